Source: an optimization exercise on an open RTL-to-GDS flow (aim: small area and a short achievable clock period). Production flows keep margins and buffers that such runs may drop. At most, simulation tests tie the RTL to the original design; equivalence was not proved. Runs are listed by start time; runs that overlapped did not see each other's results, and the first one shown may already differ from the original design. Some runs may be left out. An edit can pass the tests and still lose a function that they never use. No functional check of the RTL was part of run 1. No driver is modelled on the clock port, so clocking that relies on it looks cheaper here than on a real chip.

### config.mk
export PLATFORM = sky130hd
export DESIGN_NAME = env_amp_dp
export DESIGN_NICKNAME = env_amp_dp
export VERILOG_FILES = /design/flow/design.v
export SDC_FILE = /design/flow/constraint.sdc
export NUM_CORES = 8
export LEC_CHECK = 0
export CAP_MARGIN = 20
export CORE_MARGIN = 2
export CORE_UTILIZATION = 40
export SLEW_MARGIN = 20
### constraint.sdc
create_clock -name core_clock -period 48.0 [get_ports {clk}]
set_input_delay 9.6000 -clock core_clock [delete_from_list [all_inputs] [get_ports {clk}]]
set_output_delay 9.6000 -clock core_clock [all_outputs]
set_load 0.01 [all_outputs]
### design.v
module fp64_round #(
    parameter W = 106
) (
    input  wire              sign,
    input  wire signed [13:0] exp_top,
    input  wire [W-1:0]      m,
    output wire [63:0]       result
);
    integer i;
    reg [7:0] lzc;
    always @* begin
        lzc = W;
        for (i = 0; i < W; i = i + 1)
            if (m[i]) lzc = W - 1 - i;
    end
    wire [W-1:0]       mn = m << lzc;
    wire signed [14:0] e  = exp_top - $signed({7'd0, lzc});
    wire signed [14:0] rsh_s = 15'sd1 - e;
    wire [8:0]         rsh   = (e >= 15'sd1) ? 9'd0 :
                               (rsh_s > (W + 1)) ? (W + 1) : rsh_s[8:0];
    wire [W-1:0]       ms        = mn >> rsh;
    wire [W-1:0]       lost_mask = ~({W{1'b1}} << rsh);
    wire               sh_sticky = |(mn & lost_mask);
    wire [10:0] e_field  = (e >= 15'sd1) ? e[10:0] : 11'd0;
    wire [51:0] frac     = ms[W-2:W-53];
    wire        guard    = ms[W-54];
    wire        sticky   = (|ms[W-55:0]) | sh_sticky;
    wire        round_up = guard & (sticky | frac[0]);
    wire [62:0] mag      = {e_field, frac} + {62'd0, round_up};
    wire        overflow = (e >= 15'sd2047);
    assign result = overflow ? {sign, 11'h7FF, 52'd0} : {sign, mag};
endmodule
module fp64_mul (
    input  wire [63:0] a,
    input  wire [63:0] b,
    output reg  [63:0] y
);
    localparam [63:0] QNAN = 64'h7FF8000000000000;
    wire        sa = a[63], sb = b[63];
    wire [10:0] ea = a[62:52], eb = b[62:52];
    wire [51:0] fa = a[51:0],  fb = b[51:0];
    wire        sy = sa ^ sb;
    wire a_nan  = (ea == 11'h7FF) && (fa != 52'd0);
    wire b_nan  = (eb == 11'h7FF) && (fb != 52'd0);
    wire a_inf  = (ea == 11'h7FF) && (fa == 52'd0);
    wire b_inf  = (eb == 11'h7FF) && (fb == 52'd0);
    wire a_zero = (ea == 11'd0) && (fa == 52'd0);
    wire b_zero = (eb == 11'd0) && (fb == 52'd0);
    wire [52:0] ma = {ea != 11'd0, fa};
    wire [52:0] mb = {eb != 11'd0, fb};
    wire [12:0] xa = (ea == 11'd0) ? 13'd1 : {2'd0, ea};
    wire [12:0] xb = (eb == 11'd0) ? 13'd1 : {2'd0, eb};
    wire [105:0]        prod    = ma * mb;
    wire signed [13:0]  exp_top = $signed({1'b0, xa}) + $signed({1'b0, xb}) - 14'sd1022;
    wire [63:0]         rounded;
    fp64_round #(.W(106)) u_round (
        .sign   (sy),
        .exp_top(exp_top),
        .m      (prod),
        .result (rounded)
    );
    always @* begin
        if (a_nan || b_nan || (a_inf && b_zero) || (b_inf && a_zero))
            y = QNAN;
        else if (a_inf || b_inf)
            y = {sy, 11'h7FF, 52'd0};
        else if (a_zero || b_zero)
            y = {sy, 63'd0};
        else
            y = rounded;
    end
endmodule
module fp64_add (
    input  wire [63:0] a,
    input  wire [63:0] b,
    output reg  [63:0] y
);
    localparam [63:0] QNAN = 64'h7FF8000000000000;
    wire a_nan  = (a[62:52] == 11'h7FF) && (a[51:0] != 52'd0);
    wire b_nan  = (b[62:52] == 11'h7FF) && (b[51:0] != 52'd0);
    wire a_inf  = (a[62:52] == 11'h7FF) && (a[51:0] == 52'd0);
    wire b_inf  = (b[62:52] == 11'h7FF) && (b[51:0] == 52'd0);
    wire a_zero = (a[62:0] == 63'd0);
    wire b_zero = (b[62:0] == 63'd0);
    wire        swap = b[62:0] > a[62:0];
    wire [63:0] x = swap ? b : a;
    wire [63:0] z = swap ? a : b;
    wire        sx = x[63], sz = z[63];
    wire [10:0] ex = x[62:52], ez = z[62:52];
    wire [52:0] mx = {ex != 11'd0, x[51:0]};
    wire [52:0] mz = {ez != 11'd0, z[51:0]};
    wire [10:0] xx = (ex == 11'd0) ? 11'd1 : ex;
    wire [10:0] xz = (ez == 11'd0) ? 11'd1 : ez;
    wire [10:0] d  = xx - xz;
    wire [55:0] wide_z = {mz, 3'b000};
    wire [55:0] al_z      = (d > 11'd56) ? 56'd0 : (wide_z >> d);
    wire [55:0] lost_mask = ~({56{1'b1}} << d);
    wire        al_sticky = |(wide_z & lost_mask);
    wire        sub   = sx ^ sz;
    wire [56:0] bg   = {1'b0, mx, 3'b000};
    wire [56:0] sml = {1'b0, al_z[55:1], al_z[0] | al_sticky};
    wire [56:0] sum   = sub ? (bg - sml) : (bg + sml);
    wire signed [13:0] exp_top = $signed({3'd0, xx}) + 14'sd1;
    wire [63:0]        rounded;
    fp64_round #(.W(57)) u_round (
        .sign   (sx),
        .exp_top(exp_top),
        .m      (sum),
        .result (rounded)
    );
    always @* begin
        if (a_nan || b_nan || (a_inf && b_inf && (a[63] != b[63])))
            y = QNAN;
        else if (a_inf)
            y = a;
        else if (b_inf)
            y = b;
        else if (a_zero && b_zero)
            y = {a[63] & b[63], 63'd0};
        else if (sum == 57'd0)
            y = 64'd0;
        else
            y = rounded;
    end
endmodule
module env_amp_dp (
    input  wire        clk,
    input  wire        rst,
    input  wire        in_valid,
    input  wire [63:0] base,
    input  wire [63:0] delta,
    input  wire [63:0] p,
    output reg         out_valid,
    output reg  [63:0] out
);
    localparam [63:0] ONE = 64'h3FF0000000000000;
    reg        v1;
    reg [63:0] base_r, delta_r, p_r;
    always @(posedge clk) begin
        if (rst) v1 <= 1'b0;
        else     v1 <= in_valid;
        if (in_valid) begin
            base_r  <= base;
            delta_r <= delta;
            p_r     <= p;
        end
    end
    wire [63:0] prod, sum;
    fp64_mul u_mul (.a(delta_r), .b(p_r),  .y(prod));
    fp64_add u_add (.a(base_r),  .b(prod), .y(sum));
    wire sum_nan  = (sum[62:52] == 11'h7FF) && (sum[51:0] != 52'd0);
    wire sum_gt1  = !sum[63] && (sum[62:0] > ONE[62:0]);
    wire sum_ge0  = !sum[63] || (sum[62:0] == 63'd0);
    reg [63:0] clamped;
    always @* begin
        if (sum_nan)      clamped = 64'd0;
        else if (sum_gt1) clamped = ONE;
        else if (sum_ge0) clamped = sum;
        else              clamped = 64'd0;
    end
    always @(posedge clk) begin
        if (rst) out_valid <= 1'b0;
        else     out_valid <= v1;
        if (v1) out <= clamped;
    end
endmodule
### run.sh
#!/bin/bash
# synth_recipe.tcl (not shown) runs the flow's synth.tcl, then flattens the netlist and writes it again
# the make line also repeats each setting of config.mk as NAME=value (left out here)
make -C /OpenROAD-flow-scripts/flow DESIGN_CONFIG=/design/flow/config.mk WORK_HOME=/design/flow/orfs CLKGATE_MAP_FILE= SYNTH_SCRIPT=/design/flow/synth_recipe.tcl finish
==> results of run 1 <==
==> stage by stage <==
stage                     area, sq um  std cells  setup WS, ps   util  setup TNS, ps
after floorplan                169000      21500          3920      -              0
after global placement         192000      28300           305  0.456              0
after detailed placement       192000      28300          1290  0.457              0
after CTS                      194000      28400          1040  0.460              0
after global routing           195000      28500         -50.5  0.462          -69.5
final                          195000      28500          1680  0.463              0
==> sequential cells by signal, indices dropped and copies added (netlist names) <==
| name | flops |
|---|---|
| base_r | 64 |
| delta_r | 64 |
| out | 64 |
| out_valid | 1 |
| p_r | 64 |
| v1 | 1 |
==> layout make-up <==
cell class,instances,area share
multi-input cells,17100,0.751
repair buffers,2744,0.113
inverters,2680,0.0517
flip-flops and latches,258,0.0397
well taps,5640,0.0362
clock buffers,44,0.00522
clock inverters,29,0.00179
diodes,75,0.000964
==> cells in the final DEF, fill, tap and decap left out, types with 555 or more instances in the layout <==
cell	n
inv_1	2661
fa_1	2605
buf_4	2411
and2_1	2234
nand2_1	2106
nor2_1	1227
a21oi_1	929
o21ai_0	755
ha_1	702
nand3_1	555
==> what timing repair did <==
action / 4_1_cts / 5_1_grt
setup buffers: 0 / 43
setup endpoints to repair: 0 / 63
gates resized for setup: 0 / 62
==> metal layers <==
| layer | global-route usage | vias to the layer above |
|---|---|---|
| met5 | 0.00385 | - |
| met3 | 0.192 | 3218 |
| met4 | 0.259 | 84 |
| met2 | 0.672 | 15500 |
| met1 | 0.653 | 96700 |
| li1 | - | 77000 |
==> kinds of logic (layout without fill, tap and decap cells) <==
group           Yosys count  in the layout  share of synthesized area
simple gates           8134           8134                      0.248
compound gates         5075           5075                      0.215
buf+inv                4221           5497                     0.0984
fa+ha+maj              3317           3317                      0.361
xor+xnor                289            289                     0.0151
flops                   258            258                     0.0457
mux                     243            243                     0.0166
other cells               1             76                  0.0000222
==> final timing paths <==
| kind | from | end | slack [ps] | cells past startpoint |
|---|---|---|---|---|
| max | delta_r[52]$_DFFE_PP_ | out[9]$_SDFFCE_PP0P_ | 1680 | 193 |
| min | v1$_SDFF_PP0_ | out[62]$_SDFFCE_PP0P_ | 950 | 1 |
| max reg2reg | delta_r[52]$_DFFE_PP_ | out[9]$_SDFFCE_PP0P_ | 1680 | 193 |
| min reg2reg | v1$_SDFF_PP0_ | out[62]$_SDFFCE_PP0P_ | 950 | 1 |
==> flow_metrics.py, run 1 <==
metrics = {
    "sta": {
        "maxSlewViolCount": 0,
        "tightest_slew_ps": 1400,
        "max_freq_ghz": 0.0216,
        "hold_violations": 0,
        "min_period_ps": 46320,
        "whs_ps": 951,
        "skew_ps": 71.4,
        "finalSetupViolations": 0,
        "max_slew_margin": 0.0642,
        "period_share": 0.965,
    },
    "global_routing": {
        "grtUsageTotal": 0.489,
        "grt_max_degree": 134,
        "grt_overflow_total": 0,
        "grt_pass1_vias": 185000,
        "grt_pass1_wl_mm": 1490,
        "antenna_found_initial": 133,
    },
    "routing": {
        "met1Wirelength_mm": 424,
        "dr.pass1.iters": 9,
        "wirelength_mm": 1070,
        "first_iter_violations": 29500,
        "wl_per_cell_um": 37.7,
        "route.detailed.drc": 0,
        "routed-wl-met3_mm": 158,
        "num_vias": 192000,
        "highest_layer": "met5",
        "antenna_left": 0,
        "wl_met2_mm": 421,
        "vias_per_cell": 6.74,
    },
    "flow_run": {
        "drv_cap": 0,
    },
    "clock_tree": {
        "cts_sinks": 258,
        "cts_tree": "done",
        "cts_hold_buf": 0,
        "cts.clk_slew.worst_paths_ps": 60,
        "clock_tree.buffer_depth": 3,
        "htree_levels": 2,
        "cts_buffers": 40,
        "clk_latency_ps": 790,
        "root_buffer": "clkbuf_16",
    },
    "synth": {
        "yosysUniqueCellTypes": 159,
        "async_reset_ff_frac": 0,
        "synth_ff_type": "edfxtp_1",
        "syn_area_per_cell_sq_um": 7.85,
        "ys_ff_latch": 258,
        "ys_top_cells_by_count": "inv_1 (2663), fa_1 (2607), and2_1 (2233)",
        "synth_seq_area_share": 0.0457,
        "synth_top_cell_area_share": 0.309,
        "synthesis.area_sq_um": 169000,
        "yosysMostFrequentCell": "inv_1",
        "ys_warn_count": 5,
        "yosys-top-cells-area": "fa_1 (31%), and2_1 (8.3%), inv_1 (5.9%), ha_1 (5.2%), nand2_1 (4.7%)",
        "synth_top_cell_by_area": "fa_1",
        "synth_cells": 21500,
        "synth_edf_count": 256,
    },
    "finish": {
        "layout.nets": 26300,
        "multiInputGateArea_sq_um": 146000,
        "n_fill_cell": 42300,
        "layout-area-overhead-vs-synth_pct": 15.1,
        "drive_gt1_frac": 0.142,
        "regArea_sq_um": 7730,
    },
    "worst_setup_path": {
        "cp_data_arrival_time_ps": 46910,
        "path_delay_family": "compound AO/OA/AOI/OAI gates",
        "crit_path_end_kind": "register",
        "cp.required_ps": 48590,
        "criticalPathCategory": "reg2reg",
        "cp-start-kind": "register",
        "cp_slowest_cell": "o31ai_1",
        "critPathMaxStageDelay_ps": 910,
        "path_max_fanout": 26,
        "path_buf_inv": 32,
        "cp_common_cell": "a21oi_1",
    },
    "place": {
        "dpl.hpwl_mm": 880,
        "numPortBuffers": 259,
        "finalWeightedCongestion": 1.13,
    },
    "floorplanning": {
        "rows": 238,
        "die_w_um": 654,
        "io-pin-count": 260,
        "start_util": 0.402,
        "die-height_um": 654,
        "die_area_sq_um": 428000,
        "core_area_sq_um": 421000,
    },
    "worst_hold_path": {
        "holdCritPathClass": "reg2reg",
    },
    "run_status": {
        "outcome": "finished clean",
    },
}
Power of run 1 is not shown: default switching activity piles up to over one toggle a cycle in this logic, so the estimate is an artifact.
## Run 2: large edit since run 1, in outline
design.v: 166 -> 6330 lines; modules unchanged: 0
  lzc53: new, 143 lines, not shown
  lzc56: new, 143 lines, not shown
  addbk55: new, 211 lines, not shown
  addbk57: new, 221 lines, not shown
  addbk63: new, 241 lines, not shown
  addbk106: new, 415 lines, not shown
  shr56: new, 27 lines
  fp64_mul_front: new, 39 lines
  fp64_mul_cpa: new, 13 lines
  fp64_mul_round: new, 34 lines
  fp64_booth_enc: new, 89 lines
  fp64_mul_tree: new, 4511 lines, shown in part
  fp64_add_pre: new, 27 lines
  fp64_add_align: new, 45 lines
  fp64_add_norm: new, 42 lines
  env_amp_dp: edited, 41 -> 129 lines
  removed: fp64_round, fp64_mul, fp64_add
==> module shr56 as of run 2 <==
module shr56 (
    input  wire [55:0] a,
    input  wire [5:0] amt,
    output wire [55:0] y,
    output wire        st
);
    wire [55:0] r5;
    assign r5 = amt[5] ? {32'b0, a[55:32]} : a;
    wire s5 = amt[5] & (|a[31:0]);
    wire [55:0] r4;
    assign r4 = amt[4] ? {16'b0, r5[55:16]} : r5;
    wire s4 = amt[4] & (|r5[15:0]);
    wire [55:0] r3;
    assign r3 = amt[3] ? {8'b0, r4[55:8]} : r4;
    wire s3 = amt[3] & (|r4[7:0]);
    wire [55:0] r2;
    assign r2 = amt[2] ? {4'b0, r3[55:4]} : r3;
    wire s2 = amt[2] & (|r3[3:0]);
    wire [55:0] r1;
    assign r1 = amt[1] ? {2'b0, r2[55:2]} : r2;
    wire s1 = amt[1] & (|r2[1:0]);
    wire [55:0] r0;
    assign r0 = amt[0] ? {1'b0, r1[55:1]} : r1;
    wire s0 = amt[0] & (|r1[0:0]);
    assign y = r0;
    assign st = s5 | s4 | s3 | s2 | s1 | s0;
endmodule
==> module fp64_mul_front as of run 2 <==
module fp64_mul_front (
    input  wire [63:0]        a,
    input  wire [63:0]        b,
    output wire [51:0]        xf,       
    output wire [26:0]        one,      
    output wire [26:0]        two,
    output wire [25:0]        neg,
    output wire signed [12:0] e_pre,    
    output wire               sm,
    output wire               m_nan,
    output wire               m_inf,    
    output wire               m_zero    
);
    wire [10:0] ea = a[62:52], eb = b[62:52];
    wire [51:0] fa = a[51:0],  fb = b[51:0];
    wire a_sub = (ea == 11'd0), b_sub = (eb == 11'd0);
    wire a_max = (ea == 11'h7FF), b_max = (eb == 11'h7FF);
    wire a_fz = (fa == 52'd0), b_fz = (fb == 52'd0);
    wire a_zero = a_sub & a_fz, b_zero = b_sub & b_fz;
    wire a_inf = a_max & a_fz,  b_inf = b_max & b_fz;
    assign sm     = a[63] ^ b[63];
    assign m_nan  = (a_max & ~a_fz) | (b_max & ~b_fz) | (a_inf & b_zero) | (b_inf & a_zero);
    assign m_inf  = a_inf | b_inf;
    assign m_zero = a_zero | b_zero | (a_sub & b_sub);
    wire        x_sub = a_sub | b_sub;
    wire [51:0] fx = a_sub ? fa : fb;
    wire [51:0] fy = a_sub ? fb : fa;
    wire [10:0] ey = a_sub ? eb : ea;
    wire [10:0] ex = a_sub ? ea : eb;       
    wire [52:0] mx = {~x_sub, fx};
    wire [5:0]  lz;
    lzc53 u_lz (.a(mx), .cnt(lz));
    wire [52:0] xn = mx << lz;
    assign xf = xn[51:0];
    fp64_booth_enc u_enc (.yf(fy), .kill(m_zero), .one(one), .two(two), .neg(neg));
    wire [12:0] ex_eff = x_sub ? 13'd1 : {2'b00, ex};
    wire [12:0] e_sum  = ex_eff - {7'd0, lz} + {2'b00, ey} - 13'd1023;
    assign e_pre = m_zero ? 13'h1000 : e_sum;
endmodule
==> module fp64_mul_cpa as of run 2 <==
module fp64_mul_cpa (
    input  wire [105:0] pa,
    input  wire [105:0] pb,
    output wire [54:0]  w,
    output wire         st_lo
);
    wire [105:0] s;
    wire         co;
    addbk106 u_add (.a(pa), .b(pb), .cin(1'b0), .s(s), .cout(co));
    assign w = s[105:51];
    wire [50:0] pz = (pa[50:0] ^ pb[50:0]) ^ {pa[49:0] | pb[49:0], 1'b0};
    assign st_lo = |pz;
endmodule
==> module fp64_mul_round as of run 2 <==
module fp64_mul_round (
    input  wire [54:0]        w,
    input  wire               st_lo,
    input  wire signed [12:0] e_pre,
    output wire [52:0]        sig,
    output wire signed [12:0] em,
    output wire [1:0]         inc       
);
    wire norm = (e_pre > 13'sd0);
    wire m105 = w[54];
    wire signed [12:0] ks_full = 13'sd2 - e_pre;
    wire [5:0]  ks = (ks_full > 13'sd56) ? 6'd56 : ks_full[5:0];
    wire [55:0] ts = ~({56{1'b1}} << ks);             
    wire [54:0] gs = ts[54:0] & ~ts[55:1];            
    wire [54:0] ls = {ts[53:0], 1'b0} & ~ts[54:0];    
    wire g_s  = |(w & gs);
    wire l_s  = |(w & ls);
    wire st_s = |(w & ts[54:0] & ~gs);
    wire g_n  = m105 ? w[1] : w[0];
    wire l_n  = m105 ? w[2] : w[1];
    wire st_n = m105 & w[0];
    wire g   = norm ? g_n : g_s;
    wire lsb = norm ? l_n : l_s;
    wire st  = st_lo | (norm ? st_n : st_s);
    wire ru  = g & (st | lsb);
    wire [54:0] t = norm ? {53'd0, m105, 1'b1} : ts[54:0];
    wire [54:0] up;
    wire        up_co;
    addbk55 u_inc (.a(w | t), .b(55'd0), .cin(1'b1), .s(up), .cout(up_co));
    wire [55:0] r = ru ? {up_co, up} : {1'b0, w & ~t};
    assign sig = r[54] ? r[54:2] : {r[55] | r[53], r[52:1]};
    assign inc = {r[55], r[54]};
    assign em  = e_pre + (r[55] ? 13'sd2 : r[54] ? 13'sd1 : 13'sd0);
endmodule
==> module fp64_booth_enc as of run 2 <==
module fp64_booth_enc (
    input  wire [51:0] yf,
    input  wire        kill,
    output wire [26:0] one,
    output wire [26:0] two,
    output wire [25:0] neg
);
    wire [54:0] y = {2'b01, yf, 1'b0};    
    assign one[0] = ~kill & (y[1] ^ y[0]);
    assign two[0] = ~kill & ((y[2] & ~y[1] & ~y[0]) | (~y[2] & y[1] & y[0]));
    assign neg[0] = ~kill & y[2];
    assign one[1] = ~kill & (y[3] ^ y[2]);
    assign two[1] = ~kill & ((y[4] & ~y[3] & ~y[2]) | (~y[4] & y[3] & y[2]));
    assign neg[1] = ~kill & y[4];
    assign one[2] = ~kill & (y[5] ^ y[4]);
    assign two[2] = ~kill & ((y[6] & ~y[5] & ~y[4]) | (~y[6] & y[5] & y[4]));
    assign neg[2] = ~kill & y[6];
    assign one[3] = ~kill & (y[7] ^ y[6]);
    assign two[3] = ~kill & ((y[8] & ~y[7] & ~y[6]) | (~y[8] & y[7] & y[6]));
    assign neg[3] = ~kill & y[8];
    assign one[4] = ~kill & (y[9] ^ y[8]);
    assign two[4] = ~kill & ((y[10] & ~y[9] & ~y[8]) | (~y[10] & y[9] & y[8]));
    assign neg[4] = ~kill & y[10];
    assign one[5] = ~kill & (y[11] ^ y[10]);
    assign two[5] = ~kill & ((y[12] & ~y[11] & ~y[10]) | (~y[12] & y[11] & y[10]));
    assign neg[5] = ~kill & y[12];
    assign one[6] = ~kill & (y[13] ^ y[12]);
    assign two[6] = ~kill & ((y[14] & ~y[13] & ~y[12]) | (~y[14] & y[13] & y[12]));
    assign neg[6] = ~kill & y[14];
    assign one[7] = ~kill & (y[15] ^ y[14]);
    assign two[7] = ~kill & ((y[16] & ~y[15] & ~y[14]) | (~y[16] & y[15] & y[14]));
    assign neg[7] = ~kill & y[16];
    assign one[8] = ~kill & (y[17] ^ y[16]);
    assign two[8] = ~kill & ((y[18] & ~y[17] & ~y[16]) | (~y[18] & y[17] & y[16]));
    assign neg[8] = ~kill & y[18];
    assign one[9] = ~kill & (y[19] ^ y[18]);
    assign two[9] = ~kill & ((y[20] & ~y[19] & ~y[18]) | (~y[20] & y[19] & y[18]));
    assign neg[9] = ~kill & y[20];
    assign one[10] = ~kill & (y[21] ^ y[20]);
    assign two[10] = ~kill & ((y[22] & ~y[21] & ~y[20]) | (~y[22] & y[21] & y[20]));
    assign neg[10] = ~kill & y[22];
    assign one[11] = ~kill & (y[23] ^ y[22]);
    assign two[11] = ~kill & ((y[24] & ~y[23] & ~y[22]) | (~y[24] & y[23] & y[22]));
    assign neg[11] = ~kill & y[24];
    assign one[12] = ~kill & (y[25] ^ y[24]);
    assign two[12] = ~kill & ((y[26] & ~y[25] & ~y[24]) | (~y[26] & y[25] & y[24]));
    assign neg[12] = ~kill & y[26];
    assign one[13] = ~kill & (y[27] ^ y[26]);
    assign two[13] = ~kill & ((y[28] & ~y[27] & ~y[26]) | (~y[28] & y[27] & y[26]));
    assign neg[13] = ~kill & y[28];
    assign one[14] = ~kill & (y[29] ^ y[28]);
    assign two[14] = ~kill & ((y[30] & ~y[29] & ~y[28]) | (~y[30] & y[29] & y[28]));
    assign neg[14] = ~kill & y[30];
    assign one[15] = ~kill & (y[31] ^ y[30]);
    assign two[15] = ~kill & ((y[32] & ~y[31] & ~y[30]) | (~y[32] & y[31] & y[30]));
    assign neg[15] = ~kill & y[32];
    assign one[16] = ~kill & (y[33] ^ y[32]);
    assign two[16] = ~kill & ((y[34] & ~y[33] & ~y[32]) | (~y[34] & y[33] & y[32]));
    assign neg[16] = ~kill & y[34];
    assign one[17] = ~kill & (y[35] ^ y[34]);
    assign two[17] = ~kill & ((y[36] & ~y[35] & ~y[34]) | (~y[36] & y[35] & y[34]));
    assign neg[17] = ~kill & y[36];
    assign one[18] = ~kill & (y[37] ^ y[36]);
    assign two[18] = ~kill & ((y[38] & ~y[37] & ~y[36]) | (~y[38] & y[37] & y[36]));
    assign neg[18] = ~kill & y[38];
    assign one[19] = ~kill & (y[39] ^ y[38]);
    assign two[19] = ~kill & ((y[40] & ~y[39] & ~y[38]) | (~y[40] & y[39] & y[38]));
    assign neg[19] = ~kill & y[40];
    assign one[20] = ~kill & (y[41] ^ y[40]);
    assign two[20] = ~kill & ((y[42] & ~y[41] & ~y[40]) | (~y[42] & y[41] & y[40]));
    assign neg[20] = ~kill & y[42];
    assign one[21] = ~kill & (y[43] ^ y[42]);
    assign two[21] = ~kill & ((y[44] & ~y[43] & ~y[42]) | (~y[44] & y[43] & y[42]));
    assign neg[21] = ~kill & y[44];
    assign one[22] = ~kill & (y[45] ^ y[44]);
    assign two[22] = ~kill & ((y[46] & ~y[45] & ~y[44]) | (~y[46] & y[45] & y[44]));
    assign neg[22] = ~kill & y[46];
    assign one[23] = ~kill & (y[47] ^ y[46]);
    assign two[23] = ~kill & ((y[48] & ~y[47] & ~y[46]) | (~y[48] & y[47] & y[46]));
    assign neg[23] = ~kill & y[48];
    assign one[24] = ~kill & (y[49] ^ y[48]);
    assign two[24] = ~kill & ((y[50] & ~y[49] & ~y[48]) | (~y[50] & y[49] & y[48]));
    assign neg[24] = ~kill & y[50];
    assign one[25] = ~kill & (y[51] ^ y[50]);
    assign two[25] = ~kill & ((y[52] & ~y[51] & ~y[50]) | (~y[52] & y[51] & y[50]));
    assign neg[25] = ~kill & y[52];
    assign one[26] = ~kill & ~y[52];
    assign two[26] = ~kill & y[52];
endmodule
==> module fp64_mul_tree as of run 2, first 33 of 4511 lines <==
module fp64_mul_tree (
    input  wire [51:0]  xf,
    input  wire [26:0]  one,
    input  wire [26:0]  two,
    input  wire [25:0]  neg,
    output wire [105:0] pa,
    output wire [105:0] pb
);
    wire [52:0] x = {1'b1, xf};
    wire [53:0] pp0;
    assign pp0[0] = ((one[0] & x[0])) ^ neg[0];
    assign pp0[1] = ((one[0] & x[1]) | (two[0] & x[0])) ^ neg[0];
    assign pp0[2] = ((one[0] & x[2]) | (two[0] & x[1])) ^ neg[0];
    assign pp0[3] = ((one[0] & x[3]) | (two[0] & x[2])) ^ neg[0];
    assign pp0[4] = ((one[0] & x[4]) | (two[0] & x[3])) ^ neg[0];
    assign pp0[5] = ((one[0] & x[5]) | (two[0] & x[4])) ^ neg[0];
    assign pp0[6] = ((one[0] & x[6]) | (two[0] & x[5])) ^ neg[0];
    assign pp0[7] = ((one[0] & x[7]) | (two[0] & x[6])) ^ neg[0];
    assign pp0[8] = ((one[0] & x[8]) | (two[0] & x[7])) ^ neg[0];
    assign pp0[9] = ((one[0] & x[9]) | (two[0] & x[8])) ^ neg[0];
    assign pp0[10] = ((one[0] & x[10]) | (two[0] & x[9])) ^ neg[0];
    assign pp0[11] = ((one[0] & x[11]) | (two[0] & x[10])) ^ neg[0];
    assign pp0[12] = ((one[0] & x[12]) | (two[0] & x[11])) ^ neg[0];
    assign pp0[13] = ((one[0] & x[13]) | (two[0] & x[12])) ^ neg[0];
    assign pp0[14] = ((one[0] & x[14]) | (two[0] & x[13])) ^ neg[0];
    assign pp0[15] = ((one[0] & x[15]) | (two[0] & x[14])) ^ neg[0];
    assign pp0[16] = ((one[0] & x[16]) | (two[0] & x[15])) ^ neg[0];
    assign pp0[17] = ((one[0] & x[17]) | (two[0] & x[16])) ^ neg[0];
    assign pp0[18] = ((one[0] & x[18]) | (two[0] & x[17])) ^ neg[0];
    assign pp0[19] = ((one[0] & x[19]) | (two[0] & x[18])) ^ neg[0];
    assign pp0[20] = ((one[0] & x[20]) | (two[0] & x[19])) ^ neg[0];
    assign pp0[21] = ((one[0] & x[21]) | (two[0] & x[20])) ^ neg[0];
    assign pp0[22] = ((one[0] & x[22]) | (two[0] & x[21])) ^ neg[0];
==> module fp64_add_pre as of run 2 <==
module fp64_add_pre (
    input  wire [10:0]        ec,       
    input  wire signed [12:0] e_pre,
    input  wire [1:0]         inc,
    output wire               swap,     
    output wire [5:0]         d         
);
    wire [13:0] Ec = {3'b000, (ec == 11'd0) ? 11'd1 : ec};
    wire [13:0] e0 = {e_pre[12], e_pre};
    wire [13:0] dm0 = e0 - Ec;                  
    wire [13:0] dm1 = e0 - Ec + 14'd1;
    wire [13:0] dm2 = e0 - Ec + 14'd2;
    wire [13:0] dc0 = Ec - e0;                  
    wire [13:0] dc1 = Ec - e0 - 14'd1;
    wire [13:0] dc2 = Ec - e0 - 14'd2;
    wire sw0 = ~dm0[13] & (dm0 != 14'd0);
    wire sw1 = ~dm1[13] & (dm1 != 14'd0);
    wire sw2 = ~dm2[13] & (dm2 != 14'd0);
    wire [13:0] dd0 = sw0 ? dm0 : dc0;
    wire [13:0] dd1 = sw1 ? dm1 : dc1;
    wire [13:0] dd2 = sw2 ? dm2 : dc2;
    wire [5:0] d0 = (dd0[13:6] != 8'd0) ? 6'd63 : dd0[5:0];
    wire [5:0] d1 = (dd1[13:6] != 8'd0) ? 6'd63 : dd1[5:0];
    wire [5:0] d2 = (dd2[13:6] != 8'd0) ? 6'd63 : dd2[5:0];
    assign swap = inc[1] ? sw2 : inc[0] ? sw1 : sw0;
    assign d    = inc[1] ? d2  : inc[0] ? d1  : d0;
endmodule
==> module fp64_add_align as of run 2 <==
module fp64_add_align (
    input  wire [63:0]        c,
    input  wire               sm,
    input  wire signed [12:0] em,
    input  wire [52:0]        sigm,
    input  wire               m_nan,
    input  wire               m_inf,
    input  wire               swap,
    input  wire [5:0]         d,
    output wire [56:0]        S,
    output wire [11:0]        EX,
    output wire               sub,
    output wire               sX,
    output wire               spec,       
    output wire               spec_one
);
    wire        sc = c[63];
    wire [10:0] ec = c[62:52];
    wire        c_sub = (ec == 11'd0);
    wire        c_max = (ec == 11'h7FF);
    wire        c_fz  = (c[51:0] == 52'd0);
    wire        c_nan = c_max & ~c_fz;
    wire        c_inf = c_max & c_fz;
    wire [12:0] Ec    = {2'b00, c_sub ? 11'd1 : ec};
    wire [52:0] sigc  = {~c_sub, c[51:0]};
    wire [52:0] sigX = swap ? sigm : sigc;
    wire [52:0] sigY = swap ? sigc : sigm;
    assign      sX   = swap ? sm : sc;
    wire        sY   = swap ? sc : sm;
    assign      EX   = swap ? em[11:0] : Ec[11:0];
    wire [55:0] yal;
    wire        yst;
    shr56 u_al (.a({sigY, 3'b000}), .amt(d), .y(yal), .st(yst));
    wire [56:0] y57 = {1'b0, yal[55:1], yal[0] | yst};
    wire [56:0] x57 = {1'b0, sigX, 3'b000};
    assign sub = sX ^ sY;
    wire [56:0] a_in = x57 ^ {57{sub & sX}};
    wire [56:0] b_in = y57 ^ {57{sub & sY}};
    wire        co;
    addbk57 u_add (.a(a_in), .b(b_in), .cin(sub), .s(S), .cout(co));
    wire m_ovf = ~em[12] & (em[11:0] >= 12'd2047);
    wire s_nan = c_nan | m_nan | (c_inf & (m_inf | m_ovf) & (sc ^ sm));
    assign spec     = s_nan | c_inf | m_inf;
    assign spec_one = ~s_nan & (c_inf ? ~sc : ~sm);
endmodule
==> module fp64_add_norm as of run 2 <==
module fp64_add_norm (
    input  wire [56:0] S,
    input  wire [11:0] EX,
    input  wire        sub,
    input  wire        sX,
    input  wire        spec,
    input  wire        spec_one,
    output wire [63:0] v
);
    localparam [63:0] ONE = 64'h3FF0000000000000;
    wire pos     = sub ? ~S[56] : ~sX;
    wire negzero = ~sub & sX & (S == 57'd0);
    wire ovf1    = ~sub & S[56];
    wire [55:0] lim;
    genvar k;
    generate for (k = 0; k < 56; k = k + 1) begin : g_lim
        assign lim[k] = (EX == 12'd56 - k);
    end endgenerate
    wire [5:0]  lz;
    lzc56 u_lz (.a(S[55:0] | lim), .cnt(lz));
    wire [55:0] N = S[55:0] << lz;
    wire [55:0] hm;
    generate for (k = 0; k < 56; k = k + 1) begin : g_hm
        assign hm[k] = (EX >= 12'd1078 - k);
    end endgenerate
    wire big = ovf1 ? (EX >= 12'd1022) : (|(S[55:0] & hm));
    wire [52:0] sig = ovf1 ? S[56:4] : N[55:3];
    wire        g   = ovf1 ? S[3]    : N[2];
    wire        st  = ovf1 ? (|S[2:0]) : (|N[1:0]);
    wire [11:0] Er  = ovf1 ? EX + 12'd1 : EX - {6'd0, lz};
    wire        ru  = g & (st | sig[0]);
    wire [10:0] ef  = sig[52] ? Er[10:0] : 11'd0;
    wire [62:0] mb  = {ef, sig[51:0]};
    wire [62:0] mi;
    wire        mco;
    addbk63 u_inc (.a(mb), .b(63'd0), .cin(1'b1), .s(mi), .cout(mco));
    wire [62:0] mag = ru ? mi : mb;
    assign v = spec  ? (spec_one ? ONE : 64'd0) :
               ~pos  ? {negzero, 63'd0} :
               big   ? ONE :
                       {1'b0, mag};
endmodule
==> module env_amp_dp as of run 2 <==
module env_amp_dp (
    input  wire        clk,
    input  wire        rst,
    input  wire        in_valid,
    input  wire [63:0] base,
    input  wire [63:0] delta,
    input  wire [63:0] p,
    output wire        out_valid,
    output wire [63:0] out
);
    localparam CUT_A = 1;    
    localparam CUT_B = 0;    
    localparam CUT_C = 1;    
    localparam CUT_D = 1;    
    localparam CUT_E = 1;    
    localparam NST = 2 + CUT_A + CUT_B + CUT_C + CUT_D + CUT_E;
    reg [NST-1:0] vld;
    always @(posedge clk) begin
        if (rst) vld <= {NST{1'b0}};
        else     vld <= {vld[NST-2:0], in_valid};
    end
    assign out_valid = vld[NST-1];
    reg [63:0] c0, a0, b0;
    always @(posedge clk) begin
        c0 <= base;
        a0 <= delta;
        b0 <= p;
    end
    wire [51:0]        xf;
    wire [26:0]        one, two;
    wire [25:0]        neg;
    wire signed [12:0] e_pre;
    wire               sm, m_nan, m_inf, m_zero;
    fp64_mul_front u_front (.a(a0), .b(b0), .xf(xf), .one(one), .two(two), .neg(neg),
                            .e_pre(e_pre), .sm(sm), .m_nan(m_nan), .m_inf(m_inf),
                            .m_zero(m_zero));
    localparam WA = 52 + 80 + 13 + 3 + 64;
    wire [WA-1:0] ra;
    generate if (CUT_A) begin : g_a
        reg [WA-1:0] r;
        always @(posedge clk) r <= {xf, one, two, neg, e_pre, sm, m_nan, m_inf, c0};
        assign ra = r;
    end else begin : g_a
        assign ra = {xf, one, two, neg, e_pre, sm, m_nan, m_inf, c0};
    end endgenerate
    wire [51:0]        xf_a  = ra[WA-1 -: 52];
    wire [26:0]        one_a = ra[WA-53 -: 27];
    wire [26:0]        two_a = ra[WA-80 -: 27];
    wire [25:0]        neg_a = ra[WA-107 -: 26];
    wire signed [12:0] e_a  = ra[79:67];
    wire               sm_a = ra[66], nan_a = ra[65], inf_a = ra[64];
    wire [63:0]        c_a  = ra[63:0];
    wire [105:0] pa, pb;
    fp64_mul_tree u_tree (.xf(xf_a), .one(one_a), .two(two_a), .neg(neg_a), .pa(pa), .pb(pb));
    localparam WB = 212 + 13 + 3 + 64;
    wire [WB-1:0] rb;
    generate if (CUT_B) begin : g_b
        reg [WB-1:0] r;
        always @(posedge clk) r <= {pa, pb, e_a, sm_a, nan_a, inf_a, c_a};
        assign rb = r;
    end else begin : g_b
        assign rb = {pa, pb, e_a, sm_a, nan_a, inf_a, c_a};
    end endgenerate
    wire [105:0]       pa_b = rb[WB-1 -: 106];
    wire [105:0]       pb_b = rb[WB-107 -: 106];
    wire signed [12:0] e_b  = rb[79:67];
    wire               sm_b = rb[66], nan_b = rb[65], inf_b = rb[64];
    wire [63:0]        c_b  = rb[63:0];
    wire [54:0] w;
    wire        st_lo;
    fp64_mul_cpa u_cpa (.pa(pa_b), .pb(pb_b), .w(w), .st_lo(st_lo));
    localparam WC = 55 + 1 + 13 + 3 + 64;
    wire [WC-1:0] rc;
    generate if (CUT_C) begin : g_c
        reg [WC-1:0] r;
        always @(posedge clk) r <= {w, st_lo, e_b, sm_b, nan_b, inf_b, c_b};
        assign rc = r;
    end else begin : g_c
        assign rc = {w, st_lo, e_b, sm_b, nan_b, inf_b, c_b};
    end endgenerate
    wire [54:0]        w_c  = rc[WC-1 -: 55];
    wire               st_c = rc[80];
    wire signed [12:0] e_c  = rc[79:67];
    wire               sm_c = rc[66], nan_c = rc[65], inf_c = rc[64];
    wire [63:0]        c_c  = rc[63:0];
    wire [52:0]        sig;
    wire signed [12:0] em;
    wire [1:0]         inc;
    fp64_mul_round u_rnd (.w(w_c), .st_lo(st_c), .e_pre(e_c), .sig(sig), .em(em), .inc(inc));
    wire               swap;
    wire [5:0]         d;
    fp64_add_pre u_pre (.ec(c_c[62:52]), .e_pre(e_c), .inc(inc), .swap(swap), .d(d));
    localparam WD = 53 + 13 + 7 + 3 + 64;
    wire [WD-1:0] rd;
    generate if (CUT_D) begin : g_d
        reg [WD-1:0] r;
        always @(posedge clk) r <= {sig, em, swap, d, sm_c, nan_c, inf_c, c_c};
        assign rd = r;
    end else begin : g_d
        assign rd = {sig, em, swap, d, sm_c, nan_c, inf_c, c_c};
    end endgenerate
    wire [52:0]        sig_d  = rd[WD-1 -: 53];
    wire signed [12:0] em_d   = rd[86:74];
    wire               swap_d = rd[73];
    wire [5:0]         d_d    = rd[72:67];
    wire               sm_d = rd[66], nan_d = rd[65], inf_d = rd[64];
    wire [63:0]        c_d  = rd[63:0];
    wire [56:0] S;
    wire [11:0] EX;
    wire        sub, sX, spec, spec_one;
    fp64_add_align u_align (.c(c_d), .sm(sm_d), .em(em_d), .sigm(sig_d), .m_nan(nan_d),
                            .m_inf(inf_d), .swap(swap_d), .d(d_d), .S(S), .EX(EX), .sub(sub), .sX(sX),
                            .spec(spec), .spec_one(spec_one));
    localparam WE = 57 + 12 + 4;
    wire [WE-1:0] re;
    generate if (CUT_E) begin : g_e
        reg [WE-1:0] r;
        always @(posedge clk) r <= {S, EX, sub, sX, spec, spec_one};
        assign re = r;
    end else begin : g_e
        assign re = {S, EX, sub, sX, spec, spec_one};
    end endgenerate
    wire [63:0] vres;
    fp64_add_norm u_norm (.S(re[72:16]), .EX(re[15:4]), .sub(re[3]), .sX(re[2]),
                          .spec(re[1]), .spec_one(re[0]), .v(vres));
    reg [63:0] o;
    always @(posedge clk) o <= vres;
    assign out = o;
endmodule
removed: run.sh
==> flow/run.sh (new file) <==
#!/bin/bash
# Layout flow: the standard synthesis; then a netlist pass (polarity.py)
# that re-assigns the polarity of the full adders, removing the inverters
# synthesis leaves between them, and drops synthesis buffers; then the standard flow's
# standard layout, with plain buffers (buf_2) on the ports. Registers are
# not touched. Each tool's output goes to a log_*.log file here.
# An optional argument is the last ORFS make target (default finish).
set -euo pipefail
RES=orfs/results/sky130hd/env_amp_dp/base
bash standard.sh synth > log_1_synth.log 2>&1
cp $RES/1_2_yosys.v log_netlist_standard.v.log
python3 flow/polarity.py $RES/1_2_yosys.v $RES/1_2_yosys_pol.v > log_2_polarity.log 2>&1
mv $RES/1_2_yosys_pol.v $RES/1_2_yosys.v
rm -f $RES/1_synth.odb
bash standard.sh synth > log_3_synth_odb.log 2>&1
bash standard.sh "BUFFER_PORTS_ARGS=-buffer_cell sky130_fd_sc_hd__buf_2" "${1:-finish}" > log_4_layout.log 2>&1
==> flow/polarity.py (new file) <==
#!/usr/bin/env python3
"""Re-assign the polarity of full adders in a flat gate-level netlist.

Buffers from synthesis are removed too (placement buffers nets as needed).

A full adder is self-dual: FA(~a, ~b, ~c) = (~sum, ~cout). Synthesis often
leaves inverters between adders of a carry-save tree; this pass removes every
inverter, picks for each full adder whether it works on true or inverted
signals (a local search that minimises the number of signals needed in both
polarities), and adds back one inverter per signal that some load needs in
the polarity its driver does not give. The function of the netlist is
unchanged; only combinational cells change, registers are untouched.

usage: polarity.py IN.v OUT.v
"""
import re
import sys
import collections

INV_RE = re.compile(r"^sky130_fd_sc_hd__(inv|clkinv)_\d+$")
BUF_RE = re.compile(r"^sky130_fd_sc_hd__(buf|clkbuf)_\d+$")
FA = "sky130_fd_sc_hd__fa_1"
FA_OUT = ("SUM", "COUT")
FA_IN = ("A", "B", "CIN")
OUT_PINS = {"X", "Y", "Q", "Q_N", "SUM", "COUT", "HI", "LO"}

def main(src, dst):
    text = open(src).read()
    m = re.search(r"^module\s+(\S+)\s*\((.*?)\);", text, re.S | re.M)
    body_start = m.end()
    end = text.rindex("endmodule")
    body = text[body_start:end]
    # split body into statements
    stmts = [s.strip() for s in body.split(";") if s.strip()]
    decls, cells = [], []
    ports_in, ports_out = set(), set()
    cell_re = re.compile(r"^(\S+)\s+(\S+)\s*\((.*)\)$", re.S)
    for s in stmts:
        if s.startswith(("wire", "input", "output", "reg")):
            decls.append(s)
            kind = s.split()[0]
            if kind in ("input", "output"):
                toks = s.split()
                name = toks[-1]
                width = None
                if toks[1].startswith("["):
                    hi, lo = re.match(r"\[(\d+):(\d+)\]", toks[1]).groups()
                    names = [f"{name}[{i}]" for i in range(int(lo), int(hi) + 1)]
                else:
                    names = [name]
                (ports_in if kind == "input" else ports_out).update(names)
            continue
        if s.startswith("assign"):
            raise SystemExit("assign statements not supported: " + s[:80])
        cm = cell_re.match(s)
        if not cm:
            raise SystemExit("cannot parse: " + s[:120])
        typ, name, pins = cm.groups()
        pm = collections.OrderedDict()
        for pn, net in re.findall(r"\.(\w+)\(\s*([^()]*?)\s*\)", pins):
            pm[pn] = net
        cells.append([typ, name, pm])

    def norm(net):
        return net.strip()

    # drivers and loads
    driver = {}
    loads = collections.defaultdict(list)
    for idx, (typ, name, pm) in enumerate(cells):
        for pn, net in pm.items():
            if net == "":
                continue
            if pn in OUT_PINS:
                driver[net] = (idx, pn)
            else:
                loads[net].append((idx, pn))
    is_inv = [bool(INV_RE.match(c[0])) for c in cells]
    is_buf = [bool(BUF_RE.match(c[0])) and c[2].get("A", "") not in ports_in for c in cells]
    is_tr = [a or b for a, b in zip(is_inv, is_buf)]

    # root signal and polarity of each net through inverter chains
    root, pol = {}, {}
    def resolve(net):
        if net in root:
            return root[net], pol[net]
        chain = []
        n = net
        p = 0
        while True:
            d = driver.get(n)
            if d is not None and is_tr[d[0]]:
                chain.append((n, is_inv[d[0]]))
                n = cells[d[0]][2]["A"]
                p ^= is_inv[d[0]]
                continue
            break
        r = n
        # assign polarities along the chain
        q = p
        for c, inv in chain:
            root[c], pol[c] = r, q
            q ^= inv
        root[r], pol[r] = r, 0
        return root[net], pol[net]

    allnets = set(driver) | set(loads)
    for n in allnets:
        resolve(n)

    # load pins per root signal (excluding inverter inputs): (cell, pin, polarity)
    rloads = collections.defaultdict(list)
    for n, ls in loads.items():
        r, p = root[n], pol[n]
        for (ci, pn) in ls:
            if is_tr[ci]:
                continue
            rloads[r].append((ci, pn, p))
    for n in ports_out:
        r, p = root[n], pol[n]
        rloads[r].append((-1, n, p))

    fa_cells = [i for i, c in enumerate(cells) if c[0] == FA]
    flip = collections.defaultdict(int)
    # FAs that drive a port net directly or whose output root is a port stay as they are
    fixed = set()
    for i in fa_cells:
        for pn in FA_OUT:
            net = cells[i][2].get(pn, "")
            if net in ports_out:
                fixed.add(i)

    def drv_pol(r):
        d = driver.get(r)
        if d is None:
            return 0
        ci, pn = d
        return flip[ci] if (cells[ci][0] == FA and pn in FA_OUT) else 0

    def cost(r):
        dp = drv_pol(r)
        for (ci, pn, p) in rloads[r]:
            need = p ^ (flip[ci] if ci >= 0 and cells[ci][0] == FA and pn in FA_IN else 0)
            if need != dp:
                return 1
        return 0

    def touched(i):
        rs = set()
        pm = cells[i][2]
        for pn in FA_OUT:
            if pm.get(pn):
                rs.add(root[pm[pn]])
        for pn in FA_IN:
            if pm.get(pn):
                rs.add(root[pm[pn]])
        return rs

    roots = set(rloads) | set(r for r in root.values())
    total0 = sum(cost(r) for r in roots)
    n_inv0 = sum(is_inv)
    n_buf0 = sum(is_buf)
    # local search, then simulated annealing with a fixed seed (deterministic)
    import random, math
    rng = random.Random(12345)
    free = [i for i in fa_cells if i not in fixed]
    tch = {i: touched(i) for i in free}
    def delta(i):
        rs = tch[i]
        before = sum(cost(r) for r in rs)
        flip[i] ^= 1
        after = sum(cost(r) for r in rs)
        flip[i] ^= 1
        return after - before
    cur = total0
    best = cur
    best_flip = dict(flip)
    it = 0
    steps = 60 * len(free)
    for step in range(steps):
        T = 1.5 * (1.0 - step / steps) + 0.01
        i = free[rng.randrange(len(free))]
        dl = delta(i)
        if dl <= 0 or rng.random() < math.exp(-dl / T):
            flip[i] ^= 1
            cur += dl
            if cur < best:
                best = cur
                best_flip = dict(flip)
    flip.clear()
    flip.update(best_flip)
    improved = True
    while improved:
        improved = False
        it += 1
        for i in free:
            if delta(i) < 0:
                flip[i] ^= 1
                improved = True
    total1 = sum(cost(r) for r in roots)

    # rebuild: drop all inverters, add one per root signal that needs it
    new_cells = []
    inv_net = {}
    new_wires = []
    k = 0
    for r in sorted(roots):
        if cost(r):
            k += 1
            nn = f"_polinv_{k}_"
            inv_net[r] = nn
            new_wires.append(nn)
            new_cells.append(["sky130_fd_sc_hd__inv_1", f"_polinv_cell_{k}_",
                              collections.OrderedDict([("A", r), ("Y", nn)])])
    for i, (typ, name, pm) in enumerate(cells):
        if is_tr[i]:
            continue
        npm = collections.OrderedDict()
        for pn, net in pm.items():
            if net == "" or pn in OUT_PINS:
                npm[pn] = net
                continue
            r, p = root[net], pol[net]
            need = p ^ (flip[i] if typ == FA and pn in FA_IN else 0)
            npm[pn] = r if need == drv_pol(r) else inv_net[r]
        new_cells.append([typ, name, npm])
    # output ports: a port net must carry its true value; if its root differs
    # (it was driven through inverters) keep a driver for it
    extra = []
    for n in sorted(ports_out):
        r, p = root[n], pol[n]
        if r == n:
            if drv_pol(r) != 0:
                raise SystemExit("port driven by a flipped adder: " + n)
            continue
        src_net = r if p == drv_pol(r) else inv_net[r]
        extra.append(["sky130_fd_sc_hd__buf_1", f"_polbuf_{len(extra)+1}_",
                      collections.OrderedDict([("A", src_net), ("X", n)])])
    new_cells += extra

    out = [text[:body_start], "\n"]
    for d in decls:
        out.append("  " + d + " ;\n")
    for w in new_wires:
        out.append(f"  wire {w};\n")
    for typ, name, pm in new_cells:
        pins = ",\n".join(f"    .{pn}({net}{' ' if net.startswith(chr(92)) else ''})" for pn, net in pm.items())
        out.append(f"  {typ} {name} (\n{pins}\n  );\n")
    out.append("endmodule\n")
    open(dst, "w").write("".join(out))
    nflip = sum(flip[i] for i in fa_cells)
    print(f"cells {len(cells)} inverters {n_inv0} -> {k}, buffers {n_buf0} -> {len(extra)} (port buffers); "
          f"signals needing both polarities {total0} -> {total1}; flipped adders {nflip}/{len(fa_cells)}; passes {it}")

if __name__ == "__main__":
    main(sys.argv[1], sys.argv[2])
==> standard.sh (new file) <==
#!/bin/bash
# synth_recipe.tcl (not shown) runs the flow's synth.tcl, then flattens the netlist and writes it again
# the make line also repeats each setting of config.mk as NAME=value (left out here)
make -C /OpenROAD-flow-scripts/flow DESIGN_CONFIG=/design/flow/config.mk WORK_HOME=/design/flow/orfs CLKGATE_MAP_FILE= SYNTH_SCRIPT=/design/flow/synth_recipe.tcl "${@:-finish}"
--- a/config.mk
+++ b/config.mk
@@ -5,7 +5,8 @@
 export SDC_FILE = /design/flow/constraint.sdc
 export NUM_CORES = 8
 export LEC_CHECK = 0
-export CAP_MARGIN = 20
+export ABC_AREA = 1
+export CAP_MARGIN = 40
 export CORE_MARGIN = 2
 export CORE_UTILIZATION = 40
-export SLEW_MARGIN = 20
+export SLEW_MARGIN = 30
==> run 2 against run 1 <==
Effect of this change: still clean; area after synthesis fell by 39%; count of clock-buffer cells in the layout rose by 69; design area fell by 41%; final cell count fell by 42%; via count fell by 48%; synthesized cell count fell by 42%; maximum frequency rose to 4.3 times the previous value; worst hold slack got worse by 630 ps; critical path depth fell by 192; die area fell by 39%; largest cell class unchanged.
==> flow_metrics.py, run 2 <==
metrics = {
    "sta": {
        "setup_tns_ps": 0,
        "min_period_ps": 10810,
        "maxSlewViolCount": 0,
        "period_share": 0.225,
        "skew_ps": 73.4,
        "hold_violations": 0,
        "finalSetupViolations": 0,
        "max_freq_ghz": 0.0925,
        "rsz0062_at_grt": "false",
        "max_slew_margin": 0.280,
        "tightest_slew_ps": 1080,
    },
    "worst_setup_path": {
        "worstPathCellList": "buf_2",
        "cp-start-kind": "register",
        "path_buf_inv": 1,
        "r2r_cells": 28,
        "timing.rr.end": "g_c.r[135]$_DFF_P_",
        "criticalPathCategory": "reg2out",
        "path_delay_family": "flip-flops",
        "cp_data_arrival_time_ps": 1210,
        "cp-startpoint": "o[49]$_SDFF_PP0_",
        "cp.required_ps": 38400,
        "reg2reg_from": "g_a.r[89]$_DFF_P_",
        "crit_path_end_kind": "primary output",
        "critPathMaxStageDelay_ps": 310,
        "cp.depth": 1,
        "crit_path_end": "out[49]",
        "rrSetupSlack_ps": 38360,
        "path_max_fanout": 1,
        "cp_slowest_cell": "dfxtp_1",
    },
    "finish": {
        "final_cell_mix": "nand2_1 (2147), xor2_1 (1634), inv_1 (1436)",
        "n_fill_cell": 25700,
        "layout.nets": 15100,
        "largest_reg_flops": 211,
        "final_common_cell": "nand2_1",
        "drive_gt1_frac": 0.0749,
        "layout-area-overhead-vs-synth_pct": 11.3,
        "largestRegisters": "g_a.r: 211 flops, g_d.r: 140 flops, g_c.r: 136 flops",
        "largest-register": "g_a.r",
    },
    "synth": {
        "ys_warn_count": 1,
        "synth_cells": 12500,
        "synthesis.area_sq_um": 103000,
        "syn_area_per_cell_sq_um": 8.23,
    },
    "global_routing": {
        "antenna_found_initial": 16,
        "grt_pass1_vias": 97300,
        "grtUsageTotal": 0.346,
        "grt_max_degree": 103,
        "grt_pass1_wl_mm": 665,
        "grt_overflow_total": 0,
    },
    "clock_tree": {
        "cts_tree": "done",
        "cts.clk_slew.worst_paths_ps": 70,
        "cts_hold_buf": 0,
        "clock_tree.buffer_depth": 3,
        "htree_levels": 3,
        "cts_setup_buffers": 0,
        "cts_sinks": 822,
        "clk_latency_ps": 820,
        "ctsResizeCount": 0,
        "cts_buffers": 96,
        "root_buffer": "clkbuf_16",
    },
    "routing": {
        "num_vias": 100000,
        "wirelength_mm": 461,
        "antenna_left": 0,
        "dr.pass1.iters": 11,
        "vias_per_cell": 6.04,
        "route.detailed.drc": 0,
        "wl_per_cell_um": 27.8,
        "first_iter_violations": 13400,
    },
    "run_status": {
        "outcome": "finished clean",
    },
    "place": {
        "finalWeightedCongestion": 1.02,
        "dpl.hpwl_mm": 337,
        "numPortBuffers": 259,
    },
    "floorplanning": {
        "start_util": 0.403,
        "rows": 185,
        "io-pin-count": 260,
        "die-height_um": 511,
        "core_area_sq_um": 255000,
        "die_area_sq_um": 261000,
        "die_w_um": 511,
    },
    "worst_hold_path": {
        "holdCritPathClass": "reg2reg",
    },
    "flow_run": {
        "drv_cap": 0,
    },
}
## run 2: through the flow
step	worst slack (ps)	hold slack [ps]	instances	utilization	cell area, sq um
6_report	37190	317	16600	0.449	114000
5_1_grt	37110	307	16600	0.449	114000
4_1_cts	37140	306	16600	0.447	114000
3_5_place_dp	37970	312	16400	0.434	110000
3_3_place_gp	37420	311	16400	0.433	110000
2_1_floorplan	37390	310	12500	-	103000
## run 2: cell type report
type	count	area [sq um]	area share
Clock inverter	67	902	0.00790
Clock buffer	113	2540	0.0222
Multi-Input combinational cell	10100	80500	0.705
Sequential cell	822	16500	0.144
Antenna cell	6	15.0	0.000131
Tap cell	3366	4210	0.0369
Timing Repair Buffer	560	3750	0.0328
Inverter	1550	5830	0.0510
## run 2: worst min-delay path by stage
stage	startpoint	depth (start not counted)	slack, ps	end
2_1_floorplan	c0[0]$_DFF_P_	0	310	g_a.r[0]$_DFF_P_
3_3_place_gp	g_a.r[0]$_DFF_P_	0	310	g_c.r[0]$_DFF_P_
3_5_place_dp	c0[26]$_DFF_P_	0	310	g_a.r[26]$_DFF_P_
4_1_cts	g_a.r[73]$_SDFF_PN0_	0	310	g_c.r[73]$_DFF_P_
5_1_grt	g_a.r[73]$_SDFF_PN0_	0	310	g_c.r[73]$_DFF_P_
6_report	c0[38]$_DFF_P_	0	320	g_a.r[38]$_DFF_P_
## run 2: per-layer routing
layer	up-vias	GRT usage	share of wire
met1	47700	0.430	0.37
met3	1888	0.120	0.13
met2	7152	0.508	0.42
met5	-	0	0.00022
met4	12	0.224	0.081
li1	43500	-	-
Power of run 2 is left out for the same reason.
## Run 3: large edit since run 2, in outline
design.v: 6330 -> 6242 lines; modules unchanged: 11
  incbk55: new, 161 lines
  incbk63: new, 184 lines
  fp64_mul_round: edited, 34 -> 34 lines
  fp64_mul_tree: edited, 4511 -> 4511 lines, shown in part
  fp64_fa: new, 10 lines
  fp64_ha: new, 9 lines
  fp64_add_norm: edited, 42 -> 42 lines
  removed: addbk55, addbk63
==> module incbk55 as of run 3 <==
module incbk55 (
    input  wire [54:0] a,
    output wire [54:0] s,
    output wire        cout
);
    wire q1 = a[1] & a[0];
    wire q2 = a[3] & a[2];
    wire q3 = a[5] & a[4];
    wire q4 = a[7] & a[6];
    wire q5 = a[9] & a[8];
    wire q6 = a[11] & a[10];
    wire q7 = a[13] & a[12];
    wire q8 = a[15] & a[14];
    wire q9 = a[17] & a[16];
    wire q10 = a[19] & a[18];
    wire q11 = a[21] & a[20];
    wire q12 = a[23] & a[22];
    wire q13 = a[25] & a[24];
    wire q14 = a[27] & a[26];
    wire q15 = a[29] & a[28];
    wire q16 = a[31] & a[30];
    wire q17 = a[33] & a[32];
    wire q18 = a[35] & a[34];
    wire q19 = a[37] & a[36];
    wire q20 = a[39] & a[38];
    wire q21 = a[41] & a[40];
    wire q22 = a[43] & a[42];
    wire q23 = a[45] & a[44];
    wire q24 = a[47] & a[46];
    wire q25 = a[49] & a[48];
    wire q26 = a[51] & a[50];
    wire q27 = a[53] & a[52];
    wire q28 = q2 & q1;
    wire q29 = q4 & q3;
    wire q30 = q6 & q5;
    wire q31 = q8 & q7;
    wire q32 = q10 & q9;
    wire q33 = q12 & q11;
    wire q34 = q14 & q13;
    wire q35 = q16 & q15;
    wire q36 = q18 & q17;
    wire q37 = q20 & q19;
    wire q38 = q22 & q21;
    wire q39 = q24 & q23;
    wire q40 = q26 & q25;
    wire q41 = q29 & q28;
    wire q42 = q31 & q30;
    wire q43 = q33 & q32;
    wire q44 = q35 & q34;
    wire q45 = q37 & q36;
    wire q46 = q39 & q38;
    wire q47 = q42 & q41;
    wire q48 = q44 & q43;
    wire q49 = q46 & q45;
    wire q50 = q48 & q47;
    wire q51 = q49 & q50;
    wire q52 = q43 & q47;
    wire q53 = q45 & q50;
    wire q54 = q30 & q41;
    wire q55 = q32 & q47;
    wire q56 = q34 & q52;
    wire q57 = q36 & q50;
    wire q58 = q38 & q53;
    wire q59 = q40 & q51;
    wire q60 = q3 & q28;
    wire q61 = q5 & q41;
    wire q62 = q7 & q54;
    wire q63 = q9 & q47;
    wire q64 = q11 & q55;
    wire q65 = q13 & q52;
    wire q66 = q15 & q56;
    wire q67 = q17 & q50;
    wire q68 = q19 & q57;
    wire q69 = q21 & q53;
    wire q70 = q23 & q58;
    wire q71 = q25 & q51;
    wire q72 = q27 & q59;
    wire q73 = a[2] & q1;
    wire q74 = a[4] & q28;
    wire q75 = a[6] & q60;
    wire q76 = a[8] & q41;
    wire q77 = a[10] & q61;
    wire q78 = a[12] & q54;
    wire q79 = a[14] & q62;
    wire q80 = a[16] & q47;
    wire q81 = a[18] & q63;
    wire q82 = a[20] & q55;
    wire q83 = a[22] & q64;
    wire q84 = a[24] & q52;
    wire q85 = a[26] & q65;
    wire q86 = a[28] & q56;
    wire q87 = a[30] & q66;
    wire q88 = a[32] & q50;
    wire q89 = a[34] & q67;
    wire q90 = a[36] & q57;
    wire q91 = a[38] & q68;
    wire q92 = a[40] & q53;
    wire q93 = a[42] & q69;
    wire q94 = a[44] & q58;
    wire q95 = a[46] & q70;
    wire q96 = a[48] & q51;
    wire q97 = a[50] & q71;
    wire q98 = a[52] & q59;
    wire q99 = a[54] & q72;
    assign s[0] = a[0] ^ 1'b1;
    assign s[1] = a[1] ^ a[0];
    assign s[2] = a[2] ^ q1;
    assign s[3] = a[3] ^ q73;
    assign s[4] = a[4] ^ q28;
    assign s[5] = a[5] ^ q74;
    assign s[6] = a[6] ^ q60;
    assign s[7] = a[7] ^ q75;
    assign s[8] = a[8] ^ q41;
    assign s[9] = a[9] ^ q76;
    assign s[10] = a[10] ^ q61;
    assign s[11] = a[11] ^ q77;
    assign s[12] = a[12] ^ q54;
    assign s[13] = a[13] ^ q78;
    assign s[14] = a[14] ^ q62;
    assign s[15] = a[15] ^ q79;
    assign s[16] = a[16] ^ q47;
    assign s[17] = a[17] ^ q80;
    assign s[18] = a[18] ^ q63;
    assign s[19] = a[19] ^ q81;
    assign s[20] = a[20] ^ q55;
    assign s[21] = a[21] ^ q82;
    assign s[22] = a[22] ^ q64;
    assign s[23] = a[23] ^ q83;
    assign s[24] = a[24] ^ q52;
    assign s[25] = a[25] ^ q84;
    assign s[26] = a[26] ^ q65;
    assign s[27] = a[27] ^ q85;
    assign s[28] = a[28] ^ q56;
    assign s[29] = a[29] ^ q86;
    assign s[30] = a[30] ^ q66;
    assign s[31] = a[31] ^ q87;
    assign s[32] = a[32] ^ q50;
    assign s[33] = a[33] ^ q88;
    assign s[34] = a[34] ^ q67;
    assign s[35] = a[35] ^ q89;
    assign s[36] = a[36] ^ q57;
    assign s[37] = a[37] ^ q90;
    assign s[38] = a[38] ^ q68;
    assign s[39] = a[39] ^ q91;
    assign s[40] = a[40] ^ q53;
    assign s[41] = a[41] ^ q92;
    assign s[42] = a[42] ^ q69;
    assign s[43] = a[43] ^ q93;
    assign s[44] = a[44] ^ q58;
    assign s[45] = a[45] ^ q94;
    assign s[46] = a[46] ^ q70;
    assign s[47] = a[47] ^ q95;
    assign s[48] = a[48] ^ q51;
    assign s[49] = a[49] ^ q96;
    assign s[50] = a[50] ^ q71;
    assign s[51] = a[51] ^ q97;
    assign s[52] = a[52] ^ q59;
    assign s[53] = a[53] ^ q98;
    assign s[54] = a[54] ^ q72;
    assign cout = q99;
endmodule
==> module incbk63 as of run 3 <==
module incbk63 (
    input  wire [62:0] a,
    output wire [62:0] s,
    output wire        cout
);
    wire q1 = a[1] & a[0];
    wire q2 = a[3] & a[2];
    wire q3 = a[5] & a[4];
    wire q4 = a[7] & a[6];
    wire q5 = a[9] & a[8];
    wire q6 = a[11] & a[10];
    wire q7 = a[13] & a[12];
    wire q8 = a[15] & a[14];
    wire q9 = a[17] & a[16];
    wire q10 = a[19] & a[18];
    wire q11 = a[21] & a[20];
    wire q12 = a[23] & a[22];
    wire q13 = a[25] & a[24];
    wire q14 = a[27] & a[26];
    wire q15 = a[29] & a[28];
    wire q16 = a[31] & a[30];
    wire q17 = a[33] & a[32];
    wire q18 = a[35] & a[34];
    wire q19 = a[37] & a[36];
    wire q20 = a[39] & a[38];
    wire q21 = a[41] & a[40];
    wire q22 = a[43] & a[42];
    wire q23 = a[45] & a[44];
    wire q24 = a[47] & a[46];
    wire q25 = a[49] & a[48];
    wire q26 = a[51] & a[50];
    wire q27 = a[53] & a[52];
    wire q28 = a[55] & a[54];
    wire q29 = a[57] & a[56];
    wire q30 = a[59] & a[58];
    wire q31 = a[61] & a[60];
    wire q32 = q2 & q1;
    wire q33 = q4 & q3;
    wire q34 = q6 & q5;
    wire q35 = q8 & q7;
    wire q36 = q10 & q9;
    wire q37 = q12 & q11;
    wire q38 = q14 & q13;
    wire q39 = q16 & q15;
    wire q40 = q18 & q17;
    wire q41 = q20 & q19;
    wire q42 = q22 & q21;
    wire q43 = q24 & q23;
    wire q44 = q26 & q25;
    wire q45 = q28 & q27;
    wire q46 = q30 & q29;
    wire q47 = q33 & q32;
    wire q48 = q35 & q34;
    wire q49 = q37 & q36;
    wire q50 = q39 & q38;
    wire q51 = q41 & q40;
    wire q52 = q43 & q42;
    wire q53 = q45 & q44;
    wire q54 = q48 & q47;
    wire q55 = q50 & q49;
    wire q56 = q52 & q51;
    wire q57 = q55 & q54;
    wire q58 = q56 & q57;
    wire q59 = q49 & q54;
    wire q60 = q51 & q57;
    wire q61 = q53 & q58;
    wire q62 = q34 & q47;
    wire q63 = q36 & q54;
    wire q64 = q38 & q59;
    wire q65 = q40 & q57;
    wire q66 = q42 & q60;
    wire q67 = q44 & q58;
    wire q68 = q46 & q61;
    wire q69 = q3 & q32;
    wire q70 = q5 & q47;
    wire q71 = q7 & q62;
    wire q72 = q9 & q54;
    wire q73 = q11 & q63;
    wire q74 = q13 & q59;
    wire q75 = q15 & q64;
    wire q76 = q17 & q57;
    wire q77 = q19 & q65;
    wire q78 = q21 & q60;
    wire q79 = q23 & q66;
    wire q80 = q25 & q58;
    wire q81 = q27 & q67;
    wire q82 = q29 & q61;
    wire q83 = q31 & q68;
    wire q84 = a[2] & q1;
    wire q85 = a[4] & q32;
    wire q86 = a[6] & q69;
    wire q87 = a[8] & q47;
    wire q88 = a[10] & q70;
    wire q89 = a[12] & q62;
    wire q90 = a[14] & q71;
    wire q91 = a[16] & q54;
    wire q92 = a[18] & q72;
    wire q93 = a[20] & q63;
    wire q94 = a[22] & q73;
    wire q95 = a[24] & q59;
    wire q96 = a[26] & q74;
    wire q97 = a[28] & q64;
    wire q98 = a[30] & q75;
    wire q99 = a[32] & q57;
    wire q100 = a[34] & q76;
    wire q101 = a[36] & q65;
    wire q102 = a[38] & q77;
    wire q103 = a[40] & q60;
    wire q104 = a[42] & q78;
    wire q105 = a[44] & q66;
    wire q106 = a[46] & q79;
    wire q107 = a[48] & q58;
    wire q108 = a[50] & q80;
    wire q109 = a[52] & q67;
    wire q110 = a[54] & q81;
    wire q111 = a[56] & q61;
    wire q112 = a[58] & q82;
    wire q113 = a[60] & q68;
    wire q114 = a[62] & q83;
    assign s[0] = a[0] ^ 1'b1;
    assign s[1] = a[1] ^ a[0];
    assign s[2] = a[2] ^ q1;
    assign s[3] = a[3] ^ q84;
    assign s[4] = a[4] ^ q32;
    assign s[5] = a[5] ^ q85;
    assign s[6] = a[6] ^ q69;
    assign s[7] = a[7] ^ q86;
    assign s[8] = a[8] ^ q47;
    assign s[9] = a[9] ^ q87;
    assign s[10] = a[10] ^ q70;
    assign s[11] = a[11] ^ q88;
    assign s[12] = a[12] ^ q62;
    assign s[13] = a[13] ^ q89;
    assign s[14] = a[14] ^ q71;
    assign s[15] = a[15] ^ q90;
    assign s[16] = a[16] ^ q54;
    assign s[17] = a[17] ^ q91;
    assign s[18] = a[18] ^ q72;
    assign s[19] = a[19] ^ q92;
    assign s[20] = a[20] ^ q63;
    assign s[21] = a[21] ^ q93;
    assign s[22] = a[22] ^ q73;
    assign s[23] = a[23] ^ q94;
    assign s[24] = a[24] ^ q59;
    assign s[25] = a[25] ^ q95;
    assign s[26] = a[26] ^ q74;
    assign s[27] = a[27] ^ q96;
    assign s[28] = a[28] ^ q64;
    assign s[29] = a[29] ^ q97;
    assign s[30] = a[30] ^ q75;
    assign s[31] = a[31] ^ q98;
    assign s[32] = a[32] ^ q57;
    assign s[33] = a[33] ^ q99;
    assign s[34] = a[34] ^ q76;
    assign s[35] = a[35] ^ q100;
    assign s[36] = a[36] ^ q65;
    assign s[37] = a[37] ^ q101;
    assign s[38] = a[38] ^ q77;
    assign s[39] = a[39] ^ q102;
    assign s[40] = a[40] ^ q60;
    assign s[41] = a[41] ^ q103;
    assign s[42] = a[42] ^ q78;
    assign s[43] = a[43] ^ q104;
    assign s[44] = a[44] ^ q66;
    assign s[45] = a[45] ^ q105;
    assign s[46] = a[46] ^ q79;
    assign s[47] = a[47] ^ q106;
    assign s[48] = a[48] ^ q58;
    assign s[49] = a[49] ^ q107;
    assign s[50] = a[50] ^ q80;
    assign s[51] = a[51] ^ q108;
    assign s[52] = a[52] ^ q67;
    assign s[53] = a[53] ^ q109;
    assign s[54] = a[54] ^ q81;
    assign s[55] = a[55] ^ q110;
    assign s[56] = a[56] ^ q61;
    assign s[57] = a[57] ^ q111;
    assign s[58] = a[58] ^ q82;
    assign s[59] = a[59] ^ q112;
    assign s[60] = a[60] ^ q68;
    assign s[61] = a[61] ^ q113;
    assign s[62] = a[62] ^ q83;
    assign cout = q114;
endmodule
==> module fp64_mul_round, changes in run 3 <==
@@ -26,7 +26,7 @@
     wire [54:0] t = norm ? {53'd0, m105, 1'b1} : ts[54:0];
     wire [54:0] up;
     wire        up_co;
-    addbk55 u_inc (.a(w | t), .b(55'd0), .cin(1'b1), .s(up), .cout(up_co));
+    incbk55 u_inc (.a(w | t), .s(up), .cout(up_co));
     wire [55:0] r = ru ? {up_co, up} : {1'b0, w & ~t};
     assign sig = r[54] ? r[54:2] : {r[55] | r[53], r[52:1]};
     assign inc = {r[55], r[54]};
==> module fp64_mul_tree as of run 3, first 33 of 4511 lines <==
module fp64_mul_tree (
    input  wire [51:0]  xf,
    input  wire [26:0]  one,
    input  wire [26:0]  two,
    input  wire [25:0]  neg,
    output wire [105:0] pa,
    output wire [105:0] pb
);
    wire [52:0] x = {1'b1, xf};
    wire [53:0] pp0;
    assign pp0[0] = ((one[0] & x[0])) ^ neg[0];
    assign pp0[1] = ((one[0] & x[1]) | (two[0] & x[0])) ^ neg[0];
    assign pp0[2] = ((one[0] & x[2]) | (two[0] & x[1])) ^ neg[0];
    assign pp0[3] = ((one[0] & x[3]) | (two[0] & x[2])) ^ neg[0];
    assign pp0[4] = ((one[0] & x[4]) | (two[0] & x[3])) ^ neg[0];
    assign pp0[5] = ((one[0] & x[5]) | (two[0] & x[4])) ^ neg[0];
    assign pp0[6] = ((one[0] & x[6]) | (two[0] & x[5])) ^ neg[0];
    assign pp0[7] = ((one[0] & x[7]) | (two[0] & x[6])) ^ neg[0];
    assign pp0[8] = ((one[0] & x[8]) | (two[0] & x[7])) ^ neg[0];
    assign pp0[9] = ((one[0] & x[9]) | (two[0] & x[8])) ^ neg[0];
    assign pp0[10] = ((one[0] & x[10]) | (two[0] & x[9])) ^ neg[0];
    assign pp0[11] = ((one[0] & x[11]) | (two[0] & x[10])) ^ neg[0];
    assign pp0[12] = ((one[0] & x[12]) | (two[0] & x[11])) ^ neg[0];
    assign pp0[13] = ((one[0] & x[13]) | (two[0] & x[12])) ^ neg[0];
    assign pp0[14] = ((one[0] & x[14]) | (two[0] & x[13])) ^ neg[0];
    assign pp0[15] = ((one[0] & x[15]) | (two[0] & x[14])) ^ neg[0];
    assign pp0[16] = ((one[0] & x[16]) | (two[0] & x[15])) ^ neg[0];
    assign pp0[17] = ((one[0] & x[17]) | (two[0] & x[16])) ^ neg[0];
    assign pp0[18] = ((one[0] & x[18]) | (two[0] & x[17])) ^ neg[0];
    assign pp0[19] = ((one[0] & x[19]) | (two[0] & x[18])) ^ neg[0];
    assign pp0[20] = ((one[0] & x[20]) | (two[0] & x[19])) ^ neg[0];
    assign pp0[21] = ((one[0] & x[21]) | (two[0] & x[20])) ^ neg[0];
    assign pp0[22] = ((one[0] & x[22]) | (two[0] & x[21])) ^ neg[0];
==> module fp64_fa as of run 3 <==
module fp64_fa (
    input  wire a,
    input  wire b,
    input  wire c,
    output wire s,
    output wire co
);
    assign s  = a ^ b ^ c;
    assign co = (a & b) | (a & c) | (b & c);
endmodule
==> module fp64_ha as of run 3 <==
module fp64_ha (
    input  wire a,
    input  wire b,
    output wire s,
    output wire co
);
    assign s  = a ^ b;
    assign co = a & b;
endmodule
==> module fp64_add_norm, changes in run 3 <==
@@ -33,7 +33,7 @@
     wire [62:0] mb  = {ef, sig[51:0]};
     wire [62:0] mi;
     wire        mco;
-    addbk63 u_inc (.a(mb), .b(63'd0), .cin(1'b1), .s(mi), .cout(mco));
+    incbk63 u_inc (.a(mb), .s(mi), .cout(mco));
     wire [62:0] mag = ru ? mi : mb;
     assign v = spec  ? (spec_one ? ONE : 64'd0) :
                ~pos  ? {negzero, 63'd0} :
==> flow/run.sh (replaced) <==
#!/bin/bash
# Layout flow: the standard synthesis except that the final ABC mapping
# runs per module with the scripts flow/abc_map.txt assigns (flow/synth.tcl);
# then a netlist pass (flow/polarity.py) that re-assigns the polarity of the
# full adders, removing inverters between them, and drops synthesis buffers;
# then the standard layout with plain buffers (buf_2) on the ports.
# Registers are as the standard synthesis makes them. Each tool's output
# goes to a log_*.log file here. An optional argument is the last ORFS make
# target (default finish).
set -euo pipefail
RES=orfs/results/sky130hd/env_amp_dp/base
export FLOW_FLOW_DIR=$(pwd)/flow
bash standard.sh "SYNTH_SCRIPT=$(pwd)/flow/synth.tcl" synth > log_1_synth.log 2>&1
cp $RES/1_2_yosys.v log_netlist_synth.v.log
python3 flow/polarity.py $RES/1_2_yosys.v $RES/1_2_yosys_pol.v > log_2_polarity.log 2>&1
mv $RES/1_2_yosys_pol.v $RES/1_2_yosys.v
rm -f $RES/1_synth.odb
bash standard.sh "SYNTH_SCRIPT=$(pwd)/flow/synth.tcl" synth > log_3_synth_odb.log 2>&1
bash standard.sh "SYNTH_SCRIPT=$(pwd)/flow/synth.tcl" "BUFFER_PORTS_ARGS=-buffer_cell sky130_fd_sc_hd__buf_2" "${1:-finish}" > log_4_layout.log 2>&1
==> flow/abc_amap.script (new file) <==
strash
dch
amap
topo
stime -c
==> flow/abc_map.txt (new file) <==
# ABC script per module (script file in flow/, then module names)
abc_amap.script env_amp_dp fp64_mul_front lzc53 fp64_booth_enc fp64_fa fp64_ha
abc_mapa.script fp64_mul_tree fp64_add_align shr56 addbk57 fp64_add_norm lzc56 incbk63
abc_nf.script fp64_mul_cpa addbk106 fp64_mul_round incbk55 fp64_add_pre
==> flow/abc_mapa.script (new file) <==
strash
dch
map -a
topo
stime -c
==> flow/abc_nf.script (new file) <==
strash
&get -n
&dch
&nf
&put
topo
stime -c
--- a/flow/polarity.py
+++ b/flow/polarity.py
@@ -32,7 +32,7 @@
     body = text[body_start:end]
     # split body into statements
     stmts = [s.strip() for s in body.split(";") if s.strip()]
-    decls, cells = [], []
+    decls, cells, assigns = [], [], []
     ports_in, ports_out = set(), set()
     cell_re = re.compile(r"^(\S+)\s+(\S+)\s*\((.*)\)$", re.S)
     for s in stmts:
@@ -51,7 +51,8 @@
                 (ports_in if kind == "input" else ports_out).update(names)
             continue
         if s.startswith("assign"):
-            raise SystemExit("assign statements not supported: " + s[:80])
+            assigns.append(s)
+            continue
         cm = cell_re.match(s)
         if not cm:
             raise SystemExit("cannot parse: " + s[:120])
@@ -61,8 +62,62 @@
             pm[pn] = net
         cells.append([typ, name, pm])
 
-    def norm(net):
-        return net.strip()
+    # widths of declared vectors, to expand part selects in assigns
+    vec = {}
+    for d in decls:
+        toks = d.split()
+        if len(toks) >= 3 and toks[1].startswith("["):
+            hi, lo = re.match(r"\[(\d+):(\d+)\]", toks[1]).groups()
+            vec[toks[-1]] = (int(hi), int(lo))
+
+    def bits(expr):
+        """List of bit-level net names (MSB first) of an assign operand."""
+        expr = expr.strip()
+        if expr.startswith("{"):
+            out = []
+            for part in split_top(expr[1:-1]):
+                out += bits(part)
+            return out
+        m = re.match(r"^(\d+)'([bhd])([0-9a-fA-FxXzZ_]+)$", expr)
+        if m:
+            w, base, val = int(m.group(1)), m.group(2), m.group(3).replace("_", "")
+            v = int(val, {"b": 2, "h": 16, "d": 10}[base])
+            return [f"1'b{(v >> i) & 1}" for i in reversed(range(w))]
+        m = re.match(r"^(\\\S+|[A-Za-z_][\w$]*)\s*\[(\d+):(\d+)\]$", expr)
+        sep = lambda b: " " if b.startswith(chr(92)) else ""
+        if m:
+            b, hi, lo = m.group(1), int(m.group(2)), int(m.group(3))
+            return [f"{b}{sep(b)}[{i}]" for i in range(hi, lo - 1, -1)]
+        m = re.match(r"^(\\\S+|[A-Za-z_][\w$]*)\s*\[(\d+)\]$", expr)
+        if m:
+            b = m.group(1)
+            return [f"{b}{sep(b)}[{m.group(2)}]"]
+        if expr in vec:
+            hi, lo = vec[expr]
+            return [f"{expr}{sep(expr)}[{i}]" for i in range(hi, lo - 1, -1)]
+        return [expr]
+
+    def split_top(s):
+        parts, depth, cur = [], 0, ""
+        for ch in s:
+            if ch == "{": depth += 1
+            if ch == "}": depth -= 1
+            if ch == "," and depth == 0:
+                parts.append(cur); cur = ""
+            else:
+                cur += ch
+        if cur.strip():
+            parts.append(cur)
+        return parts
+
+    alias = {}
+    for a in assigns:
+        lhs, rhs = a[len("assign"):].split("=", 1)
+        lb, rb = bits(lhs), bits(rhs)
+        if len(lb) != len(rb):
+            raise SystemExit("assign width mismatch: " + a[:100])
+        for l, r in zip(lb, rb):
+            alias[l] = r
 
     # drivers and loads
     driver = {}
@@ -88,6 +143,10 @@
         n = net
         p = 0
         while True:
+            if n in alias:
+                chain.append((n, 0))
+                n = alias[n]
+                continue
             d = driver.get(n)
             if d is not None and is_tr[d[0]]:
                 chain.append((n, is_inv[d[0]]))
@@ -104,7 +163,7 @@
         root[r], pol[r] = r, 0
         return root[net], pol[net]
 
-    allnets = set(driver) | set(loads)
+    allnets = set(driver) | set(loads) | set(alias)
     for n in allnets:
         resolve(n)
 
@@ -227,6 +286,7 @@
     # output ports: a port net must carry its true value; if its root differs
     # (it was driven through inverters) keep a driver for it
     extra = []
+    port_assigns = []
     for n in sorted(ports_out):
         r, p = root[n], pol[n]
         if r == n:
@@ -234,8 +294,7 @@
                 raise SystemExit("port driven by a flipped adder: " + n)
             continue
         src_net = r if p == drv_pol(r) else inv_net[r]
-        extra.append(["sky130_fd_sc_hd__buf_1", f"_polbuf_{len(extra)+1}_",
-                      collections.OrderedDict([("A", src_net), ("X", n)])])
+        port_assigns.append((n, src_net))
     new_cells += extra
 
     out = [text[:body_start], "\n"]
@@ -243,13 +302,15 @@
         out.append("  " + d + " ;\n")
     for w in new_wires:
         out.append(f"  wire {w};\n")
+    for n, src_net in port_assigns:
+        out.append(f"  assign {n}{' ' if n.startswith(chr(92)) else ''} = {src_net}{' ' if src_net.startswith(chr(92)) else ''};\n")
     for typ, name, pm in new_cells:
         pins = ",\n".join(f"    .{pn}({net}{' ' if net.startswith(chr(92)) else ''})" for pn, net in pm.items())
         out.append(f"  {typ} {name} (\n{pins}\n  );\n")
     out.append("endmodule\n")
     open(dst, "w").write("".join(out))
     nflip = sum(flip[i] for i in fa_cells)
-    print(f"cells {len(cells)} inverters {n_inv0} -> {k}, buffers {n_buf0} -> {len(extra)} (port buffers); "
+    print(f"cells {len(cells)} inverters {n_inv0} -> {k}, buffers {n_buf0} -> 0, assigns {len(assigns)} -> {len(port_assigns)}; "
           f"signals needing both polarities {total0} -> {total1}; flipped adders {nflip}/{len(fa_cells)}; passes {it}")
 
 if __name__ == "__main__":
==> flow/synth.tcl (new file) <==
# The standard flow's synthesis (synth_recipe.tcl) with one change: the final ABC mapping
# runs module by module with the ABC scripts that flow/abc_map.txt assigns
# (area-oriented mapping where timing allows); modules it does not list get
# ORFS's script as in the standard synthesis. This needs SYNTH_HIERARCHICAL 1,
# which keeps the modules apart until the flatten below.
proc synth {args} { yosys synth -nofsm -noshare {*}$args }
proc abc {args} {
  set i [lsearch -exact $args -script]
  set fh [open $::env(FLOW_FLOW_DIR)/abc_map.txt r]
  set rest "*"
  while {[gets $fh line] >= 0} {
    set line [string trim $line]
    if {$line eq "" || [string index $line 0] eq "#"} { continue }
    set script [lindex $line 0]
    set mods [lrange $line 1 end]
    set margs [lreplace $args [expr {$i + 1}] [expr {$i + 1}] $::env(FLOW_FLOW_DIR)/$script]
    yosys abc {*}$margs {*}$mods
    foreach m $mods { append rest " $m %d" }
  }
  close $fh
  yosys abc {*}$args {*}$rest
}
source $::env(SCRIPTS_DIR)/synth.tcl
# left out here: clear keep_hierarchy, flatten, clean up, hide names made inside functions, write 1_2_yosys.v
--- a/config.mk
+++ b/config.mk
@@ -10,3 +10,4 @@
 export CORE_MARGIN = 2
 export CORE_UTILIZATION = 40
 export SLEW_MARGIN = 30
+export SYNTH_HIERARCHICAL = 1
==> run 3 against run 2 <==
Effect of this change: clock skew shrank 11 ps; routed wire length grew 2.2%; final cell count fell by 9.4%; maximum frequency up 0.42%; via count is 0.58% lower; design area down 2.5%; area after synthesis fell by 2.9%; worst setup slack better by 45 ps; core utilization barely moved; still clean on timing, DRC and antenna; worst hold slack gained 3.2 ps; synthesized cell count down 13%; sequential share of layout area up 0.44 points; highest routed layer unchanged.
==> flow_metrics.py, run 3 <==
metrics = {
    "worst_setup_path": {
        "criticalPathCategory": "reg2out",
        "crit_path_end_kind": "primary output",
        "cp_slowest_cell": "dfxtp_1",
        "path_delay_family": "flip-flops",
        "cp.required_ps": 38400,
        "path_max_fanout": 1,
        "cp_data_arrival_time_ps": 1170,
        "reg2reg_from": "g_a.r[112]$_DFF_P_",
        "cp-startpoint": "o[16]$_DFF_P_",
        "path_buf_inv": 1,
        "cp-start-kind": "register",
        "critPathMaxStageDelay_ps": 320,
        "worstPathCellList": "buf_2",
    },
    "global_routing": {
        "grt_overflow_total": 0,
        "grt_max_degree": 112,
        "grt_pass1_wl_mm": 677,
        "grtUsageTotal": 0.361,
        "antenna_found_initial": 18,
        "grt_pass1_vias": 100000,
    },
    "routing": {
        "vias_per_cell": 6.63,
        "wirelength_mm": 471,
        "antenna_left": 0,
        "num_vias": 99600,
        "dr.pass1.iters": 14,
        "wl_per_cell_um": 31.3,
        "route.detailed.drc": 0,
        "first_iter_violations": 13600,
    },
    "place": {
        "dpl.hpwl_mm": 330,
        "finalWeightedCongestion": 1.05,
        "numPlacedInstances": 14800,
        "numPortBuffers": 259,
    },
    "finish": {
        "drive_gt1_frac": 0.0733,
        "layout.cells.non_filler": 15000,
        "multiInputGateArea_sq_um": 80500,
        "layout.nets": 13600,
        "layout-area-overhead-vs-synth_pct": 11.8,
        "largest-register": "g_a.r",
        "largest_reg_flops": 212,
        "final_common_cell": "xor2_1",
        "n_fill_cell": 24300,
        "largestRegisters": "g_a.r: 212 flops, g_d.r: 140 flops, g_c.r: 136 flops",
        "regArea_sq_um": 16600,
        "final_cell_mix": "xor2_1 (1629), o22ai_1 (1596), fa_1 (1391)",
    },
    "run_status": {
        "outcome": "finished clean",
    },
    "synth": {
        "syn_area_per_cell_sq_um": 9.13,
        "ys_warn_count": 7,
        "synthesis.area_sq_um": 99700,
        "synth_cells": 10900,
    },
    "sta": {
        "skew_ps": 62.6,
        "tightest_slew_ps": 1040,
        "min_period_ps": 10770,
        "finalSetupViolations": 0,
        "max_slew_margin": 0.303,
        "setup_tns_ps": 0,
        "hold_violations": 0,
        "period_share": 0.224,
        "maxSlewViolCount": 0,
        "max_freq_ghz": 0.0929,
        "rsz0062_at_grt": "false",
    },
    "clock_tree": {
        "cts.clk_slew.worst_paths_ps": 60,
        "clk_latency_ps": 760,
        "htree_levels": 3,
        "root_buffer": "clkbuf_16",
        "cts_tree": "done",
        "clock_tree.buffer_depth": 3,
        "cts_setup_buffers": 0,
        "ctsResizeCount": 0,
        "cts_sinks": 823,
        "cts_buffers": 85,
        "cts_hold_buf": 0,
    },
    "worst_hold_path": {
        "holdCritPathClass": "reg2reg",
        "hp-start": "g_a.r[33]$_DFF_P_",
    },
    "floorplanning": {
        "io-pin-count": 260,
        "core_area_sq_um": 248000,
        "start_util": 0.402,
        "die_w_um": 503,
        "die_area_sq_um": 253000,
        "rows": 183,
        "die-height_um": 503,
    },
    "flow_run": {
        "drv_cap": 0,
    },
}
==> run 3: stage by stage <==
step	setup WS (ps)	utilization	cell area (sq um)	hold WS, ps
finish	37230	0.449	111000	320
CTS	37160	0.447	111000	323
floorplan	27830	-	99800	310
detailed placement	37960	0.435	108000	312
global route	37170	0.449	111000	330
global placement	37990	0.433	108000	310
==> run 3: area by class of cell <==
cell class / instances / area share
clock inverters: 55 / 0.00624
repair buffers: 580 / 0.0365
inverters: 803 / 0.0272
flip-flops and latches: 823 / 0.149
well taps: 3330 / 0.0374
multi-input cells: 9316 / 0.722
clock buffers: 104 / 0.0212
diodes: 12 / 0.000270
==> run 3: path summary, 6_finish.rpt <==
| path | end | slack, ps | cells after the start |
|---|---|---|---|
| worst min register to register | g_c.r[33]$_DFF_P_ | 320 | 0 |
| worst max register to register | g_c.r[133]$_DFF_P_ | 38550 | 26 |
| worst max-delay path | out[16] | 37230 | 1 |
| worst min-delay path | g_c.r[33]$_DFF_P_ | 320 | 0 |
==> run 3: per-layer routing <==
layer,GRT usage,up-vias,share of wire
met5,0.0188,-,0.0017
met4,0.227,33,0.076
met2,0.530,8012,0.42
met3,0.141,2295,0.13
met1,0.441,48700,0.37
li1,-,40600,-
Power of run 3 is left out for the same reason.
--- run 4: outline of the changes from run 3 ---
design.v: 6242 -> 6247 lines; modules unchanged: 8
  lzc57: new, 143 lines
  addbk57: edited, 221 -> 224 lines
  addbk106: edited, 415 -> 418 lines
  incbk62: new, 182 lines
  fp64_mul_front: edited, 39 -> 39 lines
  fp64_mul_round: edited, 34 -> 36 lines
  fp64_booth_enc: edited, 89 -> 89 lines
  fp64_mul_tree: edited, 4511 -> 4511 lines, shown in part
  fp64_add_norm: edited, 42 -> 41 lines
  env_amp_dp: edited, 129 -> 129 lines
  removed: lzc56, incbk63
==> module lzc57 as of run 4 <==
module lzc57 (
    input  wire [56:0] a,
    output wire [5:0] cnt
);
    wire [63:0] z0 = ~{a, 7'b1111111};
    wire [31:0] z1;
    wire [31:0] c1;
    assign z1[0] = z0[1] & z0[0];
    assign c1[0] = z0[1];
    assign z1[1] = z0[3] & z0[2];
    assign c1[1] = z0[3];
    assign z1[2] = z0[5] & z0[4];
    assign c1[2] = z0[5];
    assign z1[3] = z0[7] & z0[6];
    assign c1[3] = z0[7];
    assign z1[4] = z0[9] & z0[8];
    assign c1[4] = z0[9];
    assign z1[5] = z0[11] & z0[10];
    assign c1[5] = z0[11];
    assign z1[6] = z0[13] & z0[12];
    assign c1[6] = z0[13];
    assign z1[7] = z0[15] & z0[14];
    assign c1[7] = z0[15];
    assign z1[8] = z0[17] & z0[16];
    assign c1[8] = z0[17];
    assign z1[9] = z0[19] & z0[18];
    assign c1[9] = z0[19];
    assign z1[10] = z0[21] & z0[20];
    assign c1[10] = z0[21];
    assign z1[11] = z0[23] & z0[22];
    assign c1[11] = z0[23];
    assign z1[12] = z0[25] & z0[24];
    assign c1[12] = z0[25];
    assign z1[13] = z0[27] & z0[26];
    assign c1[13] = z0[27];
    assign z1[14] = z0[29] & z0[28];
    assign c1[14] = z0[29];
    assign z1[15] = z0[31] & z0[30];
    assign c1[15] = z0[31];
    assign z1[16] = z0[33] & z0[32];
    assign c1[16] = z0[33];
    assign z1[17] = z0[35] & z0[34];
    assign c1[17] = z0[35];
    assign z1[18] = z0[37] & z0[36];
    assign c1[18] = z0[37];
    assign z1[19] = z0[39] & z0[38];
    assign c1[19] = z0[39];
    assign z1[20] = z0[41] & z0[40];
    assign c1[20] = z0[41];
    assign z1[21] = z0[43] & z0[42];
    assign c1[21] = z0[43];
    assign z1[22] = z0[45] & z0[44];
    assign c1[22] = z0[45];
    assign z1[23] = z0[47] & z0[46];
    assign c1[23] = z0[47];
    assign z1[24] = z0[49] & z0[48];
    assign c1[24] = z0[49];
    assign z1[25] = z0[51] & z0[50];
    assign c1[25] = z0[51];
    assign z1[26] = z0[53] & z0[52];
    assign c1[26] = z0[53];
    assign z1[27] = z0[55] & z0[54];
    assign c1[27] = z0[55];
    assign z1[28] = z0[57] & z0[56];
    assign c1[28] = z0[57];
    assign z1[29] = z0[59] & z0[58];
    assign c1[29] = z0[59];
    assign z1[30] = z0[61] & z0[60];
    assign c1[30] = z0[61];
    assign z1[31] = z0[63] & z0[62];
    assign c1[31] = z0[63];
    wire [15:0] z2;
    wire [31:0] c2;
    assign z2[0] = z1[1] & z1[0];
    assign c2[1:0] = z1[1] ? {1'b1, c1[0:0]} : {1'b0, c1[1:1]};
    assign z2[1] = z1[3] & z1[2];
    assign c2[3:2] = z1[3] ? {1'b1, c1[2:2]} : {1'b0, c1[3:3]};
    assign z2[2] = z1[5] & z1[4];
    assign c2[5:4] = z1[5] ? {1'b1, c1[4:4]} : {1'b0, c1[5:5]};
    assign z2[3] = z1[7] & z1[6];
    assign c2[7:6] = z1[7] ? {1'b1, c1[6:6]} : {1'b0, c1[7:7]};
    assign z2[4] = z1[9] & z1[8];
    assign c2[9:8] = z1[9] ? {1'b1, c1[8:8]} : {1'b0, c1[9:9]};
    assign z2[5] = z1[11] & z1[10];
    assign c2[11:10] = z1[11] ? {1'b1, c1[10:10]} : {1'b0, c1[11:11]};
    assign z2[6] = z1[13] & z1[12];
    assign c2[13:12] = z1[13] ? {1'b1, c1[12:12]} : {1'b0, c1[13:13]};
    assign z2[7] = z1[15] & z1[14];
    assign c2[15:14] = z1[15] ? {1'b1, c1[14:14]} : {1'b0, c1[15:15]};
    assign z2[8] = z1[17] & z1[16];
    assign c2[17:16] = z1[17] ? {1'b1, c1[16:16]} : {1'b0, c1[17:17]};
    assign z2[9] = z1[19] & z1[18];
    assign c2[19:18] = z1[19] ? {1'b1, c1[18:18]} : {1'b0, c1[19:19]};
    assign z2[10] = z1[21] & z1[20];
    assign c2[21:20] = z1[21] ? {1'b1, c1[20:20]} : {1'b0, c1[21:21]};
    assign z2[11] = z1[23] & z1[22];
    assign c2[23:22] = z1[23] ? {1'b1, c1[22:22]} : {1'b0, c1[23:23]};
    assign z2[12] = z1[25] & z1[24];
    assign c2[25:24] = z1[25] ? {1'b1, c1[24:24]} : {1'b0, c1[25:25]};
    assign z2[13] = z1[27] & z1[26];
    assign c2[27:26] = z1[27] ? {1'b1, c1[26:26]} : {1'b0, c1[27:27]};
    assign z2[14] = z1[29] & z1[28];
    assign c2[29:28] = z1[29] ? {1'b1, c1[28:28]} : {1'b0, c1[29:29]};
    assign z2[15] = z1[31] & z1[30];
    assign c2[31:30] = z1[31] ? {1'b1, c1[30:30]} : {1'b0, c1[31:31]};
    wire [7:0] z3;
    wire [23:0] c3;
    assign z3[0] = z2[1] & z2[0];
    assign c3[2:0] = z2[1] ? {1'b1, c2[1:0]} : {1'b0, c2[3:2]};
    assign z3[1] = z2[3] & z2[2];
    assign c3[5:3] = z2[3] ? {1'b1, c2[5:4]} : {1'b0, c2[7:6]};
    assign z3[2] = z2[5] & z2[4];
    assign c3[8:6] = z2[5] ? {1'b1, c2[9:8]} : {1'b0, c2[11:10]};
    assign z3[3] = z2[7] & z2[6];
    assign c3[11:9] = z2[7] ? {1'b1, c2[13:12]} : {1'b0, c2[15:14]};
    assign z3[4] = z2[9] & z2[8];
    assign c3[14:12] = z2[9] ? {1'b1, c2[17:16]} : {1'b0, c2[19:18]};
    assign z3[5] = z2[11] & z2[10];
    assign c3[17:15] = z2[11] ? {1'b1, c2[21:20]} : {1'b0, c2[23:22]};
    assign z3[6] = z2[13] & z2[12];
    assign c3[20:18] = z2[13] ? {1'b1, c2[25:24]} : {1'b0, c2[27:26]};
    assign z3[7] = z2[15] & z2[14];
    assign c3[23:21] = z2[15] ? {1'b1, c2[29:28]} : {1'b0, c2[31:30]};
    wire [3:0] z4;
    wire [15:0] c4;
    assign z4[0] = z3[1] & z3[0];
    assign c4[3:0] = z3[1] ? {1'b1, c3[2:0]} : {1'b0, c3[5:3]};
    assign z4[1] = z3[3] & z3[2];
    assign c4[7:4] = z3[3] ? {1'b1, c3[8:6]} : {1'b0, c3[11:9]};
    assign z4[2] = z3[5] & z3[4];
    assign c4[11:8] = z3[5] ? {1'b1, c3[14:12]} : {1'b0, c3[17:15]};
    assign z4[3] = z3[7] & z3[6];
    assign c4[15:12] = z3[7] ? {1'b1, c3[20:18]} : {1'b0, c3[23:21]};
    wire [1:0] z5;
    wire [9:0] c5;
    assign z5[0] = z4[1] & z4[0];
    assign c5[4:0] = z4[1] ? {1'b1, c4[3:0]} : {1'b0, c4[7:4]};
    assign z5[1] = z4[3] & z4[2];
    assign c5[9:5] = z4[3] ? {1'b1, c4[11:8]} : {1'b0, c4[15:12]};
    wire [5:0] c6;
    assign c6[5:0] = z5[1] ? {1'b1, c5[4:0]} : {1'b0, c5[9:5]};
    assign cnt = c6;
endmodule
==> module addbk57, changes in run 4 <==
@@ -5,8 +5,11 @@
     output wire [56:0] s,
     output wire        cout
 );
-    wire [56:0] p = a ^ b;
-    wire [56:0] g0 = a & b;
+    wire [56:0] p, g0;
+    genvar i;
+    generate for (i = 0; i < 57; i = i + 1) begin : g_pg
+        fp64_ha u_pg (.a(a[i]), .b(b[i]), .s(p[i]), .co(g0[i]));
+    end endgenerate
     wire gc = g0[0] | (p[0] & cin);
     wire gg1 = g0[1] | (p[1] & gc);
     wire gg2 = g0[3] | (p[3] & g0[2]);
==> module addbk106, changes in run 4 <==
@@ -5,8 +5,11 @@
     output wire [105:0] s,
     output wire        cout
 );
-    wire [105:0] p = a ^ b;
-    wire [105:0] g0 = a & b;
+    wire [105:0] p, g0;
+    genvar i;
+    generate for (i = 0; i < 106; i = i + 1) begin : g_pg
+        fp64_ha u_pg (.a(a[i]), .b(b[i]), .s(p[i]), .co(g0[i]));
+    end endgenerate
     wire gc = g0[0] | (p[0] & cin);
     wire gg1 = g0[1] | (p[1] & gc);
     wire gg2 = g0[3] | (p[3] & g0[2]);
==> module incbk62 as of run 4 <==
module incbk62 (
    input  wire [61:0] a,
    output wire [61:0] s,
    output wire        cout
);
    wire q1 = a[1] & a[0];
    wire q2 = a[3] & a[2];
    wire q3 = a[5] & a[4];
    wire q4 = a[7] & a[6];
    wire q5 = a[9] & a[8];
    wire q6 = a[11] & a[10];
    wire q7 = a[13] & a[12];
    wire q8 = a[15] & a[14];
    wire q9 = a[17] & a[16];
    wire q10 = a[19] & a[18];
    wire q11 = a[21] & a[20];
    wire q12 = a[23] & a[22];
    wire q13 = a[25] & a[24];
    wire q14 = a[27] & a[26];
    wire q15 = a[29] & a[28];
    wire q16 = a[31] & a[30];
    wire q17 = a[33] & a[32];
    wire q18 = a[35] & a[34];
    wire q19 = a[37] & a[36];
    wire q20 = a[39] & a[38];
    wire q21 = a[41] & a[40];
    wire q22 = a[43] & a[42];
    wire q23 = a[45] & a[44];
    wire q24 = a[47] & a[46];
    wire q25 = a[49] & a[48];
    wire q26 = a[51] & a[50];
    wire q27 = a[53] & a[52];
    wire q28 = a[55] & a[54];
    wire q29 = a[57] & a[56];
    wire q30 = a[59] & a[58];
    wire q31 = a[61] & a[60];
    wire q32 = q2 & q1;
    wire q33 = q4 & q3;
    wire q34 = q6 & q5;
    wire q35 = q8 & q7;
    wire q36 = q10 & q9;
    wire q37 = q12 & q11;
    wire q38 = q14 & q13;
    wire q39 = q16 & q15;
    wire q40 = q18 & q17;
    wire q41 = q20 & q19;
    wire q42 = q22 & q21;
    wire q43 = q24 & q23;
    wire q44 = q26 & q25;
    wire q45 = q28 & q27;
    wire q46 = q30 & q29;
    wire q47 = q33 & q32;
    wire q48 = q35 & q34;
    wire q49 = q37 & q36;
    wire q50 = q39 & q38;
    wire q51 = q41 & q40;
    wire q52 = q43 & q42;
    wire q53 = q45 & q44;
    wire q54 = q48 & q47;
    wire q55 = q50 & q49;
    wire q56 = q52 & q51;
    wire q57 = q55 & q54;
    wire q58 = q56 & q57;
    wire q59 = q49 & q54;
    wire q60 = q51 & q57;
    wire q61 = q53 & q58;
    wire q62 = q34 & q47;
    wire q63 = q36 & q54;
    wire q64 = q38 & q59;
    wire q65 = q40 & q57;
    wire q66 = q42 & q60;
    wire q67 = q44 & q58;
    wire q68 = q46 & q61;
    wire q69 = q3 & q32;
    wire q70 = q5 & q47;
    wire q71 = q7 & q62;
    wire q72 = q9 & q54;
    wire q73 = q11 & q63;
    wire q74 = q13 & q59;
    wire q75 = q15 & q64;
    wire q76 = q17 & q57;
    wire q77 = q19 & q65;
    wire q78 = q21 & q60;
    wire q79 = q23 & q66;
    wire q80 = q25 & q58;
    wire q81 = q27 & q67;
    wire q82 = q29 & q61;
    wire q83 = q31 & q68;
    wire q84 = a[2] & q1;
    wire q85 = a[4] & q32;
    wire q86 = a[6] & q69;
    wire q87 = a[8] & q47;
    wire q88 = a[10] & q70;
    wire q89 = a[12] & q62;
    wire q90 = a[14] & q71;
    wire q91 = a[16] & q54;
    wire q92 = a[18] & q72;
    wire q93 = a[20] & q63;
    wire q94 = a[22] & q73;
    wire q95 = a[24] & q59;
    wire q96 = a[26] & q74;
    wire q97 = a[28] & q64;
    wire q98 = a[30] & q75;
    wire q99 = a[32] & q57;
    wire q100 = a[34] & q76;
    wire q101 = a[36] & q65;
    wire q102 = a[38] & q77;
    wire q103 = a[40] & q60;
    wire q104 = a[42] & q78;
    wire q105 = a[44] & q66;
    wire q106 = a[46] & q79;
    wire q107 = a[48] & q58;
    wire q108 = a[50] & q80;
    wire q109 = a[52] & q67;
    wire q110 = a[54] & q81;
    wire q111 = a[56] & q61;
    wire q112 = a[58] & q82;
    wire q113 = a[60] & q68;
    assign s[0] = a[0] ^ 1'b1;
    assign s[1] = a[1] ^ a[0];
    assign s[2] = a[2] ^ q1;
    assign s[3] = a[3] ^ q84;
    assign s[4] = a[4] ^ q32;
    assign s[5] = a[5] ^ q85;
    assign s[6] = a[6] ^ q69;
    assign s[7] = a[7] ^ q86;
    assign s[8] = a[8] ^ q47;
    assign s[9] = a[9] ^ q87;
    assign s[10] = a[10] ^ q70;
    assign s[11] = a[11] ^ q88;
    assign s[12] = a[12] ^ q62;
    assign s[13] = a[13] ^ q89;
    assign s[14] = a[14] ^ q71;
    assign s[15] = a[15] ^ q90;
    assign s[16] = a[16] ^ q54;
    assign s[17] = a[17] ^ q91;
    assign s[18] = a[18] ^ q72;
    assign s[19] = a[19] ^ q92;
    assign s[20] = a[20] ^ q63;
    assign s[21] = a[21] ^ q93;
    assign s[22] = a[22] ^ q73;
    assign s[23] = a[23] ^ q94;
    assign s[24] = a[24] ^ q59;
    assign s[25] = a[25] ^ q95;
    assign s[26] = a[26] ^ q74;
    assign s[27] = a[27] ^ q96;
    assign s[28] = a[28] ^ q64;
    assign s[29] = a[29] ^ q97;
    assign s[30] = a[30] ^ q75;
    assign s[31] = a[31] ^ q98;
    assign s[32] = a[32] ^ q57;
    assign s[33] = a[33] ^ q99;
    assign s[34] = a[34] ^ q76;
    assign s[35] = a[35] ^ q100;
    assign s[36] = a[36] ^ q65;
    assign s[37] = a[37] ^ q101;
    assign s[38] = a[38] ^ q77;
    assign s[39] = a[39] ^ q102;
    assign s[40] = a[40] ^ q60;
    assign s[41] = a[41] ^ q103;
    assign s[42] = a[42] ^ q78;
    assign s[43] = a[43] ^ q104;
    assign s[44] = a[44] ^ q66;
    assign s[45] = a[45] ^ q105;
    assign s[46] = a[46] ^ q79;
    assign s[47] = a[47] ^ q106;
    assign s[48] = a[48] ^ q58;
    assign s[49] = a[49] ^ q107;
    assign s[50] = a[50] ^ q80;
    assign s[51] = a[51] ^ q108;
    assign s[52] = a[52] ^ q67;
    assign s[53] = a[53] ^ q109;
    assign s[54] = a[54] ^ q81;
    assign s[55] = a[55] ^ q110;
    assign s[56] = a[56] ^ q61;
    assign s[57] = a[57] ^ q111;
    assign s[58] = a[58] ^ q82;
    assign s[59] = a[59] ^ q112;
    assign s[60] = a[60] ^ q68;
    assign s[61] = a[61] ^ q113;
    assign cout = q83;
endmodule
==> module fp64_mul_front, changes in run 4 <==
@@ -1,9 +1,9 @@
 module fp64_mul_front (
     input  wire [63:0]        a,
     input  wire [63:0]        b,
-    output wire [51:0]        xf,       
-    output wire [26:0]        one,      
-    output wire [26:0]        two,
+    output wire [51:0]        xf_n,     
+    output wire [26:0]        one_n,    
+    output wire [26:0]        two_n,
     output wire [25:0]        neg,
     output wire signed [12:0] e_pre,    
     output wire               sm,
@@ -31,8 +31,8 @@
     wire [5:0]  lz;
     lzc53 u_lz (.a(mx), .cnt(lz));
     wire [52:0] xn = mx << lz;
-    assign xf = xn[51:0];
-    fp64_booth_enc u_enc (.yf(fy), .kill(m_zero), .one(one), .two(two), .neg(neg));
+    assign xf_n = ~xn[51:0];
+    fp64_booth_enc u_enc (.yf(fy), .kill(m_zero), .one_n(one_n), .two_n(two_n), .neg(neg));
     wire [12:0] ex_eff = x_sub ? 13'd1 : {2'b00, ex};
     wire [12:0] e_sum  = ex_eff - {7'd0, lz} + {2'b00, ey} - 13'd1023;
     assign e_pre = m_zero ? 13'h1000 : e_sum;
==> module fp64_mul_round, changes in run 4 <==
@@ -30,5 +30,7 @@
     wire [55:0] r = ru ? {up_co, up} : {1'b0, w & ~t};
     assign sig = r[54] ? r[54:2] : {r[55] | r[53], r[52:1]};
     assign inc = {r[55], r[54]};
-    assign em  = e_pre + (r[55] ? 13'sd2 : r[54] ? 13'sd1 : 13'sd0);
+    wire signed [12:0] e_p1 = e_pre + 13'sd1;
+    wire signed [12:0] e_p2 = e_pre + 13'sd2;
+    assign em  = r[55] ? e_p2 : r[54] ? e_p1 : e_pre;
 endmodule
==> module fp64_booth_enc as of run 4 <==
module fp64_booth_enc (
    input  wire [51:0] yf,
    input  wire        kill,
    output wire [26:0] one_n,    
    output wire [26:0] two_n,    
    output wire [25:0] neg
);
    wire [54:0] y = {2'b01, yf, 1'b0};    
    assign one_n[0] = ~(~kill & (y[1] ^ y[0]));
    assign two_n[0] = ~(~kill & ((y[2] & ~y[1] & ~y[0]) | (~y[2] & y[1] & y[0])));
    assign neg[0] = ~kill & y[2];
    assign one_n[1] = ~(~kill & (y[3] ^ y[2]));
    assign two_n[1] = ~(~kill & ((y[4] & ~y[3] & ~y[2]) | (~y[4] & y[3] & y[2])));
    assign neg[1] = ~kill & y[4];
    assign one_n[2] = ~(~kill & (y[5] ^ y[4]));
    assign two_n[2] = ~(~kill & ((y[6] & ~y[5] & ~y[4]) | (~y[6] & y[5] & y[4])));
    assign neg[2] = ~kill & y[6];
    assign one_n[3] = ~(~kill & (y[7] ^ y[6]));
    assign two_n[3] = ~(~kill & ((y[8] & ~y[7] & ~y[6]) | (~y[8] & y[7] & y[6])));
    assign neg[3] = ~kill & y[8];
    assign one_n[4] = ~(~kill & (y[9] ^ y[8]));
    assign two_n[4] = ~(~kill & ((y[10] & ~y[9] & ~y[8]) | (~y[10] & y[9] & y[8])));
    assign neg[4] = ~kill & y[10];
    assign one_n[5] = ~(~kill & (y[11] ^ y[10]));
    assign two_n[5] = ~(~kill & ((y[12] & ~y[11] & ~y[10]) | (~y[12] & y[11] & y[10])));
    assign neg[5] = ~kill & y[12];
    assign one_n[6] = ~(~kill & (y[13] ^ y[12]));
    assign two_n[6] = ~(~kill & ((y[14] & ~y[13] & ~y[12]) | (~y[14] & y[13] & y[12])));
    assign neg[6] = ~kill & y[14];
    assign one_n[7] = ~(~kill & (y[15] ^ y[14]));
    assign two_n[7] = ~(~kill & ((y[16] & ~y[15] & ~y[14]) | (~y[16] & y[15] & y[14])));
    assign neg[7] = ~kill & y[16];
    assign one_n[8] = ~(~kill & (y[17] ^ y[16]));
    assign two_n[8] = ~(~kill & ((y[18] & ~y[17] & ~y[16]) | (~y[18] & y[17] & y[16])));
    assign neg[8] = ~kill & y[18];
    assign one_n[9] = ~(~kill & (y[19] ^ y[18]));
    assign two_n[9] = ~(~kill & ((y[20] & ~y[19] & ~y[18]) | (~y[20] & y[19] & y[18])));
    assign neg[9] = ~kill & y[20];
    assign one_n[10] = ~(~kill & (y[21] ^ y[20]));
    assign two_n[10] = ~(~kill & ((y[22] & ~y[21] & ~y[20]) | (~y[22] & y[21] & y[20])));
    assign neg[10] = ~kill & y[22];
    assign one_n[11] = ~(~kill & (y[23] ^ y[22]));
    assign two_n[11] = ~(~kill & ((y[24] & ~y[23] & ~y[22]) | (~y[24] & y[23] & y[22])));
    assign neg[11] = ~kill & y[24];
    assign one_n[12] = ~(~kill & (y[25] ^ y[24]));
    assign two_n[12] = ~(~kill & ((y[26] & ~y[25] & ~y[24]) | (~y[26] & y[25] & y[24])));
    assign neg[12] = ~kill & y[26];
    assign one_n[13] = ~(~kill & (y[27] ^ y[26]));
    assign two_n[13] = ~(~kill & ((y[28] & ~y[27] & ~y[26]) | (~y[28] & y[27] & y[26])));
    assign neg[13] = ~kill & y[28];
    assign one_n[14] = ~(~kill & (y[29] ^ y[28]));
    assign two_n[14] = ~(~kill & ((y[30] & ~y[29] & ~y[28]) | (~y[30] & y[29] & y[28])));
    assign neg[14] = ~kill & y[30];
    assign one_n[15] = ~(~kill & (y[31] ^ y[30]));
    assign two_n[15] = ~(~kill & ((y[32] & ~y[31] & ~y[30]) | (~y[32] & y[31] & y[30])));
    assign neg[15] = ~kill & y[32];
    assign one_n[16] = ~(~kill & (y[33] ^ y[32]));
    assign two_n[16] = ~(~kill & ((y[34] & ~y[33] & ~y[32]) | (~y[34] & y[33] & y[32])));
    assign neg[16] = ~kill & y[34];
    assign one_n[17] = ~(~kill & (y[35] ^ y[34]));
    assign two_n[17] = ~(~kill & ((y[36] & ~y[35] & ~y[34]) | (~y[36] & y[35] & y[34])));
    assign neg[17] = ~kill & y[36];
    assign one_n[18] = ~(~kill & (y[37] ^ y[36]));
    assign two_n[18] = ~(~kill & ((y[38] & ~y[37] & ~y[36]) | (~y[38] & y[37] & y[36])));
    assign neg[18] = ~kill & y[38];
    assign one_n[19] = ~(~kill & (y[39] ^ y[38]));
    assign two_n[19] = ~(~kill & ((y[40] & ~y[39] & ~y[38]) | (~y[40] & y[39] & y[38])));
    assign neg[19] = ~kill & y[40];
    assign one_n[20] = ~(~kill & (y[41] ^ y[40]));
    assign two_n[20] = ~(~kill & ((y[42] & ~y[41] & ~y[40]) | (~y[42] & y[41] & y[40])));
    assign neg[20] = ~kill & y[42];
    assign one_n[21] = ~(~kill & (y[43] ^ y[42]));
    assign two_n[21] = ~(~kill & ((y[44] & ~y[43] & ~y[42]) | (~y[44] & y[43] & y[42])));
    assign neg[21] = ~kill & y[44];
    assign one_n[22] = ~(~kill & (y[45] ^ y[44]));
    assign two_n[22] = ~(~kill & ((y[46] & ~y[45] & ~y[44]) | (~y[46] & y[45] & y[44])));
    assign neg[22] = ~kill & y[46];
    assign one_n[23] = ~(~kill & (y[47] ^ y[46]));
    assign two_n[23] = ~(~kill & ((y[48] & ~y[47] & ~y[46]) | (~y[48] & y[47] & y[46])));
    assign neg[23] = ~kill & y[48];
    assign one_n[24] = ~(~kill & (y[49] ^ y[48]));
    assign two_n[24] = ~(~kill & ((y[50] & ~y[49] & ~y[48]) | (~y[50] & y[49] & y[48])));
    assign neg[24] = ~kill & y[50];
    assign one_n[25] = ~(~kill & (y[51] ^ y[50]));
    assign two_n[25] = ~(~kill & ((y[52] & ~y[51] & ~y[50]) | (~y[52] & y[51] & y[50])));
    assign neg[25] = ~kill & y[52];
    assign one_n[26] = ~(~kill & ~y[52]);
    assign two_n[26] = ~(~kill & y[52]);
endmodule
==> module fp64_mul_tree, changes in run 4, first 35 of 2960 lines <==
@@ -1,1497 +1,1497 @@
 module fp64_mul_tree (
-    input  wire [51:0]  xf,
-    input  wire [26:0]  one,
-    input  wire [26:0]  two,
+    input  wire [51:0]  xf_n,     
+    input  wire [26:0]  one_n,
+    input  wire [26:0]  two_n,
     input  wire [25:0]  neg,
     output wire [105:0] pa,
     output wire [105:0] pb
 );
-    wire [52:0] x = {1'b1, xf};
+    wire [52:0] xn = {1'b0, xf_n};    
     wire [53:0] pp0;
-    assign pp0[0] = ((one[0] & x[0])) ^ neg[0];
-    assign pp0[1] = ((one[0] & x[1]) | (two[0] & x[0])) ^ neg[0];
-    assign pp0[2] = ((one[0] & x[2]) | (two[0] & x[1])) ^ neg[0];
-    assign pp0[3] = ((one[0] & x[3]) | (two[0] & x[2])) ^ neg[0];
-    assign pp0[4] = ((one[0] & x[4]) | (two[0] & x[3])) ^ neg[0];
-    assign pp0[5] = ((one[0] & x[5]) | (two[0] & x[4])) ^ neg[0];
-    assign pp0[6] = ((one[0] & x[6]) | (two[0] & x[5])) ^ neg[0];
-    assign pp0[7] = ((one[0] & x[7]) | (two[0] & x[6])) ^ neg[0];
-    assign pp0[8] = ((one[0] & x[8]) | (two[0] & x[7])) ^ neg[0];
-    assign pp0[9] = ((one[0] & x[9]) | (two[0] & x[8])) ^ neg[0];
-    assign pp0[10] = ((one[0] & x[10]) | (two[0] & x[9])) ^ neg[0];
-    assign pp0[11] = ((one[0] & x[11]) | (two[0] & x[10])) ^ neg[0];
-    assign pp0[12] = ((one[0] & x[12]) | (two[0] & x[11])) ^ neg[0];
-    assign pp0[13] = ((one[0] & x[13]) | (two[0] & x[12])) ^ neg[0];
-    assign pp0[14] = ((one[0] & x[14]) | (two[0] & x[13])) ^ neg[0];
-    assign pp0[15] = ((one[0] & x[15]) | (two[0] & x[14])) ^ neg[0];
-    assign pp0[16] = ((one[0] & x[16]) | (two[0] & x[15])) ^ neg[0];
-    assign pp0[17] = ((one[0] & x[17]) | (two[0] & x[16])) ^ neg[0];
-    assign pp0[18] = ((one[0] & x[18]) | (two[0] & x[17])) ^ neg[0];
-    assign pp0[19] = ((one[0] & x[19]) | (two[0] & x[18])) ^ neg[0];
==> module fp64_add_norm as of run 4 <==
module fp64_add_norm (
    input  wire [56:0] S,
    input  wire [11:0] EX,
    input  wire        sub,
    input  wire        sX,
    input  wire        spec,
    input  wire        spec_one,
    output wire [63:0] v
);
    localparam [63:0] ONE = 64'h3FF0000000000000;
    wire pos     = sub ? ~S[56] : ~sX;
    wire negzero = ~sub & sX & (S == 57'd0);
    wire [56:0] lim;
    genvar k;
    generate for (k = 0; k < 57; k = k + 1) begin : g_lim
        assign lim[k] = (EX == 12'd56 - k);
    end endgenerate
    wire [5:0]  lz;
    lzc57 u_lz (.a(S | lim), .cnt(lz));
    wire [56:0] N = S << lz;
    wire [56:0] hm;
    generate for (k = 0; k < 57; k = k + 1) begin : g_hm
        assign hm[k] = (EX >= 12'd1078 - k);
    end endgenerate
    wire big = |(S & hm);
    wire [52:0] sig = N[56:4];
    wire        g   = N[3];
    wire        st  = |N[2:0];
    wire [11:0] Er  = EX + 12'd1 - {6'd0, lz};
    wire        ru  = g & (st | sig[0]);
    wire [9:0]  ef  = sig[52] ? Er[9:0] : 10'd0;
    wire [61:0] mb  = {ef, sig[51:0]};
    wire [61:0] mi;
    wire        mco;
    incbk62 u_inc (.a(mb), .s(mi), .cout(mco));
    wire [61:0] mag = ru ? mi : mb;
    assign v = spec  ? (spec_one ? ONE : 64'd0) :
               ~pos  ? {negzero, 63'd0} :
               big   ? ONE :
                       {2'b00, mag};
endmodule
==> module env_amp_dp, changes in run 4 <==
@@ -27,11 +27,11 @@
         b0 <= p;
     end
     wire [51:0]        xf;
-    wire [26:0]        one, two;
+    wire [26:0]        one, two;    
     wire [25:0]        neg;
     wire signed [12:0] e_pre;
     wire               sm, m_nan, m_inf, m_zero;
-    fp64_mul_front u_front (.a(a0), .b(b0), .xf(xf), .one(one), .two(two), .neg(neg),
+    fp64_mul_front u_front (.a(a0), .b(b0), .xf_n(xf), .one_n(one), .two_n(two), .neg(neg),
                             .e_pre(e_pre), .sm(sm), .m_nan(m_nan), .m_inf(m_inf),
                             .m_zero(m_zero));
     localparam WA = 52 + 80 + 13 + 3 + 64;
@@ -51,7 +51,7 @@
     wire               sm_a = ra[66], nan_a = ra[65], inf_a = ra[64];
     wire [63:0]        c_a  = ra[63:0];
     wire [105:0] pa, pb;
-    fp64_mul_tree u_tree (.xf(xf_a), .one(one_a), .two(two_a), .neg(neg_a), .pa(pa), .pb(pb));
+    fp64_mul_tree u_tree (.xf_n(xf_a), .one_n(one_a), .two_n(two_a), .neg(neg_a), .pa(pa), .pb(pb));
     localparam WB = 212 + 13 + 3 + 64;
     wire [WB-1:0] rb;
     generate if (CUT_B) begin : g_b
==> flow/abc_map.txt (replaced) <==
# ABC script per module (script file in flow/, then module names)
abc_amap.script env_amp_dp fp64_mul_front lzc53 fp64_booth_enc fp64_fa fp64_ha fp64_add_align shr56 addbk57 fp64_add_norm lzc57 incbk62 fp64_mul_cpa fp64_add_pre
abc_mapa.script fp64_mul_tree fp64_mul_round incbk55
abc_nf.script addbk106
==> run 4 against run 3 <==
Effect of this change: via count fell by 1.1%; final cell count down 3.7%; global-route usage is 0.57 points lower; sequential cell count unchanged; critical path depth unchanged; critical endpoint is now out[62]; area after synthesis is 2.2% lower; count of clock-buffer cells in the layout is 11 higher; first-iteration DRC count increased by 5.5%.
==> flow_metrics.py, run 4 <==
metrics = {
    "floorplanning": {
        "core_area_sq_um": 243000,
        "rows": 181,
        "die_area_sq_um": 248000,
        "io-pin-count": 260,
        "die_w_um": 498,
        "die-height_um": 498,
        "start_util": 0.401,
    },
    "sta": {
        "max_slew_margin": 0.293,
        "rsz0062_at_grt": "false",
        "period_share": 0.225,
        "max_freq_ghz": 0.0925,
        "skew_ps": 63.6,
        "finalSetupViolations": 0,
        "min_period_ps": 10810,
        "maxSlewViolCount": 0,
        "tightest_slew_ps": 1060,
        "hold_violations": 0,
        "setup_tns_ps": 0,
    },
    "clock_tree": {
        "cts_tree": "done",
        "cts_setup_buffers": 0,
        "clock_tree.buffer_depth": 3,
        "ctsResizeCount": 0,
        "cts_hold_buf": 0,
        "cts_sinks": 823,
        "root_buffer": "clkbuf_16",
        "cts_buffers": 89,
        "htree_levels": 3,
        "clk_latency_ps": 770,
        "cts.clk_slew.worst_paths_ps": 70,
    },
    "worst_setup_path": {
        "cp-start-kind": "register",
        "criticalPathCategory": "reg2out",
        "cp-startpoint": "o[62]$_DFF_P_",
        "cp.required_ps": 38400,
        "crit_path_end": "out[62]",
        "timing.rr.end": "o[60]$_DFF_P_",
        "cp.depth": 1,
        "cp_data_arrival_time_ps": 1210,
        "critPathMaxStageDelay_ps": 320,
        "path_buf_inv": 1,
        "r2r_cells": 30,
        "worstPathCellList": "buf_2",
        "path_max_fanout": 1,
        "reg2reg_from": "g_e.r[8]$_DFF_P_",
        "rrSetupSlack_ps": 37940,
        "cp_slowest_cell": "dfxtp_1",
        "path_delay_family": "flip-flops",
        "crit_path_end_kind": "primary output",
    },
    "global_routing": {
        "antenna_found_initial": 17,
        "grt_overflow_total": 0,
        "grt_pass1_vias": 99200,
        "grt_pass1_wl_mm": 662,
        "grtUsageTotal": 0.356,
        "grt_max_degree": 102,
    },
    "synth": {
        "ys_warn_count": 7,
        "synth_cells": 10500,
        "syn_area_per_cell_sq_um": 9.24,
        "synthesis.area_sq_um": 97400,
    },
    "finish": {
        "drive_gt1_frac": 0.0739,
        "largest-register": "g_a.r",
        "largest_reg_flops": 212,
        "largestRegisters": "g_a.r: 212 flops, g_d.r: 140 flops, g_c.r: 136 flops",
        "final_common_cell": "o22ai_1",
        "final_cell_mix": "o22ai_1 (1884), xor2_1 (1417), fa_1 (1330)",
        "layout-area-overhead-vs-synth_pct": 12.3,
        "layout.nets": 13200,
    },
    "routing": {
        "wl_per_cell_um": 31.5,
        "first_iter_violations": 14300,
        "dr.pass1.iters": 12,
        "antenna_left": 0,
        "num_vias": 98500,
        "vias_per_cell": 6.81,
        "route.detailed.drc": 0,
        "wirelength_mm": 456,
    },
    "flow_run": {
        "drv_cap": 0,
    },
    "place": {
        "dpl.hpwl_mm": 311,
        "finalWeightedCongestion": 1.01,
        "numPortBuffers": 259,
    },
    "run_status": {
        "outcome": "finished clean",
    },
    "worst_hold_path": {
        "holdCritPathClass": "reg2reg",
    },
}
[run 4: worst min-delay path by stage]
stage | start | end | slack (ps) | depth (start not counted)
2_1_floorplan | c0[0]$_DFF_P_ | g_a.r[0]$_DFF_P_ | 310 | 0
3_3_place_gp | g_a.r[37]$_DFF_P_ | g_c.r[37]$_DFF_P_ | 310 | 0
3_5_place_dp | c0[29]$_DFF_P_ | g_a.r[29]$_DFF_P_ | 310 | 0
4_1_cts | g_a.r[27]$_DFF_P_ | g_c.r[27]$_DFF_P_ | 320 | 0
5_1_grt | g_c.r[7]$_DFF_P_ | g_d.r[7]$_DFF_P_ | 320 | 0
6_report | g_a.r[27]$_DFF_P_ | g_c.r[27]$_DFF_P_ | 320 | 0
[run 4: stage by stage]
| stage | worst slack, ps | util | instances | area [sq um] | hold slack, ps |
|---|---|---|---|---|---|
| 6_report | 37190 | 0.451 | 14500 | 109000 | 317 |
| 5_1_grt | 37140 | 0.450 | 14500 | 109000 | 325 |
| 4_1_cts | 37130 | 0.449 | 14400 | 109000 | 323 |
| 3_5_place_dp | 37970 | 0.436 | 14300 | 106000 | 312 |
| 3_3_place_gp | 37990 | 0.431 | 14200 | 105000 | 313 |
| 2_1_floorplan | 29490 | - | 10600 | 97500 | 310 |
[run 4: cell type report]
type,instances,area (sq um)
inverter,762,2870
clock inverter,51,664
clock buffer,115,2500
antenna,12,30.0
sequential,823,16800
multi-input combinational,8989,78400
fill,23600,133000
timing repair buffer,515,4140
tap,3202,4010
[run 4: metal layers]
| layer | share of wire | track usage | routed length [um] | up-vias |
|---|---|---|---|---|
| met3 | 0.13 | 0.130 | 58200 | 2465 |
| met2 | 0.42 | 0.526 | 191000 | 8105 |
| met5 | 0.00057 | 0.0102 | 259 | - |
| met4 | 0.080 | 0.227 | 36400 | 22 |
| met1 | 0.37 | 0.436 | 170000 | 47800 |
| li1 | - | - | - | 40100 |
Power of run 4 is left out for the same reason.
==> run 5: changes to the inputs <==
--- a/design.v
+++ b/design.v
@@ -508,20 +508,20 @@
     assign s[56] = p[56] ^ gg57;
     assign cout = gg104;
 endmodule
-module addbk106 (
+module cpa106_51 (
     input  wire [105:0] a,
     input  wire [105:0] b,
-    input  wire        cin,
-    output wire [105:0] s,
-    output wire        cout
+    output wire [54:0] s,
+    output wire        st
 );
     wire [105:0] p, g0;
     genvar i;
     generate for (i = 0; i < 106; i = i + 1) begin : g_pg
         fp64_ha u_pg (.a(a[i]), .b(b[i]), .s(p[i]), .co(g0[i]));
     end endgenerate
-    wire gc = g0[0] | (p[0] & cin);
-    wire gg1 = g0[1] | (p[1] & gc);
+    wire [50:0] z = p[50:0] ^ {p[49:0] | g0[49:0], 1'b0};
+    assign st = |z;
+    wire gg1 = g0[1] | (p[1] & g0[0]);
     wire gg2 = g0[3] | (p[3] & g0[2]);
     wire pp2 = p[3] & p[2];
     wire gg3 = g0[5] | (p[5] & g0[4]);
@@ -818,113 +818,61 @@
     wire gg199 = g0[100] | (p[100] & gg123);
     wire gg200 = g0[102] | (p[102] & gg148);
     wire gg201 = g0[104] | (p[104] & gg111);
-    assign s[0] = p[0] ^ cin;
-    assign s[1] = p[1] ^ gc;
-    assign s[2] = p[2] ^ gg1;
-    assign s[3] = p[3] ^ gg150;
-    assign s[4] = p[4] ^ gg54;
-    assign s[5] = p[5] ^ gg151;
-    assign s[6] = p[6] ^ gg124;
-    assign s[7] = p[7] ^ gg152;
-    assign s[8] = p[8] ^ gg80;
-    assign s[9] = p[9] ^ gg153;
-    assign s[10] = p[10] ^ gg125;
-    assign s[11] = p[11] ^ gg154;
-    assign s[12] = p[12] ^ gg112;
-    assign s[13] = p[13] ^ gg155;
-    assign s[14] = p[14] ^ gg126;
-    assign s[15] = p[15] ^ gg156;
-    assign s[16] = p[16] ^ gg93;
-    assign s[17] = p[17] ^ gg157;
-    assign s[18] = p[18] ^ gg127;
-    assign s[19] = p[19] ^ gg158;
-    assign s[20] = p[20] ^ gg113;
-    assign s[21] = p[21] ^ gg159;
-    assign s[22] = p[22] ^ gg128;
-    assign s[23] = p[23] ^ gg160;
-    assign s[24] = p[24] ^ gg106;
-    assign s[25] = p[25] ^ gg161;
-    assign s[26] = p[26] ^ gg129;
-    assign s[27] = p[27] ^ gg162;
-    assign s[28] = p[28] ^ gg114;
-    assign s[29] = p[29] ^ gg163;
-    assign s[30] = p[30] ^ gg130;
-    assign s[31] = p[31] ^ gg164;
-    assign s[32] = p[32] ^ gg99;
-    assign s[33] = p[33] ^ gg165;
-    assign s[34] = p[34] ^ gg131;
-    assign s[35] = p[35] ^ gg166;
-    assign s[36] = p[36] ^ gg115;
-    assign s[37] = p[37] ^ gg167;
-    assign s[38] = p[38] ^ gg132;
-    assign s[39] = p[39] ^ gg168;
-    assign s[40] = p[40] ^ gg107;
-    assign s[41] = p[41] ^ gg169;
-    assign s[42] = p[42] ^ gg133;
-    assign s[43] = p[43] ^ gg170;
-    assign s[44] = p[44] ^ gg116;
-    assign s[45] = p[45] ^ gg171;
-    assign s[46] = p[46] ^ gg134;
-    assign s[47] = p[47] ^ gg172;
-    assign s[48] = p[48] ^ gg104;
-    assign s[49] = p[49] ^ gg173;
-    assign s[50] = p[50] ^ gg135;
-    assign s[51] = p[51] ^ gg174;
-    assign s[52] = p[52] ^ gg117;
-    assign s[53] = p[53] ^ gg175;
-    assign s[54] = p[54] ^ gg136;
-    assign s[55] = p[55] ^ gg176;
-    assign s[56] = p[56] ^ gg108;
-    assign s[57] = p[57] ^ gg177;
-    assign s[58] = p[58] ^ gg137;
-    assign s[59] = p[59] ^ gg178;
-    assign s[60] = p[60] ^ gg118;
-    assign s[61] = p[61] ^ gg179;
-    assign s[62] = p[62] ^ gg138;
-    assign s[63] = p[63] ^ gg180;
-    assign s[64] = p[64] ^ gg102;
-    assign s[65] = p[65] ^ gg181;
-    assign s[66] = p[66] ^ gg139;
-    assign s[67] = p[67] ^ gg182;
-    assign s[68] = p[68] ^ gg119;
-    assign s[69] = p[69] ^ gg183;
-    assign s[70] = p[70] ^ gg140;
-    assign s[71] = p[71] ^ gg184;
-    assign s[72] = p[72] ^ gg109;
-    assign s[73] = p[73] ^ gg185;
-    assign s[74] = p[74] ^ gg141;
-    assign s[75] = p[75] ^ gg186;
-    assign s[76] = p[76] ^ gg120;
-    assign s[77] = p[77] ^ gg187;
-    assign s[78] = p[78] ^ gg142;
-    assign s[79] = p[79] ^ gg188;
-    assign s[80] = p[80] ^ gg105;
-    assign s[81] = p[81] ^ gg189;
-    assign s[82] = p[82] ^ gg143;
-    assign s[83] = p[83] ^ gg190;
-    assign s[84] = p[84] ^ gg121;
-    assign s[85] = p[85] ^ gg191;
-    assign s[86] = p[86] ^ gg144;
-    assign s[87] = p[87] ^ gg192;
-    assign s[88] = p[88] ^ gg110;
-    assign s[89] = p[89] ^ gg193;
-    assign s[90] = p[90] ^ gg145;
-    assign s[91] = p[91] ^ gg194;
-    assign s[92] = p[92] ^ gg122;
-    assign s[93] = p[93] ^ gg195;
-    assign s[94] = p[94] ^ gg146;
-    assign s[95] = p[95] ^ gg196;
-    assign s[96] = p[96] ^ gg103;
-    assign s[97] = p[97] ^ gg197;
-    assign s[98] = p[98] ^ gg147;
-    assign s[99] = p[99] ^ gg198;
-    assign s[100] = p[100] ^ gg123;
-    assign s[101] = p[101] ^ gg199;
-    assign s[102] = p[102] ^ gg148;
-    assign s[103] = p[103] ^ gg200;
-    assign s[104] = p[104] ^ gg111;
-    assign s[105] = p[105] ^ gg201;
-    assign cout = gg149;
+    assign s[0] = p[51] ^ gg174;
+    assign s[1] = p[52] ^ gg117;
+    assign s[2] = p[53] ^ gg175;
+    assign s[3] = p[54] ^ gg136;
+    assign s[4] = p[55] ^ gg176;
+    assign s[5] = p[56] ^ gg108;
+    assign s[6] = p[57] ^ gg177;
+    assign s[7] = p[58] ^ gg137;
+    assign s[8] = p[59] ^ gg178;
+    assign s[9] = p[60] ^ gg118;
+    assign s[10] = p[61] ^ gg179;
+    assign s[11] = p[62] ^ gg138;
+    assign s[12] = p[63] ^ gg180;
+    assign s[13] = p[64] ^ gg102;
+    assign s[14] = p[65] ^ gg181;
+    assign s[15] = p[66] ^ gg139;
+    assign s[16] = p[67] ^ gg182;
+    assign s[17] = p[68] ^ gg119;
+    assign s[18] = p[69] ^ gg183;
+    assign s[19] = p[70] ^ gg140;
+    assign s[20] = p[71] ^ gg184;
+    assign s[21] = p[72] ^ gg109;
+    assign s[22] = p[73] ^ gg185;
+    assign s[23] = p[74] ^ gg141;
+    assign s[24] = p[75] ^ gg186;
+    assign s[25] = p[76] ^ gg120;
+    assign s[26] = p[77] ^ gg187;
+    assign s[27] = p[78] ^ gg142;
+    assign s[28] = p[79] ^ gg188;
+    assign s[29] = p[80] ^ gg105;
+    assign s[30] = p[81] ^ gg189;
+    assign s[31] = p[82] ^ gg143;
+    assign s[32] = p[83] ^ gg190;
+    assign s[33] = p[84] ^ gg121;
+    assign s[34] = p[85] ^ gg191;
+    assign s[35] = p[86] ^ gg144;
+    assign s[36] = p[87] ^ gg192;
+    assign s[37] = p[88] ^ gg110;
+    assign s[38] = p[89] ^ gg193;
+    assign s[39] = p[90] ^ gg145;
+    assign s[40] = p[91] ^ gg194;
+    assign s[41] = p[92] ^ gg122;
+    assign s[42] = p[93] ^ gg195;
+    assign s[43] = p[94] ^ gg146;
+    assign s[44] = p[95] ^ gg196;
+    assign s[45] = p[96] ^ gg103;
+    assign s[46] = p[97] ^ gg197;
+    assign s[47] = p[98] ^ gg147;
+    assign s[48] = p[99] ^ gg198;
+    assign s[49] = p[100] ^ gg123;
+    assign s[50] = p[101] ^ gg199;
+    assign s[51] = p[102] ^ gg148;
+    assign s[52] = p[103] ^ gg200;
+    assign s[53] = p[104] ^ gg111;
+    assign s[54] = p[105] ^ gg201;
 endmodule
 module incbk55 (
     input  wire [54:0] a,
@@ -1341,18 +1289,13 @@
     output wire [54:0]  w,
     output wire         st_lo
 );
-    wire [105:0] s;
-    wire         co;
-    addbk106 u_add (.a(pa), .b(pb), .cin(1'b0), .s(s), .cout(co));
-    assign w = s[105:51];
-    wire [50:0] pz = (pa[50:0] ^ pb[50:0]) ^ {pa[49:0] | pb[49:0], 1'b0};
-    assign st_lo = |pz;
+    cpa106_51 u_add (.a(pa), .b(pb), .s(w), .st(st_lo));
 endmodule
 module fp64_mul_round (
     input  wire [54:0]        w,
     input  wire               st_lo,
     input  wire signed [12:0] e_pre,
-    output wire [52:0]        sig,
+    output wire [52:0]        sig_n,    
     output wire signed [12:0] em,
     output wire [1:0]         inc       
 );
@@ -1378,7 +1321,7 @@
     wire        up_co;
     incbk55 u_inc (.a(w | t), .s(up), .cout(up_co));
     wire [55:0] r = ru ? {up_co, up} : {1'b0, w & ~t};
-    assign sig = r[54] ? r[54:2] : {r[55] | r[53], r[52:1]};
+    assign sig_n = ~(r[54] ? r[54:2] : {r[55] | r[53], r[52:1]});
     assign inc = {r[55], r[54]};
     wire signed [12:0] e_p1 = e_pre + 13'sd1;
     wire signed [12:0] e_p2 = e_pre + 13'sd2;
@@ -6011,30 +5954,29 @@
     output wire [5:0]         d         
 );
     wire [13:0] Ec = {3'b000, (ec == 11'd0) ? 11'd1 : ec};
-    wire [13:0] e0 = {e_pre[12], e_pre};
-    wire [13:0] dm0 = e0 - Ec;                  
-    wire [13:0] dm1 = e0 - Ec + 14'd1;
-    wire [13:0] dm2 = e0 - Ec + 14'd2;
-    wire [13:0] dc0 = Ec - e0;                  
-    wire [13:0] dc1 = Ec - e0 - 14'd1;
-    wire [13:0] dc2 = Ec - e0 - 14'd2;
-    wire sw0 = ~dm0[13] & (dm0 != 14'd0);
-    wire sw1 = ~dm1[13] & (dm1 != 14'd0);
-    wire sw2 = ~dm2[13] & (dm2 != 14'd0);
-    wire [13:0] dd0 = sw0 ? dm0 : dc0;
-    wire [13:0] dd1 = sw1 ? dm1 : dc1;
-    wire [13:0] dd2 = sw2 ? dm2 : dc2;
-    wire [5:0] d0 = (dd0[13:6] != 8'd0) ? 6'd63 : dd0[5:0];
-    wire [5:0] d1 = (dd1[13:6] != 8'd0) ? 6'd63 : dd1[5:0];
-    wire [5:0] d2 = (dd2[13:6] != 8'd0) ? 6'd63 : dd2[5:0];
-    assign swap = inc[1] ? sw2 : inc[0] ? sw1 : sw0;
-    assign d    = inc[1] ? d2  : inc[0] ? d1  : d0;
+    wire signed [13:0] D = $signed({e_pre[12], e_pre}) - $signed(Ec);    
+    wire far_p = (D > 14'sd63);
+    wire far_n = (D < -14'sd66);
+    wire signed [7:0] t0 = D[7:0];
+    wire signed [7:0] t1 = t0 + 8'sd1;
+    wire signed [7:0] t2 = t0 + 8'sd2;
+    wire sw0 = (t0 > 8'sd0), sw1 = (t1 > 8'sd0), sw2 = (t2 > 8'sd0);
+    wire [7:0] a0 = sw0 ? t0 : -t0;
+    wire [7:0] a1 = sw1 ? t1 : -t1;
+    wire [7:0] a2 = sw2 ? t2 : -t2;
+    wire [5:0] d0 = a0[6] ? 6'd63 : a0[5:0];
+    wire [5:0] d1 = a1[6] ? 6'd63 : a1[5:0];
+    wire [5:0] d2 = a2[6] ? 6'd63 : a2[5:0];
+    wire       swn = inc[1] ? sw2 : inc[0] ? sw1 : sw0;
+    wire [5:0] dn  = inc[1] ? d2  : inc[0] ? d1  : d0;
+    assign swap = far_p | (~far_n & swn);
+    assign d    = (far_p | far_n) ? 6'd63 : dn;
 endmodule
 module fp64_add_align (
     input  wire [63:0]        c,
     input  wire               sm,
     input  wire signed [12:0] em,
-    input  wire [52:0]        sigm,
+    input  wire [52:0]        sigm_n,     
     input  wire               m_nan,
     input  wire               m_inf,
     input  wire               swap,
@@ -6054,9 +5996,9 @@
     wire        c_nan = c_max & ~c_fz;
     wire        c_inf = c_max & c_fz;
     wire [12:0] Ec    = {2'b00, c_sub ? 11'd1 : ec};
-    wire [52:0] sigc  = {~c_sub, c[51:0]};
-    wire [52:0] sigX = swap ? sigm : sigc;
-    wire [52:0] sigY = swap ? sigc : sigm;
+    wire [52:0] sigc = {~c_sub, c[51:0]};
+    wire [52:0] sigX = swap ? ~sigm_n : sigc;
+    wire [52:0] sigY = swap ? sigc : ~sigm_n;
     assign      sX   = swap ? sm : sc;
     wire        sY   = swap ? sc : sm;
     assign      EX   = swap ? em[11:0] : Ec[11:0];
@@ -6201,10 +6143,10 @@
     wire signed [12:0] e_c  = rc[79:67];
     wire               sm_c = rc[66], nan_c = rc[65], inf_c = rc[64];
     wire [63:0]        c_c  = rc[63:0];
-    wire [52:0]        sig;
+    wire [52:0]        sig;         
     wire signed [12:0] em;
     wire [1:0]         inc;
-    fp64_mul_round u_rnd (.w(w_c), .st_lo(st_c), .e_pre(e_c), .sig(sig), .em(em), .inc(inc));
+    fp64_mul_round u_rnd (.w(w_c), .st_lo(st_c), .e_pre(e_c), .sig_n(sig), .em(em), .inc(inc));
     wire               swap;
     wire [5:0]         d;
     fp64_add_pre u_pre (.ec(c_c[62:52]), .e_pre(e_c), .inc(inc), .swap(swap), .d(d));
@@ -6217,7 +6159,7 @@
     end else begin : g_d
         assign rd = {sig, em, swap, d, sm_c, nan_c, inf_c, c_c};
     end endgenerate
-    wire [52:0]        sig_d  = rd[WD-1 -: 53];
+    wire [52:0]        sig_d  = rd[WD-1 -: 53];    
     wire signed [12:0] em_d   = rd[86:74];
     wire               swap_d = rd[73];
     wire [5:0]         d_d    = rd[72:67];
@@ -6226,7 +6168,7 @@
     wire [56:0] S;
     wire [11:0] EX;
     wire        sub, sX, spec, spec_one;
-    fp64_add_align u_align (.c(c_d), .sm(sm_d), .em(em_d), .sigm(sig_d), .m_nan(nan_d),
+    fp64_add_align u_align (.c(c_d), .sm(sm_d), .em(em_d), .sigm_n(sig_d), .m_nan(nan_d),
                             .m_inf(inf_d), .swap(swap_d), .d(d_d), .S(S), .EX(EX), .sub(sub), .sX(sX),
                             .spec(spec), .spec_one(spec_one));
     localparam WE = 57 + 12 + 4;
==> flow/abc_map.txt (replaced) <==
# ABC script per module (script file in flow/, then module names)
abc_amap.script env_amp_dp fp64_mul_front lzc53 fp64_booth_enc fp64_fa fp64_ha fp64_add_align shr56 addbk57 fp64_mul_cpa fp64_add_pre fp64_add_norm
abc_mapa.script fp64_mul_tree fp64_mul_round incbk55 lzc57 incbk62
abc_nf.script cpa106_51
==> run 5 against run 4 <==
Effect of this change: register-to-register slack improved by 270 ps; global-route usage decreased by 0.20 points; sequential cell count unchanged; highest routed layer unchanged; critical endpoint is now out[11]; critical path depth unchanged; via count decreased by 2.7%; still clean on timing, DRC and antenna.
==> flow_metrics.py, run 5 <==
metrics = {
    "place": {
        "finalWeightedCongestion": 1.01,
        "numPortBuffers": 259,
        "dpl.hpwl_mm": 306,
        "postPlaceCellArea_sq_um": 104000,
    },
    "floorplanning": {
        "io-pin-count": 260,
        "die_area_sq_um": 242000,
        "core_area_sq_um": 237000,
        "die_w_um": 492,
        "rows": 179,
        "start_util": 0.402,
        "die-height_um": 492,
    },
    "sta": {
        "finalSetupViolations": 0,
        "skew_ps": 62.4,
        "tightest_slew_ps": 1010,
        "rsz0062_at_grt": "false",
        "setup_tns_ps": 0,
        "whs_ps": 311,
        "period_share": 0.225,
        "hold_violations": 0,
        "min_period_ps": 10820,
        "max_freq_ghz": 0.0924,
        "maxSlewViolCount": 0,
        "max_slew_margin": 0.324,
    },
    "routing": {
        "antenna_left": 0,
        "wl_per_cell_um": 31.5,
        "first_iter_violations": 13500,
        "route.detailed.drc": 0,
        "wirelength_mm": 443,
        "num_vias": 95800,
        "dr.pass1.iters": 9,
        "vias_per_cell": 6.81,
    },
    "finish": {
        "largest-register": "g_a.r",
        "drive_gt1_frac": 0.0744,
        "layout.nets": 12800,
        "final_common_cell": "o22ai_1",
        "final_cell_mix": "o22ai_1 (1863), xor2_1 (1450), fa_1 (1329)",
        "n_fill_cell": 23100,
        "layout-area-overhead-vs-synth_pct": 12.0,
        "largest_reg_flops": 212,
        "postLayoutCellArea_sq_um": 107000,
        "largestRegisters": "g_a.r: 212 flops, g_d.r: 140 flops, g_c.r: 136 flops",
    },
    "clock_tree": {
        "cts_setup_buffers": 0,
        "cts_tree": "done",
        "clock_tree.buffer_depth": 3,
        "cts_sinks": 823,
        "cts.clk_slew.worst_paths_ps": 90,
        "cts_hold_buf": 0,
        "clk_latency_ps": 750,
        "ctsResizeCount": 0,
        "root_buffer": "clkbuf_16",
        "htree_levels": 3,
        "cts_buffers": 86,
    },
    "worst_setup_path": {
        "cp.required_ps": 38400,
        "path_delay_family": "flip-flops",
        "cp-startpoint": "o[11]$_DFF_P_",
        "cp-start-kind": "register",
        "critPathMaxStageDelay_ps": 340,
        "criticalPathCategory": "reg2out",
        "path_max_fanout": 1,
        "crit_path_end_kind": "primary output",
        "worstPathCellList": "buf_2",
        "reg2reg_from": "g_c.r[68]$_DFF_P_",
        "path_buf_inv": 1,
        "cp_slowest_cell": "dfxtp_1",
        "cp_data_arrival_time_ps": 1220,
    },
    "synth": {
        "synthesis.area_sq_um": 95400,
        "ys_warn_count": 7,
        "synth_cells": 10200,
        "syn_area_per_cell_sq_um": 9.34,
    },
    "flow_run": {
        "drv_cap": 0,
    },
    "global_routing": {
        "grt_overflow_total": 0,
        "grt_pass1_vias": 97400,
        "grt_pass1_wl_mm": 646,
        "grt_max_degree": 104,
        "antenna_found_initial": 19,
        "grtUsageTotal": 0.354,
    },
    "worst_hold_path": {
        "holdCritPathClass": "reg2reg",
        "hp-start": "g_a.r[13]$_DFF_P_",
    },
    "run_status": {
        "outcome": "finished clean",
    },
}
run 5: cell count changes in the layout (fill, tap and decap cells not counted), sizes merged, moves of 22 or more:
cell / before / now
xor2: 1417 / 1450
nand2: 586 / 472
or4: 53 / 28
mux2i: 41 / 3
a21oi: 431 / 400
o21ai: 301 / 369
inv: 771 / 621
o22ai: 1886 / 1864
ha: 495 / 429
run 5: cell type report:
cell class                 instances  area [sq um]  share of cell area
tap                             3167          3960              0.0371
antenna                           11          27.5            0.000258
clock inverter                    43           583             0.00546
clock buffer                     112          2380              0.0223
timing repair buffer             501          3770              0.0353
inverter                         615          2310              0.0216
multi-input combinational       8798         76900               0.720
sequential                       823         16800               0.158
run 5: path summary, 6_finish.rpt:
path                       end  slack, ps  depth (start not counted)
min reg2reg  g_c.r[13]$_DFF_P_        310                          0
max reg2reg  g_d.r[69]$_DFF_P_      38210                         35
min          g_c.r[13]$_DFF_P_        310                          0
max                    out[11]      37180                          1
run 5: metrics by stage:
step	setup WS [ps]	std cells	utilization
2_1_floorplan	29490	10200	-
3_3_place_gp	37690	13800	0.432
3_5_place_dp	37960	13900	0.436
4_1_cts	37110	14000	0.449
5_1_grt	37130	14100	0.450
6_report	37180	14100	0.450
run 5: per-layer routing:
metal,track usage,vias to the layer above,share of wire
li1,-,39000,-
met2,0.534,8227,0.43
met3,0.127,2357,0.13
met5,0.0106,-,0.00083
met4,0.207,16,0.073
met1,0.433,46200,0.37
run 5: worst reg2reg max path: cells and delay by family (launching register included):
family | cells | cell delay, ps
buffers and inverters | 10 | 2550
DFF | 1 | 590
and+or+nand+nor | 15 | 4270
adders and majority gates | 1 | 280
xor gates and xnor gates | 1 | 80
AOI/OAI and AO/OA | 8 | 1880
Power of run 5 is left out for the same reason.
==> run 6: changes to the inputs <==
--- a/flow/run.sh
+++ b/flow/run.sh
@@ -3,7 +3,9 @@
 # runs per module with the scripts flow/abc_map.txt assigns (flow/synth.tcl);
 # then a netlist pass (flow/polarity.py) that re-assigns the polarity of the
 # full adders, removing inverters between them, and drops synthesis buffers;
-# then the standard layout with plain buffers (buf_2) on the ports.
+# then the standard layout with plain buffers (buf_2) on the ports, in
+# which flow/retree.tcl, after clock tree synthesis, replaces the upper levels
+# of the clock tree by four buffers driven by the clock port.
 # Registers are as the standard synthesis makes them. Each tool's output
 # goes to a log_*.log file here. An optional argument is the last ORFS make
 # target (default finish).
@@ -16,4 +18,6 @@
 mv $RES/1_2_yosys_pol.v $RES/1_2_yosys.v
 rm -f $RES/1_synth.odb
 bash standard.sh "SYNTH_SCRIPT=$(pwd)/flow/synth.tcl" synth > log_3_synth_odb.log 2>&1
-bash standard.sh "SYNTH_SCRIPT=$(pwd)/flow/synth.tcl" "BUFFER_PORTS_ARGS=-buffer_cell sky130_fd_sc_hd__buf_2" "${1:-finish}" > log_4_layout.log 2>&1
+bash standard.sh "SYNTH_SCRIPT=$(pwd)/flow/synth.tcl" "BUFFER_PORTS_ARGS=-buffer_cell sky130_fd_sc_hd__buf_2" cts > log_4_layout.log 2>&1
+FLOW_RES=$(pwd)/$RES openroad -no_init -exit flow/retree.tcl > log_5_clock_tree.log 2>&1
+bash standard.sh "SYNTH_SCRIPT=$(pwd)/flow/synth.tcl" "BUFFER_PORTS_ARGS=-buffer_cell sky130_fd_sc_hd__buf_2" "${1:-finish}" > log_6_layout.log 2>&1
==> flow/retree.tcl (new file) <==
# Clock tree top: ORFS's tree has three levels of buffers (a root, an H-tree
# level, the leaf buffers next to the registers). This replaces the two upper
# levels by NROOT buffers, one per region of the leaf buffers (split at the
# median, alternately in x and y), each driven by the clock port and placed
# at the centre of its leaves; every register still sees two buffers.
proc retree {nroot} {
  set block [ord::get_db_block]
  set clk [$block findNet clk]
  set master [[ord::get_db] findMaster sky130_fd_sc_hd__clkbuf_16]
  # leaf buffers: clock buffers whose output drives register clock pins
  set leaves {}
  set tops {}
  foreach inst [$block getInsts] {
    set m [[$inst getMaster] getName]
    if {![string match "sky130_fd_sc_hd__clkbuf_*" $m]} continue
    set onet [[$inst findITerm X] getNet]
    if {$onet eq "NULL"} continue
    if {[$onet getSigType] ne "CLOCK"} continue
    set drives_ff 0
    foreach it [$onet getITerms] {
      if {[$it isInputSignal] && [string match "sky130_fd_sc_hd__df*" [[[$it getInst] getMaster] getName]]} { set drives_ff 1; break }
    }
    if {$drives_ff} { lappend leaves $inst } else { lappend tops $inst }
  }
  puts "leaves [llength $leaves] upper buffers [llength $tops]"
  # dummy loads CTS hung on the upper nets (inverters with no output) go too
  foreach inst $tops {
    set onet [[$inst findITerm X] getNet]
    if {$onet eq "NULL"} continue
    foreach it [$onet getITerms] {
      set li [$it getInst]
      if {![$it isInputSignal] || [lsearch -exact $tops $li] >= 0 || [lsearch -exact $leaves $li] >= 0} continue
      set used 0
      foreach ot [$li getITerms] {
        if {[$ot isOutputSignal] && [$ot getNet] ne "NULL"} { set used 1 }
      }
      if {$used} { error "unexpected load [$li getName] on clock net [$onet getName]" }
      puts "removing dummy load [$li getName]"
      odb::dbInst_destroy $li
    }
  }
  # delete upper buffers and their output nets
  foreach inst $tops {
    set onet [[$inst findITerm X] getNet]
    set inet [[$inst findITerm A] getNet]
    odb::dbInst_destroy $inst
    if {$onet ne "NULL" && $onet ne $clk} { odb::dbNet_destroy $onet }
  }
  # partition leaves by location into nroot groups (recursive median split)
  set groups [list $leaves]
  while {[llength $groups] < $nroot} {
    set g [lindex $groups 0]
    set groups [lrange $groups 1 end]
    set xs {}; set ys {}
    foreach i $g { lassign [$i getLocation] x y; lappend xs $x; lappend ys $y }
    set wx [expr {[tcl::mathfunc::max {*}$xs] - [tcl::mathfunc::min {*}$xs]}]
    set wy [expr {[tcl::mathfunc::max {*}$ys] - [tcl::mathfunc::min {*}$ys]}]
    set key [expr {$wx >= $wy ? 0 : 1}]
    set sorted [lsort -command [list cmp_loc $key] $g]
    set h [expr {[llength $sorted] / 2}]
    lappend groups [lrange $sorted 0 [expr {$h - 1}]] [lrange $sorted $h end]
  }
  set k 0
  foreach g $groups {
    set sx 0; set sy 0
    foreach i $g { lassign [$i getLocation] x y; set sx [expr {$sx + $x}]; set sy [expr {$sy + $y}] }
    set cx [expr {int($sx / [llength $g])}]; set cy [expr {int($sy / [llength $g])}]
    set r [odb::dbInst_create $block $master "clkroot_$k"]
    $r setLocation $cx $cy
    $r setPlacementStatus PLACED
    set n [odb::dbNet_create $block "clkroot_net_$k"]
    $n setSigType CLOCK
    [$r findITerm X] connect $n
    [$r findITerm A] connect $clk
    foreach i $g {
      set it [$i findITerm A]
      $it disconnect
      $it connect $n
    }
    puts "root $k at $cx $cy drives [llength $g] leaves"
    incr k
  }
}
proc cmp_loc {key a b} {
  set pa [lindex [$a getLocation] $key]; set pb [lindex [$b getLocation] $key]
  return [expr {$pa < $pb ? -1 : ($pa > $pb ? 1 : 0)}]
}

read_db $::env(FLOW_RES)/4_cts.odb
retree 4
detailed_placement

# every input pin of every instance must be connected
foreach inst [[ord::get_db_block] getInsts] {
  foreach it [$inst getITerms] {
    if {[$it isInputSignal] && [$it getNet] eq "NULL"} { error "floating input [$inst getName]/[[$it getMTerm] getName]" }
  }
}
check_placement
write_db $::env(FLOW_RES)/4_cts.odb
==> run 6 against run 5 <==
Effect of this change: still clean; worst setup slack better by 220 ps; area after synthesis is the same; routed wire length hardly changed; largest cell class unchanged.
==> flow_metrics.py, run 6 <==
metrics = {
    "worst_setup_path": {
        "path_max_fanout": 1,
        "cp_data_arrival_time_ps": 1000,
        "path_buf_inv": 1,
        "critPathMaxStageDelay_ps": 340,
        "cp_slowest_cell": "dfxtp_1",
        "path_delay_family": "flip-flops",
        "cp-start-kind": "register",
        "criticalPathCategory": "reg2out",
        "crit_path_end_kind": "primary output",
        "cp.required_ps": 38400,
        "worstPathCellList": "buf_2",
    },
    "finish": {
        "final_common_cell": "o22ai_1",
        "largest-register": "g_a.r",
        "n_fill_cell": 23100,
        "multiInputGateArea_sq_um": 76900,
        "regArea_sq_um": 16800,
        "final_cell_mix": "o22ai_1 (1863), xor2_1 (1450), fa_1 (1329)",
        "postLayoutCellArea_sq_um": 106000,
        "layout.nets": 12800,
        "drive_gt1_frac": 0.0733,
        "layout-area-overhead-vs-synth_pct": 11.7,
        "largestRegisters": "g_a.r: 212 flops, g_d.r: 140 flops, g_c.r: 136 flops",
        "largest_reg_flops": 212,
    },
    "place": {
        "dpl.hpwl_mm": 306,
        "postPlaceCellArea_sq_um": 104000,
        "finalWeightedCongestion": 1.01,
        "numPortBuffers": 259,
    },
    "synth": {
        "synthesis.area_sq_um": 95400,
        "syn_area_per_cell_sq_um": 9.34,
        "synth_cells": 10200,
        "ys_warn_count": 7,
    },
    "global_routing": {
        "grt_pass1_vias": 97200,
        "grtUsageMet2": 0.533,
        "gr-usage-met1": 0.433,
        "grt_overflow_total": 0,
        "top_usage_layer": "met2",
        "antenna_found_initial": 20,
        "grt_max_degree": 104,
        "grtUsageTotal": 0.352,
        "met3_usage": 0.123,
        "grt_pass1_wl_mm": 645,
    },
    "floorplanning": {
        "die_area_sq_um": 242000,
        "die_w_um": 492,
        "die-height_um": 492,
        "io-pin-count": 260,
        "start_util": 0.402,
        "core_area_sq_um": 237000,
        "rows": 179,
    },
    "sta": {
        "tightest_slew_ps": 1070,
        "hold_violations": 0,
        "setup_tns_ps": 0,
        "period_share": 0.221,
        "rsz0062_at_grt": "false",
        "maxSlewViolCount": 0,
        "skew_ps": 79.7,
        "max_slew_margin": 0.288,
        "min_period_ps": 10600,
        "finalSetupViolations": 0,
        "max_freq_ghz": 0.0943,
    },
    "clock_tree": {
        "cts_hold_buf": 0,
        "cts_tree": "done",
        "root_buffer": "clkbuf_16",
        "ctsResizeCount": 0,
        "clock_tree.buffer_depth": 3,
        "cts.clk_slew.worst_paths_ps": 90,
        "cts_buffers": 86,
        "cts_sinks": 823,
        "clk_latency_ps": 560,
        "htree_levels": 3,
        "cts_setup_buffers": 0,
    },
    "routing": {
        "vias_per_cell": 6.81,
        "first_iter_violations": 13500,
        "route.detailed.drc": 0,
        "num_vias": 95800,
        "antenna_left": 0,
        "wl_per_cell_um": 31.5,
        "dr.pass1.iters": 7,
        "wirelength_mm": 443,
    },
    "run_status": {
        "outcome": "finished clean",
    },
    "flow_run": {
        "drv_cap": 0,
    },
    "worst_hold_path": {
        "holdCritPathClass": "reg2reg",
    },
}
run 6: layout make-up:
class / count / area share
multi-input cells: 8798 / 0.722
flip-flops and latches: 823 / 0.158
well taps: 3167 / 0.0372
repair buffers: 500 / 0.0353
inverters: 615 / 0.0217
clock buffers: 103 / 0.0202
clock inverters: 36 / 0.00400
plain buffers: 4 / 0.000940
diodes: 14 / 0.000329
run 6: final timing paths:
path,cells past startpoint,slack (ps),from,end
setup reg to reg,35,38230,g_c.r[68]$_DFF_P_,g_d.r[69]$_DFF_P_
hold / removal,0,260,g_a.r[64]$_DFF_P_,g_c.r[64]$_DFF_P_
hold reg to reg,0,260,g_a.r[64]$_DFF_P_,g_c.r[64]$_DFF_P_
setup / recovery,1,37400,o[11]$_DFF_P_,out[11]
run 6: per-stage QoR:
stage	std cells	hold slack, ps	setup slack (ps)	utilization
2_1_floorplan	10200	310	29490	-
3_3_place_gp	13800	310	37690	0.432
3_5_place_dp	13900	312	37960	0.436
4_1_cts	14000	303	37110	0.449
5_1_grt	14100	280	37360	0.448
6_report	14100	260	37400	0.449
run 6: per-layer routing:
metal | up-vias | share of wire
met5 | - | 0.00064
met4 | 14 | 0.075
met3 | 2384 | 0.13
met2 | 8010 | 0.43
met1 | 46400 | 0.37
li1 | 39000 | -
Power of run 6 is left out for the same reason.
==> run 7: changes to the inputs <==
--- a/design.v
+++ b/design.v
@@ -3567,7 +3567,8 @@
     wire t655, t656;
     fp64_fa u_t655 (.a(t169), .b(t171), .c(t173), .s(t655), .co(t656));
     wire t657, t658;
-    fp64_fa u_t657 (.a(pp26[2]), .b(1'b1), .c(t162), .s(t657), .co(t658));
+    assign t657 = ~(pp26[2] ^ t162);
+    assign t658 = pp26[2] | t162;
     wire t659, t660;
     fp64_fa u_t659 (.a(t164), .b(t166), .c(t168), .s(t659), .co(t660));
     wire t661, t662;
@@ -3579,7 +3580,8 @@
     wire t667, t668;
     fp64_fa u_t667 (.a(t187), .b(t189), .c(t191), .s(t667), .co(t668));
     wire t669, t670;
-    fp64_fa u_t669 (.a(1'b1), .b(t178), .c(t180), .s(t669), .co(t670));
+    assign t669 = ~(t178 ^ t180);
+    assign t670 = t178 | t180;
     wire t671, t672;
     fp64_fa u_t671 (.a(t182), .b(t184), .c(t186), .s(t671), .co(t672));
     wire t673, t674;
@@ -3603,7 +3605,8 @@
     wire t691, t692;
     fp64_fa u_t691 (.a(t221), .b(t223), .c(t225), .s(t691), .co(t692));
     wire t693, t694;
-    fp64_fa u_t693 (.a(pp25[7]), .b(pp26[5]), .c(1'b1), .s(t693), .co(t694));
+    assign t693 = ~(pp25[7] ^ pp26[5]);
+    assign t694 = pp25[7] | pp26[5];
     wire t695, t696;
     fp64_fa u_t695 (.a(t214), .b(t216), .c(t218), .s(t695), .co(t696));
     wire t697, t698;
@@ -3629,7 +3632,8 @@
     wire t717, t718;
     fp64_fa u_t717 (.a(pp23[13]), .b(pp24[11]), .c(pp25[9]), .s(t717), .co(t718));
     wire t719, t720;
-    fp64_fa u_t719 (.a(pp26[7]), .b(1'b1), .c(t246), .s(t719), .co(t720));
+    assign t719 = ~(pp26[7] ^ t246);
+    assign t720 = pp26[7] | t246;
     wire t721, t722;
     fp64_fa u_t721 (.a(t248), .b(t250), .c(t252), .s(t721), .co(t722));
     wire t723, t724;
@@ -3655,7 +3659,8 @@
     wire t743, t744;
     fp64_fa u_t743 (.a(pp24[13]), .b(pp25[11]), .c(pp26[9]), .s(t743), .co(t744));
     wire t745, t746;
-    fp64_fa u_t745 (.a(1'b1), .b(t274), .c(t276), .s(t745), .co(t746));
+    assign t745 = ~(t274 ^ t276);
+    assign t746 = t274 | t276;
     wire t747, t748;
     fp64_fa u_t747 (.a(t278), .b(t280), .c(t282), .s(t747), .co(t748));
     wire t749, t750;
@@ -3679,7 +3684,8 @@
     wire t767, t768;
     fp64_fa u_t767 (.a(pp22[19]), .b(pp23[17]), .c(pp24[15]), .s(t767), .co(t768));
     wire t769, t770;
-    fp64_fa u_t769 (.a(pp25[13]), .b(pp26[11]), .c(1'b1), .s(t769), .co(t770));
+    assign t769 = ~(pp25[13] ^ pp26[11]);
+    assign t770 = pp25[13] | pp26[11];
     wire t771, t772;
     fp64_fa u_t771 (.a(t298), .b(t300), .c(t302), .s(t771), .co(t772));
     wire t773, t774;
@@ -3705,7 +3711,8 @@
     wire t793, t794;
     fp64_fa u_t793 (.a(pp23[19]), .b(pp24[17]), .c(pp25[15]), .s(t793), .co(t794));
     wire t795, t796;
-    fp64_fa u_t795 (.a(pp26[13]), .b(1'b1), .c(t318), .s(t795), .co(t796));
+    assign t795 = ~(pp26[13] ^ t318);
+    assign t796 = pp26[13] | t318;
     wire t797, t798;
     fp64_fa u_t797 (.a(t320), .b(t322), .c(t324), .s(t797), .co(t798));
     wire t799, t800;
@@ -3731,7 +3738,8 @@
     wire t819, t820;
     fp64_fa u_t819 (.a(pp24[19]), .b(pp25[17]), .c(pp26[15]), .s(t819), .co(t820));
     wire t821, t822;
-    fp64_fa u_t821 (.a(1'b1), .b(t334), .c(t336), .s(t821), .co(t822));
+    assign t821 = ~(t334 ^ t336);
+    assign t822 = t334 | t336;
     wire t823, t824;
     fp64_fa u_t823 (.a(t338), .b(t339), .c(t341), .s(t823), .co(t824));
     wire t825, t826;
@@ -3755,7 +3763,8 @@
     wire t843, t844;
     fp64_fa u_t843 (.a(pp22[25]), .b(pp23[23]), .c(pp24[21]), .s(t843), .co(t844));
     wire t845, t846;
-    fp64_fa u_t845 (.a(pp25[19]), .b(pp26[17]), .c(1'b1), .s(t845), .co(t846));
+    assign t845 = ~(pp25[19] ^ pp26[17]);
+    assign t846 = pp25[19] | pp26[17];
     wire t847, t848;
     fp64_fa u_t847 (.a(t346), .b(t348), .c(t349), .s(t847), .co(t848));
     wire t849, t850;
@@ -3781,7 +3790,8 @@
     wire t869, t870;
     fp64_fa u_t869 (.a(pp23[25]), .b(pp24[23]), .c(pp25[21]), .s(t869), .co(t870));
     wire t871, t872;
-    fp64_fa u_t871 (.a(pp26[19]), .b(1'b1), .c(t354), .s(t871), .co(t872));
+    assign t871 = ~(pp26[19] ^ t354);
+    assign t872 = pp26[19] | t354;
     wire t873, t874;
     fp64_fa u_t873 (.a(~neg[9]), .b(pp10[52]), .c(pp11[50]), .s(t873), .co(t874));
     wire t875, t876;
@@ -4299,7 +4309,8 @@
     wire t1387, t1388;
     fp64_fa u_t1387 (.a(t881), .b(t883), .c(t356), .s(t1387), .co(t1388));
     wire t1389, t1390;
-    fp64_fa u_t1389 (.a(1'b1), .b(t874), .c(t876), .s(t1389), .co(t1390));
+    assign t1389 = ~(t874 ^ t876);
+    assign t1390 = t874 | t876;
     wire t1391, t1392;
     fp64_fa u_t1391 (.a(t878), .b(t880), .c(t882), .s(t1391), .co(t1392));
     wire t1393, t1394;
@@ -4315,7 +4326,8 @@
     wire t1403, t1404;
     fp64_fa u_t1403 (.a(t899), .b(t901), .c(t903), .s(t1403), .co(t1404));
     wire t1405, t1406;
-    fp64_fa u_t1405 (.a(pp25[25]), .b(pp26[23]), .c(1'b1), .s(t1405), .co(t1406));
+    assign t1405 = ~(pp25[25] ^ pp26[23]);
+    assign t1406 = pp25[25] | pp26[23];
     wire t1407, t1408;
     fp64_fa u_t1407 (.a(t898), .b(t900), .c(t902), .s(t1407), .co(t1408));
     wire t1409, t1410;
@@ -4333,7 +4345,8 @@
     wire t1421, t1422;
     fp64_fa u_t1421 (.a(pp23[31]), .b(pp24[29]), .c(pp25[27]), .s(t1421), .co(t1422));
     wire t1423, t1424;
-    fp64_fa u_t1423 (.a(pp26[25]), .b(1'b1), .c(t918), .s(t1423), .co(t1424));
+    assign t1423 = ~(pp26[25] ^ t918);
+    assign t1424 = pp26[25] | t918;
     wire t1425, t1426;
     fp64_fa u_t1425 (.a(t920), .b(t922), .c(t924), .s(t1425), .co(t1426));
     wire t1427, t1428;
@@ -4351,7 +4364,8 @@
     wire t1439, t1440;
     fp64_fa u_t1439 (.a(pp24[31]), .b(pp25[29]), .c(pp26[27]), .s(t1439), .co(t1440));
     wire t1441, t1442;
-    fp64_fa u_t1441 (.a(1'b1), .b(t934), .c(t936), .s(t1441), .co(t1442));
+    assign t1441 = ~(t934 ^ t936);
+    assign t1442 = t934 | t936;
     wire t1443, t1444;
     fp64_fa u_t1443 (.a(t938), .b(t939), .c(t941), .s(t1443), .co(t1444));
     wire t1445, t1446;
@@ -4367,7 +4381,8 @@
     wire t1455, t1456;
     fp64_fa u_t1455 (.a(pp22[37]), .b(pp23[35]), .c(pp24[33]), .s(t1455), .co(t1456));
     wire t1457, t1458;
-    fp64_fa u_t1457 (.a(pp25[31]), .b(pp26[29]), .c(1'b1), .s(t1457), .co(t1458));
+    assign t1457 = ~(pp25[31] ^ pp26[29]);
+    assign t1458 = pp25[31] | pp26[29];
     wire t1459, t1460;
     fp64_fa u_t1459 (.a(t946), .b(t948), .c(t949), .s(t1459), .co(t1460));
     wire t1461, t1462;
@@ -4385,7 +4400,8 @@
     wire t1473, t1474;
     fp64_fa u_t1473 (.a(pp23[37]), .b(pp24[35]), .c(pp25[33]), .s(t1473), .co(t1474));
     wire t1475, t1476;
-    fp64_fa u_t1475 (.a(pp26[31]), .b(1'b1), .c(t954), .s(t1475), .co(t1476));
+    assign t1475 = ~(pp26[31] ^ t954);
+    assign t1476 = pp26[31] | t954;
     wire t1477, t1478;
     fp64_fa u_t1477 (.a(~neg[15]), .b(pp16[52]), .c(pp17[50]), .s(t1477), .co(t1478));
     wire t1479, t1480;
@@ -4865,7 +4881,8 @@
     wire t1953, t1954;
     fp64_fa u_t1953 (.a(t1483), .b(t956), .c(t1476), .s(t1953), .co(t1954));
     wire t1955, t1956;
-    fp64_fa u_t1955 (.a(1'b1), .b(t1478), .c(t1480), .s(t1955), .co(t1956));
+    assign t1955 = ~(t1478 ^ t1480);
+    assign t1956 = t1478 | t1480;
     wire t1957, t1958;
     fp64_fa u_t1957 (.a(t1482), .b(t1484), .c(t1485), .s(t1957), .co(t1958));
     wire t1959, t1960;
@@ -4877,7 +4894,8 @@
     wire t1965, t1966;
     fp64_fa u_t1965 (.a(t1493), .b(t1495), .c(t1497), .s(t1965), .co(t1966));
     wire t1967, t1968;
-    fp64_fa u_t1967 (.a(pp25[37]), .b(pp26[35]), .c(1'b1), .s(t1967), .co(t1968));
+    assign t1967 = ~(pp25[37] ^ pp26[35]);
+    assign t1968 = pp25[37] | pp26[35];
     wire t1969, t1970;
     fp64_fa u_t1969 (.a(t1494), .b(t1496), .c(t1498), .s(t1969), .co(t1970));
     wire t1971, t1972;
@@ -4891,7 +4909,8 @@
     wire t1979, t1980;
     fp64_fa u_t1979 (.a(pp23[43]), .b(pp24[41]), .c(pp25[39]), .s(t1979), .co(t1980));
     wire t1981, t1982;
-    fp64_fa u_t1981 (.a(pp26[37]), .b(1'b1), .c(t1506), .s(t1981), .co(t1982));
+    assign t1981 = ~(pp26[37] ^ t1506);
+    assign t1982 = pp26[37] | t1506;
     wire t1983, t1984;
     fp64_fa u_t1983 (.a(t1508), .b(t1509), .c(t1511), .s(t1983), .co(t1984));
     wire t1985, t1986;
@@ -4905,7 +4924,8 @@
     wire t1993, t1994;
     fp64_fa u_t1993 (.a(pp24[43]), .b(pp25[41]), .c(pp26[39]), .s(t1993), .co(t1994));
     wire t1995, t1996;
-    fp64_fa u_t1995 (.a(1'b1), .b(t1514), .c(t1515), .s(t1995), .co(t1996));
+    assign t1995 = ~(t1514 ^ t1515);
+    assign t1996 = t1514 | t1515;
     wire t1997, t1998;
     fp64_fa u_t1997 (.a(~neg[19]), .b(pp20[52]), .c(pp21[50]), .s(t1997), .co(t1998));
     wire t1999, t2000;
@@ -4917,7 +4937,8 @@
     wire t2005, t2006;
     fp64_fa u_t2005 (.a(pp23[47]), .b(pp24[45]), .c(pp25[43]), .s(t2005), .co(t2006));
     wire t2007, t2008;
-    fp64_ha u_t2007 (.a(pp26[41]), .b(1'b1), .s(t2007), .co(t2008));
+    assign t2007 = ~pp26[41];
+    assign t2008 = pp26[41];
     wire t2009, t2010;
     fp64_fa u_t2009 (.a(~neg[20]), .b(pp21[52]), .c(pp22[50]), .s(t2009), .co(t2010));
     wire t2011, t2012;
@@ -5283,7 +5304,8 @@
     wire t2371, t2372;
     fp64_fa u_t2371 (.a(t2008), .b(t2009), .c(t2011), .s(t2371), .co(t2372));
     wire t2373, t2374;
-    fp64_fa u_t2373 (.a(pp26[43]), .b(1'b1), .c(t2010), .s(t2373), .co(t2374));
+    assign t2373 = ~(pp26[43] ^ t2010);
+    assign t2374 = pp26[43] | t2010;
     wire t2375, t2376;
     fp64_fa u_t2375 (.a(t2012), .b(t2013), .c(t2015), .s(t2375), .co(t2376));
     wire t2377, t2378;
@@ -5293,7 +5315,8 @@
     wire t2381, t2382;
     fp64_fa u_t2381 (.a(pp24[49]), .b(pp25[47]), .c(pp26[45]), .s(t2381), .co(t2382));
     wire t2383, t2384;
-    fp64_fa u_t2383 (.a(1'b1), .b(t2018), .c(t2019), .s(t2383), .co(t2384));
+    assign t2383 = ~(t2018 ^ t2019);
+    assign t2384 = t2018 | t2019;
     wire t2385, t2386;
     fp64_fa u_t2385 (.a(~neg[22]), .b(pp23[52]), .c(pp24[50]), .s(t2385), .co(t2386));
     wire t2387, t2388;
@@ -5301,7 +5324,8 @@
     wire t2389, t2390;
     fp64_fa u_t2389 (.a(pp23[53]), .b(pp24[51]), .c(pp25[49]), .s(t2389), .co(t2390));
     wire t2391, t2392;
-    fp64_ha u_t2391 (.a(pp26[47]), .b(1'b1), .s(t2391), .co(t2392));
+    assign t2391 = ~pp26[47];
+    assign t2392 = pp26[47];
     wire t2393, t2394;
     fp64_fa u_t2393 (.a(~neg[23]), .b(pp24[52]), .c(pp25[50]), .s(t2393), .co(t2394));
     wire t2395, t2396;
@@ -5501,7 +5525,8 @@
     wire t2589, t2590;
     fp64_fa u_t2589 (.a(pp26[48]), .b(t2390), .c(t2392), .s(t2589), .co(t2590));
     wire t2591, t2592;
-    fp64_fa u_t2591 (.a(pp26[49]), .b(1'b1), .c(t2394), .s(t2591), .co(t2592));
+    assign t2591 = ~(pp26[49] ^ t2394);
+    assign t2592 = pp26[49] | t2394;
     wire t2593, t2594;
     fp64_fa u_t2593 (.a(~neg[24]), .b(pp25[52]), .c(pp26[50]), .s(t2593), .co(t2594));
     wire t2595, t2596;
@@ -5709,11 +5734,13 @@
     wire t2797, t2798;
     fp64_fa u_t2797 (.a(t2593), .b(t2396), .c(t2592), .s(t2797), .co(t2798));
     wire t2799, t2800;
-    fp64_fa u_t2799 (.a(1'b1), .b(t2594), .c(t2595), .s(t2799), .co(t2800));
+    assign t2799 = ~(t2594 ^ t2595);
+    assign t2800 = t2594 | t2595;
     wire t2801, t2802;
     fp64_fa u_t2801 (.a(~neg[25]), .b(pp26[52]), .c(t2596), .s(t2801), .co(t2802));
     wire t2803, t2804;
-    fp64_ha u_t2803 (.a(pp26[53]), .b(1'b1), .s(t2803), .co(t2804));
+    assign t2803 = ~pp26[53];
+    assign t2804 = pp26[53];
     assign pa[0] = pp0[0];
     assign pb[0] = neg[0];
     assign pa[1] = pp0[1];
--- a/config.mk
+++ b/config.mk
@@ -6,7 +6,7 @@
 export NUM_CORES = 8
 export LEC_CHECK = 0
 export ABC_AREA = 1
-export CAP_MARGIN = 40
+export CAP_MARGIN = 20
 export CORE_MARGIN = 2
 export CORE_UTILIZATION = 40
 export SLEW_MARGIN = 30
==> run 7 against run 6 <==
Effect of this change: global-route usage about the same; design area decreased by 0.37%; final cell count grew 0.26%; clock skew about the same; worst hold slack better by 50 ps; count of clock-buffer cells in the layout shrank 7; first-iteration DRC count down 3.2%; routed wire length about the same; critical path type unchanged; largest cell class unchanged.
==> flow_metrics.py, run 7 <==
metrics = {
    "worst_setup_path": {
        "cp-start-kind": "register",
        "path_delay_family": "flip-flops",
        "cp_slowest_cell": "dfxtp_1",
        "path_max_fanout": 1,
        "path_buf_inv": 1,
        "criticalPathCategory": "reg2out",
        "worstPathCellList": "buf_2",
        "cp_data_arrival_time_ps": 1010,
        "cp.required_ps": 38400,
        "critPathMaxStageDelay_ps": 310,
        "crit_path_end_kind": "primary output",
    },
    "sta": {
        "whs_ps": 310,
        "hold_violations": 0,
        "maxSlewViolCount": 0,
        "period_share": 0.221,
        "skew_ps": 79.4,
        "setup_tns_ps": 0,
        "max_slew_margin": 0.276,
        "tightest_slew_ps": 1090,
        "min_period_ps": 10610,
        "rsz0062_at_grt": "false",
        "finalSetupViolations": 0,
        "max_freq_ghz": 0.0943,
    },
    "global_routing": {
        "grt_pass1_vias": 95100,
        "grt_max_degree": 106,
        "grt_overflow_total": 0,
        "antenna_found_initial": 27,
        "grtUsageTotal": 0.353,
        "grt_pass1_wl_mm": 640,
    },
    "clock_tree": {
        "htree_levels": 3,
        "cts_buffers": 89,
        "cts_tree": "done",
        "cts_setup_buffers": 0,
        "ctsResizeCount": 0,
        "cts.clk_slew.worst_paths_ps": 80,
        "root_buffer": "clkbuf_16",
        "clk_latency_ps": 590,
        "cts_sinks": 823,
        "clock_tree.buffer_depth": 3,
        "cts_hold_buf": 0,
    },
    "floorplanning": {
        "die_w_um": 493,
        "die_area_sq_um": 243000,
        "io-pin-count": 260,
        "core_area_sq_um": 238000,
        "start_util": 0.402,
        "rows": 179,
        "die-height_um": 493,
    },
    "synth": {
        "synthesis.area_sq_um": 95500,
        "synth_cells": 10300,
        "syn_area_per_cell_sq_um": 9.29,
        "ys_warn_count": 7,
    },
    "routing": {
        "antenna_left": 0,
        "dr.pass1.iters": 10,
        "first_iter_violations": 13100,
        "wl_per_cell_um": 31.4,
        "vias_per_cell": 6.73,
        "wirelength_mm": 443,
        "route.detailed.drc": 0,
        "num_vias": 94900,
    },
    "finish": {
        "largestRegisters": "g_a.r: 212 flops, g_d.r: 140 flops, g_c.r: 136 flops",
        "layout-area-overhead-vs-synth_pct": 11.1,
        "layout.nets": 12800,
        "drive_gt1_frac": 0.0754,
        "largest-register": "g_a.r",
        "utilization": 0.446,
        "final_cell_mix": "o22ai_1 (1848), xor2_1 (1450), fa_1 (1305)",
        "final_common_cell": "o22ai_1",
        "largest_reg_flops": 212,
    },
    "run_status": {
        "outcome": "finished clean",
    },
    "place": {
        "numPortBuffers": 259,
        "dpl.hpwl_mm": 306,
        "finalWeightedCongestion": 1.03,
    },
    "flow_run": {
        "drv_cap": 0,
    },
    "worst_hold_path": {
        "holdCritPathClass": "reg2reg",
    },
}
## run 7: worst paths after layout
kind | start | end | cells past startpoint | slack [ps]
worst min register to register | g_a.r[19]$_DFF_P_ | g_c.r[19]$_DFF_P_ | 0 | 310
worst max register to register | g_e.r[13]$_DFF_P_ | o[59]$_DFF_P_ | 34 | 37860
worst min-delay path | g_a.r[19]$_DFF_P_ | g_c.r[19]$_DFF_P_ | 0 | 310
worst max-delay path | o[62]$_DFF_P_ | out[62] | 1 | 37390
## run 7: metal layers
metal  up-vias  part of all wire  GRT usage
li1      39100                 -          -
met1     45700              0.37      0.428
met2      7784              0.43      0.533
met3      2279              0.13      0.119
met4        28             0.081      0.230
met5         -           0.00050   0.000587
## run 7: layout make-up
class / instances / area (sq um)
diodes: 12 / 30.0
plain buffers: 4 / 100
clock buffers: 96 / 2230
clock inverters: 53 / 658
fillers: 23000 / 132000
inverters: 691 / 2600
multi-input cells: 8768 / 76600
flip-flops and latches: 823 / 16800
well taps: 3167 / 3960
repair buffers: 483 / 3070
## run 7: through the flow
step | setup slack, ps | instance area [sq um] | cells
final | 37390 | 106000 | 14100
after global routing | 37360 | 106000 | 14100
after CTS | 37160 | 106000 | 14100
after detailed placement | 37970 | 103000 | 13900
after global placement | 37990 | 103000 | 13900
after floorplan | 29490 | 95500 | 10300
Power of run 7 is left out for the same reason.

==> re-timing with driven ports <==
Ports are ideal in the flow. The routed layouts listed here were re-timed in OpenROAD. Step 1, drivers: a clkbuf_16 drives clk and a buf_2 each remaining input, both assumed. Step 2 moves the port delays by t, midway between the first and last clock arrival at a register: inputs arrive t later, outputs are due t later. That takes back most of the time a late clock gives input paths. Three values: no drivers, after step 1, after step 2; two values: the first two.
run	t, ns	setup slack, ns	hold WS [ns]
run 1	0.869	1.679 / 1.679 / 1.679	0.951 / 0.951 / 0.951
run 2	0.875	37.185 / 37.091 / 37.966	0.317 / 0.317 / 0.317
run 3	0.824	37.231 / 37.135 / 37.959	0.320 / 0.320 / 0.320
run 4	0.832	37.189 / 37.098 / 37.930	0.317 / 0.317 / 0.317
run 5	0.816	37.180 / 37.086 / 37.902	0.311 / 0.311 / 0.311
run 6	0.716	37.396 / 37.198 / 37.914	0.260 / 0.261 / 0.261
run 7	0.733	37.391 / 37.203 / 37.860	0.310 / 0.310 / 0.310
After both steps every run listed still meets setup and hold.
